What follows belongs to an exercise in optimizing a design on an open flow for small area, a short achievable clock period and few clock cycles per item; a production flow would make more cautious choices.
Function was checked by simulation only, so behaviour that the tests miss may differ from the original.
Runs are listed by start time; runs that overlapped did not see each other's results, and the first one shown may already differ from the original design.
Not every run is shown, and edits may drop behaviour that the tests do not exercise.

### flow/design.v
module btc_enc (
  input  wire         clk,
  input  wire         rst,         
  input  wire         in_valid,
  output wire         in_ready,
  input  wire [1:0]   in_fmt,      
  input  wire [511:0] in_pixels,   
  output wire         out_valid,
  input  wire         out_ready,
  output wire [127:0] out_block    
);
  localparam S_IDLE = 2'd0, S_BUSY = 2'd1, S_OUT = 2'd2;
  reg [1:0]   state;
  reg [1:0]   fmt;
  reg [511:0] px;
  reg         start;      
  wire is_bc1 = (fmt == 2'd0);
  wire is_bc3 = (fmt == 2'd2);
  wire col_done;
  wire alp_done;
  assign in_ready  = (state == S_IDLE);
  assign out_valid = (state == S_OUT);
  always @(posedge clk) begin
    if (rst) begin
      state <= S_IDLE;
      start <= 1'b0;
    end else begin
      start <= 1'b0;
      case (state)
        S_IDLE: if (in_valid) begin
          px    <= in_pixels;
          fmt   <= in_fmt;
          start <= 1'b1;
          state <= S_BUSY;
        end
        S_BUSY: if (!start && col_done && alp_done) state <= S_OUT;
        S_OUT:  if (out_ready) state <= S_IDLE;
        default: state <= S_IDLE;
      endcase
    end
  end
  function [7:0] chan;   
    input [511:0] p;
    input [3:0]   k;
    input [1:0]   c;
    begin
      chan = p[{k, c, 3'b000} +: 8];
    end
  endfunction
  function [15:0] pack565;
    input [7:0] r, g, b;
    reg [12:0] r5, b5;
    reg [13:0] g6;
    begin
      r5 = (r * 13'd31 + 13'd127) / 13'd255;
      g6 = (g * 14'd63 + 14'd127) / 14'd255;
      b5 = (b * 13'd31 + 13'd127) / 13'd255;
      pack565 = {r5[4:0], g6[5:0], b5[4:0]};
    end
  endfunction
  function [7:0] exp5;
    input [4:0] n;
    begin
      exp5 = {n, n[4:2]};
    end
  endfunction
  function [7:0] exp6;
    input [5:0] n;
    begin
      exp6 = {n, n[5:4]};
    end
  endfunction
  function [16:0] sq;   
    input [7:0] a, b;
    reg [7:0] d;
    begin
      d  = (a > b) ? (a - b) : (b - a);
      sq = d * d;
    end
  endfunction
  reg [15:0] omask;    
  reg        punch;
  integer m;
  always @* begin
    for (m = 0; m < 16; m = m + 1)
      omask[m] = !is_bc1 || (px[32*m+24 +: 8] != 8'd0);
    punch = is_bc1 && (omask != 16'hFFFF);
  end
  localparam C_IDLE = 2'd0, C_PAL = 2'd1, C_FIT = 2'd2;
  reg [1:0]  cst;
  reg [3:0]  ci, cj, ck;
  reg [15:0] c0, c1;
  reg        mode3;
  reg [7:0]  pr [0:3];
  reg [7:0]  pg [0:3];
  reg [7:0]  pb [0:3];
  reg [23:0] cerr;
  reg [31:0] cidx;
  reg        cbest_ok;
  reg [23:0] cbest_err;
  reg [15:0] cbest_c0, cbest_c1;
  reg [31:0] cbest_idx;
  assign col_done = (cst == C_IDLE);
  wire [15:0] ei = pack565(chan(px, ci, 0), chan(px, ci, 1), chan(px, ci, 2));
  wire [15:0] ej = pack565(chan(px, cj, 0), chan(px, cj, 1), chan(px, cj, 2));
  wire [15:0] hi = (ei > ej) ? ei : ej;
  wire [15:0] lo = (ei > ej) ? ej : ei;
  wire [15:0] n_c0 = punch ? lo : hi;
  wire [15:0] n_c1 = punch ? hi : lo;
  wire        n_mode3 = is_bc1 && (n_c0 <= n_c1);
  wire [7:0] e0r = exp5(n_c0[15:11]), e0g = exp6(n_c0[10:5]), e0b = exp5(n_c0[4:0]);
  wire [7:0] e1r = exp5(n_c1[15:11]), e1g = exp6(n_c1[10:5]), e1b = exp5(n_c1[4:0]);
  function [7:0] third;   
    input [7:0] a, b;
    reg [9:0] s;
    begin
      s = ({2'b00, a} << 1) + {2'b00, b};
      third = s / 10'd3;
    end
  endfunction
  function [7:0] half;    
    input [7:0] a, b;
    reg [8:0] s;
    begin
      s = {1'b0, a} + {1'b0, b};
      half = s[8:1];
    end
  endfunction
  wire [7:0] kr = chan(px, ck, 0), kg = chan(px, ck, 1), kb = chan(px, ck, 2);
  reg  [19:0] cd [0:3];
  reg  [1:0]  csel;
  reg  [19:0] cdmin;
  integer n;
  always @* begin
    for (n = 0; n < 4; n = n + 1)
      cd[n] = {2'b00, sq(kr, pr[n]), 1'b0} + {1'b0, sq(kg, pg[n]), 2'b00} + {3'b000, sq(kb, pb[n])};
    csel  = 2'd0;
    cdmin = cd[0];
    for (n = 1; n < 4; n = n + 1)
      if ((n < 3 || !mode3) && cd[n] < cdmin) begin
        csel  = n[1:0];
        cdmin = cd[n];
      end
    if (!omask[ck]) begin
      csel  = 2'd3;
      cdmin = 20'd0;
    end
  end
  wire [23:0] cerr_next = cerr + {4'd0, cdmin};
  wire [31:0] cidx_next = {csel, cidx[31:2]};    
  always @(posedge clk) begin
    if (rst) begin
      cst <= C_IDLE;
    end else begin
      case (cst)
        C_IDLE: if (start) begin
          ci       <= 4'd0;
          cj       <= 4'd0;
          cbest_ok <= 1'b0;
          cst      <= C_PAL;
        end
        C_PAL: begin
          if (omask[ci] && omask[cj]) begin
            c0    <= n_c0;
            c1    <= n_c1;
            mode3 <= n_mode3;
            pr[0] <= e0r;  pg[0] <= e0g;  pb[0] <= e0b;
            pr[1] <= e1r;  pg[1] <= e1g;  pb[1] <= e1b;
            if (n_mode3) begin
              pr[2] <= half(e0r, e1r);  pg[2] <= half(e0g, e1g);  pb[2] <= half(e0b, e1b);
              pr[3] <= 8'd0;            pg[3] <= 8'd0;            pb[3] <= 8'd0;
            end else begin
              pr[2] <= third(e0r, e1r); pg[2] <= third(e0g, e1g); pb[2] <= third(e0b, e1b);
              pr[3] <= third(e1r, e0r); pg[3] <= third(e1g, e0g); pb[3] <= third(e1b, e0b);
            end
            ck   <= 4'd0;
            cerr <= 24'd0;
            cst  <= C_FIT;
          end else begin
            if (cj == 4'd15) begin
              if (ci == 4'd15) cst <= C_IDLE;
              ci <= ci + 4'd1;
              cj <= ci + 4'd1;
            end else begin
              cj <= cj + 4'd1;
            end
          end
        end
        C_FIT: begin
          cerr <= cerr_next;
          cidx <= cidx_next;
          ck   <= ck + 4'd1;
          if (ck == 4'd15) begin
            if (!cbest_ok || cerr_next < cbest_err) begin
              cbest_ok  <= 1'b1;
              cbest_err <= cerr_next;
              cbest_c0  <= c0;
              cbest_c1  <= c1;
              cbest_idx <= cidx_next;
            end
            if (cj == 4'd15) begin
              if (ci == 4'd15) cst <= C_IDLE;
              else             cst <= C_PAL;
              ci <= ci + 4'd1;
              cj <= ci + 4'd1;
            end else begin
              cj  <= cj + 4'd1;
              cst <= C_PAL;
            end
          end
        end
        default: cst <= C_IDLE;
      endcase
    end
  end
  localparam A_IDLE = 2'd0, A_PAL = 2'd1, A_FIT = 2'd2;
  reg [1:0]  ast;
  reg [3:0]  ai, aj, ak;
  reg [7:0]  ap [0:7];
  reg [19:0] aerr;
  reg [47:0] aidx;
  reg        abest_ok;
  reg [19:0] abest_err;
  reg [7:0]  abest_a0, abest_a1;
  reg [47:0] abest_idx;
  assign alp_done = (ast == A_IDLE);
  wire [7:0] a0 = chan(px, ai, 3);
  wire [7:0] a1 = chan(px, aj, 3);
  reg [7:0]  nap [0:7];
  reg [10:0] asum;
  integer q;
  always @* begin
    nap[0] = a0;
    nap[1] = a1;
    if (a0 > a1) begin
      for (q = 2; q < 8; q = q + 1) begin
        asum   = (8 - q) * a0 + (q - 1) * a1;
        nap[q] = asum / 11'd7;
      end
    end else begin
      for (q = 2; q < 6; q = q + 1) begin
        asum   = (6 - q) * a0 + (q - 1) * a1;
        nap[q] = asum / 11'd5;
      end
      nap[6] = 8'd0;
      nap[7] = 8'd255;
    end
  end
  wire [7:0] ka = chan(px, ak, 3);
  reg  [16:0] ad;
  reg  [16:0] admin;
  reg  [2:0]  asel;
  integer r;
  always @* begin
    asel  = 3'd0;
    admin = sq(ka, ap[0]);
    for (r = 1; r < 8; r = r + 1) begin
      ad = sq(ka, ap[r]);
      if (ad < admin) begin
        asel  = r[2:0];
        admin = ad;
      end
    end
  end
  wire [19:0] aerr_next = aerr + {3'd0, admin};
  wire [47:0] aidx_next = {asel, aidx[47:3]};    
  always @(posedge clk) begin
    if (rst) begin
      ast <= A_IDLE;
    end else begin
      case (ast)
        A_IDLE: if (start && is_bc3) begin
          ai       <= 4'd0;
          aj       <= 4'd0;
          abest_ok <= 1'b0;
          ast      <= A_PAL;
        end
        A_PAL: begin
          for (q = 0; q < 8; q = q + 1) ap[q] <= nap[q];
          ak   <= 4'd0;
          aerr <= 20'd0;
          ast  <= A_FIT;
        end
        A_FIT: begin
          aerr <= aerr_next;
          aidx <= aidx_next;
          ak   <= ak + 4'd1;
          if (ak == 4'd15) begin
            if (!abest_ok || aerr_next < abest_err) begin
              abest_ok  <= 1'b1;
              abest_err <= aerr_next;
              abest_a0  <= ap[0];
              abest_a1  <= ap[1];
              abest_idx <= aidx_next;
            end
            aj <= aj + 4'd1;
            if (aj == 4'd15) begin
              ai <= ai + 4'd1;
              if (ai == 4'd15) ast <= A_IDLE;
              else             ast <= A_PAL;
            end else begin
              ast <= A_PAL;
            end
          end
        end
        default: ast <= A_IDLE;
      endcase
    end
  end
  wire [63:0] col_blk = cbest_ok ? {cbest_idx, cbest_c1, cbest_c0}
                                 : {32'hFFFF_FFFF, 16'h0000, 16'h0000};
  reg [63:0] alpha4;
  reg [8:0]  a4s;
  integer t;
  always @* begin
    for (t = 0; t < 16; t = t + 1) begin
      a4s = {1'b0, px[32*t+24 +: 8]} + 9'd8;
      alpha4[4*t +: 4] = a4s / 9'd17;
    end
  end
  wire [63:0] alpha3 = {abest_idx, abest_a1, abest_a0};
  assign out_block = is_bc1 ? {64'd0, col_blk}
                   : is_bc3 ? {col_blk, alpha3}
                   :          {col_blk, alpha4};
endmodule
### flow/run.sh
#!/bin/bash
# synth_recipe.tcl (not shown) runs the flow's synth.tcl, then flattens the netlist and writes it again
# the make line also repeats each setting of config.mk as NAME=value (left out here)
make -C /OpenROAD-flow-scripts/flow DESIGN_CONFIG=/design/flow/config.mk WORK_HOME=/design/flow/orfs CLKGATE_MAP_FILE= SYNTH_SCRIPT=/design/flow/synth_recipe.tcl finish
### flow/config.mk
export PLATFORM = sky130hd
export DESIGN_NAME = btc_enc
export DESIGN_NICKNAME = btc_enc
export VERILOG_FILES = /design/flow/design.v
export SDC_FILE = /design/flow/constraint.sdc
export NUM_CORES = 4
export LEC_CHECK = 0
export CAP_MARGIN = 20
export CORE_MARGIN = 2
export CORE_UTILIZATION = 40
export SLEW_MARGIN = 20
### flow/constraint.sdc
create_clock -name core_clock -period 36.0 [get_ports {clk}]
set_input_delay 7.2000 -clock core_clock [delete_from_list [all_inputs] [get_ports {clk}]]
set_output_delay 7.2000 -clock core_clock [all_outputs]
set_load 0.01 [all_outputs]
==> results.sh, run 1 <==
export IMPL_result_of_the_run="no timing/DRC/antenna violations"
export IMPL_worst_ep_arrival_time_ns=33.00
export IMPL_floorplan_rows=214
export IMPL_launching_element_of_the_worst_setup_path="ak[0]$_SDFFCE_PN0P_"
export IMPL_flow_area_growth_from_synthesis_pct=12.10
export IMPL_dp_hpwl_mm=380.9
export IMPL_finalHoldViolations=0
export IMPL_grt_start_max_net_pins=162
export IMPL_rsz0062_at_grt="no"
export IMPL_hold_class="reg -> reg"
export IMPL_ffs_w_async_s_r_synth_pct=0
export IMPL_first_global_vias=108200
export IMPL_hold_buffers=0
export IMPL_cp_slowest_stage_delay_ns=0.92
export IMPL_cts_repair_resize_count=0
export IMPL_cts_sinks=983
export IMPL_timing_max_cap_violations=0
export IMPL_synth_compound_area_share_pct=15.13
export IMPL_mappedNetlistNets=17560
export IMPL_crit_path_frequent_cell="sky130_fd_sc_hd__a21oi_1"
export IMPL_synth_mux_area_fraction_pct=10.11
export IMPL_timing_max_slew_rel_slack_pct=12.90
export IMPL_timing_worst_setup_path_type="reg -> reg"
export IMPL_synth_warning_count=7
export IMPL_cts_root_to_sink_buffers=4
export IMPL_routed_via_density=5.620
export IMPL_critical_path_endpoint="abest_idx[27]$_DFFE_PP_"
export IMPL_core_area_um2=340100
export IMPL_first_pass_iters=8
export IMPL_floorplan_initialDensity_pct=40.24
export IMPL_setup_tns_final_ns=0
export IMPL_synth_seq_cells=983
export IMPL_post_synth_num_cell_types=133
export IMPL_whs_ns=0.4112
export IMPL_fin_crit_sh_pct=90.54
export IMPL_finalSetupViolations=0
export IMPL_finalWirelength_mm=464.6
export IMPL_worstReg2RegEnd="abest_idx[27]$_DFFE_PP_"
export IMPL_gr_total_overflow=0
export IMPL_global_route_usage_total_pct=26.30
export IMPL_path_clk_slew_ns=0.07
export IMPL_synth_sequential_area_ratio_pct=21.52
export IMPL_timing_critical_path_slowest_stage_cell="sky130_fd_sc_hd__edfxtp_1"
export IMPL_post_synth_and_or_nand_nor_area_fraction_pct=13.08
export IMPL_clock_skew_final_ns=0.1008
export IMPL_final_min_clock_period_ns=32.59
export IMPL_post_synth_xor_area_fraction_pct=6.756
export IMPL_synth_main_ff_cell="sky130_fd_sc_hd__edfxtp_1"
export IMPL_drtIter0Drc=9407
export IMPL_timing_critical_path_required_ns=36.41
export IMPL_postSynthCellCount=14620
export IMPL_vias=111600
export IMPL_place_congestion=0.9515
export IMPL_die_height_um=588.9
export IMPL_syn_avg_cell_area_um2=9.359
export IMPL_clock_insertion_delay_worst_skew_ns=0.87
export IMPL_drv_slew=0
export IMPL_cp_start_kind="flip-flop"
export IMPL_multiInputGateArea_um2=98420
export IMPL_worst_slew_pin_transition_ns=1.302
export IMPL_nFillCells=32770
export IMPL_register_area_um2=29450
export IMPL_synth_comb_area_leader="adder cells"
export IMPL_r2r_start="ak[0]$_SDFFCE_PN0P_"
export IMPL_syn_cell_area_um2=136800
export IMPL_initial_antenna_violation_count=74
export IMPL_tritoncts_clock_tree="built"
export IMPL_number_of_flops_mapped_to_enable_cells_by_yosys=976
export IMPL_timing_fmax_mhz=30.68
export IMPL_ff2ff_path_depth=154
export IMPL_design_die_area_um2=346800
export IMPL_io_buffers=647
export IMPL_postCtsSetupRepairBufs=0
export IMPL_cp_end_kind="flip-flop"
export IMPL_grt_pass1_wl_mm=688.2
export IMPL_numCtsBuffers=134
export IMPL_yosys_area_share_adder_pct=26.69
export IMPL_fin_nets=18090
export IMPL_cts_htree_levels=4
export IMPL_ff2ff_setup_slack_ns=3.41
export IMPL_die_width_um=588.9
export IMPL_worstHoldStart="aidx[5]$_DFFE_PP_"
export IMPL_drive_gt1_share_pct=7.923
export IMPL_final_antenna_net_count=0
export IMPL_clockRootBuffer="sky130_fd_sc_hd__clkbuf_16"
export IMPL_ios=648
export IMPL_route_detailed_wl_per_inst_um=23.41
export IMPL_remaining_drc_errors=0
export IMPL_crit_fanout=42
registers in the layout (all words and copies together) (netlist names), 26 cells and up:
name       count
px           512
pg            28
cbest_idx     32
cidx          30
ap            64
pb            26
pr            26
abest_idx     48
aidx          45
cell type report:
class	count	area share (%)
clock inverter	83	0.4983
sequential	983	19.20
timing repair buffer	852	5.274
inverter	1974	4.832
antenna	66	0.1077
clock buffer	148	2.234
multi-input combinational	11210	64.16
tap	4536	3.700
synthesized netlist by cell type, drive strengths merged (47+ instances only):
cell | number | area, um^2
a211oi | 119 | 918.4
a21o | 266 | 1997
a21oi | 1039 | 5219
a221oi | 74 | 660.6
a31oi | 114 | 719.4
and2 | 151 | 944.7
and3 | 103 | 649.4
buf | 95 | 405.4
clkbuf | 363 | 1364
edfxtp | 976 | 29310
fa | 786 | 15740
ha | 1637 | 20480
inv | 1971 | 7401
mux2 | 56 | 641.9
mux2i | 213 | 2132
mux4 | 491 | 11060
nand2 | 843 | 3172
nand2b | 175 | 1095
nand3 | 243 | 1229
nand4 | 100 | 631.9
nor2 | 1253 | 4708
nor2b | 206 | 1296
nor3 | 224 | 1136
nor3b | 47 | 357.8
o211ai | 67 | 513.0
o21a | 86 | 653.1
o21ai | 622 | 3128
o21bai | 255 | 1914
o22ai | 51 | 325.3
o31ai | 98 | 759.5
or2 | 158 | 988.4
or3 | 54 | 342.8
xnor2 | 735 | 6445
xor2 | 311 | 2731
worst max-delay path, delay by kind of cell, from the launching register on:
kind / cells / cell delay [ns]
xor+xnor: 5 / 1.18
buf+inv: 18 / 4.49
simple gates: 33 / 2.88
fa+ha+maj: 16 / 5.08
compound gates: 76 / 14.89
flops: 1 / 0.92
mux: 6 / 2.51
worst min path at each step:
stage | endpoint | slack [ns] | cells past startpoint
detailed placement | abest_idx[1]$_DFFE_PP_ | 0.41 | 0
CTS | aidx[21]$_DFFE_PP_ | 0.40 | 0
global route | cbest_idx[0]$_DFFE_PP_ | 0.42 | 0
finish | abest_idx[2]$_DFFE_PP_ | 0.41 | 0
floorplan | abest_idx[0]$_DFFE_PP_ | 0.40 | 0
global placement | cbest_idx[0]$_DFFE_PP_ | 0.40 | 0
layer usage:
metal | share of wire (%) | track usage, % | vias up
li1 | - | - | 52880
met5 | 0.043 | 0 | -
met3 | 6.3 | 3.889 | 795
met1 | 40 | 32.21 | 54260
met2 | 46 | 43.55 | 3598
met4 | 7.3 | 16.49 | 28
cells in the final DEF (no fill, tap or decap), types with 43 or more instances in the layout:
cell	instances
sky130_fd_sc_hd__nor4_1	43
sky130_fd_sc_hd__nand2b_1	175
sky130_fd_sc_hd__nand2_1	842
sky130_fd_sc_hd__a211oi_1	112
sky130_fd_sc_hd__fa_1	786
sky130_fd_sc_hd__buf_4	199
sky130_fd_sc_hd__mux2i_1	210
sky130_fd_sc_hd__a221oi_1	72
sky130_fd_sc_hd__or3_1	53
sky130_fd_sc_hd__nor2_1	1248
sky130_fd_sc_hd__o21ai_0	596
sky130_fd_sc_hd__o211ai_1	65
sky130_fd_sc_hd__clkdlybuf4s50_1	647
sky130_fd_sc_hd__a31oi_1	109
sky130_fd_sc_hd__nand4_1	99
sky130_fd_sc_hd__a21oi_1	1033
sky130_fd_sc_hd__clkbuf_16	135
sky130_fd_sc_hd__o22ai_1	49
sky130_fd_sc_hd__nand3_1	242
sky130_fd_sc_hd__diode_2	66
sky130_fd_sc_hd__xor2_1	310
sky130_fd_sc_hd__mux2_2	53
sky130_fd_sc_hd__mux4_2	491
sky130_fd_sc_hd__nor3_1	220
sky130_fd_sc_hd__o21a_1	85
sky130_fd_sc_hd__a21o_1	266
sky130_fd_sc_hd__o31ai_1	94
sky130_fd_sc_hd__inv_1	1963
sky130_fd_sc_hd__nor3b_1	45
sky130_fd_sc_hd__xnor2_1	732
sky130_fd_sc_hd__and3_1	102
sky130_fd_sc_hd__ha_1	1637
sky130_fd_sc_hd__nor2b_1	202
sky130_fd_sc_hd__o21bai_1	255
sky130_fd_sc_hd__and2_1	149
sky130_fd_sc_hd__edfxtp_1	976
sky130_fd_sc_hd__or2_2	149
metrics by stage:
step           util (%)  instance area (um^2)  instances  setup slack (ns)
6_report          45.11                153400      19850             3.406
5_1_grt           45.10                153400      19840            0.4254
3_3_place_gp      43.83                149000      19550             3.700
4_1_cts           45.06                153200      19780             3.431
3_5_place_dp      43.83                149000      19550             3.606
2_1_floorplan         -                136900      14620             1.403
cell families after synthesis:
group / after synthesis
simple gates: 3728
fa+ha+maj: 2454
compound gates: 3214
flops: 983
other cells: 2
mux: 760
xor+xnor: 1049
buf+inv: 2432
Testbench counts, summed over its fixed seeds: cycles 815,672, items 288.
Power of run 1 is not shown: default switching activity piles up to over one toggle a cycle in this logic, so the estimate is an artifact.
--- run 2: outline of the changes from run 1 ---
flow/design.v: 325 -> 2470 lines; modules unchanged: 0
  btc_enc: edited, 325 -> 549 lines, not shown
  btc_sq3: new, 223 lines, not shown
  btc_asum: new, 347 lines, shown in part
  btc_csum: new, 117 lines
  btc_p565: new, 781 lines, not shown
  btc_q17: new, 262 lines
  btc_aoff: new, 191 lines
==> module btc_asum as of run 2, first 22 of 347 lines <==
module btc_asum (input wire [19:0] p, input wire [8:0] v0, input wire [8:0] v1, input wire [8:0] v2, input wire [8:0] v3, output wire [19:0] e);
  wire s1 = v0[0] ^ v1[0] ^ v2[0];
  wire s2 = (v0[0] & v1[0]) | (v0[0] & v2[0]) | (v1[0] & v2[0]);
  wire s3 = (v0[0] & v0[1]) ^ v0[1] ^ (v1[0] & v1[1]);
  wire s4 = ((v0[0] & v0[1]) & v0[1]) | ((v0[0] & v0[1]) & (v1[0] & v1[1])) | (v0[1] & (v1[0] & v1[1]));
  wire s5 = v1[1] ^ (v2[0] & v2[1]) ^ v2[1];
  wire s6 = (v1[1] & (v2[0] & v2[1])) | (v1[1] & v2[1]) | ((v2[0] & v2[1]) & v2[1]);
  wire s7 = (v3[0] & v3[1]) ^ v3[1] ^ p[2];
  wire s8 = ((v3[0] & v3[1]) & v3[1]) | ((v3[0] & v3[1]) & p[2]) | (v3[1] & p[2]);
  wire s9 = (v0[0] & v0[2]) ^ (v1[0] & v1[2]) ^ (v2[0] & v2[2]);
  wire s10 = ((v0[0] & v0[2]) & (v1[0] & v1[2])) | ((v0[0] & v0[2]) & (v2[0] & v2[2])) | ((v1[0] & v1[2]) & (v2[0] & v2[2]));
  wire s11 = (v0[0] & v0[3]) ^ (v0[1] & v0[2]) ^ v0[2];
  wire s12 = ((v0[0] & v0[3]) & (v0[1] & v0[2])) | ((v0[0] & v0[3]) & v0[2]) | ((v0[1] & v0[2]) & v0[2]);
  wire s13 = (v1[0] & v1[3]) ^ (v1[1] & v1[2]) ^ v1[2];
  wire s14 = ((v1[0] & v1[3]) & (v1[1] & v1[2])) | ((v1[0] & v1[3]) & v1[2]) | ((v1[1] & v1[2]) & v1[2]);
  wire s15 = (v2[0] & v2[3]) ^ (v2[1] & v2[2]) ^ v2[2];
  wire s16 = ((v2[0] & v2[3]) & (v2[1] & v2[2])) | ((v2[0] & v2[3]) & v2[2]) | ((v2[1] & v2[2]) & v2[2]);
  wire s17 = (v3[0] & v3[3]) ^ (v3[1] & v3[2]) ^ v3[2];
  wire s18 = ((v3[0] & v3[3]) & (v3[1] & v3[2])) | ((v3[0] & v3[3]) & v3[2]) | ((v3[1] & v3[2]) & v3[2]);
  wire s19 = (v0[0] & v0[4]) ^ (v0[1] & v0[3]) ^ (v1[0] & v1[4]);
  wire s20 = ((v0[0] & v0[4]) & (v0[1] & v0[3])) | ((v0[0] & v0[4]) & (v1[0] & v1[4])) | ((v0[1] & v0[3]) & (v1[0] & v1[4]));
  wire s21 = (v1[1] & v1[3]) ^ (v2[0] & v2[4]) ^ (v2[1] & v2[3]);
==> module btc_csum as of run 2 <==
module btc_csum (input wire [22:0] p, input wire [18:0] v0, input wire [18:0] v1, input wire [18:0] v2, input wire [18:0] v3, output wire [22:0] e);
  wire s1 = v0[0] ^ v1[0] ^ v2[0];
  wire s2 = (v0[0] & v1[0]) | (v0[0] & v2[0]) | (v1[0] & v2[0]);
  wire s3 = v0[1] ^ v1[1] ^ v2[1];
  wire s4 = (v0[1] & v1[1]) | (v0[1] & v2[1]) | (v1[1] & v2[1]);
  wire s5 = v0[2] ^ v1[2] ^ v2[2];
  wire s6 = (v0[2] & v1[2]) | (v0[2] & v2[2]) | (v1[2] & v2[2]);
  wire s7 = v0[3] ^ v1[3] ^ v2[3];
  wire s8 = (v0[3] & v1[3]) | (v0[3] & v2[3]) | (v1[3] & v2[3]);
  wire s9 = v0[4] ^ v1[4] ^ v2[4];
  wire s10 = (v0[4] & v1[4]) | (v0[4] & v2[4]) | (v1[4] & v2[4]);
  wire s11 = v0[5] ^ v1[5] ^ v2[5];
  wire s12 = (v0[5] & v1[5]) | (v0[5] & v2[5]) | (v1[5] & v2[5]);
  wire s13 = v0[6] ^ v1[6] ^ v2[6];
  wire s14 = (v0[6] & v1[6]) | (v0[6] & v2[6]) | (v1[6] & v2[6]);
  wire s15 = v0[7] ^ v1[7] ^ v2[7];
  wire s16 = (v0[7] & v1[7]) | (v0[7] & v2[7]) | (v1[7] & v2[7]);
  wire s17 = v0[8] ^ v1[8] ^ v2[8];
  wire s18 = (v0[8] & v1[8]) | (v0[8] & v2[8]) | (v1[8] & v2[8]);
  wire s19 = v0[9] ^ v1[9] ^ v2[9];
  wire s20 = (v0[9] & v1[9]) | (v0[9] & v2[9]) | (v1[9] & v2[9]);
  wire s21 = v0[10] ^ v1[10] ^ v2[10];
  wire s22 = (v0[10] & v1[10]) | (v0[10] & v2[10]) | (v1[10] & v2[10]);
  wire s23 = v0[11] ^ v1[11] ^ v2[11];
  wire s24 = (v0[11] & v1[11]) | (v0[11] & v2[11]) | (v1[11] & v2[11]);
  wire s25 = v0[12] ^ v1[12] ^ v2[12];
  wire s26 = (v0[12] & v1[12]) | (v0[12] & v2[12]) | (v1[12] & v2[12]);
  wire s27 = v0[13] ^ v1[13] ^ v2[13];
  wire s28 = (v0[13] & v1[13]) | (v0[13] & v2[13]) | (v1[13] & v2[13]);
  wire s29 = v0[14] ^ v1[14] ^ v2[14];
  wire s30 = (v0[14] & v1[14]) | (v0[14] & v2[14]) | (v1[14] & v2[14]);
  wire s31 = v0[15] ^ v1[15] ^ v2[15];
  wire s32 = (v0[15] & v1[15]) | (v0[15] & v2[15]) | (v1[15] & v2[15]);
  wire s33 = v0[16] ^ v1[16] ^ v2[16];
  wire s34 = (v0[16] & v1[16]) | (v0[16] & v2[16]) | (v1[16] & v2[16]);
  wire s35 = v0[17] ^ v1[17] ^ v2[17];
  wire s36 = (v0[17] & v1[17]) | (v0[17] & v2[17]) | (v1[17] & v2[17]);
  wire s37 = v0[18] ^ v1[18] ^ v2[18];
  wire s38 = (v0[18] & v1[18]) | (v0[18] & v2[18]) | (v1[18] & v2[18]);
  wire s39 = s1 ^ v3[0] ^ p[0];
  wire s40 = (s1 & v3[0]) | (s1 & p[0]) | (v3[0] & p[0]);
  wire s41 = s2 ^ s3 ^ v3[1];
  wire s42 = (s2 & s3) | (s2 & v3[1]) | (s3 & v3[1]);
  wire s43 = s4 ^ s5 ^ v3[2];
  wire s44 = (s4 & s5) | (s4 & v3[2]) | (s5 & v3[2]);
  wire s45 = s6 ^ s7 ^ v3[3];
  wire s46 = (s6 & s7) | (s6 & v3[3]) | (s7 & v3[3]);
  wire s47 = s8 ^ s9 ^ v3[4];
  wire s48 = (s8 & s9) | (s8 & v3[4]) | (s9 & v3[4]);
  wire s49 = s10 ^ s11 ^ v3[5];
  wire s50 = (s10 & s11) | (s10 & v3[5]) | (s11 & v3[5]);
  wire s51 = s12 ^ s13 ^ v3[6];
  wire s52 = (s12 & s13) | (s12 & v3[6]) | (s13 & v3[6]);
  wire s53 = s14 ^ s15 ^ v3[7];
  wire s54 = (s14 & s15) | (s14 & v3[7]) | (s15 & v3[7]);
  wire s55 = s16 ^ s17 ^ v3[8];
  wire s56 = (s16 & s17) | (s16 & v3[8]) | (s17 & v3[8]);
  wire s57 = s18 ^ s19 ^ v3[9];
  wire s58 = (s18 & s19) | (s18 & v3[9]) | (s19 & v3[9]);
  wire s59 = s20 ^ s21 ^ v3[10];
  wire s60 = (s20 & s21) | (s20 & v3[10]) | (s21 & v3[10]);
  wire s61 = s22 ^ s23 ^ v3[11];
  wire s62 = (s22 & s23) | (s22 & v3[11]) | (s23 & v3[11]);
  wire s63 = s24 ^ s25 ^ v3[12];
  wire s64 = (s24 & s25) | (s24 & v3[12]) | (s25 & v3[12]);
  wire s65 = s26 ^ s27 ^ v3[13];
  wire s66 = (s26 & s27) | (s26 & v3[13]) | (s27 & v3[13]);
  wire s67 = s28 ^ s29 ^ v3[14];
  wire s68 = (s28 & s29) | (s28 & v3[14]) | (s29 & v3[14]);
  wire s69 = s30 ^ s31 ^ v3[15];
  wire s70 = (s30 & s31) | (s30 & v3[15]) | (s31 & v3[15]);
  wire s71 = s32 ^ s33 ^ v3[16];
  wire s72 = (s32 & s33) | (s32 & v3[16]) | (s33 & v3[16]);
  wire s73 = s34 ^ s35 ^ v3[17];
  wire s74 = (s34 & s35) | (s34 & v3[17]) | (s35 & v3[17]);
  wire s75 = s36 ^ s37 ^ v3[18];
  wire s76 = (s36 & s37) | (s36 & v3[18]) | (s37 & v3[18]);
  wire s77 = s40 ^ s41 ^ p[1];
  wire s78 = (s40 & s41) | (s40 & p[1]) | (s41 & p[1]);
  wire s79 = s42 ^ s43 ^ p[2];
  wire s80 = (s42 & s43) | (s42 & p[2]) | (s43 & p[2]);
  wire s81 = s44 ^ s45 ^ p[3];
  wire s82 = (s44 & s45) | (s44 & p[3]) | (s45 & p[3]);
  wire s83 = s46 ^ s47 ^ p[4];
  wire s84 = (s46 & s47) | (s46 & p[4]) | (s47 & p[4]);
  wire s85 = s48 ^ s49 ^ p[5];
  wire s86 = (s48 & s49) | (s48 & p[5]) | (s49 & p[5]);
  wire s87 = s50 ^ s51 ^ p[6];
  wire s88 = (s50 & s51) | (s50 & p[6]) | (s51 & p[6]);
  wire s89 = s52 ^ s53 ^ p[7];
  wire s90 = (s52 & s53) | (s52 & p[7]) | (s53 & p[7]);
  wire s91 = s54 ^ s55 ^ p[8];
  wire s92 = (s54 & s55) | (s54 & p[8]) | (s55 & p[8]);
  wire s93 = s56 ^ s57 ^ p[9];
  wire s94 = (s56 & s57) | (s56 & p[9]) | (s57 & p[9]);
  wire s95 = s58 ^ s59 ^ p[10];
  wire s96 = (s58 & s59) | (s58 & p[10]) | (s59 & p[10]);
  wire s97 = s60 ^ s61 ^ p[11];
  wire s98 = (s60 & s61) | (s60 & p[11]) | (s61 & p[11]);
  wire s99 = s62 ^ s63 ^ p[12];
  wire s100 = (s62 & s63) | (s62 & p[12]) | (s63 & p[12]);
  wire s101 = s64 ^ s65 ^ p[13];
  wire s102 = (s64 & s65) | (s64 & p[13]) | (s65 & p[13]);
  wire s103 = s66 ^ s67 ^ p[14];
  wire s104 = (s66 & s67) | (s66 & p[14]) | (s67 & p[14]);
  wire s105 = s68 ^ s69 ^ p[15];
  wire s106 = (s68 & s69) | (s68 & p[15]) | (s69 & p[15]);
  wire s107 = s70 ^ s71 ^ p[16];
  wire s108 = (s70 & s71) | (s70 & p[16]) | (s71 & p[16]);
  wire s109 = s72 ^ s73 ^ p[17];
  wire s110 = (s72 & s73) | (s72 & p[17]) | (s73 & p[17]);
  wire s111 = s74 ^ s75 ^ p[18];
  wire s112 = (s74 & s75) | (s74 & p[18]) | (s75 & p[18]);
  wire s113 = s76 ^ s38 ^ p[19];
  wire s114 = (s76 & s38) | (s76 & p[19]) | (s38 & p[19]);
  assign e = {p[22],p[21],s114,s112,s110,s108,s106,s104,s102,s100,s98,s96,s94,s92,s90,s88,s86,s84,s82,s80,s78,s77,s39} + {1'b0,1'b0,p[20],s113,s111,s109,s107,s105,s103,s101,s99,s97,s95,s93,s91,s89,s87,s85,s83,s81,s79,1'b0,1'b0};
endmodule
==> module btc_q17 as of run 2 <==
module btc_q17 (input wire [7:0] a, output reg [3:0] q);
  always @* begin
    case (a)
      8'd0: q = 4'd0;
      8'd1: q = 4'd0;
      8'd2: q = 4'd0;
      8'd3: q = 4'd0;
      8'd4: q = 4'd0;
      8'd5: q = 4'd0;
      8'd6: q = 4'd0;
      8'd7: q = 4'd0;
      8'd8: q = 4'd0;
      8'd9: q = 4'd1;
      8'd10: q = 4'd1;
      8'd11: q = 4'd1;
      8'd12: q = 4'd1;
      8'd13: q = 4'd1;
      8'd14: q = 4'd1;
      8'd15: q = 4'd1;
      8'd16: q = 4'd1;
      8'd17: q = 4'd1;
      8'd18: q = 4'd1;
      8'd19: q = 4'd1;
      8'd20: q = 4'd1;
      8'd21: q = 4'd1;
      8'd22: q = 4'd1;
      8'd23: q = 4'd1;
      8'd24: q = 4'd1;
      8'd25: q = 4'd1;
      8'd26: q = 4'd2;
      8'd27: q = 4'd2;
      8'd28: q = 4'd2;
      8'd29: q = 4'd2;
      8'd30: q = 4'd2;
      8'd31: q = 4'd2;
      8'd32: q = 4'd2;
      8'd33: q = 4'd2;
      8'd34: q = 4'd2;
      8'd35: q = 4'd2;
      8'd36: q = 4'd2;
      8'd37: q = 4'd2;
      8'd38: q = 4'd2;
      8'd39: q = 4'd2;
      8'd40: q = 4'd2;
      8'd41: q = 4'd2;
      8'd42: q = 4'd2;
      8'd43: q = 4'd3;
      8'd44: q = 4'd3;
      8'd45: q = 4'd3;
      8'd46: q = 4'd3;
      8'd47: q = 4'd3;
      8'd48: q = 4'd3;
      8'd49: q = 4'd3;
      8'd50: q = 4'd3;
      8'd51: q = 4'd3;
      8'd52: q = 4'd3;
      8'd53: q = 4'd3;
      8'd54: q = 4'd3;
      8'd55: q = 4'd3;
      8'd56: q = 4'd3;
      8'd57: q = 4'd3;
      8'd58: q = 4'd3;
      8'd59: q = 4'd3;
      8'd60: q = 4'd4;
      8'd61: q = 4'd4;
      8'd62: q = 4'd4;
      8'd63: q = 4'd4;
      8'd64: q = 4'd4;
      8'd65: q = 4'd4;
      8'd66: q = 4'd4;
      8'd67: q = 4'd4;
      8'd68: q = 4'd4;
      8'd69: q = 4'd4;
      8'd70: q = 4'd4;
      8'd71: q = 4'd4;
      8'd72: q = 4'd4;
      8'd73: q = 4'd4;
      8'd74: q = 4'd4;
      8'd75: q = 4'd4;
      8'd76: q = 4'd4;
      8'd77: q = 4'd5;
      8'd78: q = 4'd5;
      8'd79: q = 4'd5;
      8'd80: q = 4'd5;
      8'd81: q = 4'd5;
      8'd82: q = 4'd5;
      8'd83: q = 4'd5;
      8'd84: q = 4'd5;
      8'd85: q = 4'd5;
      8'd86: q = 4'd5;
      8'd87: q = 4'd5;
      8'd88: q = 4'd5;
      8'd89: q = 4'd5;
      8'd90: q = 4'd5;
      8'd91: q = 4'd5;
      8'd92: q = 4'd5;
      8'd93: q = 4'd5;
      8'd94: q = 4'd6;
      8'd95: q = 4'd6;
      8'd96: q = 4'd6;
      8'd97: q = 4'd6;
      8'd98: q = 4'd6;
      8'd99: q = 4'd6;
      8'd100: q = 4'd6;
      8'd101: q = 4'd6;
      8'd102: q = 4'd6;
      8'd103: q = 4'd6;
      8'd104: q = 4'd6;
      8'd105: q = 4'd6;
      8'd106: q = 4'd6;
      8'd107: q = 4'd6;
      8'd108: q = 4'd6;
      8'd109: q = 4'd6;
      8'd110: q = 4'd6;
      8'd111: q = 4'd7;
      8'd112: q = 4'd7;
      8'd113: q = 4'd7;
      8'd114: q = 4'd7;
      8'd115: q = 4'd7;
      8'd116: q = 4'd7;
      8'd117: q = 4'd7;
      8'd118: q = 4'd7;
      8'd119: q = 4'd7;
      8'd120: q = 4'd7;
      8'd121: q = 4'd7;
      8'd122: q = 4'd7;
      8'd123: q = 4'd7;
      8'd124: q = 4'd7;
      8'd125: q = 4'd7;
      8'd126: q = 4'd7;
      8'd127: q = 4'd7;
      8'd128: q = 4'd8;
      8'd129: q = 4'd8;
      8'd130: q = 4'd8;
      8'd131: q = 4'd8;
      8'd132: q = 4'd8;
      8'd133: q = 4'd8;
      8'd134: q = 4'd8;
      8'd135: q = 4'd8;
      8'd136: q = 4'd8;
      8'd137: q = 4'd8;
      8'd138: q = 4'd8;
      8'd139: q = 4'd8;
      8'd140: q = 4'd8;
      8'd141: q = 4'd8;
      8'd142: q = 4'd8;
      8'd143: q = 4'd8;
      8'd144: q = 4'd8;
      8'd145: q = 4'd9;
      8'd146: q = 4'd9;
      8'd147: q = 4'd9;
      8'd148: q = 4'd9;
      8'd149: q = 4'd9;
      8'd150: q = 4'd9;
      8'd151: q = 4'd9;
      8'd152: q = 4'd9;
      8'd153: q = 4'd9;
      8'd154: q = 4'd9;
      8'd155: q = 4'd9;
      8'd156: q = 4'd9;
      8'd157: q = 4'd9;
      8'd158: q = 4'd9;
      8'd159: q = 4'd9;
      8'd160: q = 4'd9;
      8'd161: q = 4'd9;
      8'd162: q = 4'd10;
      8'd163: q = 4'd10;
      8'd164: q = 4'd10;
      8'd165: q = 4'd10;
      8'd166: q = 4'd10;
      8'd167: q = 4'd10;
      8'd168: q = 4'd10;
      8'd169: q = 4'd10;
      8'd170: q = 4'd10;
      8'd171: q = 4'd10;
      8'd172: q = 4'd10;
      8'd173: q = 4'd10;
      8'd174: q = 4'd10;
      8'd175: q = 4'd10;
      8'd176: q = 4'd10;
      8'd177: q = 4'd10;
      8'd178: q = 4'd10;
      8'd179: q = 4'd11;
      8'd180: q = 4'd11;
      8'd181: q = 4'd11;
      8'd182: q = 4'd11;
      8'd183: q = 4'd11;
      8'd184: q = 4'd11;
      8'd185: q = 4'd11;
      8'd186: q = 4'd11;
      8'd187: q = 4'd11;
      8'd188: q = 4'd11;
      8'd189: q = 4'd11;
      8'd190: q = 4'd11;
      8'd191: q = 4'd11;
      8'd192: q = 4'd11;
      8'd193: q = 4'd11;
      8'd194: q = 4'd11;
      8'd195: q = 4'd11;
      8'd196: q = 4'd12;
      8'd197: q = 4'd12;
      8'd198: q = 4'd12;
      8'd199: q = 4'd12;
      8'd200: q = 4'd12;
      8'd201: q = 4'd12;
      8'd202: q = 4'd12;
      8'd203: q = 4'd12;
      8'd204: q = 4'd12;
      8'd205: q = 4'd12;
      8'd206: q = 4'd12;
      8'd207: q = 4'd12;
      8'd208: q = 4'd12;
      8'd209: q = 4'd12;
      8'd210: q = 4'd12;
      8'd211: q = 4'd12;
      8'd212: q = 4'd12;
      8'd213: q = 4'd13;
      8'd214: q = 4'd13;
      8'd215: q = 4'd13;
      8'd216: q = 4'd13;
      8'd217: q = 4'd13;
      8'd218: q = 4'd13;
      8'd219: q = 4'd13;
      8'd220: q = 4'd13;
      8'd221: q = 4'd13;
      8'd222: q = 4'd13;
      8'd223: q = 4'd13;
      8'd224: q = 4'd13;
      8'd225: q = 4'd13;
      8'd226: q = 4'd13;
      8'd227: q = 4'd13;
      8'd228: q = 4'd13;
      8'd229: q = 4'd13;
      8'd230: q = 4'd14;
      8'd231: q = 4'd14;
      8'd232: q = 4'd14;
      8'd233: q = 4'd14;
      8'd234: q = 4'd14;
      8'd235: q = 4'd14;
      8'd236: q = 4'd14;
      8'd237: q = 4'd14;
      8'd238: q = 4'd14;
      8'd239: q = 4'd14;
      8'd240: q = 4'd14;
      8'd241: q = 4'd14;
      8'd242: q = 4'd14;
      8'd243: q = 4'd14;
      8'd244: q = 4'd14;
      8'd245: q = 4'd14;
      8'd246: q = 4'd14;
      8'd247: q = 4'd15;
      8'd248: q = 4'd15;
      8'd249: q = 4'd15;
      8'd250: q = 4'd15;
      8'd251: q = 4'd15;
      8'd252: q = 4'd15;
      8'd253: q = 4'd15;
      8'd254: q = 4'd15;
      8'd255: q = 4'd15;
    endcase
  end
endmodule
==> module btc_aoff as of run 2 <==
module btc_aoff (input wire [7:0] d, output wire [47:0] o7, output wire [31:0] o5, output wire [6:0] e8, output wire [4:0] e6);
  wire [91:0] y;
  wire [255:0] t0 = 256'h0fe03f80fe03f80fe03f80fe03f80fe03f80fe03f80fe03f80fe03f80fe03f80;
  assign y[0] = t0[d];
  wire [255:0] t1 = 256'h0fffc000fffc000fffc000fffc000fffc000fffc000fffc000fffc000fffc000;
  assign y[1] = t1[d];
  wire [255:0] t2 = 256'hf0000000fffffff0000000fffffff0000000fffffff0000000fffffff0000000;
  assign y[2] = t2[d];
  wire [255:0] t3 = 256'h00000000ffffffffffffff00000000000000ffffffffffffff00000000000000;
  assign y[3] = t3[d];
  wire [255:0] t4 = 256'h00000000ffffffffffffffffffffffffffff0000000000000000000000000000;
  assign y[4] = t4[d];
  wire [255:0] t5 = 256'hffffffff00000000000000000000000000000000000000000000000000000000;
  assign y[5] = t5[d];
  wire [255:0] t6 = 256'h0000000000000000000000000000000000000000000000000000000000000000;
  assign y[6] = t6[d];
  wire [255:0] t7 = 256'h0000000000000000000000000000000000000000000000000000000000000000;
  assign y[7] = t7[d];
  wire [255:0] t8 = 256'h0e1c3870e1c3870e1c3870e1c3870e1c3870e1c3870e1c3870e1c3870e1c3870;
  assign y[8] = t8[d];
  wire [255:0] t9 = 256'h0fe03f80fe03f80fe03f80fe03f80fe03f80fe03f80fe03f80fe03f80fe03f80;
  assign y[9] = t9[d];
  wire [255:0] t10 = 256'h0fffc000fffc000fffc000fffc000fffc000fffc000fffc000fffc000fffc000;
  assign y[10] = t10[d];
  wire [255:0] t11 = 256'hf0000000fffffff0000000fffffff0000000fffffff0000000fffffff0000000;
  assign y[11] = t11[d];
  wire [255:0] t12 = 256'h00000000ffffffffffffff00000000000000ffffffffffffff00000000000000;
  assign y[12] = t12[d];
  wire [255:0] t13 = 256'h00000000ffffffffffffffffffffffffffff0000000000000000000000000000;
  assign y[13] = t13[d];
  wire [255:0] t14 = 256'hffffffff00000000000000000000000000000000000000000000000000000000;
  assign y[14] = t14[d];
  wire [255:0] t15 = 256'h0000000000000000000000000000000000000000000000000000000000000000;
  assign y[15] = t15[d];
  wire [255:0] t16 = 256'h8ce63398ce63398ce63398ce63398ce63398ce63398ce63398ce63398ce63398;
  assign y[16] = t16[d];
  wire [255:0] t17 = 256'h0f07c3e0f07c3e0f07c3e0f07c3e0f07c3e0f07c3e0f07c3e0f07c3e0f07c3e0;
  assign y[17] = t17[d];
  wire [255:0] t18 = 256'hf007fc00ff803ff007fc00ff803ff007fc00ff803ff007fc00ff803ff007fc00;
  assign y[18] = t18[d];
  wire [255:0] t19 = 256'hfff80000ffffc00007ffff00003ffff80000ffffc00007ffff00003ffff80000;
  assign y[19] = t19[d];
  wire [255:0] t20 = 256'h00000000fffffffff8000000003fffffffff0000000007ffffffffc000000000;
  assign y[20] = t20[d];
  wire [255:0] t21 = 256'hffffffff0000000000000000003ffffffffffffffffff8000000000000000000;
  assign y[21] = t21[d];
  wire [255:0] t22 = 256'hffffffffffffffffffffffffffc0000000000000000000000000000000000000;
  assign y[22] = t22[d];
  wire [255:0] t23 = 256'h0000000000000000000000000000000000000000000000000000000000000000;
  assign y[23] = t23[d];
  wire [255:0] t24 = 256'hc993264c993264c993264c993264c993264c993264c993264c993264c993264c;
  assign y[24] = t24[d];
  wire [255:0] t25 = 256'h0e1c3870e1c3870e1c3870e1c3870e1c3870e1c3870e1c3870e1c3870e1c3870;
  assign y[25] = t25[d];
  wire [255:0] t26 = 256'h0fe03f80fe03f80fe03f80fe03f80fe03f80fe03f80fe03f80fe03f80fe03f80;
  assign y[26] = t26[d];
  wire [255:0] t27 = 256'h0fffc000fffc000fffc000fffc000fffc000fffc000fffc000fffc000fffc000;
  assign y[27] = t27[d];
  wire [255:0] t28 = 256'hf0000000fffffff0000000fffffff0000000fffffff0000000fffffff0000000;
  assign y[28] = t28[d];
  wire [255:0] t29 = 256'h00000000ffffffffffffff00000000000000ffffffffffffff00000000000000;
  assign y[29] = t29[d];
  wire [255:0] t30 = 256'h00000000ffffffffffffffffffffffffffff0000000000000000000000000000;
  assign y[30] = t30[d];
  wire [255:0] t31 = 256'hffffffff00000000000000000000000000000000000000000000000000000000;
  assign y[31] = t31[d];
  wire [255:0] t32 = 256'h4b692da4b692da4b692da4b692da4b692da4b692da4b692da4b692da4b692da4;
  assign y[32] = t32[d];
  wire [255:0] t33 = 256'h8c71ce38c71ce38c71ce38c71ce38c71ce38c71ce38c71ce38c71ce38c71ce38;
  assign y[33] = t33[d];
  wire [255:0] t34 = 256'hf07e0fc0f81f03f07e0fc0f81f03f07e0fc0f81f03f07e0fc0f81f03f07e0fc0;
  assign y[34] = t34[d];
  wire [255:0] t35 = 256'h007ff000ffe003ff800fff001ffc007ff000ffe003ff800fff001ffc007ff000;
  assign y[35] = t35[d];
  wire [255:0] t36 = 256'hff800000fffffc00000fffffe000007fffff000003fffff000001fffff800000;
  assign y[36] = t36[d];
  wire [255:0] t37 = 256'hffffffff00000000000fffffffffff800000000003ffffffffffe00000000000;
  assign y[37] = t37[d];
  wire [255:0] t38 = 256'h0000000000000000000ffffffffffffffffffffffc0000000000000000000000;
  assign y[38] = t38[d];
  wire [255:0] t39 = 256'hfffffffffffffffffff000000000000000000000000000000000000000000000;
  assign y[39] = t39[d];
  wire [255:0] t40 = 256'h4a952a54a952a54a952a54a952a54a952a54a952a54a952a54a952a54a952a54;
  assign y[40] = t40[d];
  wire [255:0] t41 = 256'h8ce63398ce63398ce63398ce63398ce63398ce63398ce63398ce63398ce63398;
  assign y[41] = t41[d];
  wire [255:0] t42 = 256'h0f07c3e0f07c3e0f07c3e0f07c3e0f07c3e0f07c3e0f07c3e0f07c3e0f07c3e0;
  assign y[42] = t42[d];
  wire [255:0] t43 = 256'hf007fc00ff803ff007fc00ff803ff007fc00ff803ff007fc00ff803ff007fc00;
  assign y[43] = t43[d];
  wire [255:0] t44 = 256'hfff80000ffffc00007ffff00003ffff80000ffffc00007ffff00003ffff80000;
  assign y[44] = t44[d];
  wire [255:0] t45 = 256'h00000000fffffffff8000000003fffffffff0000000007ffffffffc000000000;
  assign y[45] = t45[d];
  wire [255:0] t46 = 256'hffffffff0000000000000000003ffffffffffffffffff8000000000000000000;
  assign y[46] = t46[d];
  wire [255:0] t47 = 256'hffffffffffffffffffffffffffc0000000000000000000000000000000000000;
  assign y[47] = t47[d];
  wire [255:0] t48 = 256'h83e0f83e0f83e0f83e0f83e0f83e0f83e0f83e0f83e0f83e0f83e0f83e0f83e0;
  assign y[48] = t48[d];
  wire [255:0] t49 = 256'hfc00ffc00ffc00ffc00ffc00ffc00ffc00ffc00ffc00ffc00ffc00ffc00ffc00;
  assign y[49] = t49[d];
  wire [255:0] t50 = 256'h0000fffff00000fffff00000fffff00000fffff00000fffff00000fffff00000;
  assign y[50] = t50[d];
  wire [255:0] t51 = 256'h0000ffffffffff0000000000ffffffffff0000000000ffffffffff0000000000;
  assign y[51] = t51[d];
  wire [255:0] t52 = 256'hffff00000000000000000000ffffffffffffffffffff00000000000000000000;
  assign y[52] = t52[d];
  wire [255:0] t53 = 256'hffffffffffffffffffffffff0000000000000000000000000000000000000000;
  assign y[53] = t53[d];
  wire [255:0] t54 = 256'h0000000000000000000000000000000000000000000000000000000000000000;
  assign y[54] = t54[d];
  wire [255:0] t55 = 256'h0000000000000000000000000000000000000000000000000000000000000000;
  assign y[55] = t55[d];
  wire [255:0] t56 = 256'h6318c6318c6318c6318c6318c6318c6318c6318c6318c6318c6318c6318c6318;
  assign y[56] = t56[d];
  wire [255:0] t57 = 256'h83e0f83e0f83e0f83e0f83e0f83e0f83e0f83e0f83e0f83e0f83e0f83e0f83e0;
  assign y[57] = t57[d];
  wire [255:0] t58 = 256'hfc00ffc00ffc00ffc00ffc00ffc00ffc00ffc00ffc00ffc00ffc00ffc00ffc00;
  assign y[58] = t58[d];
  wire [255:0] t59 = 256'h0000fffff00000fffff00000fffff00000fffff00000fffff00000fffff00000;
  assign y[59] = t59[d];
  wire [255:0] t60 = 256'h0000ffffffffff0000000000ffffffffff0000000000ffffffffff0000000000;
  assign y[60] = t60[d];
  wire [255:0] t61 = 256'hffff00000000000000000000ffffffffffffffffffff00000000000000000000;
  assign y[61] = t61[d];
  wire [255:0] t62 = 256'hffffffffffffffffffffffff0000000000000000000000000000000000000000;
  assign y[62] = t62[d];
  wire [255:0] t63 = 256'h0000000000000000000000000000000000000000000000000000000000000000;
  assign y[63] = t63[d];
  wire [255:0] t64 = 256'hb26c9b26c9b26c9b26c9b26c9b26c9b26c9b26c9b26c9b26c9b26c9b26c9b26c;
  assign y[64] = t64[d];
  wire [255:0] t65 = 256'h3c70e3c70e3c70e3c70e3c70e3c70e3c70e3c70e3c70e3c70e3c70e3c70e3c70;
  assign y[65] = t65[d];
  wire [255:0] t66 = 256'h3f80fc07f03f80fc07f03f80fc07f03f80fc07f03f80fc07f03f80fc07f03f80;
  assign y[66] = t66[d];
  wire [255:0] t67 = 256'hc000fff8003fff0007ffc000fff8003fff0007ffc000fff8003fff0007ffc000;
  assign y[67] = t67[d];
  wire [255:0] t68 = 256'hffff0000003ffffff8000000ffffffc0000007ffffff0000003ffffff8000000;
  assign y[68] = t68[d];
  wire [255:0] t69 = 256'h00000000003fffffffffffff00000000000007ffffffffffffc0000000000000;
  assign y[69] = t69[d];
  wire [255:0] t70 = 256'h00000000003ffffffffffffffffffffffffff800000000000000000000000000;
  assign y[70] = t70[d];
  wire [255:0] t71 = 256'hffffffffffc00000000000000000000000000000000000000000000000000000;
  assign y[71] = t71[d];
  wire [255:0] t72 = 256'h5294a5294a5294a5294a5294a5294a5294a5294a5294a5294a5294a5294a5294;
  assign y[72] = t72[d];
  wire [255:0] t73 = 256'h6318c6318c6318c6318c6318c6318c6318c6318c6318c6318c6318c6318c6318;
  assign y[73] = t73[d];
  wire [255:0] t74 = 256'h83e0f83e0f83e0f83e0f83e0f83e0f83e0f83e0f83e0f83e0f83e0f83e0f83e0;
  assign y[74] = t74[d];
  wire [255:0] t75 = 256'hfc00ffc00ffc00ffc00ffc00ffc00ffc00ffc00ffc00ffc00ffc00ffc00ffc00;
  assign y[75] = t75[d];
  wire [255:0] t76 = 256'h0000fffff00000fffff00000fffff00000fffff00000fffff00000fffff00000;
  assign y[76] = t76[d];
  wire [255:0] t77 = 256'h0000ffffffffff0000000000ffffffffff0000000000ffffffffff0000000000;
  assign y[77] = t77[d];
  wire [255:0] t78 = 256'hffff00000000000000000000ffffffffffffffffffff00000000000000000000;
  assign y[78] = t78[d];
  wire [255:0] t79 = 256'hffffffffffffffffffffffff0000000000000000000000000000000000000000;
  assign y[79] = t79[d];
  wire [255:0] t80 = 256'h000000000000000000000000000000000000000000000000000000000000007f;
  assign y[80] = t80[d];
  wire [255:0] t81 = 256'h000000000000000000000000000000000000000000000000000000000000000f;
  assign y[81] = t81[d];
  wire [255:0] t82 = 256'h0000000000000000000000000000000000000000000000000000000000000017;
  assign y[82] = t82[d];
  wire [255:0] t83 = 256'h000000000000000000000000000000000000000000000000000000000000002b;
  assign y[83] = t83[d];
  wire [255:0] t84 = 256'h0000000000000000000000000000000000000000000000000000000000000017;
  assign y[84] = t84[d];
  wire [255:0] t85 = 256'h000000000000000000000000000000000000000000000000000000000000000f;
  assign y[85] = t85[d];
  wire [255:0] t86 = 256'h0000000000000000000000000000000000000000000000000000000000000001;
  assign y[86] = t86[d];
  wire [255:0] t87 = 256'h000000000000000000000000000000000000000000000000000000000000001f;
  assign y[87] = t87[d];
  wire [255:0] t88 = 256'h0000000000000000000000000000000000000000000000000000000000000007;
  assign y[88] = t88[d];
  wire [255:0] t89 = 256'h000000000000000000000000000000000000000000000000000000000000000b;
  assign y[89] = t89[d];
  wire [255:0] t90 = 256'h0000000000000000000000000000000000000000000000000000000000000007;
  assign y[90] = t90[d];
  wire [255:0] t91 = 256'h0000000000000000000000000000000000000000000000000000000000000001;
  assign y[91] = t91[d];
  assign o7 = y[47:0];
  assign o5 = y[79:48];
  assign e8 = y[86:80];
  assign e6 = y[91:87];
endmodule
--- a/flow/config.mk
+++ b/flow/config.mk
@@ -7,2 +7,3 @@
 export LEC_CHECK = 0
+export ABC_CLOCK_PERIOD_IN_PS = 9000
 export CAP_MARGIN = 20
==> run 2 against run 1 <==
Critical path depth down 99. Synthesized cell count up 33%. Fmax up 120%. Worst setup slack better by 17 ns. Utilization down 0.23 points. Largest cell class unchanged. Sequential cell count up 867. Final cell count up 33%. Still clean. First-iteration DRC count up 78%. Worst hold slack worse by 0.12 ns. Wire length up 60%. Final area up 35%. Highest routed layer unchanged.
==> results.sh, run 2 <==
export IMPL_ios=648
export IMPL_numCtsBuffers=215
export IMPL_post_synth_top_area_fraction_pct=17.94
export IMPL_final_antenna_net_count=0
export IMPL_routed_via_density=5.809
export IMPL_gr_total_overflow=0
export IMPL_largest_register_ff_count=512
export IMPL_first_pass_iters=12
export IMPL_global_route_usage_total_pct=30.96
export IMPL_detailedPlace_worstSlack_ns=21.11
export IMPL_ffs_w_async_s_r_synth_pct=0
export IMPL_netlist_top_cell_by_area="sky130_fd_sc_hd__fa_1"
export IMPL_postCtsSetupRepairBufs=0
export IMPL_cp_start_kind="flip-flop"
export IMPL_clock_insertion_delay_worst_skew_ns=1.02
export IMPL_layout_commonest_cell="sky130_fd_sc_hd__inv_1"
export IMPL_finalSetupViolations=0
export IMPL_syn_cell_area_um2=184800
export IMPL_synth_seq_cells=1850
export IMPL_rsz0062_at_grt="no"
export IMPL_synth_sequential_area_ratio_pct=24.95
export IMPL_timing_max_cap_violations=0
export IMPL_remaining_drc_errors=0
export IMPL_drive_gt1_share_pct=6.109
export IMPL_max_flop_register="px"
export IMPL_postSynthCellCount=19470
export IMPL_design_die_area_um2=467500
export IMPL_post_synth_num_cell_types=117
export IMPL_floorplan_initialDensity_pct=40.19
export IMPL_final_min_clock_period_ns=15.11
export IMPL_result_of_the_run="no timing/DRC/antenna violations"
export IMPL_route_detailed_wl_per_inst_um=28.18
export IMPL_ff2ff_setup_slack_ns=20.89
export IMPL_floorplan_rows=249
export IMPL_first_global_vias=148400
export IMPL_path_clk_slew_ns=0.07
export IMPL_finalWirelength_mm=742.3
export IMPL_timing_fmax_mhz=66.20
export IMPL_cts_repair_resize_count=0
export IMPL_timing_worst_setup_path_type="reg -> reg"
export IMPL_place_congestion=1.035
export IMPL_timing_max_slew_rel_slack_pct=14.26
export IMPL_fin_nets=23750
export IMPL_worst_ep_arrival_time_ns=15.94
export IMPL_io_buffers=647
export IMPL_cts_sinks=1850
export IMPL_clockRootBuffer="sky130_fd_sc_hd__clkbuf_16"
export IMPL_synth_warning_count=17
export IMPL_core_area_um2=459800
export IMPL_die_width_um=683.7
export IMPL_synth_cells_most_frequent="sky130_fd_sc_hd__inv_1 (2340), sky130_fd_sc_hd__nand2_1 (1784), sky130_fd_sc_hd__fa_1 (1656)"
export IMPL_hold_buffers=0
export IMPL_timing_critical_path_slowest_stage_cell="sky130_fd_sc_hd__edfxtp_1"
export IMPL_vias=153000
export IMPL_flow_area_growth_from_synthesis_pct=11.67
export IMPL_largestRegisters="px (512), p2c_d (304)"
export IMPL_crit_path_frequent_cell="sky130_fd_sc_hd__ha_1"
export IMPL_cts_htree_levels=4
export IMPL_synth_most_common_cell="sky130_fd_sc_hd__inv_1"
export IMPL_tritoncts_clock_tree="built"
export IMPL_cp_end_kind="flip-flop"
export IMPL_setup_tns_final_ns=0
export IMPL_cp_slowest_stage_delay_ns=0.95
export IMPL_fin_crit_sh_pct=41.96
export IMPL_mappedNetlistNets=23260
export IMPL_drv_slew=0
export IMPL_dp_hpwl_mm=605.8
export IMPL_cts_root_to_sink_buffers=4
export IMPL_drtIter0Drc=16730
export IMPL_cells_taking_the_most_area_after_synthesis="sky130_fd_sc_hd__fa_1 (18%), sky130_fd_sc_hd__edfxtp_1 (15%), sky130_fd_sc_hd__ha_1 (11%)"
export IMPL_hold_class="reg -> reg"
export IMPL_worst_slew_pin_transition_ns=1.274
export IMPL_number_of_flops_mapped_to_enable_cells_by_yosys=906
export IMPL_grt_start_max_net_pins=169
export IMPL_finalHoldViolations=0
export IMPL_syn_avg_cell_area_um2=9.493
export IMPL_layout_common_cells="sky130_fd_sc_hd__inv_1 (2334), sky130_fd_sc_hd__nand2_1 (1784), sky130_fd_sc_hd__fa_1 (1656), sky130_fd_sc_hd__ha_1 (1622), sky130_fd_sc_hd__nor2_1 (1591)"
export IMPL_worst_slack_ns=20.89
export IMPL_synth_main_ff_cell="sky130_fd_sc_hd__dfxtp_1"
export IMPL_clock_skew_final_ns=0.1218
export IMPL_timing_critical_path_required_ns=36.84
export IMPL_crit_fanout=33
export IMPL_initial_antenna_violation_count=88
export IMPL_die_height_um=683.7
export IMPL_grt_pass1_wl_mm=1057
-- run 2: changes by cell type in the layout (fill, tap and decap cells not counted), moves of 256 or more --
cell and delta:
sky130_fd_sc_hd__and2_1 +256, sky130_fd_sc_hd__dfxtp_1 +930, sky130_fd_sc_hd__fa_1 +870, sky130_fd_sc_hd__inv_1 +371, sky130_fd_sc_hd__nand2_1 +942, sky130_fd_sc_hd__nor2_1 +343
-- run 2: area by class of cell --
cell class | instances | area [um^2]
Clock inverter | 135 | 1481
Timing Repair Buffer | 898 | 8406
Inverter | 2367 | 8909
Tap cell | 6149 | 7694
Clock buffer | 265 | 5901
Sequential cell | 1850 | 46120
Multi-Input combinational cell | 14620 | 127700
Fill cell | 44270 | 253500
Antenna cell | 58 | 145.1
-- run 2: cell families after synthesis --
kind of cell	Yosys count	synth area share (%)
XOR/XNOR	1242	5.890
flip-flops	1850	24.95
AO/OA/AOI/OAI	3927	13.79
buffers and inverters	3000	6.203
AND/OR/NAND/NOR	5248	13.02
multiplexers	902	7.121
adder cells (fa/ha/maj)	3298	29.03
other	1	0.002029
-- run 2: metal layers --
layer	wire, um	part of all wire, %	vias to the layer above	GRT usage, %
met4	63040	8.5	32	21.48
met3	64130	8.6	1725	6.135
met1	292300	39	75520	39.05
met5	216	0.029	-	0
li1	-	-	68070	-
met2	322700	43	7667	47.84
-- run 2: worst paths after layout --
check                           cells after the start           startpoint            endpoint
worst max-delay path                               55      cj[0]$_DFFE_PP_  p1c_p2[16]$_DFF_P_
worst min-delay path                                0  p1a_e[8]$_SDFF_PN0_    p2a_e[8]$_DFF_P_
worst max register to register                     55      cj[0]$_DFFE_PP_  p1c_p2[16]$_DFF_P_
worst min register to register                      0  p1a_e[8]$_SDFF_PN0_    p2a_e[8]$_DFF_P_
-- run 2: worst max-delay path, delay by kind of cell, from the launching register on --
kind	cells	cell delay, ns
adder cells (fa/ha/maj)	9	2.37
AND/OR/NAND/NOR	13	3.40
flip-flops	1	0.95
multiplexers	4	1.42
AO/OA/AOI/OAI	16	4.03
buffers and inverters	8	1.91
XOR/XNOR	5	0.84
-- run 2: through the flow --
step | utilization [%] | instance area (um^2) | hold WS, ns | cells
floorplan | - | 184800 | 0.3096 | 19470
global placement | 43.23 | 198800 | 0.3097 | 25880
CTS | 44.84 | 206200 | 0.2843 | 26280
global route | 44.86 | 206300 | 0.2938 | 26300
finish | 44.88 | 206400 | 0.2933 | 26340
detailed placement | 43.23 | 198800 | 0.3121 | 25880
Testbench counts for the RTL of run 2, summed over its fixed seeds: cycles 61,430, items 288.
Power of run 2 is left out for the same reason.
==> run 3: changes to the inputs <==
--- a/flow/design.v
+++ b/flow/design.v
@@ -11,24 +11,2 @@
 );
-  function [7:0] div3;    
-    input [9:0] x;
-    integer i;
-    reg [2:0] t;
-    reg [1:0] r;
-    reg [9:0] q;
-    begin
-      r = 2'd0;
-      for (i = 9; i >= 0; i = i - 1) begin
-        t = {r, x[i]};
-        if (t >= 3'd3) begin q[i] = 1'b1; r = t - 3'd3; end
-        else           begin q[i] = 1'b0; r = t[1:0];   end
-      end
-      div3 = q[7:0];
-    end
-  endfunction
-  function [7:0] third;   
-    input [7:0] a, b;
-    begin
-      third = div3({1'b0, a, 1'b0} + {2'b00, b});
-    end
-  endfunction
   function [4:0] ffs_above;
@@ -122,2 +100,5 @@
   reg [15:0] cdup;
+  reg        c_row0;     
+  reg [15:0] cvis;       
+  reg [15:0] cpk [0:15];
   reg        cq_v;
@@ -128,3 +109,4 @@
   reg [23:0] cq_x;       
-  wire       c_iss = cq_v || c_run;
+  wire       c_dupj;     
+  wire       c_iss = cq_v || (c_run && !c_dupj);
   wire [3:0] s1c_i = cq_v ? cq_i : ci;
@@ -134,4 +116,11 @@
   btc_p565 u_pj (.p(px[32*s1c_j +: 24]), .c(ej));
-  wire        cmark = (ei == ej) && (ci != cj);
-  wire [15:0] cmask = inO & ~cdup & ~({15'd0, cmark} << cj);
+  wire [15:0] cmatch;
+  genvar gp;
+  generate
+    for (gp = 0; gp < 16; gp = gp + 1) begin : g_cmatch
+      assign cmatch[gp] = cvis[gp] && (cpk[gp] == ej);
+    end
+  endgenerate
+  assign      c_dupj = c_row0 && (|cmatch);
+  wire [15:0] cmask = inO & ~cdup & ~({15'd0, c_dupj} << cj);
   wire [4:0]  c_nj  = ffs_above(cmask, cj);
@@ -150,5 +139,11 @@
       cdup  <= 16'd0;
+      cvis  <= 16'd0;
+      c_row0 <= 1'b1;
     end else if (c_adv) begin
       cn <= cn + 8'd1;
-      if (cmark) cdup[cj] <= 1'b1;
+      if (c_row0) begin
+        cvis[cj] <= 1'b1;
+        cpk[cj]  <= ej;
+      end
+      if (c_dupj) cdup[cj] <= 1'b1;
       if (c_nj[4]) begin
@@ -156,2 +151,3 @@
       end else if (c_ni[4]) begin
+        c_row0 <= 1'b0;
         ci <= c_ni[3:0];
@@ -172,4 +168,9 @@
   wire [7:0] ejr = {ej[15:11], ej[15:13]}, ejg = {ej[10:5], ej[10:9]}, ejb = {ej[4:0], ej[4:2]};
-  wire [23:0] t_ij = {third(eib, ejb), third(eig, ejg), third(eir, ejr)};    
-  wire [23:0] t_ji = {third(ejb, eib), third(ejg, eig), third(ejr, eir)};
+  wire [23:0] t_ij, t_ji;    
+  btc_third u_t0 (.a(eir), .b(ejr), .y(t_ij[7:0]));
+  btc_third u_t1 (.a(eig), .b(ejg), .y(t_ij[15:8]));
+  btc_third u_t2 (.a(eib), .b(ejb), .y(t_ij[23:16]));
+  btc_third u_t3 (.a(ejr), .b(eir), .y(t_ji[7:0]));
+  btc_third u_t4 (.a(ejg), .b(eig), .y(t_ji[15:8]));
+  btc_third u_t5 (.a(ejb), .b(eib), .y(t_ji[23:16]));
   wire        c0_is_i = punch ^ (ei > ej);    
@@ -267,7 +268,11 @@
       wire [18:0] d2 = p2c_d[gm][56:38], d3 = p2c_d[gm][75:57];
-      wire        s01 = d1 < d0;
+      wire        l10, l32, lx, e10, e32, ex;
+      btc_cmp19 u_c01 (.a(d1), .b(d0), .lt(l10), .eq(e10));
+      btc_cmp19 u_c23 (.a(d3), .b(d2), .lt(l32), .eq(e32));
+      wire        s01 = l10;
       wire [18:0] m01 = s01 ? d1 : d0;
-      wire        s23 = !p2c_m3 && (d3 < d2);
+      wire        s23 = !p2c_m3 && l32;
       wire [18:0] m23 = s23 ? d3 : d2;
-      wire        sx  = m23 < m01;
+      btc_cmp19 u_cx (.a(m23), .b(m01), .lt(lx), .eq(ex));
+      wire        sx  = lx;
       assign cdmin[gm]          = !p2c_go[gm] ? 19'd0 : sx ? m23 : m01;
@@ -290,3 +295,5 @@
   reg  [31:0] cb_x;
-  wire        c_keep = !cb_ok || (c_e < cb_e) || ((c_e == cb_e) && (p2c_n < cb_n));
+  wire        c_lt, c_eq;
+  btc_cmp23 u_ckeep (.a(c_e), .b(cb_e), .lt(c_lt), .eq(c_eq));
+  wire        c_keep = !cb_ok || c_lt || (c_eq && (p2c_n < cb_n));
   always @(posedge clk) begin
@@ -328,3 +335,5 @@
   reg [35:0] aq_x;
-  wire       a_iss = aq_v || a_run;
+  reg        a_row0;     
+  wire       a_dupj;     
+  wire       a_iss = aq_v || (a_run && !a_dupj);
   wire [3:0] s1a_i = aq_v ? aq_i : ai;
@@ -333,4 +342,10 @@
   wire [7:0]  va1 = px[32*s1a_j+24 +: 8];
-  wire        amark = (va0 == va1) && (aj > ai);
-  wire [15:0] amask = ~adup & ~({15'd0, amark} << aj);
+  wire [15:0] amatch;
+  generate
+    for (gp = 0; gp < 16; gp = gp + 1) begin : g_amatch
+      assign amatch[gp] = (gp < aj) && (px[32*gp+24 +: 8] == va1);
+    end
+  endgenerate
+  assign      a_dupj = a_row0 && (|amatch);
+  wire [15:0] amask = ~adup & ~({15'd0, a_dupj} << aj);
   wire [4:0]  a_nj  = ffs_above(amask, aj);
@@ -347,5 +362,6 @@
       adup  <= 16'd0;
+      a_row0 <= 1'b1;
     end else if (a_adv) begin
-      an <= an + 8'd1;
-      if (amark) adup[aj] <= 1'b1;
+      if (!a_dupj) an <= an + 8'd1;
+      if (a_dupj) adup[aj] <= 1'b1;
       if (a_nj[4]) begin
@@ -353,2 +369,3 @@
       end else if (a_ni[4]) begin
+        a_row0 <= 1'b0;
         ai <= a_ni[3:0];
@@ -513,3 +530,5 @@
   reg  [63:0] ab_blk;    
-  wire        a_keep = !ab_ok || (a_e < ab_e) || ((a_e == ab_e) && (p2a_n < ab_n));
+  wire        a_lt, a_eq;
+  btc_cmp20 u_akeep (.a(a_e), .b(ab_e), .lt(a_lt), .eq(a_eq));
+  wire        a_keep = !ab_ok || a_lt || (a_eq && (p2a_n < ab_n));
   wire [63:0] a4w;
@@ -770,3 +789,115 @@
   wire s220 = (s210 & s197) | (s210 & 1'b1) | (s197 & 1'b1);
-  assign d = {s218,s217,s204,s216,s214,s212,s220,s219,s209,s208,s207,s193,s173,s141,s89,s2,s1,dr[0],db[0]} + {s191,1'b0,s205,s203,s215,s213,s211,1'b0,1'b0,s195,1'b0,1'b0,1'b0,1'b0,1'b0,s3,1'b0,1'b0,1'b0};
+  wire s221 = db[0] & 1'b0;
+  wire s222 = db[0] ^ 1'b0;
+  wire s223 = dr[0] & 1'b0;
+  wire s224 = dr[0] ^ 1'b0;
+  wire s225 = s1 & 1'b0;
+  wire s226 = s1 ^ 1'b0;
+  wire s227 = s2 & s3;
+  wire s228 = s2 ^ s3;
+  wire s229 = s89 & 1'b0;
+  wire s230 = s89 ^ 1'b0;
+  wire s231 = s141 & 1'b0;
+  wire s232 = s141 ^ 1'b0;
+  wire s233 = s173 & 1'b0;
+  wire s234 = s173 ^ 1'b0;
+  wire s235 = s193 & 1'b0;
+  wire s236 = s193 ^ 1'b0;
+  wire s237 = s207 & 1'b0;
+  wire s238 = s207 ^ 1'b0;
+  wire s239 = s208 & s195;
+  wire s240 = s208 ^ s195;
+  wire s241 = s209 & 1'b0;
+  wire s242 = s209 ^ 1'b0;
+  wire s243 = s219 & 1'b0;
+  wire s244 = s219 ^ 1'b0;
+  wire s245 = s220 & s211;
+  wire s246 = s220 ^ s211;
+  wire s247 = s212 & s213;
+  wire s248 = s212 ^ s213;
+  wire s249 = s214 & s215;
+  wire s250 = s214 ^ s215;
+  wire s251 = s216 & s203;
+  wire s252 = s216 ^ s203;
+  wire s253 = s204 & s205;
+  wire s254 = s204 ^ s205;
+  wire s255 = s217 & 1'b0;
+  wire s256 = s217 ^ 1'b0;
+  wire s257 = s218 & s191;
+  wire s258 = s218 ^ s191;
+  wire s259 = s223 | (s224 & s221);
+  wire s260 = s224 & s222;
+  wire s261 = s227 | (s228 & s225);
+  wire s262 = s228 & s226;
+  wire s263 = s231 | (s232 & s229);
+  wire s264 = s232 & s230;
+  wire s265 = s235 | (s236 & s233);
+  wire s266 = s236 & s234;
+  wire s267 = s239 | (s240 & s237);
+  wire s268 = s240 & s238;
+  wire s269 = s243 | (s244 & s241);
+  wire s270 = s244 & s242;
+  wire s271 = s247 | (s248 & s245);
+  wire s272 = s248 & s246;
+  wire s273 = s251 | (s252 & s249);
+  wire s274 = s252 & s250;
+  wire s275 = s255 | (s256 & s253);
+  wire s276 = s256 & s254;
+  wire s277 = s225 | (s226 & s259);
+  wire s278 = s226 & s260;
+  wire s279 = s261 | (s262 & s259);
+  wire s280 = s262 & s260;
+  wire s281 = s233 | (s234 & s263);
+  wire s282 = s234 & s264;
+  wire s283 = s265 | (s266 & s263);
+  wire s284 = s266 & s264;
+  wire s285 = s241 | (s242 & s267);
+  wire s286 = s242 & s268;
+  wire s287 = s269 | (s270 & s267);
+  wire s288 = s270 & s268;
+  wire s289 = s249 | (s250 & s271);
+  wire s290 = s250 & s272;
+  wire s291 = s273 | (s274 & s271);
+  wire s292 = s274 & s272;
+  wire s293 = s257 | (s258 & s275);
+  wire s294 = s258 & s276;
+  wire s295 = s229 | (s230 & s279);
+  wire s296 = s230 & s280;
+  wire s297 = s263 | (s264 & s279);
+  wire s298 = s264 & s280;
+  wire s299 = s281 | (s282 & s279);
+  wire s300 = s282 & s280;
+  wire s301 = s283 | (s284 & s279);
+  wire s302 = s284 & s280;
+  wire s303 = s245 | (s246 & s287);
+  wire s304 = s246 & s288;
+  wire s305 = s271 | (s272 & s287);
+  wire s306 = s272 & s288;
+  wire s307 = s289 | (s290 & s287);
+  wire s308 = s290 & s288;
+  wire s309 = s291 | (s292 & s287);
+  wire s310 = s292 & s288;
+  wire s311 = s237 | (s238 & s301);
+  wire s312 = s238 & s302;
+  wire s313 = s267 | (s268 & s301);
+  wire s314 = s268 & s302;
+  wire s315 = s285 | (s286 & s301);
+  wire s316 = s286 & s302;
+  wire s317 = s287 | (s288 & s301);
+  wire s318 = s288 & s302;
+  wire s319 = s303 | (s304 & s301);
+  wire s320 = s304 & s302;
+  wire s321 = s305 | (s306 & s301);
+  wire s322 = s306 & s302;
+  wire s323 = s307 | (s308 & s301);
+  wire s324 = s308 & s302;
+  wire s325 = s309 | (s310 & s301);
+  wire s326 = s310 & s302;
+  wire s327 = s253 | (s254 & s325);
+  wire s328 = s254 & s326;
+  wire s329 = s275 | (s276 & s325);
+  wire s330 = s276 & s326;
+  wire s331 = s293 | (s294 & s325);
+  wire s332 = s294 & s326;
+  assign d = {(s258 ^ s329), (s256 ^ s327), (s254 ^ s325), (s252 ^ s323), (s250 ^ s321), (s248 ^ s319), (s246 ^ s317), (s244 ^ s315), (s242 ^ s313), (s240 ^ s311), (s238 ^ s301), (s236 ^ s299), (s234 ^ s297), (s232 ^ s295), (s230 ^ s279), (s228 ^ s277), (s226 ^ s259), (s224 ^ s221), s222};
 endmodule
@@ -1117,3 +1248,123 @@
   wire s344 = (s342 & s320) | (s342 & s321) | (s320 & s321);
-  assign e = {s315,s314,s332,s330,s328,s326,s338,s336,s344,s343,s341,s339,s333,s317,s293,s257,s203,s202,s201,s121} + {1'b0,s291,s313,s331,s329,s327,s325,s337,s335,1'b0,1'b0,1'b0,1'b0,1'b0,1'b0,1'b0,1'b0,s123,1'b0,1'b0};
+  wire s345 = s121 & 1'b0;
+  wire s346 = s121 ^ 1'b0;
+  wire s347 = s201 & 1'b0;
+  wire s348 = s201 ^ 1'b0;
+  wire s349 = s202 & s123;
+  wire s350 = s202 ^ s123;
+  wire s351 = s203 & 1'b0;
+  wire s352 = s203 ^ 1'b0;
+  wire s353 = s257 & 1'b0;
+  wire s354 = s257 ^ 1'b0;
+  wire s355 = s293 & 1'b0;
+  wire s356 = s293 ^ 1'b0;
+  wire s357 = s317 & 1'b0;
+  wire s358 = s317 ^ 1'b0;
+  wire s359 = s333 & 1'b0;
+  wire s360 = s333 ^ 1'b0;
+  wire s361 = s339 & 1'b0;
+  wire s362 = s339 ^ 1'b0;
+  wire s363 = s341 & 1'b0;
+  wire s364 = s341 ^ 1'b0;
+  wire s365 = s343 & 1'b0;
+  wire s366 = s343 ^ 1'b0;
+  wire s367 = s344 & s335;
+  wire s368 = s344 ^ s335;
+  wire s369 = s336 & s337;
+  wire s370 = s336 ^ s337;
+  wire s371 = s338 & s325;
+  wire s372 = s338 ^ s325;
+  wire s373 = s326 & s327;
+  wire s374 = s326 ^ s327;
+  wire s375 = s328 & s329;
+  wire s376 = s328 ^ s329;
+  wire s377 = s330 & s331;
+  wire s378 = s330 ^ s331;
+  wire s379 = s332 & s313;
+  wire s380 = s332 ^ s313;
+  wire s381 = s314 & s291;
+  wire s382 = s314 ^ s291;
+  wire s383 = s315 & 1'b0;
+  wire s384 = s315 ^ 1'b0;
+  wire s385 = s347 | (s348 & s345);
+  wire s386 = s348 & s346;
+  wire s387 = s351 | (s352 & s349);
+  wire s388 = s352 & s350;
+  wire s389 = s355 | (s356 & s353);
+  wire s390 = s356 & s354;
+  wire s391 = s359 | (s360 & s357);
+  wire s392 = s360 & s358;
+  wire s393 = s363 | (s364 & s361);
+  wire s394 = s364 & s362;
+  wire s395 = s367 | (s368 & s365);
+  wire s396 = s368 & s366;
+  wire s397 = s371 | (s372 & s369);
+  wire s398 = s372 & s370;
+  wire s399 = s375 | (s376 & s373);
+  wire s400 = s376 & s374;
+  wire s401 = s379 | (s380 & s377);
+  wire s402 = s380 & s378;
+  wire s403 = s383 | (s384 & s381);
+  wire s404 = s384 & s382;
+  wire s405 = s349 | (s350 & s385);
+  wire s406 = s350 & s386;
+  wire s407 = s387 | (s388 & s385);
+  wire s408 = s388 & s386;
+  wire s409 = s357 | (s358 & s389);
+  wire s410 = s358 & s390;
+  wire s411 = s391 | (s392 & s389);
+  wire s412 = s392 & s390;
+  wire s413 = s365 | (s366 & s393);
+  wire s414 = s366 & s394;
+  wire s415 = s395 | (s396 & s393);
+  wire s416 = s396 & s394;
+  wire s417 = s373 | (s374 & s397);
+  wire s418 = s374 & s398;
+  wire s419 = s399 | (s400 & s397);
+  wire s420 = s400 & s398;
+  wire s421 = s381 | (s382 & s401);
+  wire s422 = s382 & s402;
+  wire s423 = s403 | (s404 & s401);
+  wire s424 = s404 & s402;
+  wire s425 = s353 | (s354 & s407);
+  wire s426 = s354 & s408;
+  wire s427 = s389 | (s390 & s407);
+  wire s428 = s390 & s408;
+  wire s429 = s409 | (s410 & s407);
+  wire s430 = s410 & s408;
+  wire s431 = s411 | (s412 & s407);
+  wire s432 = s412 & s408;
+  wire s433 = s369 | (s370 & s415);
+  wire s434 = s370 & s416;
+  wire s435 = s397 | (s398 & s415);
+  wire s436 = s398 & s416;
+  wire s437 = s417 | (s418 & s415);
+  wire s438 = s418 & s416;
+  wire s439 = s419 | (s420 & s415);
+  wire s440 = s420 & s416;
+  wire s441 = s361 | (s362 & s431);
+  wire s442 = s362 & s432;
+  wire s443 = s393 | (s394 & s431);
+  wire s444 = s394 & s432;
+  wire s445 = s413 | (s414 & s431);
+  wire s446 = s414 & s432;
+  wire s447 = s415 | (s416 & s431);
+  wire s448 = s416 & s432;
+  wire s449 = s433 | (s434 & s431);
+  wire s450 = s434 & s432;
+  wire s451 = s435 | (s436 & s431);
+  wire s452 = s436 & s432;
+  wire s453 = s437 | (s438 & s431);
+  wire s454 = s438 & s432;
+  wire s455 = s439 | (s440 & s431);
+  wire s456 = s440 & s432;
+  wire s457 = s377 | (s378 & s455);
+  wire s458 = s378 & s456;
+  wire s459 = s401 | (s402 & s455);
+  wire s460 = s402 & s456;
+  wire s461 = s421 | (s422 & s455);
+  wire s462 = s422 & s456;
+  wire s463 = s423 | (s424 & s455);
+  wire s464 = s424 & s456;
+  assign e = {(s384 ^ s461), (s382 ^ s459), (s380 ^ s457), (s378 ^ s455), (s376 ^ s453), (s374 ^ s451), (s372 ^ s449), (s370 ^ s447), (s368 ^ s445), (s366 ^ s443), (s364 ^ s441), (s362 ^ s431), (s360 ^ s429), (s358 ^ s427), (s356 ^ s425), (s354 ^ s407), (s352 ^ s405), (s350 ^ s385), (s348 ^ s345), s346};
 endmodule
@@ -1234,3 +1485,656 @@
   wire s114 = (s76 & s38) | (s76 & p[19]) | (s38 & p[19]);
-  assign e = {p[22],p[21],s114,s112,s110,s108,s106,s104,s102,s100,s98,s96,s94,s92,s90,s88,s86,s84,s82,s80,s78,s77,s39} + {1'b0,1'b0,p[20],s113,s111,s109,s107,s105,s103,s101,s99,s97,s95,s93,s91,s89,s87,s85,s83,s81,s79,1'b0,1'b0};
+  wire s115 = s39 & 1'b0;
+  wire s116 = s39 ^ 1'b0;
+  wire s117 = s77 & 1'b0;
+  wire s118 = s77 ^ 1'b0;
+  wire s119 = s78 & s79;
+  wire s120 = s78 ^ s79;
+  wire s121 = s80 & s81;
+  wire s122 = s80 ^ s81;
+  wire s123 = s82 & s83;
+  wire s124 = s82 ^ s83;
+  wire s125 = s84 & s85;
+  wire s126 = s84 ^ s85;
+  wire s127 = s86 & s87;
+  wire s128 = s86 ^ s87;
+  wire s129 = s88 & s89;
+  wire s130 = s88 ^ s89;
+  wire s131 = s90 & s91;
+  wire s132 = s90 ^ s91;
+  wire s133 = s92 & s93;
+  wire s134 = s92 ^ s93;
+  wire s135 = s94 & s95;
+  wire s136 = s94 ^ s95;
+  wire s137 = s96 & s97;
+  wire s138 = s96 ^ s97;
+  wire s139 = s98 & s99;
+  wire s140 = s98 ^ s99;
+  wire s141 = s100 & s101;
+  wire s142 = s100 ^ s101;
+  wire s143 = s102 & s103;
+  wire s144 = s102 ^ s103;
+  wire s145 = s104 & s105;
+  wire s146 = s104 ^ s105;
+  wire s147 = s106 & s107;
+  wire s148 = s106 ^ s107;
+  wire s149 = s108 & s109;
+  wire s150 = s108 ^ s109;
+  wire s151 = s110 & s111;
+  wire s152 = s110 ^ s111;
+  wire s153 = s112 & s113;
+  wire s154 = s112 ^ s113;
+  wire s155 = s114 & p[20];
+  wire s156 = s114 ^ p[20];
+  wire s157 = p[21] & 1'b0;
+  wire s158 = p[21] ^ 1'b0;
+  wire s159 = p[22] & 1'b0;
+  wire s160 = p[22] ^ 1'b0;
+  wire s161 = s117 | (s118 & s115);
+  wire s162 = s118 & s116;
+  wire s163 = s121 | (s122 & s119);
+  wire s164 = s122 & s120;
+  wire s165 = s125 | (s126 & s123);
+  wire s166 = s126 & s124;
+  wire s167 = s129 | (s130 & s127);
+  wire s168 = s130 & s128;
+  wire s169 = s133 | (s134 & s131);
+  wire s170 = s134 & s132;
+  wire s171 = s137 | (s138 & s135);
+  wire s172 = s138 & s136;
+  wire s173 = s141 | (s142 & s139);
+  wire s174 = s142 & s140;
+  wire s175 = s145 | (s146 & s143);
+  wire s176 = s146 & s144;
+  wire s177 = s149 | (s150 & s147);
+  wire s178 = s150 & s148;
+  wire s179 = s153 | (s154 & s151);
+  wire s180 = s154 & s152;
+  wire s181 = s157 | (s158 & s155);
+  wire s182 = s158 & s156;
+  wire s183 = s119 | (s120 & s161);
+  wire s184 = s120 & s162;
+  wire s185 = s163 | (s164 & s161);
+  wire s186 = s164 & s162;
+  wire s187 = s127 | (s128 & s165);
+  wire s188 = s128 & s166;
+  wire s189 = s167 | (s168 & s165);
+  wire s190 = s168 & s166;
+  wire s191 = s135 | (s136 & s169);
+  wire s192 = s136 & s170;
+  wire s193 = s171 | (s172 & s169);
+  wire s194 = s172 & s170;
+  wire s195 = s143 | (s144 & s173);
+  wire s196 = s144 & s174;
+  wire s197 = s175 | (s176 & s173);
+  wire s198 = s176 & s174;
+  wire s199 = s151 | (s152 & s177);
+  wire s200 = s152 & s178;
+  wire s201 = s179 | (s180 & s177);
+  wire s202 = s180 & s178;
+  wire s203 = s159 | (s160 & s181);
+  wire s204 = s160 & s182;
+  wire s205 = s123 | (s124 & s185);
+  wire s206 = s124 & s186;
+  wire s207 = s165 | (s166 & s185);
+  wire s208 = s166 & s186;
+  wire s209 = s187 | (s188 & s185);
+  wire s210 = s188 & s186;
+  wire s211 = s189 | (s190 & s185);
+  wire s212 = s190 & s186;
+  wire s213 = s139 | (s140 & s193);
+  wire s214 = s140 & s194;
+  wire s215 = s173 | (s174 & s193);
+  wire s216 = s174 & s194;
+  wire s217 = s195 | (s196 & s193);
+  wire s218 = s196 & s194;
+  wire s219 = s197 | (s198 & s193);
+  wire s220 = s198 & s194;
+  wire s221 = s155 | (s156 & s201);
+  wire s222 = s156 & s202;
+  wire s223 = s181 | (s182 & s201);
+  wire s224 = s182 & s202;
+  wire s225 = s203 | (s204 & s201);
+  wire s226 = s204 & s202;
+  wire s227 = s131 | (s132 & s211);
+  wire s228 = s132 & s212;
+  wire s229 = s169 | (s170 & s211);
+  wire s230 = s170 & s212;
+  wire s231 = s191 | (s192 & s211);
+  wire s232 = s192 & s212;
+  wire s233 = s193 | (s194 & s211);
+  wire s234 = s194 & s212;
+  wire s235 = s213 | (s214 & s211);
+  wire s236 = s214 & s212;
+  wire s237 = s215 | (s216 & s211);
+  wire s238 = s216 & s212;
+  wire s239 = s217 | (s218 & s211);
+  wire s240 = s218 & s212;
+  wire s241 = s219 | (s220 & s211);
+  wire s242 = s220 & s212;
+  wire s243 = s147 | (s148 & s241);
+  wire s244 = s148 & s242;
+  wire s245 = s177 | (s178 & s241);
+  wire s246 = s178 & s242;
+  wire s247 = s199 | (s200 & s241);
+  wire s248 = s200 & s242;
+  wire s249 = s201 | (s202 & s241);
+  wire s250 = s202 & s242;
+  wire s251 = s221 | (s222 & s241);
+  wire s252 = s222 & s242;
+  wire s253 = s223 | (s224 & s241);
+  wire s254 = s224 & s242;
+  wire s255 = s225 | (s226 & s241);
+  wire s256 = s226 & s242;
+  assign e = {(s160 ^ s253), (s158 ^ s251), (s156 ^ s249), (s154 ^ s247), (s152 ^ s245), (s150 ^ s243), (s148 ^ s241), (s146 ^ s239), (s144 ^ s237), (s142 ^ s235), (s140 ^ s233), (s138 ^ s231), (s136 ^ s229), (s134 ^ s227), (s132 ^ s211), (s130 ^ s209), (s128 ^ s207), (s126 ^ s205), (s124 ^ s185), (s122 ^ s183), (s120 ^ s161), (s118 ^ s115), s116};
+endmodule
+module btc_third (input wire [7:0] a, input wire [7:0] b, output wire [7:0] y);
+  wire [18:0] s;
+  wire s1 = b[1] ^ a[0] ^ b[0];
+  wire s2 = (b[1] & a[0]) | (b[1] & b[0]) | (a[0] & b[0]);
+  wire s3 = b[2] ^ a[1] ^ b[1];
+  wire s4 = (b[2] & a[1]) | (b[2] & b[1]) | (a[1] & b[1]);
+  wire s5 = b[3] ^ a[2] ^ b[2];
+  wire s6 = (b[3] & a[2]) | (b[3] & b[2]) | (a[2] & b[2]);
+  wire s7 = b[4] ^ a[3] ^ b[3];
+  wire s8 = (b[4] & a[3]) | (b[4] & b[3]) | (a[3] & b[3]);
+  wire s9 = a[2] ^ b[1] ^ a[0];
+  wire s10 = (a[2] & b[1]) | (a[2] & a[0]) | (b[1] & a[0]);
+  wire s11 = b[5] ^ a[4] ^ b[4];
+  wire s12 = (b[5] & a[4]) | (b[5] & b[4]) | (a[4] & b[4]);
+  wire s13 = a[3] ^ b[2] ^ a[1];
+  wire s14 = (a[3] & b[2]) | (a[3] & a[1]) | (b[2] & a[1]);
+  wire s15 = b[6] ^ a[5] ^ b[5];
+  wire s16 = (b[6] & a[5]) | (b[6] & b[5]) | (a[5] & b[5]);
+  wire s17 = a[4] ^ b[3] ^ a[2];
+  wire s18 = (a[4] & b[3]) | (a[4] & a[2]) | (b[3] & a[2]);
+  wire s19 = b[7] ^ a[6] ^ b[6];
+  wire s20 = (b[7] & a[6]) | (b[7] & b[6]) | (a[6] & b[6]);
+  wire s21 = a[5] ^ b[4] ^ a[3];
+  wire s22 = (a[5] & b[4]) | (a[5] & a[3]) | (b[4] & a[3]);
+  wire s23 = b[2] ^ a[1] ^ b[0];
+  wire s24 = (b[2] & a[1]) | (b[2] & b[0]) | (a[1] & b[0]);
+  wire s25 = a[7] ^ b[7] ^ a[6];
+  wire s26 = (a[7] & b[7]) | (a[7] & a[6]) | (b[7] & a[6]);
+  wire s27 = b[5] ^ a[4] ^ b[3];
+  wire s28 = (b[5] & a[4]) | (b[5] & b[3]) | (a[4] & b[3]);
+  wire s29 = a[2] ^ b[1] ^ a[0];
+  wire s30 = (a[2] & b[1]) | (a[2] & a[0]) | (b[1] & a[0]);
+  wire s31 = a[7] ^ b[6] ^ a[5];
+  wire s32 = (a[7] & b[6]) | (a[7] & a[5]) | (b[6] & a[5]);
+  wire s33 = b[4] ^ a[3] ^ b[2];
+  wire s34 = (b[4] & a[3]) | (b[4] & b[2]) | (a[3] & b[2]);
+  wire s35 = b[7] ^ a[6] ^ b[5];
+  wire s36 = (b[7] & a[6]) | (b[7] & b[5]) | (a[6] & b[5]);
+  wire s37 = a[4] ^ b[3] ^ a[2];
+  wire s38 = (a[4] & b[3]) | (a[4] & a[2]) | (b[3] & a[2]);
+  wire s39 = a[7] ^ b[6] ^ a[5];
+  wire s40 = (a[7] & b[6]) | (a[7] & a[5]) | (b[6] & a[5]);
+  wire s41 = b[4] ^ a[3] ^ b[2];
+  wire s42 = (b[4] & a[3]) | (b[4] & b[2]) | (a[3] & b[2]);
+  wire s43 = b[7] ^ a[6] ^ b[5];
+  wire s44 = (b[7] & a[6]) | (b[7] & b[5]) | (a[6] & b[5]);
+  wire s45 = a[4] ^ b[3] ^ a[2];
+  wire s46 = (a[4] & b[3]) | (a[4] & a[2]) | (b[3] & a[2]);
+  wire s47 = a[7] ^ b[6] ^ a[5];
+  wire s48 = (a[7] & b[6]) | (a[7] & a[5]) | (b[6] & a[5]);
+  wire s49 = b[7] ^ a[6] ^ b[5];
+  wire s50 = (b[7] & a[6]) | (b[7] & b[5]) | (a[6] & b[5]);
+  wire s51 = a[7] ^ b[6] ^ a[5];
+  wire s52 = (a[7] & b[6]) | (a[7] & a[5]) | (b[6] & a[5]);
+  wire s53 = s2 ^ s3 ^ a[0];
+  wire s54 = (s2 & s3) | (s2 & a[0]) | (s3 & a[0]);
+  wire s55 = s4 ^ s5 ^ a[1];
+  wire s56 = (s4 & s5) | (s4 & a[1]) | (s5 & a[1]);
+  wire s57 = s6 ^ s7 ^ s9;
+  wire s58 = (s6 & s7) | (s6 & s9) | (s7 & s9);
+  wire s59 = s8 ^ s10 ^ s11;
+  wire s60 = (s8 & s10) | (s8 & s11) | (s10 & s11);
+  wire s61 = s12 ^ s14 ^ s15;
+  wire s62 = (s12 & s14) | (s12 & s15) | (s14 & s15);
+  wire s63 = s17 ^ b[1] ^ a[0];
+  wire s64 = (s17 & b[1]) | (s17 & a[0]) | (b[1] & a[0]);
+  wire s65 = s16 ^ s18 ^ s19;
+  wire s66 = (s16 & s18) | (s16 & s19) | (s18 & s19);
+  wire s67 = s20 ^ s22 ^ s24;
+  wire s68 = (s20 & s22) | (s20 & s24) | (s22 & s24);
+  wire s69 = s25 ^ s27 ^ s29;
+  wire s70 = (s25 & s27) | (s25 & s29) | (s27 & s29);
+  wire s71 = s26 ^ s28 ^ s30;
+  wire s72 = (s26 & s28) | (s26 & s30) | (s28 & s30);
+  wire s73 = s31 ^ s33 ^ a[1];
+  wire s74 = (s31 & s33) | (s31 & a[1]) | (s33 & a[1]);
+  wire s75 = s32 ^ s34 ^ s35;
+  wire s76 = (s32 & s34) | (s32 & s35) | (s34 & s35);
+  wire s77 = s37 ^ b[1] ^ a[0];
+  wire s78 = (s37 & b[1]) | (s37 & a[0]) | (b[1] & a[0]);
+  wire s79 = s36 ^ s38 ^ s39;
+  wire s80 = (s36 & s38) | (s36 & s39) | (s38 & s39);
+  wire s81 = s40 ^ s42 ^ s43;
+  wire s82 = (s40 & s42) | (s40 & s43) | (s42 & s43);
+  wire s83 = s44 ^ s46 ^ s47;
+  wire s84 = (s44 & s46) | (s44 & s47) | (s46 & s47);
+  wire s85 = s48 ^ s49 ^ a[4];
+  wire s86 = (s48 & s49) | (s48 & a[4]) | (s49 & a[4]);
+  wire s87 = s52 ^ b[7] ^ a[6];
+  wire s88 = (s52 & b[7]) | (s52 & a[6]) | (b[7] & a[6]);
+  wire s89 = s54 ^ s55 ^ b[0];
+  wire s90 = (s54 & s55) | (s54 & b[0]) | (s55 & b[0]);
+  wire s91 = s58 ^ s59 ^ s13;
+  wire s92 = (s58 & s59) | (s58 & s13) | (s59 & s13);
+  wire s93 = s60 ^ s61 ^ s63;
+  wire s94 = (s60 & s61) | (s60 & s63) | (s61 & s63);
+  wire s95 = s62 ^ s64 ^ s65;
+  wire s96 = (s62 & s64) | (s62 & s65) | (s64 & s65);
+  wire s97 = s66 ^ s67 ^ s69;
+  wire s98 = (s66 & s67) | (s66 & s69) | (s67 & s69);
+  wire s99 = s68 ^ s70 ^ s71;
+  wire s100 = (s68 & s70) | (s68 & s71) | (s70 & s71);
+  wire s101 = s72 ^ s74 ^ s75;
+  wire s102 = (s72 & s74) | (s72 & s75) | (s74 & s75);
+  wire s103 = s76 ^ s78 ^ s79;
+  wire s104 = (s76 & s78) | (s76 & s79) | (s78 & s79);
+  wire s105 = s80 ^ s81 ^ s45;
+  wire s106 = (s80 & s81) | (s80 & s45) | (s81 & s45);
+  wire s107 = s82 ^ s83 ^ b[4];
+  wire s108 = (s82 & s83) | (s82 & b[4]) | (s83 & b[4]);
+  wire s109 = s86 ^ s50 ^ s51;
+  wire s110 = (s86 & s50) | (s86 & s51) | (s50 & s51);
+  wire s111 = s90 ^ s56 ^ s57;
+  wire s112 = (s90 & s56) | (s90 & s57) | (s56 & s57);
+  wire s113 = s94 ^ s95 ^ s21;
+  wire s114 = (s94 & s95) | (s94 & s21) | (s95 & s21);
+  wire s115 = s98 ^ s99 ^ s73;
+  wire s116 = (s98 & s99) | (s98 & s73) | (s99 & s73);
+  wire s117 = s100 ^ s101 ^ s77;
+  wire s118 = (s100 & s101) | (s100 & s77) | (s101 & s77);
+  wire s119 = s102 ^ s103 ^ s41;
+  wire s120 = (s102 & s103) | (s102 & s41) | (s103 & s41);
+  wire s121 = s106 ^ s107 ^ a[3];
+  wire s122 = (s106 & s107) | (s106 & a[3]) | (s107 & a[3]);
+  wire s123 = s108 ^ s84 ^ s85;
+  wire s124 = (s108 & s84) | (s108 & s85) | (s84 & s85);
+  wire s125 = s112 ^ s91 ^ b[0];
+  wire s126 = (s112 & s91) | (s112 & b[0]) | (s91 & b[0]);
+  wire s127 = s114 ^ s96 ^ s97;
+  wire s128 = (s114 & s96) | (s114 & s97) | (s96 & s97);
+  wire s129 = s118 ^ s119 ^ a[1];
+  wire s130 = (s118 & s119) | (s118 & a[1]) | (s119 & a[1]);
+  wire s131 = s120 ^ s104 ^ s105;
+  wire s132 = (s120 & s104) | (s120 & s105) | (s104 & s105);
+  wire s133 = s126 ^ s92 ^ s93;
+  wire s134 = (s126 & s92) | (s126 & s93) | (s92 & s93);
+  wire s135 = s128 ^ s115 ^ b[0];
+  wire s136 = (s128 & s115) | (s128 & b[0]) | (s115 & b[0]);
+  wire s137 = s134 ^ s113 ^ s23;
+  wire s138 = (s134 & s113) | (s134 & s23) | (s113 & s23);
+  wire s139 = s136 ^ s116 ^ s117;
+  wire s140 = (s136 & s116) | (s136 & s117) | (s116 & s117);
+  wire s141 = b[0] & 1'b0;
+  wire s142 = b[0] ^ 1'b0;
+  wire s143 = s1 & 1'b0;
+  wire s144 = s1 ^ 1'b0;
+  wire s145 = s53 & 1'b0;
+  wire s146 = s53 ^ 1'b0;
+  wire s147 = s89 & 1'b0;
+  wire s148 = s89 ^ 1'b0;
+  wire s149 = s111 & 1'b0;
+  wire s150 = s111 ^ 1'b0;
+  wire s151 = s125 & 1'b0;
+  wire s152 = s125 ^ 1'b0;
+  wire s153 = s133 & 1'b0;
+  wire s154 = s133 ^ 1'b0;
+  wire s155 = s137 & 1'b0;
+  wire s156 = s137 ^ 1'b0;
+  wire s157 = s138 & s127;
+  wire s158 = s138 ^ s127;
+  wire s159 = s135 & 1'b0;
+  wire s160 = s135 ^ 1'b0;
+  wire s161 = s139 & 1'b0;
+  wire s162 = s139 ^ 1'b0;
+  wire s163 = s140 & s129;
+  wire s164 = s140 ^ s129;
+  wire s165 = s130 & s131;
+  wire s166 = s130 ^ s131;
+  wire s167 = s132 & s121;
+  wire s168 = s132 ^ s121;
+  wire s169 = s122 & s123;
+  wire s170 = s122 ^ s123;
+  wire s171 = s124 & s109;
+  wire s172 = s124 ^ s109;
+  wire s173 = s110 & s87;
+  wire s174 = s110 ^ s87;
+  wire s175 = s88 & a[7];
+  wire s176 = s88 ^ a[7];
+  wire s177 = 1'b0 & 1'b0;
+  wire s178 = 1'b0 ^ 1'b0;
+  wire s179 = s143 | (s144 & s141);
+  wire s180 = s144 & s142;
+  wire s181 = s147 | (s148 & s145);
+  wire s182 = s148 & s146;
+  wire s183 = s151 | (s152 & s149);
+  wire s184 = s152 & s150;
+  wire s185 = s155 | (s156 & s153);
+  wire s186 = s156 & s154;
+  wire s187 = s159 | (s160 & s157);
+  wire s188 = s160 & s158;
+  wire s189 = s163 | (s164 & s161);
+  wire s190 = s164 & s162;
+  wire s191 = s167 | (s168 & s165);
+  wire s192 = s168 & s166;
+  wire s193 = s171 | (s172 & s169);
+  wire s194 = s172 & s170;
+  wire s195 = s175 | (s176 & s173);
+  wire s196 = s176 & s174;
+  wire s197 = s145 | (s146 & s179);
+  wire s198 = s146 & s180;
+  wire s199 = s181 | (s182 & s179);
+  wire s200 = s182 & s180;
+  wire s201 = s153 | (s154 & s183);
+  wire s202 = s154 & s184;
+  wire s203 = s185 | (s186 & s183);
+  wire s204 = s186 & s184;
+  wire s205 = s161 | (s162 & s187);
+  wire s206 = s162 & s188;
+  wire s207 = s189 | (s190 & s187);
+  wire s208 = s190 & s188;
+  wire s209 = s169 | (s170 & s191);
+  wire s210 = s170 & s192;
+  wire s211 = s193 | (s194 & s191);
+  wire s212 = s194 & s192;
+  wire s213 = s177 | (s178 & s195);
+  wire s214 = s178 & s196;
+  wire s215 = s149 | (s150 & s199);
+  wire s216 = s150 & s200;
+  wire s217 = s183 | (s184 & s199);
+  wire s218 = s184 & s200;
+  wire s219 = s201 | (s202 & s199);
+  wire s220 = s202 & s200;
+  wire s221 = s203 | (s204 & s199);
+  wire s222 = s204 & s200;
+  wire s223 = s165 | (s166 & s207);
+  wire s224 = s166 & s208;
+  wire s225 = s191 | (s192 & s207);
+  wire s226 = s192 & s208;
+  wire s227 = s209 | (s210 & s207);
+  wire s228 = s210 & s208;
+  wire s229 = s211 | (s212 & s207);
+  wire s230 = s212 & s208;
+  wire s231 = s157 | (s158 & s221);
+  wire s232 = s158 & s222;
+  wire s233 = s187 | (s188 & s221);
+  wire s234 = s188 & s222;
+  wire s235 = s205 | (s206 & s221);
+  wire s236 = s206 & s222;
+  wire s237 = s207 | (s208 & s221);
+  wire s238 = s208 & s222;
+  wire s239 = s223 | (s224 & s221);
+  wire s240 = s224 & s222;
+  wire s241 = s225 | (s226 & s221);
+  wire s242 = s226 & s222;
+  wire s243 = s227 | (s228 & s221);
+  wire s244 = s228 & s222;
+  wire s245 = s229 | (s230 & s221);
+  wire s246 = s230 & s222;
+  wire s247 = s173 | (s174 & s245);
+  wire s248 = s174 & s246;
+  wire s249 = s195 | (s196 & s245);
+  wire s250 = s196 & s246;
+  wire s251 = s213 | (s214 & s245);
+  wire s252 = s214 & s246;
+  assign s = {(s178 ^ s249), (s176 ^ s247), (s174 ^ s245), (s172 ^ s243), (s170 ^ s241), (s168 ^ s239), (s166 ^ s237), (s164 ^ s235), (s162 ^ s233), (s160 ^ s231), (s158 ^ s221), (s156 ^ s219), (s154 ^ s217), (s152 ^ s215), (s150 ^ s199), (s148 ^ s197), (s146 ^ s179), (s144 ^ s141), s142};
+  assign y = s[18:11];
+endmodule
+module btc_cmp19 (input wire [18:0] a, input wire [18:0] b, output wire lt, output wire eq);
+  wire s1 = ~a[0] & b[0];
+  wire s2 = ~(a[0] ^ b[0]);
+  wire s3 = ~a[1] & b[1];
+  wire s4 = ~(a[1] ^ b[1]);
+  wire s5 = ~a[2] & b[2];
+  wire s6 = ~(a[2] ^ b[2]);
+  wire s7 = ~a[3] & b[3];
+  wire s8 = ~(a[3] ^ b[3]);
+  wire s9 = ~a[4] & b[4];
+  wire s10 = ~(a[4] ^ b[4]);
+  wire s11 = ~a[5] & b[5];
+  wire s12 = ~(a[5] ^ b[5]);
+  wire s13 = ~a[6] & b[6];
+  wire s14 = ~(a[6] ^ b[6]);
+  wire s15 = ~a[7] & b[7];
+  wire s16 = ~(a[7] ^ b[7]);
+  wire s17 = ~a[8] & b[8];
+  wire s18 = ~(a[8] ^ b[8]);
+  wire s19 = ~a[9] & b[9];
+  wire s20 = ~(a[9] ^ b[9]);
+  wire s21 = ~a[10] & b[10];
+  wire s22 = ~(a[10] ^ b[10]);
+  wire s23 = ~a[11] & b[11];
+  wire s24 = ~(a[11] ^ b[11]);
+  wire s25 = ~a[12] & b[12];
+  wire s26 = ~(a[12] ^ b[12]);
+  wire s27 = ~a[13] & b[13];
+  wire s28 = ~(a[13] ^ b[13]);
+  wire s29 = ~a[14] & b[14];
+  wire s30 = ~(a[14] ^ b[14]);
+  wire s31 = ~a[15] & b[15];
+  wire s32 = ~(a[15] ^ b[15]);
+  wire s33 = ~a[16] & b[16];
+  wire s34 = ~(a[16] ^ b[16]);
+  wire s35 = ~a[17] & b[17];
+  wire s36 = ~(a[17] ^ b[17]);
+  wire s37 = ~a[18] & b[18];
+  wire s38 = ~(a[18] ^ b[18]);
+  wire s39 = s3 | (s4 & s1);
+  wire s40 = s4 & s2;
+  wire s41 = s7 | (s8 & s5);
+  wire s42 = s8 & s6;
+  wire s43 = s11 | (s12 & s9);
+  wire s44 = s12 & s10;
+  wire s45 = s15 | (s16 & s13);
+  wire s46 = s16 & s14;
+  wire s47 = s19 | (s20 & s17);
+  wire s48 = s20 & s18;
+  wire s49 = s23 | (s24 & s21);
+  wire s50 = s24 & s22;
+  wire s51 = s27 | (s28 & s25);
+  wire s52 = s28 & s26;
+  wire s53 = s31 | (s32 & s29);
+  wire s54 = s32 & s30;
+  wire s55 = s35 | (s36 & s33);
+  wire s56 = s36 & s34;
+  wire s57 = s41 | (s42 & s39);
+  wire s58 = s42 & s40;
+  wire s59 = s45 | (s46 & s43);
+  wire s60 = s46 & s44;
+  wire s61 = s49 | (s50 & s47);
+  wire s62 = s50 & s48;
+  wire s63 = s53 | (s54 & s51);
+  wire s64 = s54 & s52;
+  wire s65 = s37 | (s38 & s55);
+  wire s66 = s38 & s56;
+  wire s67 = s59 | (s60 & s57);
+  wire s68 = s60 & s58;
+  wire s69 = s63 | (s64 & s61);
+  wire s70 = s64 & s62;
+  wire s71 = s69 | (s70 & s67);
+  wire s72 = s70 & s68;
+  wire s73 = s65 | (s66 & s71);
+  wire s74 = s66 & s72;
+  assign lt = s73;
+  assign eq = s74;
+endmodule
+module btc_cmp20 (input wire [19:0] a, input wire [19:0] b, output wire lt, output wire eq);
+  wire s1 = ~a[0] & b[0];
+  wire s2 = ~(a[0] ^ b[0]);
+  wire s3 = ~a[1] & b[1];
+  wire s4 = ~(a[1] ^ b[1]);
+  wire s5 = ~a[2] & b[2];
+  wire s6 = ~(a[2] ^ b[2]);
+  wire s7 = ~a[3] & b[3];
+  wire s8 = ~(a[3] ^ b[3]);
+  wire s9 = ~a[4] & b[4];
+  wire s10 = ~(a[4] ^ b[4]);
+  wire s11 = ~a[5] & b[5];
+  wire s12 = ~(a[5] ^ b[5]);
+  wire s13 = ~a[6] & b[6];
+  wire s14 = ~(a[6] ^ b[6]);
+  wire s15 = ~a[7] & b[7];
+  wire s16 = ~(a[7] ^ b[7]);
+  wire s17 = ~a[8] & b[8];
+  wire s18 = ~(a[8] ^ b[8]);
+  wire s19 = ~a[9] & b[9];
+  wire s20 = ~(a[9] ^ b[9]);
+  wire s21 = ~a[10] & b[10];
+  wire s22 = ~(a[10] ^ b[10]);
+  wire s23 = ~a[11] & b[11];
+  wire s24 = ~(a[11] ^ b[11]);
+  wire s25 = ~a[12] & b[12];
+  wire s26 = ~(a[12] ^ b[12]);
+  wire s27 = ~a[13] & b[13];
+  wire s28 = ~(a[13] ^ b[13]);
+  wire s29 = ~a[14] & b[14];
+  wire s30 = ~(a[14] ^ b[14]);
+  wire s31 = ~a[15] & b[15];
+  wire s32 = ~(a[15] ^ b[15]);
+  wire s33 = ~a[16] & b[16];
+  wire s34 = ~(a[16] ^ b[16]);
+  wire s35 = ~a[17] & b[17];
+  wire s36 = ~(a[17] ^ b[17]);
+  wire s37 = ~a[18] & b[18];
+  wire s38 = ~(a[18] ^ b[18]);
+  wire s39 = ~a[19] & b[19];
+  wire s40 = ~(a[19] ^ b[19]);
+  wire s41 = s3 | (s4 & s1);
+  wire s42 = s4 & s2;
+  wire s43 = s7 | (s8 & s5);
+  wire s44 = s8 & s6;
+  wire s45 = s11 | (s12 & s9);
+  wire s46 = s12 & s10;
+  wire s47 = s15 | (s16 & s13);
+  wire s48 = s16 & s14;
+  wire s49 = s19 | (s20 & s17);
+  wire s50 = s20 & s18;
+  wire s51 = s23 | (s24 & s21);
+  wire s52 = s24 & s22;
+  wire s53 = s27 | (s28 & s25);
+  wire s54 = s28 & s26;
+  wire s55 = s31 | (s32 & s29);
+  wire s56 = s32 & s30;
+  wire s57 = s35 | (s36 & s33);
+  wire s58 = s36 & s34;
+  wire s59 = s39 | (s40 & s37);
+  wire s60 = s40 & s38;
+  wire s61 = s43 | (s44 & s41);
+  wire s62 = s44 & s42;
+  wire s63 = s47 | (s48 & s45);
+  wire s64 = s48 & s46;
+  wire s65 = s51 | (s52 & s49);
+  wire s66 = s52 & s50;
+  wire s67 = s55 | (s56 & s53);
+  wire s68 = s56 & s54;
+  wire s69 = s59 | (s60 & s57);
+  wire s70 = s60 & s58;
+  wire s71 = s63 | (s64 & s61);
+  wire s72 = s64 & s62;
+  wire s73 = s67 | (s68 & s65);
+  wire s74 = s68 & s66;
+  wire s75 = s73 | (s74 & s71);
+  wire s76 = s74 & s72;
+  wire s77 = s69 | (s70 & s75);
+  wire s78 = s70 & s76;
+  assign lt = s77;
+  assign eq = s78;
+endmodule
+module btc_cmp23 (input wire [22:0] a, input wire [22:0] b, output wire lt, output wire eq);
+  wire s1 = ~a[0] & b[0];
+  wire s2 = ~(a[0] ^ b[0]);
+  wire s3 = ~a[1] & b[1];
+  wire s4 = ~(a[1] ^ b[1]);
+  wire s5 = ~a[2] & b[2];
+  wire s6 = ~(a[2] ^ b[2]);
+  wire s7 = ~a[3] & b[3];
+  wire s8 = ~(a[3] ^ b[3]);
+  wire s9 = ~a[4] & b[4];
+  wire s10 = ~(a[4] ^ b[4]);
+  wire s11 = ~a[5] & b[5];
+  wire s12 = ~(a[5] ^ b[5]);
+  wire s13 = ~a[6] & b[6];
+  wire s14 = ~(a[6] ^ b[6]);
+  wire s15 = ~a[7] & b[7];
+  wire s16 = ~(a[7] ^ b[7]);
+  wire s17 = ~a[8] & b[8];
+  wire s18 = ~(a[8] ^ b[8]);
+  wire s19 = ~a[9] & b[9];
+  wire s20 = ~(a[9] ^ b[9]);
+  wire s21 = ~a[10] & b[10];
+  wire s22 = ~(a[10] ^ b[10]);
+  wire s23 = ~a[11] & b[11];
+  wire s24 = ~(a[11] ^ b[11]);
+  wire s25 = ~a[12] & b[12];
+  wire s26 = ~(a[12] ^ b[12]);
+  wire s27 = ~a[13] & b[13];
+  wire s28 = ~(a[13] ^ b[13]);
+  wire s29 = ~a[14] & b[14];
+  wire s30 = ~(a[14] ^ b[14]);
+  wire s31 = ~a[15] & b[15];
+  wire s32 = ~(a[15] ^ b[15]);
+  wire s33 = ~a[16] & b[16];
+  wire s34 = ~(a[16] ^ b[16]);
+  wire s35 = ~a[17] & b[17];
+  wire s36 = ~(a[17] ^ b[17]);
+  wire s37 = ~a[18] & b[18];
+  wire s38 = ~(a[18] ^ b[18]);
+  wire s39 = ~a[19] & b[19];
+  wire s40 = ~(a[19] ^ b[19]);
+  wire s41 = ~a[20] & b[20];
+  wire s42 = ~(a[20] ^ b[20]);
+  wire s43 = ~a[21] & b[21];
+  wire s44 = ~(a[21] ^ b[21]);
+  wire s45 = ~a[22] & b[22];
+  wire s46 = ~(a[22] ^ b[22]);
+  wire s47 = s3 | (s4 & s1);
+  wire s48 = s4 & s2;
+  wire s49 = s7 | (s8 & s5);
+  wire s50 = s8 & s6;
+  wire s51 = s11 | (s12 & s9);
+  wire s52 = s12 & s10;
+  wire s53 = s15 | (s16 & s13);
+  wire s54 = s16 & s14;
+  wire s55 = s19 | (s20 & s17);
+  wire s56 = s20 & s18;
+  wire s57 = s23 | (s24 & s21);
+  wire s58 = s24 & s22;
+  wire s59 = s27 | (s28 & s25);
+  wire s60 = s28 & s26;
+  wire s61 = s31 | (s32 & s29);
+  wire s62 = s32 & s30;
+  wire s63 = s35 | (s36 & s33);
+  wire s64 = s36 & s34;
+  wire s65 = s39 | (s40 & s37);
+  wire s66 = s40 & s38;
+  wire s67 = s43 | (s44 & s41);
+  wire s68 = s44 & s42;
+  wire s69 = s49 | (s50 & s47);
+  wire s70 = s50 & s48;
+  wire s71 = s53 | (s54 & s51);
+  wire s72 = s54 & s52;
+  wire s73 = s57 | (s58 & s55);
+  wire s74 = s58 & s56;
+  wire s75 = s61 | (s62 & s59);
+  wire s76 = s62 & s60;
+  wire s77 = s65 | (s66 & s63);
+  wire s78 = s66 & s64;
+  wire s79 = s45 | (s46 & s67);
+  wire s80 = s46 & s68;
+  wire s81 = s71 | (s72 & s69);
+  wire s82 = s72 & s70;
+  wire s83 = s75 | (s76 & s73);
+  wire s84 = s76 & s74;
+  wire s85 = s79 | (s80 & s77);
+  wire s86 = s80 & s78;
+  wire s87 = s83 | (s84 & s81);
+  wire s88 = s84 & s82;
+  wire s89 = s85 | (s86 & s87);
+  wire s90 = s86 & s88;
+  assign lt = s89;
+  assign eq = s90;
 endmodule
==> run 3 against run 2 <==
Still clean on timing, DRC and antenna. Highest routed layer unchanged. Critical path depth is 12 higher. Critical path type unchanged. Via count is 6.8% higher. Fmax is 4.4% lower.
==> results.sh, run 3 <==
export IMPL_final_antenna_net_count=0
export IMPL_synth_warning_count=17
export IMPL_numCtsBuffers=231
export IMPL_drv_slew=0
export IMPL_die_height_um=718.8
export IMPL_global_route_usage_total_pct=30.09
export IMPL_largest_register_ff_count=512
export IMPL_path_clk_slew_ns=0.06
export IMPL_post_place_cells=28020
export IMPL_fin_nets=25610
export IMPL_worst_ep_arrival_time_ns=16.36
export IMPL_number_of_flops_mapped_to_enable_cells_by_yosys=1180
export IMPL_hold_buffers=0
export IMPL_route_detailed_wl_per_inst_um=27.97
export IMPL_clock_insertion_delay_worst_skew_ns=1.02
export IMPL_cts_sinks=2124
export IMPL_tritoncts_clock_tree="built"
export IMPL_design_die_area_um2=516600
export IMPL_gr_max_usage_layer="met2"
export IMPL_timing_fmax_mhz=63.26
export IMPL_drive_gt1_share_pct=7.032
export IMPL_postCtsSetupRepairBufs=0
export IMPL_groute_layer_met2_usage_pct=45.78
export IMPL_floorplan_initialDensity_pct=40.14
export IMPL_initial_antenna_violation_count=120
export IMPL_synth_cells_most_frequent="sky130_fd_sc_hd__inv_1 (2826), sky130_fd_sc_hd__fa_1 (1950), sky130_fd_sc_hd__nand2_1 (1722)"
export IMPL_clockRootBuffer="sky130_fd_sc_hd__clkbuf_16"
export IMPL_clock_skew_final_ns=0.09289
export IMPL_utilization_pct=44.89
export IMPL_die_width_um=718.8
export IMPL_ffs_w_async_s_r_synth_pct=0
export IMPL_crit_path_frequent_cell="sky130_fd_sc_hd__o21a_1"
export IMPL_synth_most_common_cell="sky130_fd_sc_hd__inv_1"
export IMPL_post_synth_num_cell_types=119
export IMPL_fin_crit_sh_pct=43.91
export IMPL_timing_critical_path_required_ns=36.55
export IMPL_synth_seq_cells=2124
export IMPL_remaining_drc_errors=0
export IMPL_vias=163400
export IMPL_cells_taking_the_most_area_after_synthesis="sky130_fd_sc_hd__fa_1 (19%), sky130_fd_sc_hd__edfxtp_1 (17%), sky130_fd_sc_hd__ha_1 (10%)"
export IMPL_flow_area_growth_from_synthesis_pct=11.82
export IMPL_setup_tns_final_ns=0
export IMPL_timing_critical_path_slowest_stage_cell="sky130_fd_sc_hd__buf_4"
export IMPL_dp_hpwl_mm=637.4
export IMPL_worst_slew_pin_transition_ns=1.275
export IMPL_finalWirelength_mm=798.1
export IMPL_timing_max_slew_rel_slack_pct=14.80
export IMPL_max_flop_register="px"
export IMPL_timing_max_cap_violations=0
export IMPL_grt_util_met1_pct=39.12
export IMPL_grt_start_max_net_pins=180
export IMPL_timing_worst_setup_path_type="reg -> reg"
export IMPL_finalHoldViolations=0
export IMPL_routed_via_density=5.726
export IMPL_gr_total_overflow=0
export IMPL_floorplan_rows=262
export IMPL_finalSetupViolations=0
export IMPL_layout_commonest_cell="sky130_fd_sc_hd__inv_1"
export IMPL_syn_cell_area_um2=204300
export IMPL_io_buffers=647
export IMPL_cts_root_to_sink_buffers=4
export IMPL_nFillCells=48540
export IMPL_met3_usage_pct=6.846
export IMPL_hold_class="reg -> reg"
export IMPL_post_synth_top_area_fraction_pct=19.10
export IMPL_whs_ns=0.2614
export IMPL_final_min_clock_period_ns=15.81
export IMPL_synth_main_ff_cell="sky130_fd_sc_hd__edfxtp_1"
export IMPL_postSynthCellCount=20910
export IMPL_first_pass_iters=10
export IMPL_drtIter0Drc=17600
export IMPL_grt_pass1_wl_mm=1135
export IMPL_layout_common_cells="sky130_fd_sc_hd__inv_1 (2816), sky130_fd_sc_hd__fa_1 (1950), sky130_fd_sc_hd__nand2_1 (1719), sky130_fd_sc_hd__nor2_1 (1686), sky130_fd_sc_hd__ha_1 (1627)"
export IMPL_place_congestion=0.9834
export IMPL_core_area_um2=509100
export IMPL_synth_sequential_area_ratio_pct=26.59
export IMPL_cp_end_kind="flip-flop"
export IMPL_cts_repair_resize_count=0
export IMPL_cpLargestDelayFamily="compound AO/OA/AOI/OAI gates"
export IMPL_rsz0062_at_grt="no"
export IMPL_ios=648
export IMPL_crit_fanout=54
export IMPL_cp_slowest_stage_delay_ns=0.75
export IMPL_cts_htree_levels=4
export IMPL_largestRegisters="px (512), p2c_d (304), cpk (256)"
export IMPL_cp_start_kind="flip-flop"
export IMPL_first_global_vias=158400
export IMPL_worst_path_buf_inv=6
export IMPL_result_of_the_run="no timing/DRC/antenna violations"
export IMPL_netlist_top_cell_by_area="sky130_fd_sc_hd__fa_1"
export IMPL_mappedNetlistNets=25010
export IMPL_layoutNonFillerInstCount=28530
export IMPL_syn_avg_cell_area_um2=9.772
-- run 3: cell types whose count changed in the layout (fill, tap and decap cells not counted), moves of 95 or more --
cell	delta
sky130_fd_sc_hd__xnor2_1	+205
sky130_fd_sc_hd__inv_1	+482
sky130_fd_sc_hd__nor2_1	+95
sky130_fd_sc_hd__fa_1	+294
sky130_fd_sc_hd__edfxtp_1	+274
sky130_fd_sc_hd__buf_4	+165
-- run 3: final timing paths --
kind	startpoint	endpoint	slack [ns]	cells after the start
max	p2c_d[1][58]$_DFF_P_	cb_x[21]$_DFFE_PP_	20.19	67
min	p1a_e[7]$_SDFF_PN0_	p2a_e[7]$_DFF_P_	0.26	0
max reg2reg	p2c_d[1][58]$_DFF_P_	cb_x[21]$_DFFE_PP_	20.19	67
min reg2reg	p1a_e[7]$_SDFF_PN0_	p2a_e[7]$_DFF_P_	0.26	0
-- run 3: worst reg2reg max path: cells and delay by family, from the launching register on --
family | cells | cell delay [ns]
and+or+nand+nor | 11 | 1.70
adders and majority gates | 8 | 3.13
AOI/OAI and AO/OA | 42 | 7.93
buffers and inverters | 6 | 2.26
DFF | 1 | 0.31
-- run 3: layout make-up --
cell class,count,area [um^2],area share (%)
Inverter,2846,10710,4.685
Sequential cell,2124,54350,23.79
Clock inverter,120,1602,0.7009
Antenna cell,86,215.2,0.09418
Tap cell,6732,8423,3.686
Clock buffer,311,6441,2.819
Timing Repair Buffer,1061,9592,4.197
Multi-Input combinational cell,15250,137200,60.03
-- run 3: cell families (layout without fill, tap and decap cells) --
family,Yosys count,after routing,synth area share (%)
fa+ha+maj,3602,3602,29.19
other cells,1,87,0.001835
xor+xnor,1505,1505,6.450
buf+inv,3534,4338,6.600
compound gates,3703,3703,11.72
mux,1012,1012,7.127
simple gates,5430,5430,12.32
flops,2124,2124,26.59
-- run 3: through the flow --
stage               setup WS [ns]  area, um^2
CTS                         20.18      228300
detailed placement          20.25      220200
global route                19.05      228400
floorplan                   9.548      204300
finish                      20.19      228500
global placement            20.24      220200
-- run 3: routing by layer --
| layer | share of wire [%] | vias to the layer above | wire length (um) |
|---|---|---|---|
| met2 | 44 | 8098 | 348200 |
| met5 | 0.045 | - | 360 |
| li1 | - | 72400 | - |
| met4 | 7.0 | 58 | 56000 |
| met1 | 40 | 81180 | 317600 |
| met3 | 9.5 | 1623 | 75950 |
Testbench counts for the RTL of run 3, summed over its fixed seeds: cycles 54,482, items 288.
Power of run 3 is left out for the same reason.
==> run 4: changes to the inputs <==
--- a/flow/design.v
+++ b/flow/design.v
@@ -78,3 +78,3 @@
   always @(posedge clk) begin
-    if (acc) begin
+    if (in_ready_r) begin
       px  <= in_pixels;
@@ -86,3 +86,3 @@
   wire is_bc1 = (rfmt == 2'd0);
-  wire [15:0] opq, in_opq;    
+  wire [15:0] opq;    
   genvar gk, gm, gt;
@@ -91,3 +91,2 @@
       assign opq[gk]    = |px[32*gk+24 +: 8];
-      assign in_opq[gk] = |in_pixels[32*gk+24 +: 8];
     end
@@ -128,11 +127,23 @@
   wire        c_adv = c_run && !cq_v;               
-  wire [4:0]  in_i0 = ffs((in_fmt == 2'd0) ? in_opq : 16'hFFFF);
-  wire [4:0]  px_i0 = ffs((fmt == 2'd0) ? opq : 16'hFFFF);
+  reg         c_init;
+  wire [4:0]  px_i0 = ffs(opq);
+  wire        c_bc1 = start_n ? (in_fmt == 2'd0) : (fmt == 2'd0);
   always @(posedge clk) begin
     if (rst) begin
-      c_run <= 1'b0;
+      c_run  <= 1'b0;
+      c_init <= 1'b0;
     end else if (start_n || start_p) begin
-      c_run <= start_n ? in_i0[4] : px_i0[4];
-      ci    <= start_n ? in_i0[3:0] : px_i0[3:0];
-      cj    <= start_n ? in_i0[3:0] : px_i0[3:0];
+      c_run  <= !c_bc1;
+      c_init <= c_bc1;
+    end else if (c_init) begin
+      c_run  <= px_i0[4];
+      c_init <= 1'b0;
+    end else if (c_adv && !c_nj[4] && !c_ni[4]) begin
+      c_run  <= 1'b0;
+    end
+  end
+  always @(posedge clk) begin
+    if (start_n || start_p) begin
+      ci    <= 4'd0;
+      cj    <= 4'd0;
       cn    <= 8'd0;
@@ -141,2 +152,5 @@
       c_row0 <= 1'b1;
+    end else if (c_init) begin
+      ci    <= px_i0[3:0];
+      cj    <= px_i0[3:0];
     end else if (c_adv) begin
@@ -154,4 +168,2 @@
         cj <= c_ni[3:0];
-      end else begin
-        c_run <= 1'b0;
       end
@@ -159,4 +171,23 @@
   end
-  wire [15:0] hi = (ei > ej) ? ei : ej;
-  wire [15:0] lo = (ei > ej) ? ej : ei;
+  reg         p0c_v;
+  reg  [3:0]  p0c_i, p0c_j;
+  reg  [1:0]  p0c_ph;
+  reg  [7:0]  p0c_n;
+  reg  [22:0] p0c_e;
+  reg  [23:0] p0c_x;
+  reg  [15:0] fi, fj;    
+  always @(posedge clk) begin
+    if (rst) p0c_v <= 1'b0;
+    else     p0c_v <= c_iss;
+    p0c_i  <= s1c_i;
+    p0c_j  <= s1c_j;
+    p0c_ph <= cq_v ? cq_ph : 2'd0;
+    p0c_n  <= cq_v ? cq_n  : cn;
+    p0c_e  <= cq_v ? cq_e  : 23'd0;
+    p0c_x  <= cq_v ? cq_x  : 24'd0;
+    fi     <= ei;
+    fj     <= ej;
+  end
+  wire [15:0] hi = (fi > fj) ? fi : fj;
+  wire [15:0] lo = (fi > fj) ? fj : fi;
   wire [15:0] n_c0 = punch ? lo : hi;
@@ -166,4 +197,4 @@
   wire [7:0] e1r = {n_c1[15:11], n_c1[15:13]}, e1g = {n_c1[10:5], n_c1[10:9]}, e1b = {n_c1[4:0], n_c1[4:2]};
-  wire [7:0] eir = {ei[15:11], ei[15:13]}, eig = {ei[10:5], ei[10:9]}, eib = {ei[4:0], ei[4:2]};
-  wire [7:0] ejr = {ej[15:11], ej[15:13]}, ejg = {ej[10:5], ej[10:9]}, ejb = {ej[4:0], ej[4:2]};
+  wire [7:0] eir = {fi[15:11], fi[15:13]}, eig = {fi[10:5], fi[10:9]}, eib = {fi[4:0], fi[4:2]};
+  wire [7:0] ejr = {fj[15:11], fj[15:13]}, ejg = {fj[10:5], fj[10:9]}, ejb = {fj[4:0], fj[4:2]};
   wire [23:0] t_ij, t_ji;    
@@ -175,3 +206,3 @@
   btc_third u_t5 (.a(ejb), .b(eib), .y(t_ji[23:16]));
-  wire        c0_is_i = punch ^ (ei > ej);    
+  wire        c0_is_i = punch ^ (fi > fj);    
   wire [8:0] hr = {1'b0, e0r} + {1'b0, e1r};
@@ -189,9 +220,9 @@
     if (rst) p1c_v <= 1'b0;
-    else     p1c_v <= c_iss;
-    p1c_i  <= s1c_i;
-    p1c_j  <= s1c_j;
-    p1c_ph <= cq_v ? cq_ph : 2'd0;
-    p1c_n  <= cq_v ? cq_n  : cn;
-    p1c_e  <= cq_v ? cq_e  : 23'd0;
-    p1c_x  <= cq_v ? cq_x  : 24'd0;
+    else     p1c_v <= p0c_v;
+    p1c_i  <= p0c_i;
+    p1c_j  <= p0c_j;
+    p1c_ph <= p0c_ph;
+    p1c_n  <= p0c_n;
+    p1c_e  <= p0c_e;
+    p1c_x  <= p0c_x;
     p1c_m3 <= n_m3;
@@ -283,7 +314,25 @@
   btc_csum u_csum (.p(p2c_e), .v0(cdmin[0]), .v1(cdmin[1]), .v2(cdmin[2]), .v3(cdmin[3]), .e(c_e));
-  wire [31:0] c_x = {p2c_s, p2c_x};    
-  wire [31:0] c_xp;                    
+  reg         p3c_v;
+  reg  [3:0]  p3c_i, p3c_j;
+  reg  [1:0]  p3c_ph;
+  reg  [7:0]  p3c_n;
+  reg  [22:0] p3c_e;
+  reg  [31:0] p3c_x;     
+  reg  [15:0] p3c_c0, p3c_c1;
+  always @(posedge clk) begin
+    if (rst) p3c_v <= 1'b0;
+    else     p3c_v <= p2c_v;
+    p3c_i  <= p2c_i;
+    p3c_j  <= p2c_j;
+    p3c_ph <= p2c_ph;
+    p3c_n  <= p2c_n;
+    p3c_e  <= c_e;
+    p3c_x  <= {p2c_s, p2c_x};
+    p3c_c0 <= p2c_c0;
+    p3c_c1 <= p2c_c1;
+  end
+  wire [31:0] c_xp;      
   generate
     for (gk = 0; gk < 16; gk = gk + 1) begin : g_cxp
-      assign c_xp[2*gk +: 2] = c_x[8*(((gk % 4) - (gk / 4)) & 3) + 2*(gk / 4) +: 2];
+      assign c_xp[2*gk +: 2] = p3c_x[8*(((gk % 4) - (gk / 4)) & 3) + 2*(gk / 4) +: 2];
     end
@@ -296,31 +345,24 @@
   wire        c_lt, c_eq;
-  btc_cmp23 u_ckeep (.a(c_e), .b(cb_e), .lt(c_lt), .eq(c_eq));
-  wire        c_keep = !cb_ok || c_lt || (c_eq && (p2c_n < cb_n));
+  btc_cmp23 u_ckeep (.a(p3c_e), .b(cb_e), .lt(c_lt), .eq(c_eq));
+  wire        c_keep = !cb_ok || c_lt || (c_eq && (p3c_n < cb_n));
   always @(posedge clk) begin
-    if (rst) begin
-      cq_v <= 1'b0;
-    end else begin
-      if (start_n || start_p) cb_ok <= 1'b0;
-      cq_v <= 1'b0;
-      if (p2c_v && c_keep) begin
-        if (p2c_ph == 2'd3) begin
-          cb_ok <= 1'b1;
-          cb_e  <= c_e;
-          cb_n  <= p2c_n;
-          cb_c0 <= p2c_c0;
-          cb_c1 <= p2c_c1;
-          cb_x  <= c_xp;
-        end else begin
-          cq_v  <= 1'b1;
-          cq_i  <= p2c_i;
-          cq_j  <= p2c_j;
-          cq_ph <= p2c_ph + 2'd1;
-          cq_n  <= p2c_n;
-          cq_e  <= c_e;
-          cq_x  <= c_x[31:8];
-        end
-      end
+    if (rst) cq_v <= 1'b0;
+    else     cq_v <= p3c_v && c_keep && (p3c_ph != 2'd3);
+    cq_i  <= p3c_i;
+    cq_j  <= p3c_j;
+    cq_ph <= p3c_ph + 2'd1;
+    cq_n  <= p3c_n;
+    cq_e  <= p3c_e;
+    cq_x  <= p3c_x[31:8];
+    if (start_n || start_p) cb_ok <= 1'b0;
+    if (p3c_v && c_keep && (p3c_ph == 2'd3)) begin
+      cb_ok <= 1'b1;
+      cb_e  <= p3c_e;
+      cb_n  <= p3c_n;
+      cb_c0 <= p3c_c0;
+      cb_c1 <= p3c_c1;
+      cb_x  <= c_xp;
     end
   end
-  assign c_idle = !c_run && !cq_v && !p1c_v && !p2c_v;
+  assign c_idle = !c_run && !c_init && !cq_v && !p0c_v && !p1c_v && !p2c_v && !p3c_v;
   reg        a_run;
@@ -354,6 +396,11 @@
   always @(posedge clk) begin
-    if (rst) begin
+    if (rst)
       a_run <= 1'b0;
-    end else if (start_n || start_p) begin
+    else if (start_n || start_p)
       a_run <= start_n ? (in_fmt == 2'd2) : (fmt == 2'd2);
+    else if (a_adv && !a_nj[4] && !a_ni[4])
+      a_run <= 1'b0;
+  end
+  always @(posedge clk) begin
+    if (start_n || start_p) begin
       ai    <= 4'd0;
@@ -372,4 +419,2 @@
         aj <= 4'd0;    
-      end else begin
-        a_run <= 1'b0;
       end
@@ -377,5 +422,24 @@
   end
-  wire        a8   = va0 > va1;
-  wire [7:0]  amin = a8 ? va1 : va0;
-  wire [7:0]  adst = a8 ? (va0 - va1) : (va1 - va0);
+  reg         p0a_v;
+  reg  [3:0]  p0a_i, p0a_j;
+  reg  [1:0]  p0a_ph;
+  reg  [7:0]  p0a_n;
+  reg  [19:0] p0a_e;
+  reg  [35:0] p0a_x;
+  reg  [7:0]  ga0, ga1;    
+  always @(posedge clk) begin
+    if (rst) p0a_v <= 1'b0;
+    else     p0a_v <= a_iss;
+    p0a_i  <= s1a_i;
+    p0a_j  <= s1a_j;
+    p0a_ph <= aq_v ? aq_ph : 2'd0;
+    p0a_n  <= aq_v ? aq_n  : an;
+    p0a_e  <= aq_v ? aq_e  : 20'd0;
+    p0a_x  <= aq_v ? aq_x  : 36'd0;
+    ga0    <= va0;
+    ga1    <= va1;
+  end
+  wire        a8   = ga0 > ga1;
+  wire [7:0]  amin = a8 ? ga1 : ga0;
+  wire [7:0]  adst = a8 ? (ga0 - ga1) : (ga1 - ga0);
   wire [47:0] ao7;
@@ -393,5 +457,5 @@
     if (a8) begin
-      ae[0] = va1;
+      ae[0] = ga1;
       for (q = 1; q < 7; q = q + 1) ae[q] = amin + ao7[8*(q-1) +: 8];
-      ae[7] = va0;
+      ae[7] = ga0;
       aeq = ae8;
@@ -401,7 +465,7 @@
       ae[0] = 8'd0;
-      ae[1] = va0;
+      ae[1] = ga0;
       for (q = 2; q < 6; q = q + 1) ae[q] = amin + ao5[8*(q-2) +: 8];
-      ae[6] = va1;
+      ae[6] = ga1;
       ae[7] = 8'd255;
-      aeq = {va1 == 8'd255, ae6, va0 == 8'd0};
+      aeq = {ga1 == 8'd255, ae6, ga0 == 8'd0};
       ax[0] = 3'd6; ax[1] = 3'd0; ax[2] = 3'd2; ax[3] = 3'd3;
@@ -434,11 +498,11 @@
     if (rst) p1a_v <= 1'b0;
-    else     p1a_v <= a_iss;
-    p1a_i  <= s1a_i;
-    p1a_j  <= s1a_j;
-    p1a_ph <= aq_v ? aq_ph : 2'd0;
-    p1a_n  <= aq_v ? aq_n  : an;
-    p1a_e  <= aq_v ? aq_e  : 20'd0;
-    p1a_x  <= aq_v ? aq_x  : 36'd0;
-    p1a_a0 <= va0;
-    p1a_a1 <= va1;
+    else     p1a_v <= p0a_v;
+    p1a_i  <= p0a_i;
+    p1a_j  <= p0a_j;
+    p1a_ph <= p0a_ph;
+    p1a_n  <= p0a_n;
+    p1a_e  <= p0a_e;
+    p1a_x  <= p0a_x;
+    p1a_a0 <= ga0;
+    p1a_a1 <= ga1;
     for (q = 0; q < 8; q = q + 1) begin
@@ -519,3 +583,21 @@
   btc_asum u_asum (.p(p2a_e), .v0(p2a_d[0]), .v1(p2a_d[1]), .v2(p2a_d[2]), .v3(p2a_d[3]), .e(a_e));
-  wire [47:0] a_x = {p2a_s, p2a_x};
+  reg         p3a_v;
+  reg  [3:0]  p3a_i, p3a_j;
+  reg  [1:0]  p3a_ph;
+  reg  [7:0]  p3a_n;
+  reg  [19:0] p3a_e;
+  reg  [47:0] p3a_x;
+  reg  [7:0]  p3a_a0, p3a_a1;
+  always @(posedge clk) begin
+    if (rst) p3a_v <= 1'b0;
+    else     p3a_v <= p2a_v;
+    p3a_i  <= p2a_i;
+    p3a_j  <= p2a_j;
+    p3a_ph <= p2a_ph;
+    p3a_n  <= p2a_n;
+    p3a_e  <= a_e;
+    p3a_x  <= {p2a_s, p2a_x};
+    p3a_a0 <= p2a_a0;
+    p3a_a1 <= p2a_a1;
+  end
   wire [47:0] a_xp;
@@ -523,3 +605,3 @@
     for (gk = 0; gk < 16; gk = gk + 1) begin : g_axp
-      assign a_xp[3*gk +: 3] = a_x[12*(((gk % 4) - (gk / 4)) & 3) + 3*(gk / 4) +: 3];
+      assign a_xp[3*gk +: 3] = p3a_x[12*(((gk % 4) - (gk / 4)) & 3) + 3*(gk / 4) +: 3];
     end
@@ -531,8 +613,10 @@
   wire        a_lt, a_eq;
-  btc_cmp20 u_akeep (.a(a_e), .b(ab_e), .lt(a_lt), .eq(a_eq));
-  wire        a_keep = !ab_ok || a_lt || (a_eq && (p2a_n < ab_n));
-  wire [63:0] a4w;
+  btc_cmp20 u_akeep (.a(p3a_e), .b(ab_e), .lt(a_lt), .eq(a_eq));
+  wire        a_keep = !ab_ok || a_lt || (a_eq && (p3a_n < ab_n));
+  reg  [1:0]  a4r;
+  wire [15:0] a4w;
+  wire [127:0] a4row = px[128*a4r +: 128];
   generate
-    for (gk = 0; gk < 16; gk = gk + 1) begin : g_a4
-      btc_q17 u_q (.a(px[32*gk+24 +: 8]), .q(a4w[4*gk +: 4]));
+    for (gk = 0; gk < 4; gk = gk + 1) begin : g_a4
+      btc_q17 u_q (.a(a4row[32*gk+24 +: 8]), .q(a4w[4*gk +: 4]));
     end
@@ -540,27 +624,24 @@
   always @(posedge clk) begin
-    if (rst) begin
-      aq_v <= 1'b0;
-    end else begin
-      if (start_n || start_p) ab_ok <= 1'b0;
-      aq_v <= 1'b0;
-      if (state == S_RUN && rfmt == 2'd1) ab_blk <= a4w;
-      if (p2a_v && a_keep) begin
-        if (p2a_ph == 2'd3) begin
-          ab_ok  <= 1'b1;
-          ab_e   <= a_e;
-          ab_n   <= p2a_n;
-          ab_blk <= {a_xp, p2a_a1, p2a_a0};
-        end else begin
-          aq_v  <= 1'b1;
-          aq_i  <= p2a_i;
-          aq_j  <= p2a_j;
-          aq_ph <= p2a_ph + 2'd1;
-          aq_n  <= p2a_n;
-          aq_e  <= a_e;
-          aq_x  <= a_x[47:12];
-        end
-      end
+    if (start_n || start_p) a4r <= 2'd0;
+    else                    a4r <= a4r + 2'd1;
+  end
+  always @(posedge clk) begin
+    if (rst) aq_v <= 1'b0;
+    else     aq_v <= p3a_v && a_keep && (p3a_ph != 2'd3);
+    aq_i  <= p3a_i;
+    aq_j  <= p3a_j;
+    aq_ph <= p3a_ph + 2'd1;
+    aq_n  <= p3a_n;
+    aq_e  <= p3a_e;
+    aq_x  <= p3a_x[47:12];
+    if (start_n || start_p) ab_ok <= 1'b0;
+    if (state == S_RUN && rfmt == 2'd1) ab_blk[16*a4r +: 16] <= a4w;
+    if (p3a_v && a_keep && (p3a_ph == 2'd3)) begin
+      ab_ok  <= 1'b1;
+      ab_e   <= p3a_e;
+      ab_n   <= p3a_n;
+      ab_blk <= {a_xp, p3a_a1, p3a_a0};
     end
   end
-  assign a_idle = !a_run && !aq_v && !p1a_v && !p2a_v;
+  assign a_idle = !a_run && !aq_v && !p0a_v && !p1a_v && !p2a_v && !p3a_v;
   wire [63:0] col_blk = cb_ok ? {cb_x, cb_c1, cb_c0} : {32'hFFFF_FFFF, 32'h0000_0000};
--- a/flow/config.mk
+++ b/flow/config.mk
@@ -10,3 +10,3 @@
 export CORE_MARGIN = 2
-export CORE_UTILIZATION = 40
+export CORE_UTILIZATION = 30
 export SLEW_MARGIN = 20
==> run 4 against run 3 <==
Wire length increased by 9.3%. Final cell count increased by 10%. Final area increased by 3.7%. Fmax increased by 24%. Utilization decreased by 11 points. Via count increased by 1.7%. Clock-buffer cell count increased by 62. Die area increased by 36%.
==> results.sh, run 4 <==
export IMPL_synth_most_common_cell="sky130_fd_sc_hd__inv_1"
export IMPL_finalWirelength_mm=872.1
export IMPL_clock_insertion_delay_worst_skew_ns=1.02
export IMPL_numCtsBuffers=291
export IMPL_max_flop_register="px"
export IMPL_cp_end_kind="flip-flop"
export IMPL_synth_main_ff_cell="sky130_fd_sc_hd__dfxtp_1"
export IMPL_cts_sinks=2461
export IMPL_synth_cells_most_frequent="sky130_fd_sc_hd__inv_1 (2890), sky130_fd_sc_hd__fa_1 (1950), sky130_fd_sc_hd__nand2_1 (1845)"
export IMPL_crit_path_frequent_cell="sky130_fd_sc_hd__a21o_1"
export IMPL_finalSetupViolations=0
export IMPL_post_synth_num_cell_types=144
export IMPL_nFillCells=69710
export IMPL_cp_slowest_stage_delay_ns=0.68
export IMPL_timing_fmax_mhz=78.21
export IMPL_first_pass_iters=10
export IMPL_drtIter0Drc=17810
export IMPL_grt_pass1_wl_mm=1217
export IMPL_syn_avg_cell_area_um2=9.796
export IMPL_clockRootBuffer="sky130_fd_sc_hd__clkbuf_16"
export IMPL_hold_path_cell_count=0
export IMPL_io_buffers=647
export IMPL_path_clk_slew_ns=0.06
export IMPL_multiInputGateArea_um2=135900
export IMPL_largestRegisters="px (512), p2c_d (304), cpk (256)"
export IMPL_postSynthCellCount=21240
export IMPL_layout_commonest_cell="sky130_fd_sc_hd__inv_1"
export IMPL_place_congestion=1.025
export IMPL_gr_total_overflow=0
export IMPL_worst_path_stages=52
export IMPL_cts_repair_resize_count=0
export IMPL_core_area_um2=690300
export IMPL_timing_worst_setup_path_type="reg -> reg"
export IMPL_layout_cell_area_non_filler_um2=236900
export IMPL_hold_class="reg -> reg"
export IMPL_mappedNetlistNets=25350
export IMPL_cp_start_kind="flip-flop"
export IMPL_route_detailed_wl_per_inst_um=27.75
export IMPL_number_of_flops_mapped_to_enable_cells_by_yosys=959
export IMPL_fin_crit_sh_pct=35.52
export IMPL_die_height_um=836.7
export IMPL_netlist_top_cell_by_area="sky130_fd_sc_hd__fa_1"
export IMPL_initial_antenna_violation_count=140
export IMPL_vias=166100
export IMPL_synth_seq_cells=2461
export IMPL_clock_skew_final_ns=0.1271
export IMPL_grt_start_max_net_pins=165
export IMPL_cts_htree_levels=5
export IMPL_flow_area_growth_from_synthesis_pct=13.90
export IMPL_final_antenna_net_count=0
export IMPL_dp_hpwl_mm=702.3
export IMPL_fin_nets=26000
export IMPL_timing_critical_path_required_ns=36.86
export IMPL_cpLargestDelayFamily="compound AO/OA/AOI/OAI gates"
export IMPL_drv_slew=0
export IMPL_post_synth_top_area_fraction_pct=18.77
export IMPL_timing_max_slew_rel_slack_pct=14.65
export IMPL_worst_ep_arrival_time_ns=13.65
export IMPL_tritoncts_clock_tree="built"
export IMPL_synth_sequential_area_ratio_pct=28.30
export IMPL_cells_taking_the_most_area_after_synthesis="sky130_fd_sc_hd__fa_1 (19%), sky130_fd_sc_hd__dfxtp_1 (14%), sky130_fd_sc_hd__edfxtp_1 (14%)"
export IMPL_timing_critical_path_slowest_stage_cell="sky130_fd_sc_hd__or4_1"
export IMPL_ios=648
export IMPL_routed_via_density=5.287
export IMPL_hold_buffers=0
export IMPL_ffs_w_async_s_r_synth_pct=0
export IMPL_setup_tns_final_ns=0
export IMPL_layout_common_cells="sky130_fd_sc_hd__inv_1 (2880), sky130_fd_sc_hd__fa_1 (1950), sky130_fd_sc_hd__nand2_1 (1844), sky130_fd_sc_hd__nor2_1 (1707), sky130_fd_sc_hd__ha_1 (1643)"
export IMPL_timing_max_cap_violations=0
export IMPL_die_width_um=836.7
export IMPL_postCtsSetupRepairBufs=0
export IMPL_floorplan_initialDensity_pct=30.13
export IMPL_global_route_usage_total_pct=24.09
export IMPL_register_area_um2=58900
export IMPL_dpl_instance_area_um2=226800
export IMPL_floorplan_rows=305
export IMPL_utilization_pct=34.32
export IMPL_worst_slew_pin_transition_ns=1.279
export IMPL_drive_gt1_share_pct=7.203
export IMPL_design_die_area_um2=700100
export IMPL_ff2ff_path_depth=52
export IMPL_syn_cell_area_um2=208000
export IMPL_worst_path_buf_inv=3
export IMPL_rsz0062_at_grt="no"
export IMPL_first_global_vias=162600
export IMPL_finalHoldViolations=0
export IMPL_synth_warning_count=17
export IMPL_result_of_the_run="no timing/DRC/antenna violations"
export IMPL_cts_root_to_sink_buffers=4
export IMPL_largest_register_ff_count=512
export IMPL_crit_fanout=39
export IMPL_remaining_drc_errors=0
export IMPL_final_min_clock_period_ns=12.79
run 4: cell types whose count changed after synthesis, moves of 41 or more:
cell | previous run | this run
sky130_fd_sc_hd__dfxtp_1 | 944 | 1502
sky130_fd_sc_hd__edfxtp_1 | 1180 | 959
sky130_fd_sc_hd__mux2i_1 | 462 | 255
sky130_fd_sc_hd__mux2_2 | 216 | 71
sky130_fd_sc_hd__nand2_1 | 1722 | 1845
sky130_fd_sc_hd__xnor2_1 | 1078 | 1011
sky130_fd_sc_hd__inv_1 | 2826 | 2890
sky130_fd_sc_hd__nand3_1 | 306 | 251
sky130_fd_sc_hd__a32oi_1 | 18 | 62
sky130_fd_sc_hd__nor4_1 | 122 | 81
run 4: cell families (layout without fill, tap and decap cells):
kind of cell / after synthesis / after routing / share of synthesized area [%]
other: 1 / 86 / 0.001803
AO/OA/AOI/OAI: 3857 / 3857 / 12.20
flip-flops: 2461 / 2461 / 28.30
multiplexers: 685 / 685 / 5.498
buffers and inverters: 3601 / 4496 / 6.701
AND/OR/NAND/NOR: 5560 / 5560 / 12.39
adder cells (fa/ha/maj): 3620 / 3620 / 28.78
XOR/XNOR: 1451 / 1451 / 6.137
run 4: path summary, 6_finish.rpt:
kind | from | endpoint | slack (ns)
setup reg to reg | p2c_d[1][58]$_DFF_P_ | p3c_e[22]$_DFF_P_ | 23.21
hold reg to reg | p2a_n[0]$_DFF_P_ | p3a_n[0]$_DFF_P_ | 0.29
setup / recovery | p2c_d[1][58]$_DFF_P_ | p3c_e[22]$_DFF_P_ | 23.21
hold / removal | p2a_n[0]$_DFF_P_ | p3a_n[0]$_DFF_P_ | 0.29
run 4: cell type report:
class                           count  share of cell area [%]
Multi-Input combinational cell  15170                   57.37
Sequential cell                  2461                   24.86
Tap cell                         9210                   4.863
Inverter                         2912                   4.617
Timing Repair Buffer             1050                   4.046
Clock buffer                      373                   3.410
Clock inverter                    161                  0.7472
Antenna cell                       85                 0.08977
run 4: metrics by stage:
step	worst slack (ns)	instances	hold slack, ns
after floorplan	17.15	21240	0.3096
after global placement	23.30	30800	0.3095
after detailed placement	23.36	30810	0.3121
after CTS	23.27	31340	0.2959
after global routing	22.46	31390	0.3132
final	23.21	31430	0.2931
run 4: metal layers:
metal / GRT usage [%] / up-vias / wire length [um]
li1: - / 73170 / -
met1: 31.67 / 83110 / 355600
met2: 35.96 / 8057 / 369300
met3: 5.251 / 1772 / 79740
met4: 15.19 / 36 / 67260
met5: 0 / - / 241
run 4: worst register-to-register path: cells and delay by family, from the launching register on:
family | cells | cell delay, ns
buf+inv | 3 | 0.73
simple gates | 6 | 1.44
compound gates | 35 | 7.38
flops | 1 | 0.31
xor+xnor | 1 | 0.14
fa+ha+maj | 7 | 2.65
Testbench counts for the RTL of run 4, summed over its fixed seeds: cycles 55,957, items 288.
Power of run 4 is left out for the same reason.
==> run 5: changes to the inputs <==
--- a/flow/design.v
+++ b/flow/design.v
@@ -178,2 +178,14 @@
   reg  [15:0] fi, fj;    
+  reg  [95:0] p0c_g;     
+  reg  [3:0]  p0c_go;    
+  wire [1:0]  s0c_ph = cq_v ? cq_ph : 2'd0;
+  wire [95:0] s0c_g;
+  wire [3:0]  s0c_go;
+  generate
+    for (gm = 0; gm < 4; gm = gm + 1) begin : g_cg
+      wire [1:0] col = s0c_ph + gm;
+      assign s0c_g[24*gm +: 24] = px[128*gm + 32*col +: 24];
+      assign s0c_go[gm]         = inO[4*gm + col];
+    end
+  endgenerate
   always @(posedge clk) begin
@@ -183,3 +195,5 @@
     p0c_j  <= s1c_j;
-    p0c_ph <= cq_v ? cq_ph : 2'd0;
+    p0c_ph <= s0c_ph;
+    p0c_g  <= s0c_g;
+    p0c_go <= s0c_go;
     p0c_n  <= cq_v ? cq_n  : cn;
@@ -218,2 +232,4 @@
   reg  [23:0] p1c_p0, p1c_p1, p1c_p2, p1c_p3;    
+  reg  [95:0] p1c_g;
+  reg  [3:0]  p1c_go;
   always @(posedge clk) begin
@@ -224,2 +240,4 @@
     p1c_ph <= p0c_ph;
+    p1c_g  <= p0c_g;
+    p1c_go <= p0c_go;
     p1c_n  <= p0c_n;
@@ -240,11 +258,4 @@
   end
-  wire [127:0] cgrp;
-  wire [3:0]   cgo;
-  generate
-    for (gm = 0; gm < 4; gm = gm + 1) begin : g_cg
-      wire [1:0] col = p1c_ph + gm;
-      assign cgrp[32*gm +: 32] = px[128*gm + 32*col +: 32];
-      assign cgo[gm]           = inO[4*gm + col];
-    end
-  endgenerate
+  wire [95:0]  cgrp = p1c_g;
+  wire [3:0]   cgo  = p1c_go;
   wire [75:0]  cd [0:3];    
@@ -252,5 +263,5 @@
     for (gm = 0; gm < 4; gm = gm + 1) begin : g_cpx
-      wire [7:0] xr = cgrp[32*gm +: 8];
-      wire [7:0] xg = cgrp[32*gm+8 +: 8];
-      wire [7:0] xb = cgrp[32*gm+16 +: 8];
+      wire [7:0] xr = cgrp[24*gm +: 8];
+      wire [7:0] xg = cgrp[24*gm+8 +: 8];
+      wire [7:0] xb = cgrp[24*gm+16 +: 8];
       wire [18:0] d0, d1, d2, d3;
@@ -299,13 +310,17 @@
       wire [18:0] d2 = p2c_d[gm][56:38], d3 = p2c_d[gm][75:57];
-      wire        l10, l32, lx, e10, e32, ex;
-      btc_cmp19 u_c01 (.a(d1), .b(d0), .lt(l10), .eq(e10));
-      btc_cmp19 u_c23 (.a(d3), .b(d2), .lt(l32), .eq(e32));
-      wire        s01 = l10;
-      wire [18:0] m01 = s01 ? d1 : d0;
-      wire        s23 = !p2c_m3 && l32;
-      wire [18:0] m23 = s23 ? d3 : d2;
-      btc_cmp19 u_cx (.a(m23), .b(m01), .lt(lx), .eq(ex));
-      wire        sx  = lx;
-      assign cdmin[gm]          = !p2c_go[gm] ? 19'd0 : sx ? m23 : m01;
-      assign p2c_s[2*gm +: 2]   = !p2c_go[gm] ? 2'd3  : sx ? {1'b1, s23} : {1'b0, s01};
+      wire l10, l20, l30, l21, l31, l32, e10, e20, e30, e21, e31, e32;
+      btc_cmp19 u_c10 (.a(d1), .b(d0), .lt(l10), .eq(e10));
+      btc_cmp19 u_c20 (.a(d2), .b(d0), .lt(l20), .eq(e20));
+      btc_cmp19 u_c30 (.a(d3), .b(d0), .lt(l30), .eq(e30));
+      btc_cmp19 u_c21 (.a(d2), .b(d1), .lt(l21), .eq(e21));
+      btc_cmp19 u_c31 (.a(d3), .b(d1), .lt(l31), .eq(e31));
+      btc_cmp19 u_c32 (.a(d3), .b(d2), .lt(l32), .eq(e32));
+      wire m3 = p2c_m3;
+      wire w1 = l10 && !l21 && (m3 || !l31);
+      wire w2 = l20 && l21 && (m3 || !l32);
+      wire w3 = !m3 && l30 && l31 && l32;
+      wire w0 = !w1 && !w2 && !w3;
+      wire [18:0] dm = ({19{w0}} & d0) | ({19{w1}} & d1) | ({19{w2}} & d2) | ({19{w3}} & d3);
+      assign cdmin[gm]          = p2c_go[gm] ? dm : 19'd0;
+      assign p2c_s[2*gm +: 2]   = !p2c_go[gm] ? 2'd3 : {w2 || w3, w1 || w3};
     end
==> run 5 against run 4 <==
Final cell count up 3.0%. Utilization grew 0.064 points. Critical path type unchanged. Synthesized cell count rose by 2.6%. Global-route usage is 0.20 points higher. Worst hold slack gained 0.0042 ns. Wire length is 3.2% higher. Sequential share of layout area is 0.95 points higher. Clock skew decreased by 0.0081 ns.
==> results.sh, run 5 <==
export IMPL_finalSetupViolations=0
export IMPL_die_height_um=847.6
export IMPL_cp_end_kind="flip-flop"
export IMPL_clockRootBuffer="sky130_fd_sc_hd__clkbuf_16"
export IMPL_place_congestion=1.041
export IMPL_max_flop_register="px"
export IMPL_flow_area_growth_from_synthesis_pct=14.14
export IMPL_fin_nets=26780
export IMPL_numCtsBuffers=303
export IMPL_fin_crit_sh_pct=30.04
export IMPL_mappedNetlistNets=26110
export IMPL_hold_buffers=0
export IMPL_drtIter0Drc=18850
export IMPL_largest_register_ff_count=512
export IMPL_syn_cell_area_um2=213500
export IMPL_cts_htree_levels=5
export IMPL_grt_start_max_net_pins=139
export IMPL_drv_slew=0
export IMPL_worst_slew_pin_transition_ns=1.288
export IMPL_synth_warning_count=17
export IMPL_route_detailed_wl_per_inst_um=27.81
export IMPL_finalWirelength_mm=900.1
export IMPL_cp_slowest_stage_delay_ns=0.74
export IMPL_cts_root_to_sink_buffers=4
export IMPL_timing_max_cap_violations=0
export IMPL_postSynthCellCount=21790
export IMPL_timing_critical_path_required_ns=36.95
export IMPL_post_synth_num_cell_types=106
export IMPL_routed_via_density=5.271
export IMPL_synth_sequential_area_ratio_pct=29.45
export IMPL_clock_insertion_delay_worst_skew_ns=1.11
export IMPL_grt_pass1_wl_mm=1256
export IMPL_netlist_top_cell_by_area="sky130_fd_sc_hd__fa_1"
export IMPL_first_pass_iters=7
export IMPL_hold_class="reg -> reg"
export IMPL_worst_ep_arrival_time_ns=11.77
export IMPL_cells_taking_the_most_area_after_synthesis="sky130_fd_sc_hd__fa_1 (18%), sky130_fd_sc_hd__dfxtp_1 (16%), sky130_fd_sc_hd__edfxtp_1 (13%)"
export IMPL_ios=648
export IMPL_largestRegisters="px (512), p2c_d (304), cpk (256)"
export IMPL_synth_cells_most_frequent="sky130_fd_sc_hd__inv_1 (3009), sky130_fd_sc_hd__fa_1 (1950), sky130_fd_sc_hd__ha_1 (1855)"
export IMPL_timing_worst_setup_path_type="reg -> reg"
export IMPL_crit_fanout=32
export IMPL_timing_fmax_mhz=92.47
export IMPL_detail_route_wirelength_met1_mm=369.7
export IMPL_cp_start_kind="flip-flop"
export IMPL_final_antenna_net_count=0
export IMPL_design_die_area_um2=718400
export IMPL_synth_seq_cells=2661
export IMPL_layout_commonest_cell="sky130_fd_sc_hd__inv_1"
export IMPL_gr_total_overflow=0
export IMPL_final_min_clock_period_ns=10.81
export IMPL_cts_repair_resize_count=0
export IMPL_remaining_drc_errors=0
export IMPL_dp_hpwl_mm=718.6
export IMPL_timing_critical_path_slowest_stage_cell="sky130_fd_sc_hd__mux4_2"
export IMPL_synth_main_ff_cell="sky130_fd_sc_hd__dfxtp_1"
export IMPL_floorplan_rows=309
export IMPL_crit_path_frequent_cell="sky130_fd_sc_hd__buf_4"
export IMPL_core_area_um2=708700
export IMPL_io_buffers=647
export IMPL_initial_antenna_violation_count=188
export IMPL_finalHoldViolations=0
export IMPL_clock_skew_final_ns=0.1191
export IMPL_syn_avg_cell_area_um2=9.799
export IMPL_path_clk_slew_ns=0.07
export IMPL_floorplan_initialDensity_pct=30.13
export IMPL_routed_top_layer="met5"
export IMPL_result_of_the_run="no timing/DRC/antenna violations"
export IMPL_layout_common_cells="sky130_fd_sc_hd__inv_1 (2995), sky130_fd_sc_hd__fa_1 (1950), sky130_fd_sc_hd__ha_1 (1855), sky130_fd_sc_hd__nand2_1 (1814), sky130_fd_sc_hd__dfxtp_1 (1689)"
export IMPL_first_global_vias=166900
export IMPL_post_synth_top_area_fraction_pct=18.28
export IMPL_tritoncts_clock_tree="built"
export IMPL_drive_gt1_share_pct=5.980
export IMPL_cts_sinks=2661
export IMPL_synth_most_common_cell="sky130_fd_sc_hd__inv_1"
export IMPL_timing_max_slew_rel_slack_pct=14.16
export IMPL_rsz0062_at_grt="no"
export IMPL_vias=170600
export IMPL_global_route_usage_total_pct=24.30
export IMPL_number_of_flops_mapped_to_enable_cells_by_yosys=959
export IMPL_postCtsSetupRepairBufs=0
export IMPL_met2_length_mm=384.6
export IMPL_die_width_um=847.6
export IMPL_ffs_w_async_s_r_synth_pct=0
export IMPL_met3_wl_mm=80.89
export IMPL_setup_tns_final_ns=0
## run 5: cell types whose count changed after synthesis, sizes merged, moves of 64 or more
| cell | change |
|---|---|
| o221ai | +70 |
| dfxtp | +200 |
| inv | +110 |
| mux2i | -76 |
| o21a | +133 |
| a221o | +98 |
| mux4 | -99 |
| ha | +212 |
| clkbuf | +64 |
| a22o | +77 |
## run 5: cells by family (layout without fill, tap and decap cells)
logic type	Yosys count	in the layout	synth area share, %
AND/OR/NAND/NOR	5456	5456	11.80
AO/OA/AOI/OAI	4180	4180	13.12
adder cells (fa/ha/maj)	3830	3830	29.27
buffers and inverters	3726	4646	6.610
flip-flops	2661	2661	29.45
XOR/XNOR	1463	1463	6.002
multiplexers	472	472	3.744
other	1	171	0.001756
## run 5: final cells by class
class                   instances  area (um^2)
fillers                     71650       465000
multi-input cells           15400       137100
flip-flops and latches       2661        62890
well taps                    9485        11870
inverters                    3022        11350
repair buffers               1062         9662
clock buffers                 384         8227
clock inverters               178         2121
diodes                        170        425.4
## run 5: final timing paths
path	end	slack, ns	depth (start not counted)	from
min	p3a_x[14]$_DFF_P_	0.30	0	p2a_x[14]$_DFF_P_
max reg2reg	cj[3]$_SDFFE_PN0P_	25.19	29	cq_v$_SDFF_PP0_
max	cj[3]$_SDFFE_PN0P_	25.19	29	cq_v$_SDFF_PP0_
min reg2reg	p3a_x[14]$_DFF_P_	0.30	0	p2a_x[14]$_DFF_P_
## run 5: worst max-delay path: cells and delay by family (launching register included)
family / cells / cell delay (ns)
AND/OR/NAND/NOR: 9 / 2.95
buffers and inverters: 8 / 2.90
AO/OA/AOI/OAI: 9 / 2.37
multiplexers: 2 / 1.16
flip-flops: 1 / 0.71
adder cells (fa/ha/maj): 1 / 0.31
## run 5: through the flow
stage	util, %	hold slack (ns)	area [um^2]	std cells	setup WS (ns)
global route	34.36	0.2992	243500	32300	24.62
CTS	34.32	0.2887	243200	32190	25.22
finish	34.39	0.2974	243700	32360	25.19
global placement	32.85	0.3096	232800	31630	25.10
floorplan	-	0.3096	213500	21790	17.11
detailed placement	32.86	0.3121	232800	31630	25.36
## run 5: routing by layer
metal | vias up | GRT usage (%)
met3 | 1719 | 5.473
met1 | 85280 | 31.95
met5 | - | 0
li1 | 75260 | -
met2 | 8280 | 36.24
met4 | 46 | 15.06
Testbench counts for the RTL of run 5, summed over its fixed seeds: cycles 55,957, items 288.
Power of run 5 is left out for the same reason.
==> run 6: changes to the inputs <==
--- a/flow/design.v
+++ b/flow/design.v
@@ -45,4 +45,5 @@
   wire start_p = (state == S_OUTW) && out_ready;                
+  reg  go;    
   wire c_idle, a_idle;
-  wire done    = (state == S_RUN) && c_idle && a_idle;
+  wire done    = (state == S_RUN) && !go && c_idle && a_idle;
   assign in_ready  = in_ready_r;
@@ -50,2 +51,6 @@
   always @(posedge clk) begin
+    if (rst) go <= 1'b0;
+    else     go <= start_n || start_p;
+  end
+  always @(posedge clk) begin
     if (rst) begin
@@ -82,4 +87,3 @@
     end
-    if (start_n) rfmt <= in_fmt;
-    if (start_p) rfmt <= fmt;
+    if (go) rfmt <= fmt;
   end
@@ -123,3 +127,3 @@
   assign      c_dupj = c_row0 && (|cmatch);
-  wire [15:0] cmask = inO & ~cdup & ~({15'd0, c_dupj} << cj);
+  wire [15:0] cmask = inO & ~cdup;
   wire [4:0]  c_nj  = ffs_above(cmask, cj);
@@ -129,3 +133,3 @@
   wire [4:0]  px_i0 = ffs(opq);
-  wire        c_bc1 = start_n ? (in_fmt == 2'd0) : (fmt == 2'd0);
+  wire        c_bc1 = (fmt == 2'd0);
   always @(posedge clk) begin
@@ -134,3 +138,3 @@
       c_init <= 1'b0;
-    end else if (start_n || start_p) begin
+    end else if (go) begin
       c_run  <= !c_bc1;
@@ -145,3 +149,3 @@
   always @(posedge clk) begin
-    if (start_n || start_p) begin
+    if (go) begin
       ci    <= 4'd0;
@@ -327,4 +331,4 @@
   endgenerate
-  wire [22:0] c_e;
-  btc_csum u_csum (.p(p2c_e), .v0(cdmin[0]), .v1(cdmin[1]), .v2(cdmin[2]), .v3(cdmin[3]), .e(c_e));
+  wire [22:0] c_es, c_ec;    
+  btc_csum_cs u_csum (.p(p2c_e), .v0(cdmin[0]), .v1(cdmin[1]), .v2(cdmin[2]), .v3(cdmin[3]), .s(c_es), .c(c_ec));
   reg         p3c_v;
@@ -333,3 +337,3 @@
   reg  [7:0]  p3c_n;
-  reg  [22:0] p3c_e;
+  reg  [22:0] p3c_es, p3c_ec;
   reg  [31:0] p3c_x;     
@@ -343,3 +347,4 @@
     p3c_n  <= p2c_n;
-    p3c_e  <= c_e;
+    p3c_es <= c_es;
+    p3c_ec <= c_ec;
     p3c_x  <= {p2c_s, p2c_x};
@@ -348,2 +353,3 @@
   end
+  wire [22:0] p3c_e = p3c_es + p3c_ec;
   wire [31:0] c_xp;      
@@ -371,3 +377,3 @@
     cq_x  <= p3c_x[31:8];
-    if (start_n || start_p) cb_ok <= 1'b0;
+    if (go) cb_ok <= 1'b0;
     if (p3c_v && c_keep && (p3c_ph == 2'd3)) begin
@@ -406,3 +412,3 @@
   assign      a_dupj = a_row0 && (|amatch);
-  wire [15:0] amask = ~adup & ~({15'd0, a_dupj} << aj);
+  wire [15:0] amask = ~adup;
   wire [4:0]  a_nj  = ffs_above(amask, aj);
@@ -413,4 +419,4 @@
       a_run <= 1'b0;
-    else if (start_n || start_p)
-      a_run <= start_n ? (in_fmt == 2'd2) : (fmt == 2'd2);
+    else if (go)
+      a_run <= (fmt == 2'd2);
     else if (a_adv && !a_nj[4] && !a_ni[4])
@@ -419,3 +425,3 @@
   always @(posedge clk) begin
-    if (start_n || start_p) begin
+    if (go) begin
       ai    <= 4'd0;
@@ -639,3 +645,3 @@
   always @(posedge clk) begin
-    if (start_n || start_p) a4r <= 2'd0;
+    if (go) a4r <= 2'd0;
     else                    a4r <= a4r + 2'd1;
@@ -651,3 +657,3 @@
     aq_x  <= p3a_x[47:12];
-    if (start_n || start_p) ab_ok <= 1'b0;
+    if (go) ab_ok <= 1'b0;
     if (state == S_RUN && rfmt == 2'd1) ab_blk[16*a4r +: 16] <= a4w;
@@ -1725,2 +1731,120 @@
 endmodule
+module btc_csum_cs (input wire [22:0] p, input wire [18:0] v0, input wire [18:0] v1, input wire [18:0] v2, input wire [18:0] v3, output wire [22:0] s, output wire [22:0] c);
+  wire s1 = v0[0] ^ v1[0] ^ v2[0];
+  wire s2 = (v0[0] & v1[0]) | (v0[0] & v2[0]) | (v1[0] & v2[0]);
+  wire s3 = v0[1] ^ v1[1] ^ v2[1];
+  wire s4 = (v0[1] & v1[1]) | (v0[1] & v2[1]) | (v1[1] & v2[1]);
+  wire s5 = v0[2] ^ v1[2] ^ v2[2];
+  wire s6 = (v0[2] & v1[2]) | (v0[2] & v2[2]) | (v1[2] & v2[2]);
+  wire s7 = v0[3] ^ v1[3] ^ v2[3];
+  wire s8 = (v0[3] & v1[3]) | (v0[3] & v2[3]) | (v1[3] & v2[3]);
+  wire s9 = v0[4] ^ v1[4] ^ v2[4];
+  wire s10 = (v0[4] & v1[4]) | (v0[4] & v2[4]) | (v1[4] & v2[4]);
+  wire s11 = v0[5] ^ v1[5] ^ v2[5];
+  wire s12 = (v0[5] & v1[5]) | (v0[5] & v2[5]) | (v1[5] & v2[5]);
+  wire s13 = v0[6] ^ v1[6] ^ v2[6];
+  wire s14 = (v0[6] & v1[6]) | (v0[6] & v2[6]) | (v1[6] & v2[6]);
+  wire s15 = v0[7] ^ v1[7] ^ v2[7];
+  wire s16 = (v0[7] & v1[7]) | (v0[7] & v2[7]) | (v1[7] & v2[7]);
+  wire s17 = v0[8] ^ v1[8] ^ v2[8];
+  wire s18 = (v0[8] & v1[8]) | (v0[8] & v2[8]) | (v1[8] & v2[8]);
+  wire s19 = v0[9] ^ v1[9] ^ v2[9];
+  wire s20 = (v0[9] & v1[9]) | (v0[9] & v2[9]) | (v1[9] & v2[9]);
+  wire s21 = v0[10] ^ v1[10] ^ v2[10];
+  wire s22 = (v0[10] & v1[10]) | (v0[10] & v2[10]) | (v1[10] & v2[10]);
+  wire s23 = v0[11] ^ v1[11] ^ v2[11];
+  wire s24 = (v0[11] & v1[11]) | (v0[11] & v2[11]) | (v1[11] & v2[11]);
+  wire s25 = v0[12] ^ v1[12] ^ v2[12];
+  wire s26 = (v0[12] & v1[12]) | (v0[12] & v2[12]) | (v1[12] & v2[12]);
+  wire s27 = v0[13] ^ v1[13] ^ v2[13];
+  wire s28 = (v0[13] & v1[13]) | (v0[13] & v2[13]) | (v1[13] & v2[13]);
+  wire s29 = v0[14] ^ v1[14] ^ v2[14];
+  wire s30 = (v0[14] & v1[14]) | (v0[14] & v2[14]) | (v1[14] & v2[14]);
+  wire s31 = v0[15] ^ v1[15] ^ v2[15];
+  wire s32 = (v0[15] & v1[15]) | (v0[15] & v2[15]) | (v1[15] & v2[15]);
+  wire s33 = v0[16] ^ v1[16] ^ v2[16];
+  wire s34 = (v0[16] & v1[16]) | (v0[16] & v2[16]) | (v1[16] & v2[16]);
+  wire s35 = v0[17] ^ v1[17] ^ v2[17];
+  wire s36 = (v0[17] & v1[17]) | (v0[17] & v2[17]) | (v1[17] & v2[17]);
+  wire s37 = v0[18] ^ v1[18] ^ v2[18];
+  wire s38 = (v0[18] & v1[18]) | (v0[18] & v2[18]) | (v1[18] & v2[18]);
+  wire s39 = s1 ^ v3[0] ^ p[0];
+  wire s40 = (s1 & v3[0]) | (s1 & p[0]) | (v3[0] & p[0]);
+  wire s41 = s2 ^ s3 ^ v3[1];
+  wire s42 = (s2 & s3) | (s2 & v3[1]) | (s3 & v3[1]);
+  wire s43 = s4 ^ s5 ^ v3[2];
+  wire s44 = (s4 & s5) | (s4 & v3[2]) | (s5 & v3[2]);
+  wire s45 = s6 ^ s7 ^ v3[3];
+  wire s46 = (s6 & s7) | (s6 & v3[3]) | (s7 & v3[3]);
+  wire s47 = s8 ^ s9 ^ v3[4];
+  wire s48 = (s8 & s9) | (s8 & v3[4]) | (s9 & v3[4]);
+  wire s49 = s10 ^ s11 ^ v3[5];
+  wire s50 = (s10 & s11) | (s10 & v3[5]) | (s11 & v3[5]);
+  wire s51 = s12 ^ s13 ^ v3[6];
+  wire s52 = (s12 & s13) | (s12 & v3[6]) | (s13 & v3[6]);
+  wire s53 = s14 ^ s15 ^ v3[7];
+  wire s54 = (s14 & s15) | (s14 & v3[7]) | (s15 & v3[7]);
+  wire s55 = s16 ^ s17 ^ v3[8];
+  wire s56 = (s16 & s17) | (s16 & v3[8]) | (s17 & v3[8]);
+  wire s57 = s18 ^ s19 ^ v3[9];
+  wire s58 = (s18 & s19) | (s18 & v3[9]) | (s19 & v3[9]);
+  wire s59 = s20 ^ s21 ^ v3[10];
+  wire s60 = (s20 & s21) | (s20 & v3[10]) | (s21 & v3[10]);
+  wire s61 = s22 ^ s23 ^ v3[11];
+  wire s62 = (s22 & s23) | (s22 & v3[11]) | (s23 & v3[11]);
+  wire s63 = s24 ^ s25 ^ v3[12];
+  wire s64 = (s24 & s25) | (s24 & v3[12]) | (s25 & v3[12]);
+  wire s65 = s26 ^ s27 ^ v3[13];
+  wire s66 = (s26 & s27) | (s26 & v3[13]) | (s27 & v3[13]);
+  wire s67 = s28 ^ s29 ^ v3[14];
+  wire s68 = (s28 & s29) | (s28 & v3[14]) | (s29 & v3[14]);
+  wire s69 = s30 ^ s31 ^ v3[15];
+  wire s70 = (s30 & s31) | (s30 & v3[15]) | (s31 & v3[15]);
+  wire s71 = s32 ^ s33 ^ v3[16];
+  wire s72 = (s32 & s33) | (s32 & v3[16]) | (s33 & v3[16]);
+  wire s73 = s34 ^ s35 ^ v3[17];
+  wire s74 = (s34 & s35) | (s34 & v3[17]) | (s35 & v3[17]);
+  wire s75 = s36 ^ s37 ^ v3[18];
+  wire s76 = (s36 & s37) | (s36 & v3[18]) | (s37 & v3[18]);
+  wire s77 = s40 ^ s41 ^ p[1];
+  wire s78 = (s40 & s41) | (s40 & p[1]) | (s41 & p[1]);
+  wire s79 = s42 ^ s43 ^ p[2];
+  wire s80 = (s42 & s43) | (s42 & p[2]) | (s43 & p[2]);
+  wire s81 = s44 ^ s45 ^ p[3];
+  wire s82 = (s44 & s45) | (s44 & p[3]) | (s45 & p[3]);
+  wire s83 = s46 ^ s47 ^ p[4];
+  wire s84 = (s46 & s47) | (s46 & p[4]) | (s47 & p[4]);
+  wire s85 = s48 ^ s49 ^ p[5];
+  wire s86 = (s48 & s49) | (s48 & p[5]) | (s49 & p[5]);
+  wire s87 = s50 ^ s51 ^ p[6];
+  wire s88 = (s50 & s51) | (s50 & p[6]) | (s51 & p[6]);
+  wire s89 = s52 ^ s53 ^ p[7];
+  wire s90 = (s52 & s53) | (s52 & p[7]) | (s53 & p[7]);
+  wire s91 = s54 ^ s55 ^ p[8];
+  wire s92 = (s54 & s55) | (s54 & p[8]) | (s55 & p[8]);
+  wire s93 = s56 ^ s57 ^ p[9];
+  wire s94 = (s56 & s57) | (s56 & p[9]) | (s57 & p[9]);
+  wire s95 = s58 ^ s59 ^ p[10];
+  wire s96 = (s58 & s59) | (s58 & p[10]) | (s59 & p[10]);
+  wire s97 = s60 ^ s61 ^ p[11];
+  wire s98 = (s60 & s61) | (s60 & p[11]) | (s61 & p[11]);
+  wire s99 = s62 ^ s63 ^ p[12];
+  wire s100 = (s62 & s63) | (s62 & p[12]) | (s63 & p[12]);
+  wire s101 = s64 ^ s65 ^ p[13];
+  wire s102 = (s64 & s65) | (s64 & p[13]) | (s65 & p[13]);
+  wire s103 = s66 ^ s67 ^ p[14];
+  wire s104 = (s66 & s67) | (s66 & p[14]) | (s67 & p[14]);
+  wire s105 = s68 ^ s69 ^ p[15];
+  wire s106 = (s68 & s69) | (s68 & p[15]) | (s69 & p[15]);
+  wire s107 = s70 ^ s71 ^ p[16];
+  wire s108 = (s70 & s71) | (s70 & p[16]) | (s71 & p[16]);
+  wire s109 = s72 ^ s73 ^ p[17];
+  wire s110 = (s72 & s73) | (s72 & p[17]) | (s73 & p[17]);
+  wire s111 = s74 ^ s75 ^ p[18];
+  wire s112 = (s74 & s75) | (s74 & p[18]) | (s75 & p[18]);
+  wire s113 = s76 ^ s38 ^ p[19];
+  wire s114 = (s76 & s38) | (s76 & p[19]) | (s38 & p[19]);
+  assign s = {p[22], p[21], s114, s112, s110, s108, s106, s104, s102, s100, s98, s96, s94, s92, s90, s88, s86, s84, s82, s80, s78, s77, s39};
+  assign c = {1'b0, 1'b0, p[20], s113, s111, s109, s107, s105, s103, s101, s99, s97, s95, s93, s91, s89, s87, s85, s83, s81, s79, 1'b0, 1'b0};
+endmodule
 module btc_third (input wire [7:0] a, input wire [7:0] b, output wire [7:0] y);
==> run 6 against run 5 <==
Final cell count decreased by 2.6%. Worst hold slack got worse by 0.0099 ns. Fmax decreased by 0.65%. Highest routed layer unchanged.
==> results.sh, run 6 <==
export IMPL_result_of_the_run="no timing/DRC/antenna violations"
export IMPL_global_route_usage_total_pct=22.49
export IMPL_first_global_vias=161000
export IMPL_die_width_um=844.2
export IMPL_clock_skew_final_ns=0.1013
export IMPL_final_antenna_net_count=0
export IMPL_largestRegisters="px (512), p2c_d (304), cpk (256)"
export IMPL_grt_start_max_net_pins=161
export IMPL_cts_repair_resize_count=0
export IMPL_drive_gt1_share_pct=6.288
export IMPL_cp_end_kind="output port"
export IMPL_timing_critical_path_slowest_stage_cell="sky130_fd_sc_hd__buf_4"
export IMPL_timing_worst_setup_path_type="reg -> out"
export IMPL_worst_ep_arrival_time_ns=3.69
export IMPL_floorplan_initialDensity_pct=30.11
export IMPL_fin_nets=26090
export IMPL_place_congestion=1.029
export IMPL_first_pass_iters=13
export IMPL_largest_register_ff_count=512
export IMPL_netlist_top_cell_by_area="sky130_fd_sc_hd__fa_1"
export IMPL_setup_tns_final_ns=0
export IMPL_core_area_um2=703300
export IMPL_hold_buffers=0
export IMPL_post_synth_top_area_fraction_pct=18.41
export IMPL_finalWirelength_mm=827.5
export IMPL_synth_warning_count=17
export IMPL_vias=164400
export IMPL_layout_common_cells="sky130_fd_sc_hd__inv_1 (3010), sky130_fd_sc_hd__fa_1 (1947), sky130_fd_sc_hd__ha_1 (1836), sky130_fd_sc_hd__dfxtp_1 (1711), sky130_fd_sc_hd__nor2_1 (1673)"
export IMPL_drtIter0Drc=17440
export IMPL_number_of_flops_mapped_to_enable_cells_by_yosys=959
export IMPL_path_cells="or2_4, buf_4, nand2_1, o21ai_0, clkdlybuf4s50_1"
export IMPL_finalSetupViolations=0
export IMPL_flow_area_growth_from_synthesis_pct=14.10
export IMPL_max_flop_register="px"
export IMPL_remaining_drc_errors=0
export IMPL_io_buffers=647
export IMPL_cts_root_to_sink_buffers=4
export IMPL_cp_slowest_stage_delay_ns=0.76
export IMPL_drv_slew=0
export IMPL_synth_most_common_cell="sky130_fd_sc_hd__inv_1"
export IMPL_tritoncts_clock_tree="built"
export IMPL_rsz0062_at_grt="no"
export IMPL_cts_htree_levels=5
export IMPL_timing_max_cap_violations=0
export IMPL_layout_commonest_cell="sky130_fd_sc_hd__inv_1"
export IMPL_gr_total_overflow=0
export IMPL_cp_start_kind="flip-flop"
export IMPL_syn_cell_area_um2=211800
export IMPL_route_detailed_wl_per_inst_um=26.24
export IMPL_initial_antenna_violation_count=163
export IMPL_timing_critical_path_required_ns=28.80
export IMPL_synth_main_ff_cell="sky130_fd_sc_hd__dfxtp_1"
export IMPL_die_height_um=844.2
export IMPL_multiInputGateArea_um2=135100
export IMPL_cells_taking_the_most_area_after_synthesis="sky130_fd_sc_hd__fa_1 (18%), sky130_fd_sc_hd__dfxtp_1 (16%), sky130_fd_sc_hd__edfxtp_1 (14%)"
export IMPL_worst_slew_pin_transition_ns=1.319
export IMPL_ffs_w_async_s_r_synth_pct=0
export IMPL_routed_via_density=5.212
export IMPL_nFillCells=70760
export IMPL_syn_avg_cell_area_um2=10.01
export IMPL_timing_fmax_mhz=91.87
export IMPL_dp_hpwl_mm=669.9
export IMPL_synth_sequential_area_ratio_pct=29.88
export IMPL_grt_pass1_wl_mm=1170
export IMPL_path_clk_slew_ns=0.06
export IMPL_r2r_start="ga0[5]$_DFF_P_"
export IMPL_postCtsSetupRepairBufs=0
export IMPL_postSynthCellCount=21150
export IMPL_ios=648
export IMPL_clock_insertion_delay_worst_skew_ns=1.04
export IMPL_crit_fanout=104
export IMPL_clockRootBuffer="sky130_fd_sc_hd__clkbuf_16"
export IMPL_fin_crit_sh_pct=30.24
export IMPL_hold_class="reg -> reg"
export IMPL_post_synth_num_cell_types=114
export IMPL_cts_sinks=2681
export IMPL_final_min_clock_period_ns=10.89
export IMPL_floorplan_rows=308
export IMPL_synth_seq_cells=2681
export IMPL_register_area_um2=63300
export IMPL_mappedNetlistNets=25450
export IMPL_design_die_area_um2=712600
export IMPL_timing_max_slew_rel_slack_pct=11.82
export IMPL_synth_cells_most_frequent="sky130_fd_sc_hd__inv_1 (3016), sky130_fd_sc_hd__fa_1 (1947), sky130_fd_sc_hd__ha_1 (1836)"
export IMPL_finalHoldViolations=0
export IMPL_numCtsBuffers=303
export IMPL_worstHoldStart="p1a_e[1]$_DFF_P_"
export IMPL_launching_element_of_the_worst_setup_path="rfmt[1]$_DFFE_PP_"
[run 6: changes by cell type after synthesis, moves of 43 or more]
cell                       previous run  this run
sky130_fd_sc_hd__nand2_1           1815      1531
sky130_fd_sc_hd__o21ai_0            783       706
sky130_fd_sc_hd__a21o_1             436       373
sky130_fd_sc_hd__mux4_2             258       316
sky130_fd_sc_hd__clkbuf_1           574       518
sky130_fd_sc_hd__and3_1             146       103
[run 6: cells by family after synthesis]
group / after synthesis / synth area share, %
other: 1 / 0.001771
muxes: 596 / 4.769
AOI/OAI and AO/OA: 3954 / 12.51
xor gates and xnor gates: 1480 / 6.121
adders and majority gates: 3811 / 29.39
buffers and inverters: 3686 / 6.627
DFF: 2681 / 29.88
and+or+nand+nor: 4942 / 10.71
[run 6: path summary, 6_finish.rpt]
kind,end,slack (ns),depth (start not counted)
setup / recovery,out_block[58],25.11,5
hold / removal,p2a_e[1]$_DFF_P_,0.29,0
setup reg to reg,p1a_rep[4][1]$_DFF_P_,26.63,27
hold reg to reg,p2a_e[1]$_DFF_P_,0.29,0
[run 6: layer usage]
| layer | global-route usage, % | part of all wire, % | vias to the layer above |
|---|---|---|---|
| met4 | 11.93 | 6.0 | 94 |
| met5 | 0.3599 | 0.14 | - |
| li1 | - | - | 72930 |
| met2 | 33.68 | 43 | 7998 |
| met3 | 6.650 | 10 | 1634 |
| met1 | 29.22 | 41 | 81710 |
[run 6: through the flow]
stage               hold WS (ns)  setup WS, ns  util (%)  cell area, um^2  instances
floorplan                 0.3096         17.12         -           211800      21150
global placement          0.3097         26.11     32.75           230400      30780
detailed placement        0.3121         26.17     32.77           230400      30780
CTS                       0.2704         25.02     34.27           241100      31340
global route              0.2761         24.89     34.33           241500      31470
finish                    0.2875         25.11     34.36           241600      31530
[run 6: cell type report]
type / instances / share of cell area (%)
Clock buffer: 370 / 3.426
Multi-Input combinational cell: 14780 / 55.90
Clock inverter: 189 / 0.9632
Timing Repair Buffer: 991 / 3.793
Inverter: 3027 / 4.703
Tap cell: 9300 / 4.816
Antenna cell: 192 / 0.1988
Sequential cell: 2681 / 26.20
[run 6: critical path: cells and delay by family, from the launching register on]
| kind | cells | cell delay, ns |
|---|---|---|
| flops | 1 | 0.46 |
| compound gates | 1 | 0.14 |
| buf+inv | 2 | 1.35 |
| simple gates | 2 | 0.63 |
Testbench counts for the RTL of run 6, summed over its fixed seeds: cycles 56,624, items 288.
Power of run 6 is left out for the same reason.
==> run 7: changes to the inputs <==
--- a/flow/design.v
+++ b/flow/design.v
@@ -450,2 +450,4 @@
   reg  [7:0]  ga0, ga1;    
+  reg         a8;          
+  reg  [7:0]  amin, adst;  
   always @(posedge clk) begin
@@ -461,6 +463,6 @@
     ga1    <= va1;
+    a8     <= va0 > va1;
+    amin   <= (va0 > va1) ? va1 : va0;
+    adst   <= (va0 > va1) ? (va0 - va1) : (va1 - va0);
   end
-  wire        a8   = ga0 > ga1;
-  wire [7:0]  amin = a8 ? ga1 : ga0;
-  wire [7:0]  adst = a8 ? (ga0 - ga1) : (ga1 - ga0);
   wire [47:0] ao7;
==> run 7 against run 6 <==
Via count up 0.68%. Final area increased by 0.80%. Die area is 0.58% higher. Clock skew is 0.055 ns higher. Utilization hardly changed. Wire length rose by 0.96%. Critical path type unchanged. Critical endpoint is now out_block[49].
==> results.sh, run 7 <==
export IMPL_ios=648
export IMPL_clockRootBuffer="sky130_fd_sc_hd__clkbuf_16"
export IMPL_synth_cells_most_frequent="sky130_fd_sc_hd__inv_1 (2835), sky130_fd_sc_hd__fa_1 (1947), sky130_fd_sc_hd__ha_1 (1846)"
export IMPL_io_buffers=647
export IMPL_cts_root_to_sink_buffers=4
export IMPL_layoutNonFillerInstCount=31790
export IMPL_drv_slew=0
export IMPL_vias=165500
export IMPL_grt_start_max_net_pins=191
export IMPL_design_die_area_um2=716700
export IMPL_cts_htree_levels=5
export IMPL_hold_buffers=0
export IMPL_clock_skew_final_ns=0.1562
export IMPL_floorplan_initialDensity_pct=30.09
export IMPL_gr_total_overflow=0
export IMPL_first_global_vias=162700
export IMPL_ffs_w_async_s_r_synth_pct=0
export IMPL_synth_warning_count=17
export IMPL_drtIter0Drc=16640
export IMPL_route_detailed_wl_per_inst_um=26.28
export IMPL_place_congestion=0.9904
export IMPL_r2r_start="cq_v$_SDFF_PP0_"
export IMPL_global_route_usage_total_pct=22.49
export IMPL_timing_max_cap_violations=0
export IMPL_cts_sinks=2698
export IMPL_cp_end_kind="output port"
export IMPL_synth_seq_cells=2698
export IMPL_grt_pass1_wl_mm=1177
export IMPL_largest_register_ff_count=512
export IMPL_ff2ff_setup_slack_ns=26.57
export IMPL_whs_ns=0.1846
export IMPL_number_of_flops_mapped_to_enable_cells_by_yosys=959
export IMPL_floorplan_rows=309
export IMPL_initial_antenna_violation_count=124
export IMPL_result_of_the_run="no timing/DRC/antenna violations"
export IMPL_launching_element_of_the_worst_setup_path="rfmt[1]$_DFFE_PP_"
export IMPL_synth_most_common_cell="sky130_fd_sc_hd__inv_1"
export IMPL_remaining_drc_errors=0
export IMPL_dp_hpwl_mm=664.4
export IMPL_final_min_clock_period_ns=10.88
export IMPL_finalWirelength_mm=835.4
export IMPL_layout_common_cells="sky130_fd_sc_hd__inv_1 (2827), sky130_fd_sc_hd__fa_1 (1947), sky130_fd_sc_hd__ha_1 (1846), sky130_fd_sc_hd__dfxtp_1 (1719), sky130_fd_sc_hd__nand2_1 (1702)"
export IMPL_postSynthCellCount=21230
export IMPL_largestRegisters="px (512), p2c_d (304), cpk (256)"
export IMPL_worst_slew_pin_transition_ns=1.343
export IMPL_rsz0062_at_grt="no"
export IMPL_cp_start_kind="flip-flop"
export IMPL_synth_main_ff_cell="sky130_fd_sc_hd__dfxtp_1"
export IMPL_syn_avg_cell_area_um2=10.03
export IMPL_timing_max_slew_rel_slack_pct=9.899
export IMPL_timing_critical_path_required_ns=28.80
export IMPL_post_place_cells=31090
export IMPL_post_synth_top_area_fraction_pct=18.30
export IMPL_flow_area_growth_from_synthesis_pct=14.35
export IMPL_mappedNetlistNets=25540
export IMPL_cts_repair_resize_count=0
export IMPL_synth_sequential_area_ratio_pct=29.86
export IMPL_core_area_um2=707900
export IMPL_path_clk_slew_ns=0.07
export IMPL_fin_nets=26230
export IMPL_netlist_top_cell_by_area="sky130_fd_sc_hd__fa_1"
export IMPL_clock_insertion_delay_worst_skew_ns=1.06
export IMPL_cells_taking_the_most_area_after_synthesis="sky130_fd_sc_hd__fa_1 (18%), sky130_fd_sc_hd__dfxtp_1 (16%), sky130_fd_sc_hd__edfxtp_1 (14%)"
export IMPL_finalSetupViolations=0
export IMPL_final_antenna_net_count=0
export IMPL_fin_crit_sh_pct=30.21
export IMPL_post_synth_num_cell_types=110
export IMPL_worstHoldStart="p1a_e[9]$_DFF_P_"
export IMPL_nFillCells=71610
export IMPL_finalHoldViolations=0
export IMPL_drive_gt1_share_pct=6.729
export IMPL_setup_tns_final_ns=0
export IMPL_tritoncts_clock_tree="built"
export IMPL_routed_via_density=5.205
export IMPL_crit_fanout=127
export IMPL_numCtsBuffers=313
export IMPL_timing_worst_setup_path_type="reg -> out"
export IMPL_hold_class="reg -> reg"
export IMPL_die_width_um=846.6
export IMPL_layout_commonest_cell="sky130_fd_sc_hd__inv_1"
export IMPL_postCtsSetupRepairBufs=0
export IMPL_worst_ep_arrival_time_ns=3.68
export IMPL_timing_fmax_mhz=91.94
export IMPL_first_pass_iters=10
export IMPL_syn_cell_area_um2=213000
export IMPL_max_flop_register="px"
export IMPL_die_height_um=846.6
## run 7: worst max-delay path, cell delays in order, from the launching register on
cell and delay, ns:
sky130_fd_sc_hd__edfxtp_1 0.45, sky130_fd_sc_hd__or2_4 0.41, sky130_fd_sc_hd__buf_4 0.84, sky130_fd_sc_hd__nand2_1 0.15
sky130_fd_sc_hd__o21ai_0 0.11, sky130_fd_sc_hd__clkdlybuf4s50_1 0.58
## run 7: kinds of logic after synthesis
kind of cell    after synthesis  synth area share (%)
compound gates             4032                 12.75
xor+xnor                   1437                 5.909
fa+ha+maj                  3811                 29.23
buf+inv                    3538                 6.355
flops                      2698                 29.86
mux                         601                 4.609
other cells                   1              0.001761
simple gates               5113                 11.28
## run 7: path summary, 6_finish.rpt
kind	endpoint	cells past startpoint
setup / recovery	out_block[49]	5
hold / removal	p2a_e[9]$_DFF_P_	0
setup reg to reg	cdup[14]$_SDFFE_PP0P_	22
hold reg to reg	p2a_e[9]$_DFF_P_	0
## run 7: layout make-up
cell class | count | area (um^2) | area share, %
multi-input cells | 15000 | 136400 | 56.00
flip-flops and latches | 2698 | 63670 | 26.14
well taps | 9485 | 11870 | 4.873
inverters | 2844 | 10680 | 4.384
repair buffers | 1071 | 9734 | 3.997
clock buffers | 395 | 8715 | 3.578
clock inverters | 183 | 2212 | 0.9083
diodes | 120 | 300.3 | 0.1233
## run 7: stage by stage
step                utilization (%)  setup slack, ns  cell area, um^2
CTS                           34.35            25.01           243200
floorplan                         -            17.12           213000
global route                  34.39            24.89           243400
finish                        34.41            25.12           243600
global placement              32.80            26.13           232200
detailed placement            32.81            26.15           232300
## run 7: metal layers
metal / global-route usage (%) / vias to the layer above / share of wire, %
met1: 28.54 / 82510 / 40
met5: 0 / - / 0.067
met2: 34.68 / 7489 / 44
li1: - / 73560 / -
met3: 5.326 / 1837 / 8.9
met4: 13.74 / 78 / 7.0
Testbench counts for the RTL of run 7, summed over its fixed seeds: cycles 56,624, items 288.
Power of run 7 is left out for the same reason.
==> run 8: changes to the inputs <==
--- a/flow/design.v
+++ b/flow/design.v
@@ -91,3 +91,4 @@
   wire [15:0] opq;    
-  genvar gk, gm, gt;
+  genvar gk, gm, gt, gc;
+  integer k;
   generate
@@ -112,4 +113,3 @@
   reg [23:0] cq_x;       
-  wire       c_dupj;     
-  wire       c_iss = cq_v || (c_run && !c_dupj);
+  wire       c_iss = cq_v || c_run;
   wire [3:0] s1c_i = cq_v ? cq_i : ci;
@@ -119,10 +119,2 @@
   btc_p565 u_pj (.p(px[32*s1c_j +: 24]), .c(ej));
-  wire [15:0] cmatch;
-  genvar gp;
-  generate
-    for (gp = 0; gp < 16; gp = gp + 1) begin : g_cmatch
-      assign cmatch[gp] = cvis[gp] && (cpk[gp] == ej);
-    end
-  endgenerate
-  assign      c_dupj = c_row0 && (|cmatch);
   wire [15:0] cmask = inO & ~cdup;
@@ -153,4 +145,2 @@
       cn    <= 8'd0;
-      cdup  <= 16'd0;
-      cvis  <= 16'd0;
       c_row0 <= 1'b1;
@@ -161,7 +151,2 @@
       cn <= cn + 8'd1;
-      if (c_row0) begin
-        cvis[cj] <= 1'b1;
-        cpk[cj]  <= ej;
-      end
-      if (c_dupj) cdup[cj] <= 1'b1;
       if (c_nj[4]) begin
@@ -182,2 +167,3 @@
   reg  [15:0] fi, fj;    
+  reg         p0c_r0;    
   reg  [95:0] p0c_g;     
@@ -207,2 +193,23 @@
     fj     <= ej;
+    p0c_r0 <= !cq_v && c_row0;
+  end
+  wire [15:0] cmatch;
+  genvar gp;
+  generate
+    for (gp = 0; gp < 16; gp = gp + 1) begin : g_cmatch
+      assign cmatch[gp] = cvis[gp] && (cpk[gp] == fj);
+    end
+  endgenerate
+  wire        c_dupj = p0c_v && p0c_r0 && (|cmatch);
+  always @(posedge clk) begin
+    if (go) begin
+      cdup <= 16'd0;
+      cvis <= 16'd0;
+    end else begin
+      if (p0c_v && p0c_r0) begin
+        cvis[p0c_j] <= 1'b1;
+        cpk[p0c_j]  <= fj;
+      end
+      if (c_dupj) cdup[p0c_j] <= 1'b1;
+    end
   end
@@ -235,8 +242,23 @@
   reg  [15:0] p1c_c0, p1c_c1;
-  reg  [23:0] p1c_p0, p1c_p1, p1c_p2, p1c_p3;    
-  reg  [95:0] p1c_g;
-  reg  [3:0]  p1c_go;
+  wire [23:0] n_p0 = {e0b, e0g, e0r};               
+  wire [23:0] n_p1 = {e1b, e1g, e1r};
+  wire [23:0] n_p2 = n_m3 ? {hb[8:1], hg[8:1], hr[8:1]} : (c0_is_i ? t_ij : t_ji);
+  wire [23:0] n_p3 = n_m3 ? 24'd0 : (c0_is_i ? t_ji : t_ij);
+  wire [107:0] n_df [0:3];    
+  generate
+    for (gm = 0; gm < 4; gm = gm + 1) begin : g_cdf
+      for (gc = 0; gc < 3; gc = gc + 1) begin : g_ch
+        wire [8:0] x = {1'b0, p0c_g[24*gm + 8*gc +: 8]};
+        assign n_df[gm][9*gc +: 9]      = x - {1'b0, n_p0[8*gc +: 8]};
+        assign n_df[gm][27 + 9*gc +: 9] = x - {1'b0, n_p1[8*gc +: 8]};
+        assign n_df[gm][54 + 9*gc +: 9] = x - {1'b0, n_p2[8*gc +: 8]};
+        assign n_df[gm][81 + 9*gc +: 9] = x - {1'b0, n_p3[8*gc +: 8]};
+      end
+    end
+  endgenerate
+  reg  [107:0] p1c_df [0:3];
+  reg  [3:0]   p1c_go;
   always @(posedge clk) begin
     if (rst) p1c_v <= 1'b0;
-    else     p1c_v <= p0c_v;
+    else     p1c_v <= p0c_v && !c_dupj;
     p1c_i  <= p0c_i;
@@ -244,3 +266,2 @@
     p1c_ph <= p0c_ph;
-    p1c_g  <= p0c_g;
     p1c_go <= p0c_go;
@@ -252,13 +273,4 @@
     p1c_c1 <= n_c1;
-    p1c_p0 <= {e0b, e0g, e0r};
-    p1c_p1 <= {e1b, e1g, e1r};
-    if (n_m3) begin
-      p1c_p2 <= {hb[8:1], hg[8:1], hr[8:1]};
-      p1c_p3 <= 24'd0;
-    end else begin
-      p1c_p2 <= c0_is_i ? t_ij : t_ji;
-      p1c_p3 <= c0_is_i ? t_ji : t_ij;
-    end
+    for (k = 0; k < 4; k = k + 1) p1c_df[k] <= n_df[k];
   end
-  wire [95:0]  cgrp = p1c_g;
   wire [3:0]   cgo  = p1c_go;
@@ -267,14 +279,8 @@
     for (gm = 0; gm < 4; gm = gm + 1) begin : g_cpx
-      wire [7:0] xr = cgrp[24*gm +: 8];
-      wire [7:0] xg = cgrp[24*gm+8 +: 8];
-      wire [7:0] xb = cgrp[24*gm+16 +: 8];
       wire [18:0] d0, d1, d2, d3;
-      wire [8:0] r0 = {1'b0, xr} - {1'b0, p1c_p0[7:0]}, g0 = {1'b0, xg} - {1'b0, p1c_p0[15:8]}, b0 = {1'b0, xb} - {1'b0, p1c_p0[23:16]};
-      wire [8:0] r1 = {1'b0, xr} - {1'b0, p1c_p1[7:0]}, g1 = {1'b0, xg} - {1'b0, p1c_p1[15:8]}, b1 = {1'b0, xb} - {1'b0, p1c_p1[23:16]};
-      wire [8:0] r2 = {1'b0, xr} - {1'b0, p1c_p2[7:0]}, g2 = {1'b0, xg} - {1'b0, p1c_p2[15:8]}, b2 = {1'b0, xb} - {1'b0, p1c_p2[23:16]};
-      wire [8:0] r3 = {1'b0, xr} - {1'b0, p1c_p3[7:0]}, g3 = {1'b0, xg} - {1'b0, p1c_p3[15:8]}, b3 = {1'b0, xb} - {1'b0, p1c_p3[23:16]};
-      btc_sq3 u0 (.dr(r0), .dg(g0), .db(b0), .d(d0));
-      btc_sq3 u1 (.dr(r1), .dg(g1), .db(b1), .d(d1));
-      btc_sq3 u2 (.dr(r2), .dg(g2), .db(b2), .d(d2));
-      btc_sq3 u3 (.dr(r3), .dg(g3), .db(b3), .d(d3));
+      wire [107:0] df = p1c_df[gm];
+      btc_sq3 u0 (.dr(df[8:0]),   .dg(df[17:9]),  .db(df[26:18]),  .d(d0));
+      btc_sq3 u1 (.dr(df[35:27]), .dg(df[44:36]), .db(df[53:45]),  .d(d1));
+      btc_sq3 u2 (.dr(df[62:54]), .dg(df[71:63]), .db(df[80:72]),  .d(d2));
+      btc_sq3 u3 (.dr(df[89:81]), .dg(df[98:90]), .db(df[107:99]), .d(d3));
       assign cd[gm] = {d3, d2, d1, d0};
@@ -292,3 +298,2 @@
   reg  [3:0]  p2c_go;
-  integer k;
   always @(posedge clk) begin
==> run 8 against run 7 <==
Still clean on timing, DRC and antenna. Wire length is 4.4% higher. Fmax rose by 1.2%. Sequential cell count up 289. Final cell count rose by 5.1%. Sequential share of layout area is 1.3 points higher. Die area is 4.3% higher. Final area grew 3.9%. First-iteration DRC count grew 20%. Non-clock buffer count shrank 60. Clock skew decreased by 0.0060 ns. Area after synthesis grew 4.3%.
==> results.sh, run 8 <==
export IMPL_cp_start_kind="flip-flop"
export IMPL_synth_most_common_cell="sky130_fd_sc_hd__inv_1"
export IMPL_worst_path_buf_inv=2
export IMPL_die_height_um=864.6
export IMPL_initial_antenna_violation_count=144
export IMPL_numCtsBuffers=344
export IMPL_cp_end_kind="output port"
export IMPL_core_area_um2=739400
export IMPL_drtIter0Drc=19980
export IMPL_register_area_um2=69470
export IMPL_postCtsSetupRepairBufs=0
export IMPL_cts_root_to_sink_buffers=4
export IMPL_clockRootBuffer="sky130_fd_sc_hd__clkbuf_16"
export IMPL_cts_repair_resize_count=0
export IMPL_floorplan_initialDensity_pct=30.05
export IMPL_path_cells="or2_4, buf_4, nand2_1, o21ai_0, clkdlybuf4s50_1"
export IMPL_postSynthCellCount=22740
export IMPL_final_min_clock_period_ns=10.74
export IMPL_gr_total_overflow=0
export IMPL_remaining_drc_errors=0
export IMPL_multiInputGateArea_um2=138400
export IMPL_timing_critical_path_slowest_stage_cell="sky130_fd_sc_hd__buf_4"
export IMPL_global_route_usage_total_pct=22.53
export IMPL_clock_insertion_delay_worst_skew_ns=1.08
export IMPL_netlist_top_cell_by_area="sky130_fd_sc_hd__dfxtp_1"
export IMPL_vias=173800
export IMPL_routed_via_density=5.203
export IMPL_cpLargestDelayFamily="buffers and inverters"
export IMPL_ff2ff_path_depth=25
export IMPL_setup_tns_final_ns=0
export IMPL_synth_warning_count=19
export IMPL_timing_critical_path_required_ns=28.80
export IMPL_finalSetupViolations=0
export IMPL_routed_top_layer="met5"
export IMPL_largestRegisters="px (512), p1c_df (432), p2c_d (304)"
export IMPL_layout_cell_area_non_filler_um2=253000
export IMPL_grt_pass1_wl_mm=1230
export IMPL_nFillCells=74840
export IMPL_fin_crit_sh_pct=29.84
export IMPL_timing_max_cap_violations=0
export IMPL_timing_worst_setup_path_type="reg -> out"
export IMPL_crit_fanout=117
export IMPL_mappedNetlistNets=27070
export IMPL_syn_cell_area_um2=222200
export IMPL_worst_slew_pin_transition_ns=1.358
export IMPL_path_clk_slew_ns=0.06
export IMPL_cts_htree_levels=5
export IMPL_hold_path_cell_count=0
export IMPL_hold_class="reg -> reg"
export IMPL_synth_main_ff_cell="sky130_fd_sc_hd__dfxtp_1"
export IMPL_finalWirelength_mm=872.6
export IMPL_post_synth_num_cell_types=98
export IMPL_io_buffers=647
export IMPL_layout_common_cells="sky130_fd_sc_hd__inv_1 (2955), sky130_fd_sc_hd__nand2_1 (2278), sky130_fd_sc_hd__dfxtp_1 (1993), sky130_fd_sc_hd__fa_1 (1947), sky130_fd_sc_hd__ha_1 (1864)"
export IMPL_largest_register_ff_count=512
export IMPL_syn_avg_cell_area_um2=9.769
export IMPL_first_pass_iters=14
export IMPL_timing_max_slew_rel_slack_pct=9.462
export IMPL_dp_hpwl_mm=681.3
export IMPL_ffs_w_async_s_r_synth_pct=0
export IMPL_first_global_vias=170400
export IMPL_timing_fmax_mhz=93.08
export IMPL_met2_length_mm=372.9
export IMPL_post_synth_top_area_fraction_pct=18.27
export IMPL_tritoncts_clock_tree="built"
export IMPL_drive_gt1_share_pct=6.249
export IMPL_final_antenna_net_count=0
export IMPL_result_of_the_run="no timing/DRC/antenna violations"
export IMPL_fin_nets=27460
export IMPL_cts_sinks=2987
export IMPL_synth_seq_cells=2987
export IMPL_dpl_instance_area_um2=240700
export IMPL_rsz0062_at_grt="no"
export IMPL_route_detailed_wl_per_inst_um=26.13
export IMPL_cp_slowest_stage_delay_ns=0.79
export IMPL_drv_slew=0
export IMPL_finalHoldViolations=0
export IMPL_grt_start_max_net_pins=119
export IMPL_layout_commonest_cell="sky130_fd_sc_hd__inv_1"
export IMPL_met3_wl_mm=82.91
export IMPL_place_congestion=0.9898
export IMPL_hold_buffers=0
export IMPL_die_width_um=864.6
export IMPL_clock_skew_final_ns=0.1502
export IMPL_number_of_flops_mapped_to_enable_cells_by_yosys=959
export IMPL_synth_sequential_area_ratio_pct=31.24
export IMPL_floorplan_rows=316
export IMPL_flow_area_growth_from_synthesis_pct=13.88
export IMPL_synth_cells_most_frequent="sky130_fd_sc_hd__inv_1 (2969), sky130_fd_sc_hd__nand2_1 (2280), sky130_fd_sc_hd__dfxtp_1 (2028)"
export IMPL_ios=648
export IMPL_worst_ep_arrival_time_ns=3.54
export IMPL_max_flop_register="px"
export IMPL_cells_taking_the_most_area_after_synthesis="sky130_fd_sc_hd__dfxtp_1 (18%), sky130_fd_sc_hd__fa_1 (18%), sky130_fd_sc_hd__edfxtp_1 (13%)"
export IMPL_detail_route_wirelength_met1_mm=348.5
export IMPL_design_die_area_um2=747500
export IMPL_worst_path_stages=5
run 8: final timing paths:
path                           end  slack [ns]         startpoint
max                  out_block[54]       25.26  rfmt[0]$_DFFE_PP_
min               p2a_e[9]$_DFF_P_        0.27   p1a_e[9]$_DFF_P_
max reg2reg  p1c_df[3][71]$_DFF_P_       27.21     fj[15]$_DFF_P_
min reg2reg       p2a_e[9]$_DFF_P_        0.27   p1a_e[9]$_DFF_P_
run 8: cell type report:
| cell class | count | share of cell area (%) |
|---|---|---|
| Antenna cell | 112 | 0.1108 |
| Clock buffer | 445 | 3.770 |
| Clock inverter | 201 | 0.9574 |
| Inverter | 2988 | 4.445 |
| Multi-Input combinational cell | 15800 | 54.70 |
| Sequential cell | 2987 | 27.46 |
| Tap cell | 9858 | 4.875 |
| Timing Repair Buffer | 1011 | 3.681 |
run 8: cell families (layout without fill, tap and decap cells):
kind of cell / Yosys count / count (layout) / share of synthesized area [%]
simple gates: 6268 / 6268 / 13.85
buf+inv: 3958 / 4645 / 6.755
compound gates: 3897 / 3897 / 11.74
flops: 2987 / 2987 / 31.24
mux: 420 / 420 / 2.845
fa+ha+maj: 3823 / 3823 / 28.10
xor+xnor: 1388 / 1388 / 5.472
other cells: 1 / 113 / 0.001688
run 8: stage by stage:
| step | utilization [%] | hold slack [ns] | setup WS (ns) | instances |
|---|---|---|---|---|
| after floorplan | - | 0.3096 | 17.16 | 22740 |
| after global placement | 32.54 | 0.3095 | 26.33 | 32640 |
| after detailed placement | 32.55 | 0.3121 | 26.33 | 32640 |
| after CTS | 34.17 | 0.2708 | 25.20 | 33290 |
| after global routing | 34.20 | 0.2772 | 25.02 | 33340 |
| final | 34.22 | 0.2722 | 25.26 | 33400 |
run 8: layer usage:
metal  up-vias  global-route usage (%)
met5         -                 0.01905
met4        40                   14.84
met3      2051                   5.320
met2      8659                   33.94
met1     86250                   28.85
li1      76770                       -
Testbench counts for the RTL of run 8, summed over its fixed seeds: cycles 56,816, items 288.
Power of run 8 is left out for the same reason.
==> run 9: changes to the inputs <==
--- a/flow/design.v
+++ b/flow/design.v
@@ -456,3 +456,13 @@
   reg         a8;          
-  reg  [7:0]  amin, adst;  
+  reg  [7:0]  amin;        
+  reg  [47:0] ao7;         
+  reg  [31:0] ao5;
+  reg  [6:0]  ae8;
+  reg  [4:0]  ae6;
+  wire [7:0]  s0a_d = (va0 > va1) ? (va0 - va1) : (va1 - va0);
+  wire [47:0] s0a_o7;
+  wire [31:0] s0a_o5;
+  wire [6:0]  s0a_e8;
+  wire [4:0]  s0a_e6;
+  btc_aoff u_aoff (.d(s0a_d), .o7(s0a_o7), .o5(s0a_o5), .e8(s0a_e8), .e6(s0a_e6));
   always @(posedge clk) begin
@@ -470,9 +480,7 @@
     amin   <= (va0 > va1) ? va1 : va0;
-    adst   <= (va0 > va1) ? (va0 - va1) : (va1 - va0);
+    ao7    <= s0a_o7;
+    ao5    <= s0a_o5;
+    ae8    <= s0a_e8;
+    ae6    <= s0a_e6;
   end
-  wire [47:0] ao7;
-  wire [31:0] ao5;
-  wire [6:0]  ae8;
-  wire [4:0]  ae6;
-  btc_aoff u_aoff (.d(adst), .o7(ao7), .o5(ao5), .e8(ae8), .e6(ae6));
   reg  [7:0] ae [0:7];      
@@ -609,4 +617,4 @@
   end
-  wire [19:0] a_e;
-  btc_asum u_asum (.p(p2a_e), .v0(p2a_d[0]), .v1(p2a_d[1]), .v2(p2a_d[2]), .v3(p2a_d[3]), .e(a_e));
+  wire [19:0] a_es, a_ec;    
+  btc_asum_cs u_asum (.p(p2a_e), .v0(p2a_d[0]), .v1(p2a_d[1]), .v2(p2a_d[2]), .v3(p2a_d[3]), .s(a_es), .c(a_ec));
   reg         p3a_v;
@@ -615,3 +623,3 @@
   reg  [7:0]  p3a_n;
-  reg  [19:0] p3a_e;
+  reg  [19:0] p3a_es, p3a_ec;
   reg  [47:0] p3a_x;
@@ -625,3 +633,4 @@
     p3a_n  <= p2a_n;
-    p3a_e  <= a_e;
+    p3a_es <= a_es;
+    p3a_ec <= a_ec;
     p3a_x  <= {p2a_s, p2a_x};
@@ -630,2 +639,3 @@
   end
+  wire [19:0] p3a_e = p3a_es + p3a_ec;
   wire [47:0] a_xp;
@@ -1856,2 +1866,350 @@
 endmodule
+module btc_asum_cs (input wire [19:0] p, input wire [8:0] v0, input wire [8:0] v1, input wire [8:0] v2, input wire [8:0] v3, output wire [19:0] s, output wire [19:0] c);
+  wire s1 = v0[0] ^ v1[0] ^ v2[0];
+  wire s2 = (v0[0] & v1[0]) | (v0[0] & v2[0]) | (v1[0] & v2[0]);
+  wire s3 = (v0[0] & v0[1]) ^ v0[1] ^ (v1[0] & v1[1]);
+  wire s4 = ((v0[0] & v0[1]) & v0[1]) | ((v0[0] & v0[1]) & (v1[0] & v1[1])) | (v0[1] & (v1[0] & v1[1]));
+  wire s5 = v1[1] ^ (v2[0] & v2[1]) ^ v2[1];
+  wire s6 = (v1[1] & (v2[0] & v2[1])) | (v1[1] & v2[1]) | ((v2[0] & v2[1]) & v2[1]);
+  wire s7 = (v3[0] & v3[1]) ^ v3[1] ^ p[2];
+  wire s8 = ((v3[0] & v3[1]) & v3[1]) | ((v3[0] & v3[1]) & p[2]) | (v3[1] & p[2]);
+  wire s9 = (v0[0] & v0[2]) ^ (v1[0] & v1[2]) ^ (v2[0] & v2[2]);
+  wire s10 = ((v0[0] & v0[2]) & (v1[0] & v1[2])) | ((v0[0] & v0[2]) & (v2[0] & v2[2])) | ((v1[0] & v1[2]) & (v2[0] & v2[2]));
+  wire s11 = (v0[0] & v0[3]) ^ (v0[1] & v0[2]) ^ v0[2];
+  wire s12 = ((v0[0] & v0[3]) & (v0[1] & v0[2])) | ((v0[0] & v0[3]) & v0[2]) | ((v0[1] & v0[2]) & v0[2]);
+  wire s13 = (v1[0] & v1[3]) ^ (v1[1] & v1[2]) ^ v1[2];
+  wire s14 = ((v1[0] & v1[3]) & (v1[1] & v1[2])) | ((v1[0] & v1[3]) & v1[2]) | ((v1[1] & v1[2]) & v1[2]);
+  wire s15 = (v2[0] & v2[3]) ^ (v2[1] & v2[2]) ^ v2[2];
+  wire s16 = ((v2[0] & v2[3]) & (v2[1] & v2[2])) | ((v2[0] & v2[3]) & v2[2]) | ((v2[1] & v2[2]) & v2[2]);
+  wire s17 = (v3[0] & v3[3]) ^ (v3[1] & v3[2]) ^ v3[2];
+  wire s18 = ((v3[0] & v3[3]) & (v3[1] & v3[2])) | ((v3[0] & v3[3]) & v3[2]) | ((v3[1] & v3[2]) & v3[2]);
+  wire s19 = (v0[0] & v0[4]) ^ (v0[1] & v0[3]) ^ (v1[0] & v1[4]);
+  wire s20 = ((v0[0] & v0[4]) & (v0[1] & v0[3])) | ((v0[0] & v0[4]) & (v1[0] & v1[4])) | ((v0[1] & v0[3]) & (v1[0] & v1[4]));
+  wire s21 = (v1[1] & v1[3]) ^ (v2[0] & v2[4]) ^ (v2[1] & v2[3]);
+  wire s22 = ((v1[1] & v1[3]) & (v2[0] & v2[4])) | ((v1[1] & v1[3]) & (v2[1] & v2[3])) | ((v2[0] & v2[4]) & (v2[1] & v2[3]));
+  wire s23 = (v3[0] & v3[4]) ^ (v3[1] & v3[3]) ^ p[5];
+  wire s24 = ((v3[0] & v3[4]) & (v3[1] & v3[3])) | ((v3[0] & v3[4]) & p[5]) | ((v3[1] & v3[3]) & p[5]);
+  wire s25 = (v0[0] & v0[5]) ^ (v0[1] & v0[4]) ^ (v0[2] & v0[3]);
+  wire s26 = ((v0[0] & v0[5]) & (v0[1] & v0[4])) | ((v0[0] & v0[5]) & (v0[2] & v0[3])) | ((v0[1] & v0[4]) & (v0[2] & v0[3]));
+  wire s27 = v0[3] ^ (v1[0] & v1[5]) ^ (v1[1] & v1[4]);
+  wire s28 = (v0[3] & (v1[0] & v1[5])) | (v0[3] & (v1[1] & v1[4])) | ((v1[0] & v1[5]) & (v1[1] & v1[4]));
+  wire s29 = (v1[2] & v1[3]) ^ v1[3] ^ (v2[0] & v2[5]);
+  wire s30 = ((v1[2] & v1[3]) & v1[3]) | ((v1[2] & v1[3]) & (v2[0] & v2[5])) | (v1[3] & (v2[0] & v2[5]));
+  wire s31 = (v2[1] & v2[4]) ^ (v2[2] & v2[3]) ^ v2[3];
+  wire s32 = ((v2[1] & v2[4]) & (v2[2] & v2[3])) | ((v2[1] & v2[4]) & v2[3]) | ((v2[2] & v2[3]) & v2[3]);
+  wire s33 = (v3[0] & v3[5]) ^ (v3[1] & v3[4]) ^ (v3[2] & v3[3]);
+  wire s34 = ((v3[0] & v3[5]) & (v3[1] & v3[4])) | ((v3[0] & v3[5]) & (v3[2] & v3[3])) | ((v3[1] & v3[4]) & (v3[2] & v3[3]));
+  wire s35 = (v0[0] & v0[6]) ^ (v0[1] & v0[5]) ^ (v0[2] & v0[4]);
+  wire s36 = ((v0[0] & v0[6]) & (v0[1] & v0[5])) | ((v0[0] & v0[6]) & (v0[2] & v0[4])) | ((v0[1] & v0[5]) & (v0[2] & v0[4]));
+  wire s37 = (v1[0] & v1[6]) ^ (v1[1] & v1[5]) ^ (v1[2] & v1[4]);
+  wire s38 = ((v1[0] & v1[6]) & (v1[1] & v1[5])) | ((v1[0] & v1[6]) & (v1[2] & v1[4])) | ((v1[1] & v1[5]) & (v1[2] & v1[4]));
+  wire s39 = (v2[0] & v2[6]) ^ (v2[1] & v2[5]) ^ (v2[2] & v2[4]);
+  wire s40 = ((v2[0] & v2[6]) & (v2[1] & v2[5])) | ((v2[0] & v2[6]) & (v2[2] & v2[4])) | ((v2[1] & v2[5]) & (v2[2] & v2[4]));
+  wire s41 = (v3[0] & v3[6]) ^ (v3[1] & v3[5]) ^ (v3[2] & v3[4]);
+  wire s42 = ((v3[0] & v3[6]) & (v3[1] & v3[5])) | ((v3[0] & v3[6]) & (v3[2] & v3[4])) | ((v3[1] & v3[5]) & (v3[2] & v3[4]));
+  wire s43 = (v0[0] & v0[7]) ^ (v0[1] & v0[6]) ^ (v0[2] & v0[5]);
+  wire s44 = ((v0[0] & v0[7]) & (v0[1] & v0[6])) | ((v0[0] & v0[7]) & (v0[2] & v0[5])) | ((v0[1] & v0[6]) & (v0[2] & v0[5]));
+  wire s45 = (v0[3] & v0[4]) ^ v0[4] ^ (v1[0] & v1[7]);
+  wire s46 = ((v0[3] & v0[4]) & v0[4]) | ((v0[3] & v0[4]) & (v1[0] & v1[7])) | (v0[4] & (v1[0] & v1[7]));
+  wire s47 = (v1[1] & v1[6]) ^ (v1[2] & v1[5]) ^ (v1[3] & v1[4]);
+  wire s48 = ((v1[1] & v1[6]) & (v1[2] & v1[5])) | ((v1[1] & v1[6]) & (v1[3] & v1[4])) | ((v1[2] & v1[5]) & (v1[3] & v1[4]));
+  wire s49 = v1[4] ^ (v2[0] & v2[7]) ^ (v2[1] & v2[6]);
+  wire s50 = (v1[4] & (v2[0] & v2[7])) | (v1[4] & (v2[1] & v2[6])) | ((v2[0] & v2[7]) & (v2[1] & v2[6]));
+  wire s51 = (v2[2] & v2[5]) ^ (v2[3] & v2[4]) ^ v2[4];
+  wire s52 = ((v2[2] & v2[5]) & (v2[3] & v2[4])) | ((v2[2] & v2[5]) & v2[4]) | ((v2[3] & v2[4]) & v2[4]);
+  wire s53 = (v3[0] & v3[7]) ^ (v3[1] & v3[6]) ^ (v3[2] & v3[5]);
+  wire s54 = ((v3[0] & v3[7]) & (v3[1] & v3[6])) | ((v3[0] & v3[7]) & (v3[2] & v3[5])) | ((v3[1] & v3[6]) & (v3[2] & v3[5]));
+  wire s55 = (v3[3] & v3[4]) ^ v3[4] ^ p[8];
+  wire s56 = ((v3[3] & v3[4]) & v3[4]) | ((v3[3] & v3[4]) & p[8]) | (v3[4] & p[8]);
+  wire s57 = ~(v0[8] & v0[0]) ^ (v0[1] & v0[7]) ^ (v0[2] & v0[6]);
+  wire s58 = (~(v0[8] & v0[0]) & (v0[1] & v0[7])) | (~(v0[8] & v0[0]) & (v0[2] & v0[6])) | ((v0[1] & v0[7]) & (v0[2] & v0[6]));
+  wire s59 = (v0[3] & v0[5]) ^ ~(v1[8] & v1[0]) ^ (v1[1] & v1[7]);
+  wire s60 = ((v0[3] & v0[5]) & ~(v1[8] & v1[0])) | ((v0[3] & v0[5]) & (v1[1] & v1[7])) | (~(v1[8] & v1[0]) & (v1[1] & v1[7]));
+  wire s61 = (v1[2] & v1[6]) ^ (v1[3] & v1[5]) ^ ~(v2[8] & v2[0]);
+  wire s62 = ((v1[2] & v1[6]) & (v1[3] & v1[5])) | ((v1[2] & v1[6]) & ~(v2[8] & v2[0])) | ((v1[3] & v1[5]) & ~(v2[8] & v2[0]));
+  wire s63 = (v2[1] & v2[7]) ^ (v2[2] & v2[6]) ^ (v2[3] & v2[5]);
+  wire s64 = ((v2[1] & v2[7]) & (v2[2] & v2[6])) | ((v2[1] & v2[7]) & (v2[3] & v2[5])) | ((v2[2] & v2[6]) & (v2[3] & v2[5]));
+  wire s65 = ~(v3[8] & v3[0]) ^ (v3[1] & v3[7]) ^ (v3[2] & v3[6]);
+  wire s66 = (~(v3[8] & v3[0]) & (v3[1] & v3[7])) | (~(v3[8] & v3[0]) & (v3[2] & v3[6])) | ((v3[1] & v3[7]) & (v3[2] & v3[6]));
+  wire s67 = ~(v0[8] & v0[1]) ^ (v0[2] & v0[7]) ^ (v0[3] & v0[6]);
+  wire s68 = (~(v0[8] & v0[1]) & (v0[2] & v0[7])) | (~(v0[8] & v0[1]) & (v0[3] & v0[6])) | ((v0[2] & v0[7]) & (v0[3] & v0[6]));
+  wire s69 = (v0[4] & v0[5]) ^ v0[5] ^ ~(v1[8] & v1[1]);
+  wire s70 = ((v0[4] & v0[5]) & v0[5]) | ((v0[4] & v0[5]) & ~(v1[8] & v1[1])) | (v0[5] & ~(v1[8] & v1[1]));
+  wire s71 = (v1[2] & v1[7]) ^ (v1[3] & v1[6]) ^ (v1[4] & v1[5]);
+  wire s72 = ((v1[2] & v1[7]) & (v1[3] & v1[6])) | ((v1[2] & v1[7]) & (v1[4] & v1[5])) | ((v1[3] & v1[6]) & (v1[4] & v1[5]));
+  wire s73 = v1[5] ^ ~(v2[8] & v2[1]) ^ (v2[2] & v2[7]);
+  wire s74 = (v1[5] & ~(v2[8] & v2[1])) | (v1[5] & (v2[2] & v2[7])) | (~(v2[8] & v2[1]) & (v2[2] & v2[7]));
+  wire s75 = (v2[3] & v2[6]) ^ (v2[4] & v2[5]) ^ v2[5];
+  wire s76 = ((v2[3] & v2[6]) & (v2[4] & v2[5])) | ((v2[3] & v2[6]) & v2[5]) | ((v2[4] & v2[5]) & v2[5]);
+  wire s77 = ~(v3[8] & v3[1]) ^ (v3[2] & v3[7]) ^ (v3[3] & v3[6]);
+  wire s78 = (~(v3[8] & v3[1]) & (v3[2] & v3[7])) | (~(v3[8] & v3[1]) & (v3[3] & v3[6])) | ((v3[2] & v3[7]) & (v3[3] & v3[6]));
+  wire s79 = (v3[4] & v3[5]) ^ v3[5] ^ p[10];
+  wire s80 = ((v3[4] & v3[5]) & v3[5]) | ((v3[4] & v3[5]) & p[10]) | (v3[5] & p[10]);
+  wire s81 = ~(v0[8] & v0[2]) ^ (v0[3] & v0[7]) ^ (v0[4] & v0[6]);
+  wire s82 = (~(v0[8] & v0[2]) & (v0[3] & v0[7])) | (~(v0[8] & v0[2]) & (v0[4] & v0[6])) | ((v0[3] & v0[7]) & (v0[4] & v0[6]));
+  wire s83 = ~(v1[8] & v1[2]) ^ (v1[3] & v1[7]) ^ (v1[4] & v1[6]);
+  wire s84 = (~(v1[8] & v1[2]) & (v1[3] & v1[7])) | (~(v1[8] & v1[2]) & (v1[4] & v1[6])) | ((v1[3] & v1[7]) & (v1[4] & v1[6]));
+  wire s85 = ~(v2[8] & v2[2]) ^ (v2[3] & v2[7]) ^ (v2[4] & v2[6]);
+  wire s86 = (~(v2[8] & v2[2]) & (v2[3] & v2[7])) | (~(v2[8] & v2[2]) & (v2[4] & v2[6])) | ((v2[3] & v2[7]) & (v2[4] & v2[6]));
+  wire s87 = ~(v3[8] & v3[2]) ^ (v3[3] & v3[7]) ^ (v3[4] & v3[6]);
+  wire s88 = (~(v3[8] & v3[2]) & (v3[3] & v3[7])) | (~(v3[8] & v3[2]) & (v3[4] & v3[6])) | ((v3[3] & v3[7]) & (v3[4] & v3[6]));
+  wire s89 = ~(v0[8] & v0[3]) ^ (v0[4] & v0[7]) ^ (v0[5] & v0[6]);
+  wire s90 = (~(v0[8] & v0[3]) & (v0[4] & v0[7])) | (~(v0[8] & v0[3]) & (v0[5] & v0[6])) | ((v0[4] & v0[7]) & (v0[5] & v0[6]));
+  wire s91 = v0[6] ^ ~(v1[8] & v1[3]) ^ (v1[4] & v1[7]);
+  wire s92 = (v0[6] & ~(v1[8] & v1[3])) | (v0[6] & (v1[4] & v1[7])) | (~(v1[8] & v1[3]) & (v1[4] & v1[7]));
+  wire s93 = (v1[5] & v1[6]) ^ v1[6] ^ ~(v2[8] & v2[3]);
+  wire s94 = ((v1[5] & v1[6]) & v1[6]) | ((v1[5] & v1[6]) & ~(v2[8] & v2[3])) | (v1[6] & ~(v2[8] & v2[3]));
+  wire s95 = (v2[4] & v2[7]) ^ (v2[5] & v2[6]) ^ v2[6];
+  wire s96 = ((v2[4] & v2[7]) & (v2[5] & v2[6])) | ((v2[4] & v2[7]) & v2[6]) | ((v2[5] & v2[6]) & v2[6]);
+  wire s97 = ~(v3[8] & v3[3]) ^ (v3[4] & v3[7]) ^ (v3[5] & v3[6]);
+  wire s98 = (~(v3[8] & v3[3]) & (v3[4] & v3[7])) | (~(v3[8] & v3[3]) & (v3[5] & v3[6])) | ((v3[4] & v3[7]) & (v3[5] & v3[6]));
+  wire s99 = ~(v0[8] & v0[4]) ^ (v0[5] & v0[7]) ^ ~(v1[8] & v1[4]);
+  wire s100 = (~(v0[8] & v0[4]) & (v0[5] & v0[7])) | (~(v0[8] & v0[4]) & ~(v1[8] & v1[4])) | ((v0[5] & v0[7]) & ~(v1[8] & v1[4]));
+  wire s101 = (v1[5] & v1[7]) ^ ~(v2[8] & v2[4]) ^ (v2[5] & v2[7]);
+  wire s102 = ((v1[5] & v1[7]) & ~(v2[8] & v2[4])) | ((v1[5] & v1[7]) & (v2[5] & v2[7])) | (~(v2[8] & v2[4]) & (v2[5] & v2[7]));
+  wire s103 = ~(v3[8] & v3[4]) ^ (v3[5] & v3[7]) ^ p[13];
+  wire s104 = (~(v3[8] & v3[4]) & (v3[5] & v3[7])) | (~(v3[8] & v3[4]) & p[13]) | ((v3[5] & v3[7]) & p[13]);
+  wire s105 = ~(v0[8] & v0[5]) ^ (v0[6] & v0[7]) ^ v0[7];
+  wire s106 = (~(v0[8] & v0[5]) & (v0[6] & v0[7])) | (~(v0[8] & v0[5]) & v0[7]) | ((v0[6] & v0[7]) & v0[7]);
+  wire s107 = ~(v1[8] & v1[5]) ^ (v1[6] & v1[7]) ^ v1[7];
+  wire s108 = (~(v1[8] & v1[5]) & (v1[6] & v1[7])) | (~(v1[8] & v1[5]) & v1[7]) | ((v1[6] & v1[7]) & v1[7]);
+  wire s109 = ~(v2[8] & v2[5]) ^ (v2[6] & v2[7]) ^ v2[7];
+  wire s110 = (~(v2[8] & v2[5]) & (v2[6] & v2[7])) | (~(v2[8] & v2[5]) & v2[7]) | ((v2[6] & v2[7]) & v2[7]);
+  wire s111 = ~(v3[8] & v3[5]) ^ (v3[6] & v3[7]) ^ v3[7];
+  wire s112 = (~(v3[8] & v3[5]) & (v3[6] & v3[7])) | (~(v3[8] & v3[5]) & v3[7]) | ((v3[6] & v3[7]) & v3[7]);
+  wire s113 = ~(v0[8] & v0[6]) ^ ~(v1[8] & v1[6]) ^ ~(v2[8] & v2[6]);
+  wire s114 = (~(v0[8] & v0[6]) & ~(v1[8] & v1[6])) | (~(v0[8] & v0[6]) & ~(v2[8] & v2[6])) | (~(v1[8] & v1[6]) & ~(v2[8] & v2[6]));
+  wire s115 = ~(v0[8] & v0[7]) ^ v0[8] ^ ~(v1[8] & v1[7]);
+  wire s116 = (~(v0[8] & v0[7]) & v0[8]) | (~(v0[8] & v0[7]) & ~(v1[8] & v1[7])) | (v0[8] & ~(v1[8] & v1[7]));
+  wire s117 = v1[8] ^ ~(v2[8] & v2[7]) ^ v2[8];
+  wire s118 = (v1[8] & ~(v2[8] & v2[7])) | (v1[8] & v2[8]) | (~(v2[8] & v2[7]) & v2[8]);
+  wire s119 = ~(v3[8] & v3[7]) ^ v3[8] ^ p[16];
+  wire s120 = (~(v3[8] & v3[7]) & v3[8]) | (~(v3[8] & v3[7]) & p[16]) | (v3[8] & p[16]);
+  wire s121 = s1 ^ v3[0] ^ p[0];
+  wire s122 = (s1 & v3[0]) | (s1 & p[0]) | (v3[0] & p[0]);
+  wire s123 = s3 ^ s5 ^ s7;
+  wire s124 = (s3 & s5) | (s3 & s7) | (s5 & s7);
+  wire s125 = s4 ^ s6 ^ s8;
+  wire s126 = (s4 & s6) | (s4 & s8) | (s6 & s8);
+  wire s127 = s9 ^ (v3[0] & v3[2]) ^ p[3];
+  wire s128 = (s9 & (v3[0] & v3[2])) | (s9 & p[3]) | ((v3[0] & v3[2]) & p[3]);
+  wire s129 = s10 ^ s11 ^ s13;
+  wire s130 = (s10 & s11) | (s10 & s13) | (s11 & s13);
+  wire s131 = s15 ^ s17 ^ p[4];
+  wire s132 = (s15 & s17) | (s15 & p[4]) | (s17 & p[4]);
+  wire s133 = s12 ^ s14 ^ s16;
+  wire s134 = (s12 & s14) | (s12 & s16) | (s14 & s16);
+  wire s135 = s18 ^ s19 ^ s21;
+  wire s136 = (s18 & s19) | (s18 & s21) | (s19 & s21);
+  wire s137 = s20 ^ s22 ^ s24;
+  wire s138 = (s20 & s22) | (s20 & s24) | (s22 & s24);
+  wire s139 = s25 ^ s27 ^ s29;
+  wire s140 = (s25 & s27) | (s25 & s29) | (s27 & s29);
+  wire s141 = s31 ^ s33 ^ v3[3];
+  wire s142 = (s31 & s33) | (s31 & v3[3]) | (s33 & v3[3]);
+  wire s143 = s26 ^ s28 ^ s30;
+  wire s144 = (s26 & s28) | (s26 & s30) | (s28 & s30);
+  wire s145 = s32 ^ s34 ^ s35;
+  wire s146 = (s32 & s34) | (s32 & s35) | (s34 & s35);
+  wire s147 = s37 ^ s39 ^ s41;
+  wire s148 = (s37 & s39) | (s37 & s41) | (s39 & s41);
+  wire s149 = s36 ^ s38 ^ s40;
+  wire s150 = (s36 & s38) | (s36 & s40) | (s38 & s40);
+  wire s151 = s42 ^ s43 ^ s45;
+  wire s152 = (s42 & s43) | (s42 & s45) | (s43 & s45);
+  wire s153 = s47 ^ s49 ^ s51;
+  wire s154 = (s47 & s49) | (s47 & s51) | (s49 & s51);
+  wire s155 = s44 ^ s46 ^ s48;
+  wire s156 = (s44 & s46) | (s44 & s48) | (s46 & s48);
+  wire s157 = s50 ^ s52 ^ s54;
+  wire s158 = (s50 & s52) | (s50 & s54) | (s52 & s54);
+  wire s159 = s56 ^ s57 ^ s59;
+  wire s160 = (s56 & s57) | (s56 & s59) | (s57 & s59);
+  wire s161 = s61 ^ s63 ^ s65;
+  wire s162 = (s61 & s63) | (s61 & s65) | (s63 & s65);
+  wire s163 = s58 ^ s60 ^ s62;
+  wire s164 = (s58 & s60) | (s58 & s62) | (s60 & s62);
+  wire s165 = s64 ^ s66 ^ s67;
+  wire s166 = (s64 & s66) | (s64 & s67) | (s66 & s67);
+  wire s167 = s69 ^ s71 ^ s73;
+  wire s168 = (s69 & s71) | (s69 & s73) | (s71 & s73);
+  wire s169 = s75 ^ s77 ^ s79;
+  wire s170 = (s75 & s77) | (s75 & s79) | (s77 & s79);
+  wire s171 = s68 ^ s70 ^ s72;
+  wire s172 = (s68 & s70) | (s68 & s72) | (s70 & s72);
+  wire s173 = s74 ^ s76 ^ s78;
+  wire s174 = (s74 & s76) | (s74 & s78) | (s76 & s78);
+  wire s175 = s80 ^ s81 ^ s83;
+  wire s176 = (s80 & s81) | (s80 & s83) | (s81 & s83);
+  wire s177 = s85 ^ s87 ^ p[11];
+  wire s178 = (s85 & s87) | (s85 & p[11]) | (s87 & p[11]);
+  wire s179 = s82 ^ s84 ^ s86;
+  wire s180 = (s82 & s84) | (s82 & s86) | (s84 & s86);
+  wire s181 = s88 ^ s89 ^ s91;
+  wire s182 = (s88 & s89) | (s88 & s91) | (s89 & s91);
+  wire s183 = s93 ^ s95 ^ s97;
+  wire s184 = (s93 & s95) | (s93 & s97) | (s95 & s97);
+  wire s185 = s90 ^ s92 ^ s94;
+  wire s186 = (s90 & s92) | (s90 & s94) | (s92 & s94);
+  wire s187 = s96 ^ s98 ^ s99;
+  wire s188 = (s96 & s98) | (s96 & s99) | (s98 & s99);
+  wire s189 = s100 ^ s102 ^ s104;
+  wire s190 = (s100 & s102) | (s100 & s104) | (s102 & s104);
+  wire s191 = s105 ^ s107 ^ s109;
+  wire s192 = (s105 & s107) | (s105 & s109) | (s107 & s109);
+  wire s193 = s106 ^ s108 ^ s110;
+  wire s194 = (s106 & s108) | (s106 & s110) | (s108 & s110);
+  wire s195 = s112 ^ s113 ^ ~(v3[8] & v3[6]);
+  wire s196 = (s112 & s113) | (s112 & ~(v3[8] & v3[6])) | (s113 & ~(v3[8] & v3[6]));
+  wire s197 = s114 ^ s115 ^ s117;
+  wire s198 = (s114 & s115) | (s114 & s117) | (s115 & s117);
+  wire s199 = s116 ^ s118 ^ s120;
+  wire s200 = (s116 & s118) | (s116 & s120) | (s118 & s120);
+  wire s201 = s122 ^ s2 ^ p[1];
+  wire s202 = (s122 & s2) | (s122 & p[1]) | (s2 & p[1]);
+  wire s203 = s124 ^ s125 ^ s127;
+  wire s204 = (s124 & s125) | (s124 & s127) | (s125 & s127);
+  wire s205 = s126 ^ s128 ^ s129;
+  wire s206 = (s126 & s128) | (s126 & s129) | (s128 & s129);
+  wire s207 = s130 ^ s132 ^ s133;
+  wire s208 = (s130 & s132) | (s130 & s133) | (s132 & s133);
+  wire s209 = s134 ^ s136 ^ s137;
+  wire s210 = (s134 & s136) | (s134 & s137) | (s136 & s137);
+  wire s211 = s139 ^ s141 ^ p[6];
+  wire s212 = (s139 & s141) | (s139 & p[6]) | (s141 & p[6]);
+  wire s213 = s138 ^ s140 ^ s142;
+  wire s214 = (s138 & s140) | (s138 & s142) | (s140 & s142);
+  wire s215 = s143 ^ s145 ^ s147;
+  wire s216 = (s143 & s145) | (s143 & s147) | (s145 & s147);
+  wire s217 = s144 ^ s146 ^ s148;
+  wire s218 = (s144 & s146) | (s144 & s148) | (s146 & s148);
+  wire s219 = s149 ^ s151 ^ s153;
+  wire s220 = (s149 & s151) | (s149 & s153) | (s151 & s153);
+  wire s221 = s150 ^ s152 ^ s154;
+  wire s222 = (s150 & s152) | (s150 & s154) | (s152 & s154);
+  wire s223 = s155 ^ s157 ^ s159;
+  wire s224 = (s155 & s157) | (s155 & s159) | (s157 & s159);
+  wire s225 = s161 ^ (v3[3] & v3[5]) ^ p[9];
+  wire s226 = (s161 & (v3[3] & v3[5])) | (s161 & p[9]) | ((v3[3] & v3[5]) & p[9]);
+  wire s227 = s156 ^ s158 ^ s160;
+  wire s228 = (s156 & s158) | (s156 & s160) | (s158 & s160);
+  wire s229 = s162 ^ s163 ^ s165;
+  wire s230 = (s162 & s163) | (s162 & s165) | (s163 & s165);
+  wire s231 = s164 ^ s166 ^ s168;
+  wire s232 = (s164 & s166) | (s164 & s168) | (s166 & s168);
+  wire s233 = s170 ^ s171 ^ s173;
+  wire s234 = (s170 & s171) | (s170 & s173) | (s171 & s173);
+  wire s235 = s175 ^ s177 ^ 1'b1;
+  wire s236 = (s175 & s177) | (s175 & 1'b1) | (s177 & 1'b1);
+  wire s237 = s172 ^ s174 ^ s176;
+  wire s238 = (s172 & s174) | (s172 & s176) | (s174 & s176);
+  wire s239 = s178 ^ s179 ^ s181;
+  wire s240 = (s178 & s179) | (s178 & s181) | (s179 & s181);
+  wire s241 = s183 ^ v3[6] ^ p[12];
+  wire s242 = (s183 & v3[6]) | (s183 & p[12]) | (v3[6] & p[12]);
+  wire s243 = s180 ^ s182 ^ s184;
+  wire s244 = (s180 & s182) | (s180 & s184) | (s182 & s184);
+  wire s245 = s185 ^ s187 ^ s101;
+  wire s246 = (s185 & s187) | (s185 & s101) | (s187 & s101);
+  wire s247 = s186 ^ s188 ^ s189;
+  wire s248 = (s186 & s188) | (s186 & s189) | (s188 & s189);
+  wire s249 = s191 ^ s111 ^ p[14];
+  wire s250 = (s191 & s111) | (s191 & p[14]) | (s111 & p[14]);
+  wire s251 = s190 ^ s192 ^ s193;
+  wire s252 = (s190 & s192) | (s190 & s193) | (s192 & s193);
+  wire s253 = s194 ^ s196 ^ s197;
+  wire s254 = (s194 & s196) | (s194 & s197) | (s196 & s197);
+  wire s255 = s198 ^ s199 ^ p[17];
+  wire s256 = (s198 & s199) | (s198 & p[17]) | (s199 & p[17]);
+  wire s257 = s204 ^ s205 ^ s131;
+  wire s258 = (s204 & s205) | (s204 & s131) | (s205 & s131);
+  wire s259 = s206 ^ s207 ^ s135;
+  wire s260 = (s206 & s207) | (s206 & s135) | (s207 & s135);
+  wire s261 = s208 ^ s209 ^ s211;
+  wire s262 = (s208 & s209) | (s208 & s211) | (s209 & s211);
+  wire s263 = s210 ^ s212 ^ s213;
+  wire s264 = (s210 & s212) | (s210 & s213) | (s212 & s213);
+  wire s265 = s214 ^ s216 ^ s217;
+  wire s266 = (s214 & s216) | (s214 & s217) | (s216 & s217);
+  wire s267 = s219 ^ s53 ^ s55;
+  wire s268 = (s219 & s53) | (s219 & s55) | (s53 & s55);
+  wire s269 = s218 ^ s220 ^ s221;
+  wire s270 = (s218 & s220) | (s218 & s221) | (s220 & s221);
+  wire s271 = s222 ^ s224 ^ s226;
+  wire s272 = (s222 & s224) | (s222 & s226) | (s224 & s226);
+  wire s273 = s227 ^ s229 ^ s167;
+  wire s274 = (s227 & s229) | (s227 & s167) | (s229 & s167);
+  wire s275 = s228 ^ s230 ^ s231;
+  wire s276 = (s228 & s230) | (s228 & s231) | (s230 & s231);
+  wire s277 = s232 ^ s234 ^ s236;
+  wire s278 = (s232 & s234) | (s232 & s236) | (s234 & s236);
+  wire s279 = s237 ^ s239 ^ s241;
+  wire s280 = (s237 & s239) | (s237 & s241) | (s239 & s241);
+  wire s281 = s238 ^ s240 ^ s242;
+  wire s282 = (s238 & s240) | (s238 & s242) | (s240 & s242);
+  wire s283 = s243 ^ s245 ^ s103;
+  wire s284 = (s243 & s245) | (s243 & s103) | (s245 & s103);
+  wire s285 = s244 ^ s246 ^ s247;
+  wire s286 = (s244 & s246) | (s244 & s247) | (s246 & s247);
+  wire s287 = s248 ^ s250 ^ s251;
+  wire s288 = (s248 & s250) | (s248 & s251) | (s250 & s251);
+  wire s289 = s252 ^ s253 ^ s119;
+  wire s290 = (s252 & s253) | (s252 & s119) | (s253 & s119);
+  wire s291 = s256 ^ s200 ^ p[18];
+  wire s292 = (s256 & s200) | (s256 & p[18]) | (s200 & p[18]);
+  wire s293 = s258 ^ s259 ^ s23;
+  wire s294 = (s258 & s259) | (s258 & s23) | (s259 & s23);
+  wire s295 = s262 ^ s263 ^ s215;
+  wire s296 = (s262 & s263) | (s262 & s215) | (s263 & s215);
+  wire s297 = s264 ^ s265 ^ s267;
+  wire s298 = (s264 & s265) | (s264 & s267) | (s265 & s267);
+  wire s299 = s266 ^ s268 ^ s269;
+  wire s300 = (s266 & s268) | (s266 & s269) | (s268 & s269);
+  wire s301 = s270 ^ s271 ^ s273;
+  wire s302 = (s270 & s271) | (s270 & s273) | (s271 & s273);
+  wire s303 = s272 ^ s274 ^ s275;
+  wire s304 = (s272 & s274) | (s272 & s275) | (s274 & s275);
+  wire s305 = s276 ^ s277 ^ s279;
+  wire s306 = (s276 & s277) | (s276 & s279) | (s277 & s279);
+  wire s307 = s278 ^ s280 ^ s281;
+  wire s308 = (s278 & s280) | (s278 & s281) | (s280 & s281);
+  wire s309 = s282 ^ s284 ^ s285;
+  wire s310 = (s282 & s284) | (s282 & s285) | (s284 & s285);
+  wire s311 = s286 ^ s287 ^ s195;
+  wire s312 = (s286 & s287) | (s286 & s195) | (s287 & s195);
+  wire s313 = s290 ^ s254 ^ s255;
+  wire s314 = (s290 & s254) | (s290 & s255) | (s254 & s255);
+  wire s315 = s292 ^ p[19] ^ 1'b1;
+  wire s316 = (s292 & p[19]) | (s292 & 1'b1) | (p[19] & 1'b1);
+  wire s317 = s294 ^ s260 ^ s261;
+  wire s318 = (s294 & s260) | (s294 & s261) | (s260 & s261);
+  wire s319 = s298 ^ s299 ^ s223;
+  wire s320 = (s298 & s299) | (s298 & s223) | (s299 & s223);
+  wire s321 = s300 ^ s301 ^ s169;
+  wire s322 = (s300 & s301) | (s300 & s169) | (s301 & s169);
+  wire s323 = s302 ^ s303 ^ s233;
+  wire s324 = (s302 & s303) | (s302 & s233) | (s303 & s233);
+  wire s325 = s306 ^ s307 ^ s283;
+  wire s326 = (s306 & s307) | (s306 & s283) | (s307 & s283);
+  wire s327 = s308 ^ s309 ^ s249;
+  wire s328 = (s308 & s309) | (s308 & s249) | (s309 & s249);
+  wire s329 = s310 ^ s311 ^ p[15];
+  wire s330 = (s310 & s311) | (s310 & p[15]) | (s311 & p[15]);
+  wire s331 = s312 ^ s288 ^ s289;
+  wire s332 = (s312 & s288) | (s312 & s289) | (s288 & s289);
+  wire s333 = s318 ^ s295 ^ p[7];
+  wire s334 = (s318 & s295) | (s318 & p[7]) | (s295 & p[7]);
+  wire s335 = s322 ^ s323 ^ s235;
+  wire s336 = (s322 & s323) | (s322 & s235) | (s323 & s235);
+  wire s337 = s324 ^ s304 ^ s305;
+  wire s338 = (s324 & s304) | (s324 & s305) | (s304 & s305);
+  wire s339 = s334 ^ s296 ^ s297;
+  wire s340 = (s334 & s296) | (s334 & s297) | (s296 & s297);
+  wire s341 = s340 ^ s319 ^ s225;
+  wire s342 = (s340 & s319) | (s340 & s225) | (s319 & s225);
+  wire s343 = s342 ^ s320 ^ s321;
+  wire s344 = (s342 & s320) | (s342 & s321) | (s320 & s321);
+  assign s = {s315, s314, s332, s330, s328, s326, s338, s336, s344, s343, s341, s339, s333, s317, s293, s257, s203, s202, s201, s121};
+  assign c = {1'b0, s291, s313, s331, s329, s327, s325, s337, s335, 1'b0, 1'b0, 1'b0, 1'b0, 1'b0, 1'b0, 1'b0, 1'b0, s123, 1'b0, 1'b0};
+endmodule
 module btc_third (input wire [7:0] a, input wire [7:0] b, output wire [7:0] y);
==> run 9 against run 8 <==
Critical path depth down 1. Sequential cell count up 49. Register-to-register slack worse by 0.36 ns. Area after synthesis up 0.17%. Wire length up 1.5%. First-iteration DRC count down 8.6%.
==> results.sh, run 9 <==
export IMPL_result_of_the_run="no timing/DRC/antenna violations"
export IMPL_fin_crit_sh_pct=29.79
export IMPL_synth_mux_area_fraction_pct=3.105
export IMPL_cts_repair_resize_count=0
export IMPL_io_buffers=647
export IMPL_hold_path_cell_count=0
export IMPL_synth_cells_most_frequent="sky130_fd_sc_hd__inv_1 (2944), sky130_fd_sc_hd__nand2_1 (2242), sky130_fd_sc_hd__dfxtp_1 (2077)"
export IMPL_whs_ns=0.2683
export IMPL_floorplan_rows=316
export IMPL_r2r_start="aq_v$_SDFF_PP0_"
export IMPL_layout_common_cells="sky130_fd_sc_hd__inv_1 (2938), sky130_fd_sc_hd__nand2_1 (2240), sky130_fd_sc_hd__dfxtp_1 (2048), sky130_fd_sc_hd__fa_1 (1933), sky130_fd_sc_hd__ha_1 (1856)"
export IMPL_synth_sequential_area_ratio_pct=31.62
export IMPL_tritoncts_clock_tree="built"
export IMPL_hold_class="reg -> reg"
export IMPL_remaining_drc_errors=0
export IMPL_global_route_usage_total_pct=22.95
export IMPL_numCtsBuffers=348
export IMPL_grt_pass1_wl_mm=1247
export IMPL_route_detailed_wl_per_inst_um=26.60
export IMPL_postSynthCellCount=22670
export IMPL_drv_slew=0
export IMPL_netlist_top_cell_by_area="sky130_fd_sc_hd__dfxtp_1"
export IMPL_first_pass_iters=9
export IMPL_finalSetupViolations=0
export IMPL_post_synth_num_cell_types=110
export IMPL_ff2ff_setup_slack_ns=26.85
export IMPL_synth_most_common_cell="sky130_fd_sc_hd__inv_1"
export IMPL_number_of_flops_mapped_to_enable_cells_by_yosys=959
export IMPL_cp_end_kind="output port"
export IMPL_cp_start_kind="flip-flop"
export IMPL_die_width_um=865.3
export IMPL_synth_seq_cells=3036
export IMPL_timing_max_slew_rel_slack_pct=6.920
export IMPL_post_synth_top_area_fraction_pct=18.68
export IMPL_timing_critical_path_required_ns=28.80
export IMPL_hold_buffers=0
export IMPL_worst_slew_pin_transition_ns=1.396
export IMPL_timing_worst_setup_path_type="reg -> out"
export IMPL_timing_max_cap_violations=0
export IMPL_worstHoldStart="p0c_x[15]$_SDFF_PN0_"
export IMPL_timing_fmax_mhz=93.24
export IMPL_drtIter0Drc=18260
export IMPL_fin_nets=27310
export IMPL_grt_start_max_net_pins=134
export IMPL_floorplan_initialDensity_pct=30.08
export IMPL_cells_taking_the_most_area_after_synthesis="sky130_fd_sc_hd__dfxtp_1 (19%), sky130_fd_sc_hd__fa_1 (17%), sky130_fd_sc_hd__edfxtp_1 (13%)"
export IMPL_clock_skew_final_ns=0.1032
export IMPL_gr_total_overflow=0
export IMPL_clockRootBuffer="sky130_fd_sc_hd__clkbuf_16"
export IMPL_mappedNetlistNets=26980
export IMPL_nFillCells=74320
export IMPL_crit_fanout=34
export IMPL_place_congestion=1.004
export IMPL_worst_ep_arrival_time_ns=3.53
export IMPL_ffs_w_async_s_r_synth_pct=0
export IMPL_flow_area_growth_from_synthesis_pct=13.80
export IMPL_rsz0062_at_grt="no"
export IMPL_synth_warning_count=19
export IMPL_routed_via_density=5.173
export IMPL_final_antenna_net_count=0
export IMPL_synth_compound_area_share_pct=11.39
export IMPL_design_die_area_um2=748700
export IMPL_cts_sinks=3036
export IMPL_ios=648
export IMPL_clock_insertion_delay_worst_skew_ns=1.06
export IMPL_dp_hpwl_mm=695.2
export IMPL_post_synth_xor_area_fraction_pct=5.563
export IMPL_syn_avg_cell_area_um2=9.817
export IMPL_finalHoldViolations=0
export IMPL_postCtsSetupRepairBufs=0
export IMPL_vias=172300
export IMPL_setup_tns_final_ns=0
export IMPL_finalWirelength_mm=885.9
export IMPL_worstReg2RegEnd="ao5[27]$_DFF_P_"
export IMPL_die_height_um=865.3
export IMPL_yosys_area_share_adder_pct=27.90
export IMPL_final_min_clock_period_ns=10.73
export IMPL_worst_hold_path_endpoint="p1c_x[15]$_DFF_P_"
export IMPL_ff2ff_path_depth=26
export IMPL_syn_cell_area_um2=222500
export IMPL_initial_antenna_violation_count=128
export IMPL_first_global_vias=169800
export IMPL_drive_gt1_share_pct=5.900
export IMPL_post_synth_and_or_nand_nor_area_fraction_pct=13.68
export IMPL_cts_root_to_sink_buffers=4
export IMPL_largest_register_ff_count=512
export IMPL_largestRegisters="px (512), p1c_df (432), p2c_d (304)"
export IMPL_max_flop_register="px"
export IMPL_synth_main_ff_cell="sky130_fd_sc_hd__dfxtp_1"
export IMPL_synth_comb_area_leader="adder cells"
export IMPL_layout_commonest_cell="sky130_fd_sc_hd__inv_1"
export IMPL_path_clk_slew_ns=0.07
export IMPL_core_area_um2=739800
export IMPL_cts_htree_levels=5
-- run 9: cell count changes in the layout (fill, tap and decap cells not counted), moves of 40 or more --
cell,change
sky130_fd_sc_hd__mux2i_1,+61
sky130_fd_sc_hd__nor2b_1,-51
sky130_fd_sc_hd__buf_4,-68
sky130_fd_sc_hd__dfxtp_1,+55
sky130_fd_sc_hd__xor2_1,+58
sky130_fd_sc_hd__a21o_1,-59
sky130_fd_sc_hd__a211oi_1,-40
sky130_fd_sc_hd__o21ai_0,-46
sky130_fd_sc_hd__diode_2,+49
-- run 9: worst max path at each step --
stage               endpoint  cells past startpoint  slack (ns)                     from
4_1_cts        out_block[32]                      4       24.54       cb_ok$_SDFFE_PP1P_
2_1_floorplan       in_ready                      0       17.15  in_ready_r$_SDFFE_PP1P_
5_1_grt        out_block[32]                      4       25.05       cb_ok$_SDFFE_PP1P_
3_5_place_dp   out_block[32]                      4       25.70       cb_ok$_SDFFE_PP1P_
3_3_place_gp   out_block[32]                      4       25.11       cb_ok$_SDFFE_PP1P_
6_report       out_block[32]                      4       25.27       cb_ok$_SDFFE_PP1P_
-- run 9: critical path: stages (launching register included) --
cell	delay, ns
sky130_fd_sc_hd__dfxtp_2	0.73
sky130_fd_sc_hd__clkinv_2	0.66
sky130_fd_sc_hd__nor2_1	0.44
sky130_fd_sc_hd__o21ai_0	0.13
sky130_fd_sc_hd__clkdlybuf4s50_1	0.50
-- run 9: per-layer routing --
metal,track usage [%],routed length [um]
met5,0,103
met4,14.77,68630
met3,5.757,84910
met2,33.54,367400
met1,30.18,364900
-- run 9: cells by family (layout without fill, tap and decap cells) --
family,after synthesis,count (layout)
XOR/XNOR,1412,1412
AND/OR/NAND/NOR,6204,6204
multiplexers,491,491
buffers and inverters,3925,4544
AO/OA/AOI/OAI,3796,3796
other,1,162
adder cells (fa/ha/maj),3805,3805
flip-flops,3036,3036
-- run 9: layout make-up --
type	instances	area (um^2)	share of cell area, %
clock inverter	162	2262	0.8933
antenna	161	402.9	0.1591
timing repair buffer	943	8826	3.485
clock buffer	479	9867	3.896
sequential	3036	70430	27.81
tap	9858	12330	4.871
inverter	2960	11160	4.407
multi-input combinational	15710	138000	54.48
-- run 9: stage by stage --
stage | std cells | cell area [um^2] | worst slack (ns) | utilization (%)
floorplan | 22670 | 222500 | 17.15 | -
global placement | 32500 | 240600 | 25.11 | 32.52
detailed placement | 32500 | 240600 | 25.70 | 32.52
CTS | 33140 | 252700 | 24.54 | 34.16
global route | 33260 | 253100 | 25.05 | 34.22
finish | 33310 | 253200 | 25.27 | 34.23
Testbench counts for the RTL of run 9, summed over its fixed seeds: cycles 56,816, items 288.
Power of run 9 is left out for the same reason.

[re-timing with driven ports]
How much do the figures lean on ideal ports? The routed layouts below were timed once more, with nothing changed but the port constraints.
Step 1 (the two cells are an assumption about what drives the block):
set clk [get_ports {clk}]
set_driving_cell -lib_cell sky130_fd_sc_hd__clkbuf_16 $clk
set_driving_cell -lib_cell sky130_fd_sc_hd__buf_2 [delete_from_list [all_inputs] $clk]
Step 2 moves the port delays by t, midway between the first and last clock arrival at a register: inputs arrive t later, outputs are due t later. That takes back most of the time a late clock gives input paths.
Slacks: no drivers / after step 1 / after step 2; pairs: no drivers / after step 1.
run | t (ns) | slack for setup (ns) | hold WS [ns] | worst register clock-pin slew, ns
run 1 | 0.933 | 3.406 / 3.406 / 3.406 | 0.411 / 0.411 / 0.411 | 0.07 / 0.07
run 2 | 1.098 | 20.894 / 20.894 / 20.894 | 0.293 / 0.293 / 0.293 | 0.07 / 0.07
run 3 | 1.092 | 20.193 / 20.193 / 20.193 | 0.261 / 0.261 / 0.261 | 0.08 / 0.08
run 4 | 1.085 | 23.214 / 23.214 / 23.214 | 0.293 / 0.293 / 0.293 | 0.07 / 0.07
run 5 | 1.163 | 25.185 / 25.128 / 25.185 | 0.297 / 0.297 / 0.297 | 0.08 / 0.08
run 6 | 1.137 | 25.115 / 24.981 / 26.118 | 0.287 / 0.287 / 0.287 | 0.08 / 0.08
run 7 | 1.121 | 25.123 / 24.991 / 26.112 | 0.185 / 0.185 / 0.185 | 0.07 / 0.07
run 8 | 1.129 | 25.256 / 25.129 / 26.257 | 0.272 / 0.272 / 0.272 | 0.08 / 0.08
run 9 | 1.149 | 25.275 / 25.131 / 26.280 | 0.268 / 0.268 / 0.268 | 0.07 / 0.07
After both steps setup and hold are still met in every run listed.
